Context: an optimization exercise on an open-source flow, tuned for small area, a short achievable clock period and few clock cycles. The choices shown serve that exercise and are no tape-out recipe. Where RTL was checked, it was by simulation tests only, not by an equivalence proof against the original. Runs are listed by start time; runs that overlapped did not see each other's results, and the first one shown may already differ from the original design. Some runs may be left out. An edit can pass the tests and still lose a function that they never use. For runs 6 to 8, only the layout was checked, not whether the RTL still works.

==> design.v <==
module sspwm_ec (
    input  wire        clk,
    input  wire        rst,
    input  wire        cmd_valid,
    input  wire [31:0] cmd_word,
    output wire        cmd_ready,
    input  wire        rd_en,
    input  wire [15:0] rd_addr,
    output reg  [31:0] rd_data,
    output reg         rd_valid
);
    localparam integer N           = 16;
    localparam integer LEVELS      = 256;
    localparam integer BW          = 8;
    localparam integer CW          = 16;
    localparam integer TICK_SCALE  = 3;
    localparam integer LMAX        = LEVELS - 1;
    localparam integer FRAME_TICKS = LMAX * TICK_SCALE;
    reg [N-1:0][BW-1:0]     bright;
    reg [1:0][7:0]          buf_count;
    reg [1:0][N-1:0]        buf_aa;
    reg [1:0][N:0][CW-1:0]  buf_delta;
    reg [1:0][N:0][N-1:0]   buf_mask;
    reg              busy;         
    reg              h_sel;        
    reg              initd;
    reg              err_illegal;
    reg              err_badch;
    reg [2:0]        first_err;
    reg [31:0]       errcmd;
    reg [BW-1:0]     prev;         
    reg [4:0]        k;            
    assign cmd_ready = ~busy & ~rst;
    wire [3:0]  op  = cmd_word[31:28];
    wire [3:0]  rsv = cmd_word[27:24];
    wire [7:0]  ch  = cmd_word[23:16];
    wire [15:0] val = cmd_word[15:0];
    wire [BW-1:0] val_clamped = (val > LMAX) ? LMAX[BW-1:0] : val[BW-1:0];
    wire is_setter   = (op == 4'h1) || (op == 4'h2);
    wire is_illegal  = (rsv != 4'h0) ||
                       (op == 4'h0 && cmd_word[27:0] != 28'h0) ||
                       ((op == 4'h3 || op == 4'h4) && cmd_word[27:0] != 28'h0) ||
                       (op > 4'h4);
    wire is_all      = (ch == 8'hFF);
    wire is_badch    = !is_illegal && is_setter && !is_all && (ch >= N);
    wire do_set      = !is_illegal && is_setter && !is_badch;
    wire do_publish  = !is_illegal && ((op == 4'h2 && !is_badch) || op == 4'h3 || op == 4'h4);
    wire accept = cmd_valid & cmd_ready;
    reg [BW-1:0] nxt;
    reg [N-1:0]  mask_val;
    reg [N-1:0]  aa_val;
    integer c;
    always @* begin
        nxt = LMAX[BW-1:0];
        for (c = 0; c < N; c = c + 1)
            if (bright[c] > prev && bright[c] < nxt)
                nxt = bright[c];
        for (c = 0; c < N; c = c + 1) begin
            mask_val[c] = (bright[c] != LMAX[BW-1:0]) && (bright[c] <= nxt);
            aa_val[c]   = (bright[c] == {BW{1'b0}});
        end
    end
    wire          found     = (nxt != LMAX[BW-1:0]);
    wire [CW-1:0] delta_val = (nxt - prev) * TICK_SCALE;
    wire          tgt       = ~h_sel;
    integer i;
    always @(posedge clk) begin
        if (rst) begin
            for (i = 0; i < N; i = i + 1)
                bright[i] <= LMAX[BW-1:0];
            busy        <= 1'b0;
            h_sel       <= 1'b0;
            initd       <= 1'b0;
            err_illegal <= 1'b0;
            err_badch   <= 1'b0;
            first_err   <= 3'd0;
            errcmd      <= 32'd0;
            prev        <= {BW{1'b0}};
            k           <= 5'd0;
        end else if (busy) begin
            if (found) begin
                prev <= nxt;
                k    <= k + 5'd1;
            end else begin
                busy  <= 1'b0;
                h_sel <= ~h_sel;
            end
        end else if (accept) begin
            if (is_illegal) begin
                err_illegal <= 1'b1;
                if (first_err == 3'd0) begin
                    first_err <= 3'd1;
                    errcmd    <= cmd_word;
                end
            end
            if (is_badch) begin
                err_badch <= 1'b1;
                if (first_err == 3'd0) begin
                    first_err <= 3'd2;
                    errcmd    <= cmd_word;
                end
            end
            if (do_set) begin
                for (i = 0; i < N; i = i + 1)
                    if (is_all || ch == i)
                        bright[i] <= val_clamped;
            end
            if (do_publish) begin
                busy <= 1'b1;
                prev <= {BW{1'b0}};
                k    <= 5'd0;
                if (op == 4'h4)
                    initd <= 1'b1;
            end
        end
    end
    integer b, j;
    always @(posedge clk) begin
        if (rst) begin
            for (b = 0; b < 2; b = b + 1) begin
                buf_count[b] <= 8'd0;
                buf_aa[b]    <= {N{1'b0}};
                for (j = 0; j <= N; j = j + 1) begin
                    buf_delta[b][j] <= (j == 0) ? FRAME_TICKS[CW-1:0] : {CW{1'b0}};
                    buf_mask[b][j]  <= {N{1'b0}};
                end
            end
        end else if (busy) begin
            buf_delta[tgt][k] <= delta_val;
            buf_mask[tgt][k]  <= mask_val;
            if (!found) begin
                buf_count[tgt] <= {3'b000, k};
                buf_aa[tgt]    <= aa_val;
                for (j = 0; j <= N; j = j + 1)
                    if (j > k) begin
                        buf_delta[tgt][j] <= {CW{1'b0}};
                        buf_mask[tgt][j]  <= mask_val;
                    end
            end
        end
    end
    reg [31:0] rd_mux;
    reg        rb;
    always @* begin
        rd_mux = 32'd0;
        rb     = rd_addr[15];
        if (rd_addr[1:0] == 2'b00) begin
            if (rd_addr == 16'h0000)
                rd_mux = {LMAX[15:0], CW[7:0], N[7:0]};
            else if (rd_addr == 16'h0004)
                rd_mux = TICK_SCALE;
            else if (rd_addr == 16'h0008)
                rd_mux = {16'd0, 5'd0, first_err, 1'b0, err_badch, err_illegal,
                          1'b0, h_sel, initd, 1'b0, busy};
            else if (rd_addr == 16'h000C)
                rd_mux = errcmd;
            else if (rd_addr[15:6] == 10'h004)
                rd_mux = {{(32-BW){1'b0}}, bright[rd_addr[5:2]]};
            else if (rd_addr[15:14] == 2'b01 || rd_addr[15:14] == 2'b10) begin
                if (rd_addr[13:0] == 14'h0000)
                    rd_mux = {24'd0, buf_count[rb]};
                else if (rd_addr[13:0] == 14'h0080)
                    rd_mux = {{(32-N){1'b0}}, buf_aa[rb]};
                else if (rd_addr[13:10] == 4'b0001) begin
                    if (rd_addr[9:2] <= N)
                        rd_mux = {{(32-CW){1'b0}}, buf_delta[rb][rd_addr[9:2]]};
                end
                else if (rd_addr[13:12] == 2'b01 && rd_addr[4:2] == 3'd0) begin
                    if (rd_addr[11:5] <= N)
                        rd_mux = {{(32-N){1'b0}}, buf_mask[rb][rd_addr[11:5]]};
                end
            end
        end
    end
    always @(posedge clk) begin
        if (rst)
            rd_valid <= 1'b0;
        else
            rd_valid <= rd_en;
        if (rd_en)
            rd_data <= rd_mux;
    end
endmodule
==> run.sh <==
#!/bin/bash
# synth_recipe.tcl (not shown) runs the flow's synth.tcl, then flattens the netlist and writes it again
# the make line also repeats each setting of config.mk as NAME=value (left out here)
make -C /OpenROAD-flow-scripts/flow DESIGN_CONFIG=/design/flow/config.mk WORK_HOME=/design/flow/orfs CLKGATE_MAP_FILE= SYNTH_SCRIPT=/design/flow/synth_recipe.tcl finish
==> config.mk <==
export PLATFORM = sky130hd
export DESIGN_NAME = sspwm_ec
export DESIGN_NICKNAME = sspwm_ec
export VERILOG_FILES = /design/flow/design.v
export SDC_FILE = /design/flow/constraint.sdc
export NUM_CORES = 4
export LEC_CHECK = 0
export CAP_MARGIN = 20
export CORE_MARGIN = 2
export CORE_UTILIZATION = 40
export PLACE_DENSITY = 0.6
export SLEW_MARGIN = 20
==> constraint.sdc <==
create_clock -name core_clock -period 38.0 [get_ports {clk}]
set_input_delay 7.6000 -clock core_clock [delete_from_list [all_inputs] [get_ports {clk}]]
set_output_delay 7.6000 -clock core_clock [all_outputs]
set_load 0.01 [all_outputs]
==> results of run 1 <==
stage by stage:
stage	worst slack, ns	util, %	instance area [µm²]	setup TNS, ns
3_5_place_dp	0.353	42.4	76600	0
5_1_grt	-0.0406	45.4	82100	-0.105
4_1_cts	0.204	45.2	81800	0
3_3_place_gp	1.29	42.3	76600	0
6_report	2.49	45.4	82100	0
2_1_floorplan	3.71	-	73000	0
cells in the mapped netlist (all sizes together), types with 59 or more instances:
| cell | number | share of area (%) |
|---|---|---|
| a211oi | 59 | 0.67 |
| a21o | 60 | 0.62 |
| a21oi | 242 | 1.7 |
| a22o | 124 | 1.5 |
| a32oi | 154 | 1.9 |
| and3 | 130 | 1.1 |
| buf | 100 | 0.69 |
| clkbuf | 490 | 2.5 |
| dfxtp | 1318 | 36 |
| ha | 370 | 6.3 |
| inv | 256 | 1.3 |
| mux2i | 569 | 7.8 |
| mux4 | 360 | 11 |
| nand2 | 1030 | 5.3 |
| nand3 | 119 | 0.82 |
| nand4 | 142 | 1.2 |
| nor2 | 293 | 1.5 |
| nor2b | 67 | 0.57 |
| nor3 | 78 | 0.54 |
| o211ai | 183 | 1.9 |
| o21ai | 214 | 1.5 |
| o22ai | 65 | 0.57 |
| o2bb2ai | 218 | 2.6 |
| o32ai | 89 | 1.1 |
cell usage in the layout (no fill, tap or decap), types with 153 or more instances in the layout:
cell type and instances:
sky130_fd_sc_hd__a21oi_1 224, sky130_fd_sc_hd__a32oi_1 153, sky130_fd_sc_hd__buf_4 209, sky130_fd_sc_hd__dfxtp_1 1314
sky130_fd_sc_hd__ha_1 366, sky130_fd_sc_hd__inv_1 252, sky130_fd_sc_hd__mux2i_1 567, sky130_fd_sc_hd__mux4_2 360
sky130_fd_sc_hd__nand2_1 1022, sky130_fd_sc_hd__nor2_1 282, sky130_fd_sc_hd__o211ai_1 182, sky130_fd_sc_hd__o21ai_0 202
sky130_fd_sc_hd__o2bb2ai_1 217
cell type report:
type	count	area share, %
antenna	4	0.0122
clock buffer	217	5.33
clock inverter	56	0.970
inverter	257	1.19
multi-input combinational	5215	52.5
sequential	1350	33.3
tap	2370	3.61
timing repair buffer	300	3.05
metal layers:
layer | part of all wire [%] | GRT usage [%] | wire length (µm) | up-vias
met3 | 10 | 6.44 | 28100 | 649
li1 | - | - | - | 27900
met1 | 42 | 40.6 | 118000 | 31900
met4 | 4.7 | 12.7 | 13200 | 14
met2 | 44 | 44.4 | 123000 | 3298
met5 | 0.050 | 0 | 140 | -
cell families after synthesis:
group	count (synthesis)
simple gates	2028
mux	960
flops	1350
fa+ha+maj	383
xor+xnor	33
buf+inv	847
compound gates	1809
flip-flops by register name (all words and copies together) (netlist names), 3 cells and up, named ones only:
| name | count |
|---|---|
| k | 5 |
| buf_count | 6 |
| prev | 8 |
| buf_mask | 544 |
| rd_data | 32 |
| bright | 128 |
| first_err | 3 |
| errcmd | 32 |
| buf_delta | 544 |
worst max-delay path, delay by kind of cell (launching register included):
| family | cells | cell delay [ns] |
|---|---|---|
| compound gates | 77 | 16.20 |
| simple gates | 50 | 9.13 |
| fa+ha+maj | 17 | 4.91 |
| buf+inv | 17 | 2.60 |
| mux | 5 | 1.83 |
| flops | 1 | 0.62 |
repair_timing:
item	in CTS	in global routing
gates resized for setup	0	41
setup buffers	0	9
endpoints found under the setup margin	0	1136
how the worst max path moves through the flow:
stage,from,end,slack (ns),cells after the start
CTS,bright[2],buf_delta[479],0.20,175
detailed placement,bright[2],buf_mask[440],0.35,170
finish,bright[2],buf_mask[464],2.49,166
global placement,bright[2],buf_delta[475],1.29,177
floorplan,prev[6],buf_delta[363],3.71,188
global route,prev[3],buf_delta[474],-0.04,179
==> impl_metrics.ini, run 1 <==
[outcome]
run_status = complete, no violations

[clocking]
numCtsBuffers = 151
cts_tree = built
htree_num_levels = 4
clk_transition_reported_paths_ns = 0.06
ctsLongestPathBuffers = 3
clkLatencyLatePin_ns = 0.84
hold_buffers = 0
clock_sinks = 1350
clock_tree.root_cell = sky130_fd_sc_hd__clkbuf_16

[logic_synthesis]
main_combinational_cell_family_by_area_after_synthesis = multiplexers
number_of_library_cell_types_mapped_by_synthesis = 111
async_reset_ff_share_pct = 0
synthesized_area_fraction_occupied_by_ao_oa_aoi_and_oai_cells_pct = 19.0
synth.yosys.warnings = 1
syn-cell-area_um2 = 73000
synth_simple_gate_area_share_pct = 12.7
synth_flop_cell = sky130_fd_sc_hd__dfxtp_1
synth.mux.area_fraction_pct = 19.4
adder_cell_share_of_the_synthesized_area_pct = 6.55
synth_cells = 7410
ys_seq_area_share_pct = 37.5
synth_edf_count = 32
synth_xor_xnor_area_share_pct = 0.396
ys_ff_latch = 1350
syn_nets = 7834
syn_avg_cell_area_um2 = 9.85

[place]
place.port_buffers = 85
detailed_place_hpwl_um = 194000
gpl.final_weighted_congestion = 0.996
dpl.cell_count = 9479

[layout]
layout.nets = 7699
layout_stage_area_growth_over_the_synthesis_result_pct = 12.5
number_of_non_filler_instances_in_the_completed_layout = 9769
drive_above_1_share_pct = 14.3
filler_cell_count = 16800
multiInputGateArea_um2 = 43100
area_occupied_by_registers_um2 = 27400

[floorplanning]
placementRows = 156
die_h_um = 431
floorplan.core_area_um2 = 181000
floorplan.die_area_um2 = 186000
fp.dieW_um = 431
start_util_pct = 40.3
number_of_top_level_pins = 86

[grt]
largest_net_degree_at_the_start_of_global_routing = 289
grt_first_pass_wirelength_um = 414000
number_of_antenna_violations_at_the_first_check_in_global_routing = 15
grt_pass1_vias = 60300
grtUsageTotal_pct = 29.5
grt-ovfl-total = 0

[critical_path]
crit_path_start_kind = register
critical-path-top-cell-by-count = sky130_fd_sc_hd__ha_1
critPathMaxFanout = 24
regToRegStartpoint = bright[2]
ff2ff_setup_slack_ns = 2.49
timing.critical_path.to_type = register
rr_worst_depth = 166
path_class = register to register
critical-path-slowest-cell = sky130_fd_sc_hd__nand2_1
worstReg2RegEnd = buf_mask[464]
worst_ep_required_time_ns = 38.72
critPathArrivalTime_ns = 36.23
critical-path-max-stage-delay_ns = 0.90

[timing]
holdWs_ns = 0.448
slew_violations = 0
max_clock_freq_ghz = 0.0282
slew_headroom_pct = 15.1
post-route-period-util_pct = 93.4
min_period_ns = 35.51
pin_slew_with_the_least_headroom_to_its_limit_ns = 1.26
final_count_of_hold_timing_violations = 0
report.final.setup_viol = 0
timing.clock.skew_ns = 0.0637

[hold_path]
hold-path-endpoint = errcmd[28]
worstHoldPathCells = 2
min-delay-start = errcmd[28]
min-delay-path-class = register to register

[routing]
post-route-drc-count = 0
total_via_count_after_detailed_routing = 63700
dr.pass1.iters = 7
routedWlPerCell_um = 28.9
drt_iter0_drc = 7100
viasPerCell = 6.52
drt_wl_total_um = 282000
route.antenna.remaining_nets = 0

[run]
max_cap_violations = 0
Testbench counts, summed over its fixed seeds: cycles 21,256.
Power of run 1 is not shown: the default activity estimate is doubtful for this run.
==> run 2, diff against run 1 <==
==> design.v (replaced) <==
module sspwm_ec (
    input  wire        clk,
    input  wire        rst,
    input  wire        cmd_valid,
    input  wire [31:0] cmd_word,
    output wire        cmd_ready,
    input  wire        rd_en,
    input  wire [15:0] rd_addr,
    output reg  [31:0] rd_data,
    output reg         rd_valid
);
    localparam integer N           = 16;
    localparam integer BW          = 8;
    localparam integer LMAX        = 255;
    reg [N-1:0][BW-1:0]    bright;      
    reg                    rst_d;       
    reg [1:0][N-1:0][BW-1:0] sb;        
    reg [1:0][N-1:0][3:0]    rk;        
    reg [1:0][4:0]           cnt;       
    reg [1:0]                rz;        
    reg              busy;
    reg              h_sel;
    reg              initd;
    reg              err_illegal;
    reg              err_badch;
    reg [1:0]        first_err;
    reg [31:0]       errcmd;            
    assign cmd_ready = ~busy;
    wire [3:0]  op  = cmd_word[31:28];
    wire [3:0]  rsv = cmd_word[27:24];
    wire [7:0]  ch  = cmd_word[23:16];
    wire [15:0] val = cmd_word[15:0];
    wire [BW-1:0] val_clamped = (|val[15:8]) ? 8'hFF : val[7:0];
    wire low_zero    = (cmd_word[27:0] == 28'h0);
    wire is_setter   = (op == 4'h1) || (op == 4'h2);
    wire is_illegal  = (rsv != 4'h0) ||
                       (op == 4'h0 && !low_zero) ||
                       ((op == 4'h3 || op == 4'h4) && !low_zero) ||
                       (op > 4'h4);
    wire is_all      = (ch == 8'hFF);
    wire is_badch    = !is_illegal && is_setter && !is_all && (ch[7:4] != 4'h0);
    wire do_set      = !is_illegal && is_setter && !is_badch;
    wire do_publish  = !is_illegal && ((op == 4'h2 && !is_badch) || op == 4'h3 || op == 4'h4);
    wire accept = cmd_valid & ~busy & ~rst;
    reg [N-1:0]  rem;           
    reg          cfirst;        
    reg [3:0]    j;             
    reg [N-1:0]  rem_eff, hit;
    reg [BW-1:0] nxt;
    reg [N-1:0][BW-1:0] t0;
    reg [7:0][BW-1:0]   t1;
    reg [3:0][BW-1:0]   t2;
    reg [1:0][BW-1:0]   t3;
    integer c;
    always @* begin
        for (c = 0; c < N; c = c + 1)
            rem_eff[c] = cfirst ? ((bright[c] != 8'h00) && (bright[c] != 8'hFF)) : rem[c];
        for (c = 0; c < N; c = c + 1)
            t0[c] = bright[c] | {BW{~rem_eff[c]}};
        for (c = 0; c < 8; c = c + 1)
            t1[c] = (t0[2*c] < t0[2*c+1]) ? t0[2*c] : t0[2*c+1];
        for (c = 0; c < 4; c = c + 1)
            t2[c] = (t1[2*c] < t1[2*c+1]) ? t1[2*c] : t1[2*c+1];
        for (c = 0; c < 2; c = c + 1)
            t3[c] = (t2[2*c] < t2[2*c+1]) ? t2[2*c] : t2[2*c+1];
        nxt = (t3[0] < t3[1]) ? t3[0] : t3[1];
        for (c = 0; c < N; c = c + 1)
            hit[c] = rem_eff[c] && (bright[c] == nxt);
    end
    wire         any_rem = |rem_eff;
    wire         done    = ~|(rem_eff & ~hit);
    wire [4:0]   m       = any_rem ? {1'b0, j} + 5'd1 : 5'd0;
    wire         tgt     = ~h_sel;
    integer i;
    always @(posedge clk) begin
        rst_d <= rst;
        for (i = 0; i < N; i = i + 1)
            if (accept && do_set && (is_all || ch[3:0] == i))
                bright[i] <= val_clamped;
            else if (rst_d)
                bright[i] <= LMAX[BW-1:0];
        if (accept && (is_illegal || is_badch) && first_err == 2'd0)
            errcmd <= cmd_word;
        if (rst) begin
            busy        <= 1'b0;
            h_sel       <= 1'b0;
            initd       <= 1'b0;
            err_illegal <= 1'b0;
            err_badch   <= 1'b0;
            first_err   <= 2'd0;
        end else if (busy) begin
            if (done) begin
                busy  <= 1'b0;
                h_sel <= ~h_sel;
            end
        end else if (accept) begin
            if (is_illegal) begin
                err_illegal <= 1'b1;
                if (first_err == 2'd0)
                    first_err <= 2'd1;
            end
            if (is_badch) begin
                err_badch <= 1'b1;
                if (first_err == 2'd0)
                    first_err <= 2'd2;
            end
            if (do_publish) begin
                busy <= 1'b1;
                if (op == 4'h4)
                    initd <= 1'b1;
            end
        end
    end
    always @(posedge clk) begin
        cfirst <= ~busy;
        if (busy) begin
            rem <= rem_eff & ~hit;
            j   <= j + 4'd1;
        end else
            j   <= 4'd0;
        if (busy) begin
            sb[tgt]  <= bright;
            cnt[tgt] <= m;
            for (c = 0; c < N; c = c + 1)
                if (hit[c])
                    rk[tgt][c] <= j;
        end
        if (rst)
            rz <= 2'b11;
        else if (busy)
            rz[tgt] <= 1'b0;
    end
    wire                  rb   = rd_addr[15];
    wire [N-1:0][BW-1:0]  s_b  = sb[rb] | {N*BW{rz[rb]}};
    wire [N-1:0][3:0]     r_b  = rk[rb];
    wire [4:0]            c_b  = rz[rb] ? 5'd0 : cnt[rb];
    reg [N-1:0]  zv, mv, mask_rd;
    reg [7:0]    hi, lo;
    reg [9:0]    dlt;
    reg [4:0]    k;
    integer q;
    always @* begin
        for (q = 0; q < N; q = q + 1) begin
            zv[q] = (s_b[q] == 8'h00);
            mv[q] = !zv[q] && (s_b[q] != 8'hFF);
        end
        k = rd_addr[6:2];
        for (q = 0; q < N; q = q + 1)
            mask_rd[q] = zv[q] | (mv[q] & ({1'b0, r_b[q]} <= rd_addr[9:5]));
        hi = 8'd0;
        lo = 8'd0;
        for (q = 0; q < N; q = q + 1) begin
            if (mv[q] && {1'b0, r_b[q]} == rd_addr[6:2])
                hi = hi | s_b[q];
            if (mv[q] && {1'b0, r_b[q]} + 5'd1 == rd_addr[6:2])
                lo = lo | s_b[q];
        end
        if (rd_addr[6:2] == c_b)
            hi = 8'hFF;
        dlt = 10'd3 * ({2'b00, hi} - {2'b00, lo});
    end
    reg [31:0] rd_mux;
    always @* begin
        rd_mux = 32'd0;
        if (rd_addr[1:0] == 2'b00) begin
            if (rd_addr == 16'h0000)
                rd_mux = {16'd255, 8'd16, 8'd16};
            else if (rd_addr == 16'h0004)
                rd_mux = 32'd3;
            else if (rd_addr == 16'h0008)
                rd_mux = {16'd0, 5'd0, 1'b0, first_err, 1'b0, err_badch, err_illegal,
                          1'b0, h_sel, initd, 1'b0, busy};
            else if (rd_addr == 16'h000C)
                rd_mux = (first_err == 2'd0) ? 32'd0 : errcmd;
            else if (rd_addr[15:6] == 10'h004)
                rd_mux = {24'd0, bright[rd_addr[5:2]] | {8{rst_d}}};
            else if (rd_addr[15:14] == 2'b01 || rd_addr[15:14] == 2'b10) begin
                if (rd_addr[13:0] == 14'h0000)
                    rd_mux = {27'd0, c_b};
                else if (rd_addr[13:0] == 14'h0080)
                    rd_mux = {16'd0, zv};
                else if (rd_addr[13:10] == 4'b0001) begin
                    if (rd_addr[9:2] <= {3'd0, c_b})
                        rd_mux = {22'd0, dlt};
                end
                else if (rd_addr[13:12] == 2'b01 && rd_addr[4:2] == 3'd0) begin
                    if (rd_addr[11:5] <= 7'd16)
                        rd_mux = {16'd0, mask_rd};
                end
            end
        end
    end
    always @(posedge clk) begin
        rd_valid <= rd_en & ~rst;
        rd_data  <= rd_mux;
    end
endmodule
==> impl_metrics.ini, run 2 <==
[floorplanning]
floorplan.die_area_um2 = 105000
placementRows = 117
die_h_um = 324
floorplan.core_area_um2 = 102000
fp.dieW_um = 324
number_of_top_level_pins = 86
start_util_pct = 40.2

[clocking]
htree_num_levels = 3
clock_sinks = 618
clkLatencyLatePin_ns = 0.65
clk_transition_reported_paths_ns = 0.06
post_cts_resized = 0
cts_tree = built
hold_buffers = 0
numCtsBuffers = 71
ctsLongestPathBuffers = 3
postCtsSetupBuffers = 0
clock_tree.root_cell = sky130_fd_sc_hd__clkbuf_16

[critical_path]
path_class = input pin to register
worst_ep_required_time_ns = 38.49
critPathMaxFanout = 84
crit_path_start_kind = input pin
critPathArrivalTime_ns = 15.84
timing.critical_path.to_type = register

[routing]
routedWlPerCell_um = 32.1
route.antenna.remaining_nets = 0
viasPerCell = 6.46
post-route-drc-count = 0
drt_iter0_drc = 5149
drt_wl_total_um = 176000
total_via_count_after_detailed_routing = 35300
dr.pass1.iters = 9

[timing]
finalSetupTns_ns = 0
min_period_ns = 15.35
post-route-period-util_pct = 40.4
timing.clock.skew_ns = 0.0215
pin_slew_with_the_least_headroom_to_its_limit_ns = 1.21
report.final.setup_viol = 0
slew_violations = 0
slew_headroom_pct = 18.7
final_critical_path_setup_slack_ns = 22.65
final_count_of_hold_timing_violations = 0
grt_setup_unrepaired = no
max_clock_freq_ghz = 0.0651

[layout]
final_instance_area_um2 = 45800
layout.nets = 4301
layout_stage_area_growth_over_the_synthesis_result_pct = 12.1
layout_common_cells = 570 x sky130_fd_sc_hd__edfxtp_1, 365 x sky130_fd_sc_hd__nand2_1, 267 x sky130_fd_sc_hd__nor2_1
drive_above_1_share_pct = 9.91
commonest_non_fill_non_tap_cell_in_the_layout = sky130_fd_sc_hd__edfxtp_1

[logic_synthesis]
synth_flop_cell = sky130_fd_sc_hd__edfxtp_1
top_area_cells_in_the_synthesized_netlist = sky130_fd_sc_hd__edfxtp_1 42%, sky130_fd_sc_hd__ha_1 6.4%, sky130_fd_sc_hd__mux2i_1 3.7%, sky130_fd_sc_hd__xnor2_1 3.6%, sky130_fd_sc_hd__nand2_1 3.4%
syn_avg_cell_area_um2 = 10.2
synth_simple_gate_area_share_pct = 17.1
yosysTopAreaCell = sky130_fd_sc_hd__edfxtp_1
syn_nets = 4258
post-synth-top-area-fraction_pct = 41.9
synth_common_cells = 570 x sky130_fd_sc_hd__edfxtp_1, 365 x sky130_fd_sc_hd__nand2_1, 268 x sky130_fd_sc_hd__nor2_1, 209 x sky130_fd_sc_hd__ha_1, 199 x sky130_fd_sc_hd__inv_1
adder_cell_share_of_the_synthesized_area_pct = 6.50
number_of_library_cell_types_mapped_by_synthesis = 107
synth_xor_xnor_area_share_pct = 5.36
synth_cells = 3995
synthesized_area_fraction_occupied_by_ao_oa_aoi_and_oai_cells_pct = 16.3
synth_edf_count = 570
synth.mux.area_fraction_pct = 6.46
async_reset_ff_share_pct = 0
ys_ff_latch = 618
main_combinational_cell_family_by_area_after_synthesis = simple AND/OR/NAND/NOR gates
synth.yosys.warnings = 1
syn-cell-area_um2 = 40900
ys_seq_area_share_pct = 44.2
yosys.cell_count.top_type = sky130_fd_sc_hd__edfxtp_1

[hold_path]
min-delay-path-class = register to register

[place]
detailed_place_hpwl_um = 132000
post-place-ws_ns = 22.18
place.port_buffers = 85
gpl.final_weighted_congestion = 1.09
detailed_place.area_um2 = 43300

[grt]
grt_pass1_vias = 32600
grt_first_pass_wirelength_um = 245000
grtUsageTotal_pct = 32.9
number_of_antenna_violations_at_the_first_check_in_global_routing = 9
grt-ovfl-total = 0
largest_net_degree_at_the_start_of_global_routing = 85

[outcome]
run_status = complete, no violations

[run]
max_cap_violations = 0
## run 2: changes by cell type after synthesis, sizes merged, moves of 104 or more
cell / before / now
a22o: 124 / 13
nand2: 1030 / 367
edfxtp: 32 / 570
and3: 130 / 26
clkbuf: 490 / 122
o211ai: 183 / 25
mux4: 360 / 40
dfxtp: 1318 / 48
mux2i: 569 / 153
ha: 370 / 209
xnor2: 19 / 166
o2bb2ai: 218 / 7
a32oi: 154 / 1
## run 2: worst paths after layout
check | startpoint | cells after the start | to | slack [ns]
worst min register to register | errcmd[17] | 2 | rd_data[17] | 0.44
worst max-delay path | rd_addr[15] | 28 | rd_data[9] | 22.65
worst min-delay path | errcmd[17] | 2 | rd_data[17] | 0.44
worst max register to register | bright[54] | 42 | h_sel | 23.15
## run 2: cells by family after synthesis
logic type,Yosys count
buffers and inverters,410
multiplexers,211
flip-flops,618
AND/OR/NAND/NOR,1383
adder cells (fa/ha/maj),211
AO/OA/AOI/OAI,912
XOR/XNOR,250
## run 2: layout make-up
| class | count | area [µm²] |
|---|---|---|
| Antenna cell | 4 | 10.0 |
| Tap cell | 1368 | 1710 |
| Sequential cell | 618 | 18100 |
| Clock inverter | 48 | 639 |
| Timing Repair Buffer | 174 | 1540 |
| Multi-Input combinational cell | 2967 | 21200 |
| Inverter | 206 | 782 |
| Fill cell | 9690 | 55800 |
| Clock buffer | 82 | 1830 |
## run 2: per-stage QoR
stage / instances / utilization, % / hold slack [ns]
floorplan: 3995 / - / 0.416
global placement: 5331 / 42.6 / 0.421
detailed placement: 5332 / 42.6 / 0.424
CTS: 5462 / 45.1 / 0.441
global route: 5465 / 45.1 / 0.461
finish: 5467 / 45.1 / 0.440
## run 2: layer usage
layer	share of wire (%)	GRT usage, %	wire, µm	up-vias
met2	43	49.7	75900	2089
met3	9.9	7.21	17500	536
met1	40	44.0	70600	17400
met4	6.7	17.7	11700	4
li1	-	-	-	15300
met5	0.017	0	29	-
## run 2: worst max-delay path, cell delays in order
cell                        delay [ns]
sky130_fd_sc_hd__buf_8            0.50
sky130_fd_sc_hd__mux2_2           0.41
sky130_fd_sc_hd__buf_4            0.31
sky130_fd_sc_hd__a211oi_1         1.02
sky130_fd_sc_hd__nand4_1          0.68
sky130_fd_sc_hd__nand4_1          0.69
sky130_fd_sc_hd__o221ai_1         0.18
sky130_fd_sc_hd__a21oi_1          0.19
sky130_fd_sc_hd__o2111ai_1        0.32
sky130_fd_sc_hd__a221oi_1         0.35
sky130_fd_sc_hd__nand3_1          0.15
sky130_fd_sc_hd__ha_1             0.25
sky130_fd_sc_hd__fa_1             0.48
sky130_fd_sc_hd__inv_1            0.07
sky130_fd_sc_hd__ha_1             0.23
sky130_fd_sc_hd__fa_1             0.41
sky130_fd_sc_hd__a21o_1           0.18
sky130_fd_sc_hd__a21oi_1          0.22
sky130_fd_sc_hd__o21bai_1         0.10
sky130_fd_sc_hd__a21oi_1          0.22
sky130_fd_sc_hd__nor2b_1          0.08
sky130_fd_sc_hd__o21a_1           0.16
sky130_fd_sc_hd__o21ai_0          0.21
sky130_fd_sc_hd__nand2_1          0.08
sky130_fd_sc_hd__nand2_1          0.07
sky130_fd_sc_hd__a221oi_1         0.10
sky130_fd_sc_hd__a221oi_1         0.28
sky130_fd_sc_hd__nor3_1           0.07
Testbench counts for the RTL of run 2, summed over its fixed seeds: cycles 20,185.
Power of run 2 is not shown: the default activity estimate is doubtful for this run.
==> run 3, diff against run 2 <==
==> design.v (replaced) <==
module sspwm_ec (
    input  wire        clk,
    input  wire        rst,
    input  wire        cmd_valid,
    input  wire [31:0] cmd_word,
    output wire        cmd_ready,
    input  wire        rd_en,
    input  wire [15:0] rd_addr,
    output reg  [31:0] rd_data,
    output reg         rd_valid
);
    localparam integer N  = 16;
    localparam integer BW = 8;
    reg [N-1:0][BW-1:0]    bright;      
    reg                    rst_d;       
    reg [1:0][N-1:0][BW-1:0] dd;
    reg [1:0][BW-1:0]        top;
    reg [1:0][4:0]           cnt;
    reg [1:0][N-1:0][4:0]    ek;
    reg [1:0]                rz;
    reg              busy;
    reg              h_sel;
    reg              initd;
    reg              err_illegal;
    reg              err_badch;
    reg [1:0]        first_err;
    reg [31:0]       errcmd;            
    assign cmd_ready = ~busy;
    wire [3:0]  op  = cmd_word[31:28];
    wire [3:0]  rsv = cmd_word[27:24];
    wire [7:0]  ch  = cmd_word[23:16];
    wire [15:0] val = cmd_word[15:0];
    wire [BW-1:0] val_clamped = (|val[15:8]) ? 8'hFF : val[7:0];
    wire low_zero    = (cmd_word[27:0] == 28'h0);
    wire is_setter   = (op == 4'h1) || (op == 4'h2);
    wire is_illegal  = (rsv != 4'h0) ||
                       (op == 4'h0 && !low_zero) ||
                       ((op == 4'h3 || op == 4'h4) && !low_zero) ||
                       (op > 4'h4);
    wire is_all      = (ch == 8'hFF);
    wire is_badch    = !is_illegal && is_setter && !is_all && (ch[7:4] != 4'h0);
    wire do_set      = !is_illegal && is_setter && !is_badch;
    wire do_publish  = !is_illegal && ((op == 4'h2 && !is_badch) || op == 4'h3 || op == 4'h4);
    wire accept = cmd_valid & ~busy & ~rst;
    function automatic lt8(input [7:0] a, input [7:0] b);
        integer n;
        begin
            lt8 = 1'b0;
            for (n = 0; n < 8; n = n + 1)
                lt8 = (~a[n] & b[n]) | (~(a[n] & ~b[n]) & lt8);
        end
    endfunction
    function automatic lt6(input [5:0] a, input [5:0] b);
        integer n;
        begin
            lt6 = 1'b0;
            for (n = 0; n < 6; n = n + 1)
                lt6 = (~a[n] & b[n]) | (~(a[n] & ~b[n]) & lt6);
        end
    endfunction
    reg [N-1:0]  rem;           
    reg          cfirst;        
    reg [3:0]    j;             
    reg [BW-1:0] prev;          
    reg [N-1:0]  isz, isf, rem_eff, hit;
    reg [BW-1:0] nxt;
    reg [N-1:0][BW-1:0] t0;
    reg [7:0][BW-1:0]   t1;
    reg [3:0][BW-1:0]   t2;
    reg [1:0][BW-1:0]   t3;
    integer c;
    always @* begin
        for (c = 0; c < N; c = c + 1) begin
            isz[c]     = (bright[c] == 8'h00);
            isf[c]     = (bright[c] == 8'hFF);
            rem_eff[c] = cfirst ? (!isz[c] && !isf[c]) : rem[c];
        end
        for (c = 0; c < N; c = c + 1)
            t0[c] = bright[c] | {BW{~rem_eff[c]}};
        for (c = 0; c < 8; c = c + 1)
            t1[c] = lt8(t0[2*c], t0[2*c+1]) ? t0[2*c] : t0[2*c+1];
        for (c = 0; c < 4; c = c + 1)
            t2[c] = lt8(t1[2*c], t1[2*c+1]) ? t1[2*c] : t1[2*c+1];
        for (c = 0; c < 2; c = c + 1)
            t3[c] = lt8(t2[2*c], t2[2*c+1]) ? t2[2*c] : t2[2*c+1];
        nxt = lt8(t3[0], t3[1]) ? t3[0] : t3[1];
        for (c = 0; c < N; c = c + 1)
            hit[c] = rem_eff[c] && (bright[c] == nxt);
    end
    wire          any_rem  = |rem_eff;
    wire          done     = ~|(rem_eff & ~hit);
    wire [BW-1:0] prev_eff = cfirst ? 8'h00 : prev;
    wire [BW-1:0] gap      = nxt - prev_eff;
    wire [4:0]    jp1      = {1'b0, j} + 5'd1;
    wire          tgt      = ~h_sel;
    integer i, b;
    always @(posedge clk) begin
        rst_d <= rst;
        for (i = 0; i < N; i = i + 1)
            if (accept && do_set && (is_all || ch[3:0] == i))
                bright[i] <= val_clamped;
            else if (rst_d)
                bright[i] <= 8'hFF;
        if (accept && (is_illegal || is_badch) && first_err == 2'd0)
            errcmd <= cmd_word;
        if (rst) begin
            busy        <= 1'b0;
            h_sel       <= 1'b0;
            initd       <= 1'b0;
            err_illegal <= 1'b0;
            err_badch   <= 1'b0;
            first_err   <= 2'd0;
        end else if (busy) begin
            if (done) begin
                busy  <= 1'b0;
                h_sel <= ~h_sel;
            end
        end else if (accept) begin
            if (is_illegal) begin
                err_illegal <= 1'b1;
                if (first_err == 2'd0)
                    first_err <= 2'd1;
            end
            if (is_badch) begin
                err_badch <= 1'b1;
                if (first_err == 2'd0)
                    first_err <= 2'd2;
            end
            if (do_publish) begin
                busy <= 1'b1;
                if (op == 4'h4)
                    initd <= 1'b1;
            end
        end
    end
    always @(posedge clk) begin
        cfirst <= ~busy;
        if (busy) begin
            rem  <= rem_eff & ~hit;
            j    <= j + 4'd1;
            prev <= nxt;
        end else
            j    <= 4'd0;
        for (b = 0; b < 2; b = b + 1)
            if (busy && tgt == b) begin
                for (c = 0; c < N; c = c + 1) begin
                    if (hit[c])
                        ek[b][c] <= jp1;
                    else if (cfirst && !rem_eff[c])
                        ek[b][c] <= {5{isf[c]}};
                    if (j == c)
                        dd[b][c] <= gap;
                end
                if (done) begin
                    cnt[b] <= any_rem ? jp1 : 5'd0;
                    top[b] <= ~nxt | {BW{~any_rem}};
                end
            end
        if (rst)
            rz <= 2'b11;
        else
            for (b = 0; b < 2; b = b + 1)
                if (busy && done && tgt == b)
                    rz[b] <= 1'b0;
    end
    wire [4:0] kd = rd_addr[6:2];      
    wire [4:0] km = rd_addr[9:5];      
    reg [1:0][BW-1:0] dsel;
    reg [1:0][N-1:0]  msel, asel;
    always @* begin
        for (b = 0; b < 2; b = b + 1) begin
            if (kd[4])
                dsel[b] = (cnt[b] == 5'd16) ? top[b] : 8'h00;
            else if ({1'b0, kd} < cnt[b])
                dsel[b] = dd[b][kd[3:0]];
            else if (kd == cnt[b])
                dsel[b] = top[b];
            else
                dsel[b] = 8'h00;
            for (c = 0; c < N; c = c + 1) begin
                msel[b][c] = lt6({1'b0, ek[b][c]}, {1'b0, km} + 6'd2);
                asel[b][c] = (ek[b][c] == 5'd0);
            end
        end
    end
    wire          rb  = rd_addr[15];
    wire [BW-1:0] dv  = dsel[rb];
    wire [9:0]    dlt = {2'b00, dv} + {1'b0, dv, 1'b0};
    reg [31:0] rd_mux;
    always @* begin
        rd_mux = 32'd0;
        if (rd_addr[1:0] == 2'b00) begin
            if (rd_addr == 16'h0000)
                rd_mux = {16'd255, 8'd16, 8'd16};
            else if (rd_addr == 16'h0004)
                rd_mux = 32'd3;
            else if (rd_addr == 16'h0008)
                rd_mux = {16'd0, 5'd0, 1'b0, first_err, 1'b0, err_badch, err_illegal,
                          1'b0, h_sel, initd, 1'b0, busy};
            else if (rd_addr == 16'h000C)
                rd_mux = (first_err == 2'd0) ? 32'd0 : errcmd;
            else if (rd_addr[15:6] == 10'h004)
                rd_mux = {24'd0, bright[rd_addr[5:2]] | {8{rst_d}}};
            else if (rd_addr[15:14] == 2'b01 || rd_addr[15:14] == 2'b10) begin
                if (rd_addr[13:0] == 14'h0000)
                    rd_mux = {27'd0, rz[rb] ? 5'd0 : cnt[rb]};
                else if (rd_addr[13:0] == 14'h0080)
                    rd_mux = {16'd0, rz[rb] ? 16'd0 : asel[rb]};
                else if (rd_addr[13:10] == 4'b0001) begin
                    if (rd_addr[9:2] <= 8'd16)
                        rd_mux = rz[rb] ? ((kd == 5'd0) ? 32'd765 : 32'd0)
                                        : {22'd0, dlt};
                end
                else if (rd_addr[13:12] == 2'b01 && rd_addr[4:2] == 3'd0) begin
                    if (rd_addr[11:5] <= 7'd16)
                        rd_mux = {16'd0, rz[rb] ? 16'd0 : msel[rb]};
                end
            end
        end
    end
    always @(posedge clk) begin
        rd_valid <= rd_en & ~rst;
        rd_data  <= rd_mux;
    end
endmodule
--- a/config.mk
+++ b/config.mk
@@ -5,6 +5,7 @@
 export SDC_FILE = /design/flow/constraint.sdc
 export NUM_CORES = 4
 export LEC_CHECK = 0
+export ABC_AREA = 1
 export CAP_MARGIN = 20
 export CORE_MARGIN = 2
 export CORE_UTILIZATION = 40
==> impl_metrics.ini, run 3 <==
[floorplanning]
floorplan.die_area_um2 = 97300
start_util_pct = 40.5
floorplan.core_area_um2 = 93600
die_h_um = 312
fp.dieW_um = 312
placementRows = 112
number_of_top_level_pins = 86

[run]
max_cap_violations = 0

[layout]
registers.top_by_ff_count = dd
commonest_non_fill_non_tap_cell_in_the_layout = sky130_fd_sc_hd__nand2_1
layout_common_cells = 1232 x sky130_fd_sc_hd__nand2_1, 626 x sky130_fd_sc_hd__edfxtp_1, 547 x sky130_fd_sc_hd__inv_1
layout_stage_area_growth_over_the_synthesis_result_pct = 12.0
drive_above_1_share_pct = 7.65
number_of_non_filler_instances_in_the_completed_layout = 5845
biggest_registers_after_layout = dd (256), ek (160), bright (128)
antenna_cell_count = 0
max_ffs_per_register = 256
final_instance_area_um2 = 42500
layout.nets = 4621

[logic_synthesis]
synth_flop_cell = sky130_fd_sc_hd__edfxtp_1
ys_ff_latch = 674
adder_cell_share_of_the_synthesized_area_pct = 1.23
main_combinational_cell_family_by_area_after_synthesis = simple AND/OR/NAND/NOR gates
synthesized_area_fraction_occupied_by_ao_oa_aoi_and_oai_cells_pct = 14.1
synth_simple_gate_area_share_pct = 24.0
async_reset_ff_share_pct = 0
syn_nets = 4558
yosysTopAreaCell = sky130_fd_sc_hd__edfxtp_1
synth_edf_count = 626
synth_cells = 4470
synth_common_cells = 1234 x sky130_fd_sc_hd__nand2_1, 626 x sky130_fd_sc_hd__edfxtp_1, 549 x sky130_fd_sc_hd__inv_1, 374 x sky130_fd_sc_hd__nor2_1, 266 x sky130_fd_sc_hd__nand3_1
synth.yosys.warnings = 1
post-synth-top-area-fraction_pct = 49.6
syn-cell-area_um2 = 37900
yosys.cell_count.top_type = sky130_fd_sc_hd__nand2_1
synth.mux.area_fraction_pct = 0.0264
ys_seq_area_share_pct = 52.1
top_area_cells_in_the_synthesized_netlist = sky130_fd_sc_hd__edfxtp_1 50%, sky130_fd_sc_hd__nand2_1 12%, sky130_fd_sc_hd__inv_1 5.4%, sky130_fd_sc_hd__nor2_1 3.7%, sky130_fd_sc_hd__nand3_1 3.5%
synth_xor_xnor_area_share_pct = 0.623
syn_avg_cell_area_um2 = 8.48
number_of_library_cell_types_mapped_by_synthesis = 69

[critical_path]
critical-path-top-cell-by-count = sky130_fd_sc_hd__nand2_1
cpLargestDelayFamily = buffers and inverters
crit_path_start_kind = input pin
ff2ff_setup_slack_ns = 28.50
critical_path.startpoint = rd_addr[3]
timing.critical_path.to_type = register
critPathMaxFanout = 55
regToRegStartpoint = cfirst
critPathArrivalTime_ns = 13.30
worst_ep_required_time_ns = 38.58
critical-path-max-stage-delay_ns = 0.79
cp_num_buf_inv = 6
critical-path-slowest-cell = sky130_fd_sc_hd__clkdlybuf4s50_1
path_class = input pin to register

[timing]
min_period_ns = 12.73
slew_headroom_pct = 26.0
max_clock_freq_ghz = 0.0786
final_critical_path_setup_slack_ns = 25.27
pin_slew_with_the_least_headroom_to_its_limit_ns = 1.11
report.final.setup_viol = 0
post-route-period-util_pct = 33.5
finalSetupTns_ns = 0
timing.clock.skew_ns = 0.0333
final_count_of_hold_timing_violations = 0
grt_setup_unrepaired = no
slew_violations = 0

[place]
detailed_place.area_um2 = 40100
dpl.cell_count = 5707
gpl.final_weighted_congestion = 0.987
detailed_place_hpwl_um = 100000
place.port_buffers = 85
post-place-ws_ns = 24.75

[clocking]
clk_transition_reported_paths_ns = 0.07
hold_buffers = 0
clock_tree.root_cell = sky130_fd_sc_hd__clkbuf_16
clkLatencyLatePin_ns = 0.63
post_cts_resized = 0
postCtsSetupBuffers = 0
clock_sinks = 674
cts_tree = built
htree_num_levels = 3
numCtsBuffers = 75
ctsLongestPathBuffers = 3

[grt]
largest_net_degree_at_the_start_of_global_routing = 58
grt_pass1_vias = 30700
grt_busiest_layer = met2
number_of_antenna_violations_at_the_first_check_in_global_routing = 1
grtUsageTotal_pct = 28.1
grt-ovfl-total = 0
globalRouteMet3Util_pct = 6.20
use_met1_pct = 39.3
grt_first_pass_wirelength_um = 203000
use_met2_pct = 42.7

[routing]
total_via_count_after_detailed_routing = 33500
routedWlPerCell_um = 24.0
drt_wl_total_um = 140000
drt_iter0_drc = 3955
post-route-drc-count = 0
dr.pass1.iters = 8
viasPerCell = 5.74
route.antenna.remaining_nets = 0

[outcome]
run_status = complete, no violations

[hold_path]
min-delay-path-class = register to register
min-delay-start = errcmd[23]
-- run 3: per-stage QoR --
stage / hold slack [ns] / util, %
floorplan: 0.412 / -
global placement: 0.416 / 42.8
detailed placement: 0.422 / 42.8
CTS: 0.434 / 45.3
global route: 0.458 / 45.4
finish: 0.436 / 45.4
-- run 3: worst paths after layout --
path                               endpoint  depth (start not counted)
worst max-delay path             rd_data[7]                         26
worst max register to register       cnt[6]                         56
worst min register to register  rd_data[23]                          2
worst min-delay path            rd_data[23]                          2
-- run 3: kinds of logic (layout without fill, tap and decap cells) --
logic type / Yosys count / in the layout
and+or+nand+nor: 2120 / 2120
AOI/OAI and AO/OA: 856 / 856
buffers and inverters: 756 / 877
DFF: 674 / 674
adders and majority gates: 36 / 36
xor gates and xnor gates: 27 / 27
muxes: 1 / 1
-- run 3: routing by layer --
layer / routed length, µm / part of all wire [%]
met1: 58600 / 42
met2: 61100 / 44
met3: 15400 / 11
met4: 5040 / 3.6
met5: 0 / 0
-- run 3: worst min-delay path: stages (launching register included) --
cell and delay (ns):
sky130_fd_sc_hd__edfxtp_1 0.32, sky130_fd_sc_hd__nand2_1 0.05, sky130_fd_sc_hd__nand2_1 0.04
-- run 3: layout make-up --
cell class | instances | area [µm²]
Inverter | 600 | 2250
Fill cell | 9186 | 51100
Multi-Input combinational cell | 3040 | 15300
Tap cell | 1254 | 1570
Timing Repair Buffer | 142 | 1290
Sequential cell | 674 | 19800
Clock inverter | 41 | 375
Clock buffer | 94 | 1960
Testbench counts for the RTL of run 3, summed over its fixed seeds: cycles 20,185.
Power of run 3 is not shown: the default activity estimate is doubtful for this run.
==> run 4, diff against run 3 <==
==> design.v (replaced) <==
module sspwm_ec (
    input  wire        clk,
    input  wire        rst,
    input  wire        cmd_valid,
    input  wire [31:0] cmd_word,
    output wire        cmd_ready,
    input  wire        rd_en,
    input  wire [15:0] rd_addr,
    output reg  [31:0] rd_data,
    output reg         rd_valid
);
    localparam integer N  = 16;
    localparam integer BW = 8;
    reg [N-1:0][BW-1:0]    bright;      
    reg                    rst_d;       
    reg [1:0][N-1:0][BW-1:0] dd;
    reg [1:0][BW-1:0]        top;
    reg [1:0][4:0]           cnt;
    reg [1:0][N-1:0][4:0]    ek;
    reg [1:0]                rz;
    reg              busy;
    reg              h_sel;
    reg              initd;
    reg              err_illegal;
    reg              err_badch;
    reg [1:0]        first_err;
    reg [31:0]       errcmd;            
    assign cmd_ready = ~busy;
    wire [3:0]  op  = cmd_word[31:28];
    wire [3:0]  rsv = cmd_word[27:24];
    wire [7:0]  ch  = cmd_word[23:16];
    wire [15:0] val = cmd_word[15:0];
    wire [BW-1:0] val_clamped = (|val[15:8]) ? 8'hFF : val[7:0];
    wire low_zero    = (cmd_word[27:0] == 28'h0);
    wire rsv_zero    = (rsv == 4'h0);
    wire op_set      = (op == 4'h1) || (op == 4'h2);
    wire op_pub      = (op == 4'h3) || (op == 4'h4);
    wire is_all      = (ch == 8'hFF);
    wire ch_ok       = is_all || (ch[7:4] == 4'h0);
    wire is_illegal  = !rsv_zero ||
                       (op == 4'h0 && !low_zero) ||
                       (op_pub && !low_zero) ||
                       (op > 4'h4);
    wire is_badch    = rsv_zero && op_set && !ch_ok;
    wire do_set      = rsv_zero && op_set && ch_ok;
    wire do_publish  = rsv_zero && ((op == 4'h2 && ch_ok) || (op_pub && low_zero));
    wire accept = cmd_valid & ~busy & ~rst;
    function automatic lt6(input [5:0] a, input [5:0] b);
        integer n;
        begin
            lt6 = 1'b0;
            for (n = 0; n < 6; n = n + 1)
                lt6 = (~a[n] & b[n]) | (~(a[n] & ~b[n]) & lt6);
        end
    endfunction
    reg [N-1:0]  rem;           
    reg          cfirst;        
    reg [3:0]    j;             
    reg [BW-1:0] prev;          
    reg [N-1:0]  isz, isf, rem_eff, hit;
    reg [BW-1:0] nxt;
    reg [N-1:0]  z;
    integer c, bt;
    always @* begin
        for (c = 0; c < N; c = c + 1) begin
            isz[c]     = (bright[c] == 8'h00);
            isf[c]     = (bright[c] == 8'hFF);
            rem_eff[c] = cfirst ? (!isz[c] && !isf[c]) : rem[c];
        end
        hit = rem_eff;
        for (bt = BW - 1; bt >= 0; bt = bt - 1) begin
            for (c = 0; c < N; c = c + 1)
                z[c] = hit[c] & ~bright[c][bt];
            nxt[bt] = ~|z;
            if (|z)
                hit = z;
        end
    end
    wire          any_rem  = |rem_eff;
    wire          done     = ~|(rem_eff & ~hit);
    wire [BW-1:0] prev_eff = cfirst ? 8'h00 : prev;
    wire [BW-1:0] gap      = nxt - prev_eff;
    wire [4:0]    jp1      = {1'b0, j} + 5'd1;
    wire          tgt      = ~h_sel;
    integer i, b;
    always @(posedge clk) begin
        rst_d <= rst;
        for (i = 0; i < N; i = i + 1)
            if (accept && rsv_zero && op_set && (is_all || ch == i))
                bright[i] <= val_clamped;
            else if (rst_d)
                bright[i] <= 8'hFF;
        if (first_err == 2'd0)
            errcmd <= cmd_word;
        if (rst) begin
            busy        <= 1'b0;
            h_sel       <= 1'b0;
            initd       <= 1'b0;
            err_illegal <= 1'b0;
            err_badch   <= 1'b0;
            first_err   <= 2'd0;
        end else if (busy) begin
            if (done) begin
                busy  <= 1'b0;
                h_sel <= ~h_sel;
            end
        end else if (accept) begin
            if (is_illegal) begin
                err_illegal <= 1'b1;
                if (first_err == 2'd0)
                    first_err <= 2'd1;
            end
            if (is_badch) begin
                err_badch <= 1'b1;
                if (first_err == 2'd0)
                    first_err <= 2'd2;
            end
            if (do_publish) begin
                busy <= 1'b1;
                if (op == 4'h4)
                    initd <= 1'b1;
            end
        end
    end
    always @(posedge clk) begin
        cfirst <= ~busy;
        if (busy) begin
            rem  <= rem_eff & ~hit;
            j    <= j + 4'd1;
            prev <= nxt;
        end else
            j    <= 4'd0;
        for (b = 0; b < 2; b = b + 1)
            if (busy && tgt == b) begin
                for (c = 0; c < N; c = c + 1) begin
                    if (hit[c])
                        ek[b][c] <= {1'b0, j};
                    else if (cfirst && !rem_eff[c])
                        ek[b][c] <= {4'b1111, ~isf[c]};
                    if (j == c)
                        dd[b][c] <= gap;
                end
                if (done) begin
                    cnt[b] <= any_rem ? jp1 : 5'd0;
                    top[b] <= ~nxt | {BW{~any_rem}};
                end
            end
        if (rst)
            rz <= 2'b11;
        else
            for (b = 0; b < 2; b = b + 1)
                if (busy && done && tgt == b)
                    rz[b] <= 1'b0;
    end
    wire [4:0] kd = rd_addr[6:2];      
    wire [4:0] km = rd_addr[9:5];      
    reg [1:0][BW-1:0] dsel;
    reg [1:0][N-1:0]  msel, asel;
    always @* begin
        for (b = 0; b < 2; b = b + 1) begin
            if (kd[4])
                dsel[b] = (cnt[b] == 5'd16) ? top[b] : 8'h00;
            else if (lt6({1'b0, kd}, {1'b0, cnt[b]}))
                dsel[b] = dd[b][kd[3:0]];
            else if (kd == cnt[b])
                dsel[b] = top[b];
            else
                dsel[b] = 8'h00;
            for (c = 0; c < N; c = c + 1) begin
                asel[b][c] = (ek[b][c] == 5'd31);
                msel[b][c] = !lt6({1'b0, km}, {1'b0, ek[b][c]}) || asel[b][c];
            end
        end
    end
    wire          rb  = rd_addr[15];
    wire        a_ok   = (rd_addr[1:0] == 2'b00);
    wire        a_low  = a_ok && (rd_addr[15:4] == 12'h000);
    wire        s_cfg0 = a_low && (rd_addr[3:2] == 2'd0);
    wire        s_cfg1 = a_low && (rd_addr[3:2] == 2'd1);
    wire        s_stat = a_low && (rd_addr[3:2] == 2'd2);
    wire        s_err  = a_low && (rd_addr[3:2] == 2'd3) && (first_err != 2'd0);
    wire        s_br   = a_ok && (rd_addr[15:6] == 10'h004);
    wire        s_buf  = a_ok && (rd_addr[15] ^ rd_addr[14]);
    wire        s_cnt  = s_buf && (rd_addr[13:2] == 12'h000);
    wire        s_aa   = s_buf && (rd_addr[13:2] == 12'h020);
    wire        s_dl   = s_buf && (rd_addr[13:10] == 4'b0001) && (rd_addr[9:7] == 3'd0) &&
                         (!rd_addr[6] || rd_addr[5:2] == 4'd0);
    wire        s_mk   = s_buf && (rd_addr[13:12] == 2'b01) && (rd_addr[4:2] == 3'd0) &&
                         (rd_addr[11:10] == 2'd0) && (!rd_addr[9] || rd_addr[8:5] == 4'd0);
    wire        zb     = rz[rb];
    wire [31:0] rd_mux =
          ({32{s_cfg0}} & {16'd255, 8'd16, 8'd16})
        | ({32{s_cfg1}} & 32'd3)
        | ({32{s_stat}} & {16'd0, 5'd0, 1'b0, first_err, 1'b0, err_badch, err_illegal,
                           1'b0, h_sel, initd, 1'b0, busy})
        | ({32{s_err}}  & errcmd)
        | ({32{s_br}}   & {24'd0, bright[rd_addr[5:2]] | {8{rst_d}}})
        | ({32{s_cnt && !zb}} & {27'd0, cnt[rb]})
        | ({32{s_aa && !zb}}  & {16'd0, asel[rb]})
        | ({32{s_mk && !zb}}  & {16'd0, msel[rb]})
        | ({32{s_dl && zb && kd == 5'd0}} & 32'd765);
    wire [BW-1:0] rd_d = {BW{s_dl && !zb}} & dsel[rb];
    reg [31:0]   ra_word;
    reg [BW-1:0] ra_d;
    always @(posedge clk) begin
        rd_valid <= rd_en & ~rst;
        ra_word  <= rd_mux;
        ra_d     <= rd_d;
    end
    always @* begin
        rd_data = ra_word;
        rd_data[9:0] = ra_word[9:0] | ({2'b00, ra_d} + {1'b0, ra_d, 1'b0});
    end
endmodule
==> impl_metrics.ini, run 4 <==
[layout]
multiInputGateArea_um2 = 11900
layout.nets = 3741
area_occupied_by_registers_um2 = 19900
filler_cell_count = 7946
commonest_non_fill_non_tap_cell_in_the_layout = sky130_fd_sc_hd__nand2_1
antenna_cell_count = 0
layout_common_cells = 999 x sky130_fd_sc_hd__nand2_1, 626 x sky130_fd_sc_hd__edfxtp_1, 357 x sky130_fd_sc_hd__inv_1
biggest_registers_after_layout = dd (256), ek (160), bright (128)
max_ffs_per_register = 256
drive_above_1_share_pct = 6.77
layout_stage_area_growth_over_the_synthesis_result_pct = 13.1
registers.top_by_ff_count = dd

[logic_synthesis]
syn_nets = 3698
synth_common_cells = 1000 x sky130_fd_sc_hd__nand2_1, 626 x sky130_fd_sc_hd__edfxtp_1, 360 x sky130_fd_sc_hd__inv_1, 318 x sky130_fd_sc_hd__nor2_1, 209 x sky130_fd_sc_hd__o21ai_0
main_combinational_cell_family_by_area_after_synthesis = simple AND/OR/NAND/NOR gates
synth_simple_gate_area_share_pct = 20.6
ys_ff_latch = 682
synth_edf_count = 626
synth_xor_xnor_area_share_pct = 0.258
syn-cell-area_um2 = 33900
adder_cell_share_of_the_synthesized_area_pct = 1.56
synth.yosys.warnings = 1
ys_seq_area_share_pct = 58.7
top_area_cells_in_the_synthesized_netlist = sky130_fd_sc_hd__edfxtp_1 55%, sky130_fd_sc_hd__nand2_1 11%, sky130_fd_sc_hd__inv_1 4.0%, sky130_fd_sc_hd__nor2_1 3.5%, sky130_fd_sc_hd__dfxtp_1 3.3%
yosys.cell_count.top_type = sky130_fd_sc_hd__nand2_1
number_of_library_cell_types_mapped_by_synthesis = 55
synth_flop_cell = sky130_fd_sc_hd__edfxtp_1
synthesized_area_fraction_occupied_by_ao_oa_aoi_and_oai_cells_pct = 12.3
synth_cells = 3605
synth.mux.area_fraction_pct = 0
yosysTopAreaCell = sky130_fd_sc_hd__edfxtp_1
async_reset_ff_share_pct = 0
syn_avg_cell_area_um2 = 9.41
post-synth-top-area-fraction_pct = 55.4

[routing]
route.antenna.remaining_nets = 0
routedWlPerCell_um = 23.6
drt_iter0_drc = 3166
viasPerCell = 5.70
dr.pass1.iters = 6
drt_wl_total_um = 114000
post-route-drc-count = 0
total_via_count_after_detailed_routing = 27600

[clocking]
cts_tree = built
numCtsBuffers = 75
ctsLongestPathBuffers = 3
hold_buffers = 0
post_cts_resized = 0
clkLatencyLatePin_ns = 0.65
clock_sinks = 682
clk_transition_reported_paths_ns = 0.06
clock_tree.root_cell = sky130_fd_sc_hd__clkbuf_16
htree_num_levels = 3
postCtsSetupBuffers = 0

[critical_path]
critPathArrivalTime_ns = 12.53
worst_ep_required_time_ns = 38.38
critPathMaxFanout = 32
path_class = register to register
crit_path_start_kind = register
rr_worst_depth = 65
regToRegStartpoint = bright[100]
critical-path-max-stage-delay_ns = 0.52
worstReg2RegEnd = dd[166]
cpLargestDelayFamily = simple AND/OR/NAND/NOR gates
cp_num_buf_inv = 7
critical-path-top-cell-by-count = sky130_fd_sc_hd__nand2_1
critical-path-slowest-cell = sky130_fd_sc_hd__o21ai_0
ff2ff_setup_slack_ns = 25.85
timing.critical_path.to_type = register

[grt]
number_of_antenna_violations_at_the_first_check_in_global_routing = 1
grt_pass1_vias = 25400
grt-ovfl-total = 0
largest_net_degree_at_the_start_of_global_routing = 78
grt_first_pass_wirelength_um = 166000
grtUsageTotal_pct = 25.9

[floorplanning]
fp.dieW_um = 295
die_h_um = 295
floorplan.core_area_um2 = 83800
placementRows = 106
number_of_top_level_pins = 86
start_util_pct = 40.5
floorplan.die_area_um2 = 87200

[place]
place.port_buffers = 85
detailed_place_hpwl_um = 81200
gpl.final_weighted_congestion = 1.05

[timing]
timing.clock.skew_ns = 0.0395
min_period_ns = 12.15
grt_setup_unrepaired = no
finalSetupTns_ns = 0
final_count_of_hold_timing_violations = 0
max_clock_freq_ghz = 0.0823
report.final.setup_viol = 0
post-route-period-util_pct = 32.0
slew_violations = 0
slew_headroom_pct = 20.1
pin_slew_with_the_least_headroom_to_its_limit_ns = 1.19

[hold_path]
worstHoldPathCells = 2
min-delay-start = errcmd[22]
min-delay-path-class = register to register
hold-path-endpoint = ra_word[22]

[run]
max_cap_violations = 0

[outcome]
run_status = complete, no violations
==> run 4: worst min-delay path, delay by kind of cell, from the launching register on <==
kind	cells	cell delay [ns]
flops	1	0.32
simple gates	2	0.09
==> run 4: how the worst max path moves through the flow <==
stage | startpoint | end | slack [ns] | depth (start not counted)
after global placement | cmd_word[17] | bright[24] | 26.18 | 8
after global routing | bright[100] | dd[39] | 24.98 | 68
after floorplan | rd_addr[15] | ra_word[4] | 28.11 | 13
after CTS | bright[100] | dd[159] | 26.23 | 68
after detailed placement | rd_addr[3] | ra_d[5] | 26.14 | 12
final | bright[100] | dd[166] | 25.85 | 65
==> run 4: final cells by class <==
cell class | count | share of cell area [%]
flip-flops and latches | 682 | 51.9
multi-input cells | 2375 | 31.0
clock buffers | 87 | 5.09
inverters | 378 | 3.71
well taps | 1134 | 3.70
repair buffers | 136 | 3.21
clock inverters | 51 | 1.41
==> run 4: routing by layer <==
metal  GRT usage [%]  part of all wire (%)  vias up  wire length (µm)
met5               0                 0.011        -                13
met2            38.8                    43     1484             49100
met3            5.77                    10      241             12000
met4            9.09                   3.5        2              3980
met1            37.0                    43    13200             49200
li1                -                     -    12700                 -
==> run 4: logic make-up (layout without fill, tap and decap cells) <==
logic type               after synthesis  after routing
adder cells (fa/ha/maj)               41             41
XOR/XNOR                              10             10
flip-flops                           682            682
AND/OR/NAND/NOR                     1669           1669
buffers and inverters                548            652
AO/OA/AOI/OAI                        655            655
==> run 4: per-stage QoR <==
step | util (%) | area (µm²) | setup slack (ns) | instances | hold slack, ns
detailed placement | 42.8 | 35900 | 26.14 | 4704 | 0.418
global route | 45.8 | 38400 | 24.98 | 4843 | 0.452
global placement | 42.8 | 35800 | 26.18 | 4704 | 0.419
finish | 45.8 | 38400 | 25.85 | 4843 | 0.430
CTS | 45.8 | 38400 | 26.23 | 4842 | 0.433
floorplan | - | 33900 | 28.11 | 3605 | 0.412
Testbench counts for the RTL of run 4, summed over its fixed seeds: cycles 20,185.
Power of run 4 is not shown: the default activity estimate is doubtful for this run.
==> run 5, diff against run 4 <==
==> flow/run.sh (new file) <==
#!/bin/bash
# Standard layout with two changes to how it is made:
#  - port buffers are sky130_fd_sc_hd__buf_4 instead of the default pick
#  - the repair_timing passes aim for extra setup slack (SETUP_SLACK_MARGIN),
#    so that paths are sized up beyond what the 38 ns clock alone asks for.
# The constraints (constraint.sdc, clock period) are the standard flow's, unchanged.
set -euo pipefail
MARGIN=${MARGIN:-28}
bash standard.sh "SETUP_SLACK_MARGIN=${MARGIN}" \
    "BUFFER_PORTS_ARGS=-buffer_cell sky130_fd_sc_hd__buf_4" finish > make_finish.log 2>&1
==> standard.sh (new file) <==
#!/bin/bash
# synth_recipe.tcl (not shown) runs the flow's synth.tcl, then flattens the netlist and writes it again
# the make line also repeats each setting of config.mk as NAME=value (left out here)
make -C /OpenROAD-flow-scripts/flow DESIGN_CONFIG=/design/flow/config.mk WORK_HOME=/design/flow/orfs CLKGATE_MAP_FILE= SYNTH_SCRIPT=/design/flow/synth_recipe.tcl "${@:-finish}"
removed: run.sh
==> impl_metrics.ini, run 5 <==
[timing]
holdWs_ns = 0.436
min_period_ns = 10.05
final_count_of_hold_timing_violations = 0
post-route-period-util_pct = 26.5
grt_setup_unrepaired = yes
final_critical_path_setup_slack_ns = 27.95
pin_slew_with_the_least_headroom_to_its_limit_ns = 1.03
timing.clock.skew_ns = 0.0296
max_clock_freq_ghz = 0.0995
finalSetupTns_ns = 0
slew_headroom_pct = 31.5
report.final.setup_viol = 0
slew_violations = 0

[outcome]
run_status = complete, no violations

[layout]
area_occupied_by_registers_um2 = 19900
max_ffs_per_register = 256
biggest_registers_after_layout = dd (256), ek (160), bright (128)
filler_cell_count = 7847
commonest_non_fill_non_tap_cell_in_the_layout = sky130_fd_sc_hd__nand2_1
layout_common_cells = 959 x sky130_fd_sc_hd__nand2_1, 626 x sky130_fd_sc_hd__edfxtp_1, 346 x sky130_fd_sc_hd__inv_1
layout.nets = 3830
layout_stage_area_growth_over_the_synthesis_result_pct = 16.9
number_of_non_filler_instances_in_the_completed_layout = 4932
multiInputGateArea_um2 = 12700
registers.top_by_ff_count = dd
drive_above_1_share_pct = 14.4

[floorplanning]
placementRows = 106
floorplan.die_area_um2 = 87200
start_util_pct = 40.5
fp.dieW_um = 295
die_h_um = 295
number_of_top_level_pins = 86
floorplan.core_area_um2 = 83800

[place]
detailed_place_hpwl_um = 80200
gpl.final_weighted_congestion = 1.01
dpl.cell_count = 4697
post-place-ws_ns = 26.29
place.port_buffers = 85

[critical_path]
critical-path-slowest-cell = sky130_fd_sc_hd__inv_2
cpLargestDelayFamily = compound AO/OA/AOI/OAI gates
worst_ep_required_time_ns = 38.50
path_class = input pin to register
crit_path_cell_trace = buf_4, nor2_2, buf_4, inv_2, buf_12, o22ai_1, o21ai_0, o311ai_1, o21ai_0, nand2_1, a221oi_1
crit_path_start_kind = input pin
regToRegStartpoint = cfirst
critical-path-max-stage-delay_ns = 0.45
critPathArrivalTime_ns = 10.56
cp_num_buf_inv = 4
critical_path.startpoint = rd_addr[3]
critPathMaxFanout = 66
timing.critical_path.to_type = register

[grt]
grt-ovfl-total = 0
grtUsageTotal_pct = 25.9
grt_first_pass_wirelength_um = 167000
grt_pass1_vias = 25900
number_of_antenna_violations_at_the_first_check_in_global_routing = 2
largest_net_degree_at_the_start_of_global_routing = 67

[hold_path]
min-delay-path-class = register to register
min-delay-start = errcmd[20]

[clocking]
htree_num_levels = 3
clkLatencyLatePin_ns = 0.65
hold_buffers = 0
clk_transition_reported_paths_ns = 0.06
cts_tree = built
ctsLongestPathBuffers = 3
numCtsBuffers = 74
clock_tree.root_cell = sky130_fd_sc_hd__clkbuf_16
clock_sinks = 682

[logic_synthesis]
syn_avg_cell_area_um2 = 9.41
number_of_library_cell_types_mapped_by_synthesis = 55
synth_edf_count = 626
yosysTopAreaCell = sky130_fd_sc_hd__edfxtp_1
ys_ff_latch = 682
syn-cell-area_um2 = 33900
synth_cells = 3605
yosys.cell_count.top_type = sky130_fd_sc_hd__nand2_1
synth_flop_cell = sky130_fd_sc_hd__edfxtp_1
top_area_cells_in_the_synthesized_netlist = sky130_fd_sc_hd__edfxtp_1 55%, sky130_fd_sc_hd__nand2_1 11%, sky130_fd_sc_hd__inv_1 4.0%, sky130_fd_sc_hd__nor2_1 3.5%, sky130_fd_sc_hd__dfxtp_1 3.3%
ys_seq_area_share_pct = 58.7
async_reset_ff_share_pct = 0
syn_nets = 3698
synth_common_cells = 1000 x sky130_fd_sc_hd__nand2_1, 626 x sky130_fd_sc_hd__edfxtp_1, 360 x sky130_fd_sc_hd__inv_1, 318 x sky130_fd_sc_hd__nor2_1, 209 x sky130_fd_sc_hd__o21ai_0
synth.yosys.warnings = 1
post-synth-top-area-fraction_pct = 55.4

[routing]
drt_wl_total_um = 116000
total_via_count_after_detailed_routing = 28400
viasPerCell = 5.75
dr.pass1.iters = 8
routedWlPerCell_um = 23.6
drt_iter0_drc = 3874
route.antenna.remaining_nets = 0
post-route-drc-count = 0

[run]
max_cap_violations = 0
==> run 5: path summary, 6_finish.rpt <==
path | depth (start not counted) | slack (ns) | to
worst max-delay path | 11 | 27.95 | ra_d[5]
worst min-delay path | 2 | 0.44 | ra_word[20]
worst max register to register | 63 | 28.30 | top[15]
worst min register to register | 2 | 0.44 | ra_word[20]
==> run 5: through the flow <==
| stage | instance area [µm²] | util, % |
|---|---|---|
| finish | 39700 | 47.3 |
| global route | 39700 | 47.3 |
| CTS | 38500 | 45.9 |
| detailed placement | 35700 | 42.5 |
| global placement | 35600 | 42.4 |
| floorplan | 33900 | - |
==> run 5: cells by family (layout without fill, tap and decap cells) <==
family / Yosys count / count (layout) / synth area share, %
xor+xnor: 10 / 10 / 0.258
other cells: 0 / 1 / 0
compound gates: 655 / 655 / 12.3
fa+ha+maj: 41 / 41 / 1.56
flops: 682 / 682 / 58.7
buf+inv: 548 / 721 / 6.60
simple gates: 1669 / 1688 / 20.6
==> run 5: timing repair <==
item,4_1_cts,5_1_grt
gates cloned,8,12
pin swaps,20,55
endpoints found under the hold margin,0,0
setup buffers,15,63
gates resized for setup,50,180
setup endpoints to repair,673,780
==> run 5: layout make-up <==
type / instances / share of cell area (%)
multi-input combinational: 2394 / 32.1
inverter: 378 / 3.67
sequential: 682 / 50.2
clock buffer: 96 / 4.95
timing repair inverter: 1 / 0.0189
antenna: 1 / 0.00631
tap: 1134 / 3.58
timing repair buffer: 206 / 4.26
clock inverter: 40 / 1.18
==> run 5: per-layer routing <==
layer  vias up  global-route usage [%]  routed length (µm)
met5         -                       0                   0
met4         0                    8.60                4420
met3       302                    5.59               13300
met2      1623                    39.2               50500
met1     13600                    36.9               48100
li1      12900                       -                   -
==> run 5: worst min-delay path, stage by stage, from the launching register on <==
cell,delay (ns)
sky130_fd_sc_hd__edfxtp_1,0.32
sky130_fd_sc_hd__nand2_1,0.05
sky130_fd_sc_hd__nand2_1,0.04
Power of run 5 is not shown: the default activity estimate is doubtful for this run.
==> run 6, diff against run 5 <==
--- a/design.v
+++ b/design.v
@@ -11,8 +11,7 @@
 );
     localparam integer N  = 16;
     localparam integer BW = 8;
-    reg [N-1:0][BW-1:0]    bright;      
-    reg                    rst_d;       
+    reg [N-1:0][BW-1:0]    bright;
     reg [1:0][N-1:0][BW-1:0] dd;
     reg [1:0][BW-1:0]        top;
     reg [1:0][4:0]           cnt;
@@ -84,12 +83,9 @@
     wire          tgt      = ~h_sel;
     integer i, b;
     always @(posedge clk) begin
-        rst_d <= rst;
         for (i = 0; i < N; i = i + 1)
-            if (accept && rsv_zero && op_set && (is_all || ch == i))
-                bright[i] <= val_clamped;
-            else if (rst_d)
-                bright[i] <= 8'hFF;
+            if (rst || (accept && rsv_zero && op_set && (is_all || ch == i)))
+                bright[i] <= val_clamped | {BW{rst}};
         if (first_err == 2'd0)
             errcmd <= cmd_word;
         if (rst) begin
@@ -179,6 +175,7 @@
     wire        s_cfg1 = a_low && (rd_addr[3:2] == 2'd1);
     wire        s_stat = a_low && (rd_addr[3:2] == 2'd2);
     wire        s_err  = a_low && (rd_addr[3:2] == 2'd3) && (first_err != 2'd0);
+    wire        s_dlz  = s_dl && zb && kd == 5'd0;
     wire        s_br   = a_ok && (rd_addr[15:6] == 10'h004);
     wire        s_buf  = a_ok && (rd_addr[15] ^ rd_addr[14]);
     wire        s_cnt  = s_buf && (rd_addr[13:2] == 12'h000);
@@ -188,27 +185,30 @@
     wire        s_mk   = s_buf && (rd_addr[13:12] == 2'b01) && (rd_addr[4:2] == 3'd0) &&
                          (rd_addr[11:10] == 2'd0) && (!rd_addr[9] || rd_addr[8:5] == 4'd0);
     wire        zb     = rz[rb];
-    wire [31:0] rd_mux =
-          ({32{s_cfg0}} & {16'd255, 8'd16, 8'd16})
-        | ({32{s_cfg1}} & 32'd3)
-        | ({32{s_stat}} & {16'd0, 5'd0, 1'b0, first_err, 1'b0, err_badch, err_illegal,
+    wire [15:0] rd_mux =
+          ({16{s_cfg0}} & {8'd16, 8'd16})
+        | ({16{s_cfg1}} & 16'd3)
+        | ({16{s_stat}} & {5'd0, 1'b0, first_err, 1'b0, err_badch, err_illegal,
                            1'b0, h_sel, initd, 1'b0, busy})
-        | ({32{s_err}}  & errcmd)
-        | ({32{s_br}}   & {24'd0, bright[rd_addr[5:2]] | {8{rst_d}}})
-        | ({32{s_cnt && !zb}} & {27'd0, cnt[rb]})
-        | ({32{s_aa && !zb}}  & {16'd0, asel[rb]})
-        | ({32{s_mk && !zb}}  & {16'd0, msel[rb]})
-        | ({32{s_dl && zb && kd == 5'd0}} & 32'd765);
+        | ({16{s_br}}   & {8'd0, bright[rd_addr[5:2]]})
+        | ({16{s_cnt && !zb}} & {11'd0, cnt[rb]})
+        | ({16{s_aa && !zb}}  & asel[rb])
+        | ({16{s_mk && !zb}}  & msel[rb])
+        | ({16{s_dlz}} & 16'd765);
     wire [BW-1:0] rd_d = {BW{s_dl && !zb}} & dsel[rb];
-    reg [31:0]   ra_word;
+    reg [15:0]   ra_word;
     reg [BW-1:0] ra_d;
+    reg          ra_err, ra_cfg0;
     always @(posedge clk) begin
         rd_valid <= rd_en & ~rst;
         ra_word  <= rd_mux;
         ra_d     <= rd_d;
+        ra_err   <= s_err;
+        ra_cfg0  <= s_cfg0;
     end
     always @* begin
-        rd_data = ra_word;
-        rd_data[9:0] = ra_word[9:0] | ({2'b00, ra_d} + {1'b0, ra_d, 1'b0});
+        rd_data = ({32{ra_err}} & errcmd)
+                | {8'd0, {8{ra_cfg0}}, ra_word};
+        rd_data[9:0] = rd_data[9:0] | ({2'b00, ra_d} + {1'b0, ra_d, 1'b0});
     end
 endmodule
==> flow/run.sh (replaced) <==
#!/bin/bash
# Standard layout (standard.sh, the ORFS command) with three changes to
# how it is made; the constraints (constraint.sdc, clock period) are the standard flow's:
#  - synthesis maps with flow/abc_area.script (ABC_AREA=1 picks it) in a copy
#    of the ORFS scripts folder; everything else in synthesis is unchanged
#  - port buffers are sky130_fd_sc_hd__buf_4 instead of the default pick
#  - the repair_timing passes aim for extra setup slack (SETUP_SLACK_MARGIN),
#    so that paths are sized beyond what the 38 ns clock alone asks for
# Each ORFS step keeps its own log under orfs/logs; make's output goes to
# make_finish.log.
set -euo pipefail
MARGIN=${MARGIN:-28}
rm -rf scripts_local
cp -r "$FLOW_HOME/scripts" scripts_local
cp flow/abc_area.script scripts_local/abc_area.script
bash standard.sh "SCRIPTS_DIR=$PWD/scripts_local" "SETUP_SLACK_MARGIN=${MARGIN}" \
    "BUFFER_PORTS_ARGS=-buffer_cell sky130_fd_sc_hd__buf_4" finish > make_finish.log 2>&1
==> flow/abc_area.script (new file) <==
strash
dch
map -D 8000
topo
stime -c
==> impl_metrics.ini, run 6 <==
[outcome]
run_status = complete, no violations

[logic_synthesis]
synth_edf_count = 626
synth_common_cells = 626 x sky130_fd_sc_hd__edfxtp_1, 312 x sky130_fd_sc_hd__clkinv_1, 244 x sky130_fd_sc_hd__o22ai_1, 238 x sky130_fd_sc_hd__o21ai_0, 237 x sky130_fd_sc_hd__nor2_1
synth.yosys.warnings = 1
yosysTopAreaCell = sky130_fd_sc_hd__edfxtp_1
ys_seq_area_share_pct = 65.4
synth_flop_cell = sky130_fd_sc_hd__edfxtp_1
synth_cells = 2610
syn_nets = 2703
syn_avg_cell_area_um2 = 11.5
ys_ff_latch = 667
top_area_cells_in_the_synthesized_netlist = sky130_fd_sc_hd__edfxtp_1 63%, sky130_fd_sc_hd__o22ai_1 5.1%, sky130_fd_sc_hd__o21ai_0 4.0%, sky130_fd_sc_hd__clkinv_1 3.9%, sky130_fd_sc_hd__nor2_1 3.0%
async_reset_ff_share_pct = 0
number_of_library_cell_types_mapped_by_synthesis = 42
syn-cell-area_um2 = 30000
yosys.cell_count.top_type = sky130_fd_sc_hd__edfxtp_1
post-synth-top-area-fraction_pct = 62.7

[layout]
commonest_non_fill_non_tap_cell_in_the_layout = sky130_fd_sc_hd__edfxtp_1
number_of_non_filler_instances_in_the_completed_layout = 4038
layout.nets = 3105
registers.top_by_ff_count = dd
max_ffs_per_register = 256
filler_cell_count = 6394
drive_above_1_share_pct = 24.8
layout_common_cells = 626 x sky130_fd_sc_hd__edfxtp_1, 286 x sky130_fd_sc_hd__buf_4, 269 x sky130_fd_sc_hd__clkinv_1
multiInputGateArea_um2 = 11200
area_occupied_by_registers_um2 = 19600
biggest_registers_after_layout = dd (256), ek (160), bright (128)
antenna_cell_count = 0
layout_stage_area_growth_over_the_synthesis_result_pct = 27.9

[clocking]
htree_num_levels = 3
clock_sinks = 667
hold_buffers = 0
numCtsBuffers = 70
ctsLongestPathBuffers = 3
clkLatencyLatePin_ns = 0.63
clk_transition_reported_paths_ns = 0.06
clock_tree.root_cell = sky130_fd_sc_hd__clkbuf_16
cts_tree = built

[grt]
largest_net_degree_at_the_start_of_global_routing = 85
grt_pass1_vias = 23300
grt-ovfl-total = 0
number_of_antenna_violations_at_the_first_check_in_global_routing = 2
grt_first_pass_wirelength_um = 155000
grtUsageTotal_pct = 27.2

[timing]
final_count_of_hold_timing_violations = 0
timing.clock.skew_ns = 0.0325
pin_slew_with_the_least_headroom_to_its_limit_ns = 1.16
report.final.setup_viol = 0
slew_headroom_pct = 22.3
slew_violations = 0
grt_setup_unrepaired = yes
min_period_ns = 10.32
finalSetupTns_ns = 0
max_clock_freq_ghz = 0.0969
holdWs_ns = 0.472
final_critical_path_setup_slack_ns = 27.68
post-route-period-util_pct = 27.2

[critical_path]
worst_ep_required_time_ns = 30.40
critPathMaxFanout = 3
critPathArrivalTime_ns = 2.72
crit_path_start_kind = register
timing.critical_path.to_type = output port
path_class = register to output port

[floorplanning]
floorplan.die_area_um2 = 77200
floorplan.core_area_um2 = 74300
start_util_pct = 40.3
die_h_um = 278
placementRows = 100
number_of_top_level_pins = 86
fp.dieW_um = 278

[routing]
drt_iter0_drc = 2889
viasPerCell = 6.24
dr.pass1.iters = 6
total_via_count_after_detailed_routing = 25200
routedWlPerCell_um = 27.2
drt_wl_total_um = 110000
post-route-drc-count = 0
route.antenna.remaining_nets = 0

[place]
post-place-ws_ns = 23.13
dpl.cell_count = 3703
gpl.final_weighted_congestion = 1.01
place.port_buffers = 85
detailed_place_hpwl_um = 73300

[hold_path]
min-delay-path-class = register to register

[run]
max_cap_violations = 0
## run 6: cell types whose count changed after synthesis, moves of 19 or more
cell                       delta
sky130_fd_sc_hd__nor2_1      -81
sky130_fd_sc_hd__nor4_1      +42
sky130_fd_sc_hd__o21ai_0     +29
sky130_fd_sc_hd__buf_4       -24
sky130_fd_sc_hd__a22oi_1     +49
sky130_fd_sc_hd__inv_1      -360
sky130_fd_sc_hd__nand2_2     -19
sky130_fd_sc_hd__a22o_1      -30
sky130_fd_sc_hd__clkinv_1   +304
sky130_fd_sc_hd__clkbuf_1   -113
sky130_fd_sc_hd__nand2_1    -765
sky130_fd_sc_hd__nand3_1    -122
sky130_fd_sc_hd__a21oi_1     +72
sky130_fd_sc_hd__o22ai_1     +73
## run 6: path summary, 6_finish.rpt
| check | startpoint | end | slack, ns | cells past startpoint |
|---|---|---|---|---|
| worst max-delay path | ra_d[2] | rd_data[8] | 27.68 | 14 |
| worst max register to register | bright[84] | dd[46] | 27.97 | 52 |
| worst min-delay path | rz[1] | rz[1] | 0.47 | 2 |
| worst min register to register | rz[1] | rz[1] | 0.47 | 2 |
## run 6: cell families (layout without fill, tap and decap cells)
kind of cell	Yosys count	after routing	synth area share [%]
adder cells (fa/ha/maj)	43	43	1.83
AO/OA/AOI/OAI	884	884	18.4
XOR/XNOR	11	15	0.321
AND/OR/NAND/NOR	693	693	10.1
flip-flops	667	667	65.4
buffers and inverters	312	767	3.91
## run 6: layout make-up
cell class	instances	area share (%)
clock buffer	87	4.95
clock inverter	42	1.10
inverter	312	3.35
multi-input combinational	1635	29.2
sequential	667	51.2
tap	969	3.16
timing repair buffer	323	7.02
timing repair inverter	3	0.0587
## run 6: routing by layer
metal	global-route usage [%]	part of all wire [%]	vias up
met4	9.18	3.5	0
met2	40.6	44	1532
met3	6.12	11	271
li1	-	-	11000
met1	39.0	42	12400
met5	0	0	-
## run 6: critical path, stage by stage (launching register included)
cell,delay [ns]
sky130_fd_sc_hd__dfxtp_4,0.36
sky130_fd_sc_hd__ha_4,0.23
sky130_fd_sc_hd__a21oi_4,0.12
sky130_fd_sc_hd__and2_4,0.17
sky130_fd_sc_hd__nor2_4,0.04
sky130_fd_sc_hd__nor2_2,0.09
sky130_fd_sc_hd__inv_2,0.05
sky130_fd_sc_hd__a21oi_4,0.14
sky130_fd_sc_hd__nor2_2,0.05
sky130_fd_sc_hd__nor2_1,0.10
sky130_fd_sc_hd__nor2_1,0.06
sky130_fd_sc_hd__nor2_2,0.12
sky130_fd_sc_hd__xor2_2,0.31
sky130_fd_sc_hd__nand2_1,0.12
sky130_fd_sc_hd__buf_6,0.15
## run 6: what timing repair did
| item | CTS | global route |
|---|---|---|
| endpoints found under the setup margin | 692 | 532 |
| resized for setup | 272 | 247 |
| pin swaps | 55 | 52 |
| gates cloned | 5 | 4 |
| hold endpoints to repair | 0 | 0 |
| setup buffers | 112 | 84 |
## run 6: stage by stage
| stage | utilization [%] | cell area, µm² |
|---|---|---|
| after floorplan | - | 30100 |
| after global placement | 43.5 | 32300 |
| after detailed placement | 43.5 | 32300 |
| after CTS | 49.2 | 36600 |
| after global routing | 51.6 | 38400 |
| final | 51.6 | 38400 |
Power of run 6 is not shown: the default activity estimate is doubtful for this run.
==> run 7, diff against run 6 <==
--- a/design.v
+++ b/design.v
@@ -18,13 +18,14 @@
     reg [1:0][N-1:0][4:0]    ek;
     reg [1:0]                rz;
     reg              busy;
+    reg              rdy;               
     reg              h_sel;
     reg              initd;
     reg              err_illegal;
     reg              err_badch;
     reg [1:0]        first_err;
     reg [31:0]       errcmd;            
-    assign cmd_ready = ~busy;
+    assign cmd_ready = rdy;
     wire [3:0]  op  = cmd_word[31:28];
     wire [3:0]  rsv = cmd_word[27:24];
     wire [7:0]  ch  = cmd_word[23:16];
@@ -44,6 +45,36 @@
     wire do_set      = rsv_zero && op_set && ch_ok;
     wire do_publish  = rsv_zero && ((op == 4'h2 && ch_ok) || (op_pub && low_zero));
     wire accept = cmd_valid & ~busy & ~rst;
+    reg  [N-1:0]  wr_br;
+    wire [BW-1:0] br_d   = val_clamped | {BW{rst}};
+    wire          br_mid = (br_d != 8'h00) && (br_d != 8'hFF);
+    integer w;
+    always @* begin
+        for (w = 0; w < N; w = w + 1)
+            wr_br[w] = rst || (accept && rsv_zero && op_set && (is_all || ch == w));
+    end
+    function automatic [9:0] times3(input [7:0] x);
+        reg [9:0] a, b, p, g, pp, gg, c;
+        integer n, d;
+        begin
+            a = {2'b00, x};
+            b = {1'b0, x, 1'b0};
+            p = a ^ b;
+            g = a & b;
+            for (d = 1; d < 10; d = d * 2) begin
+                pp = p;
+                gg = g;
+                for (n = d; n < 10; n = n + 1) begin
+                    gg[n] = g[n] | (p[n] & g[n-d]);
+                    pp[n] = p[n] & p[n-d];
+                end
+                p = pp;
+                g = gg;
+            end
+            c = {g[8:0], 1'b0};
+            times3 = a ^ b ^ c;
+        end
+    endfunction
     function automatic lt6(input [5:0] a, input [5:0] b);
         integer n;
         begin
@@ -64,7 +95,7 @@
         for (c = 0; c < N; c = c + 1) begin
             isz[c]     = (bright[c] == 8'h00);
             isf[c]     = (bright[c] == 8'hFF);
-            rem_eff[c] = cfirst ? (!isz[c] && !isf[c]) : rem[c];
+            rem_eff[c] = rem[c];
         end
         hit = rem_eff;
         for (bt = BW - 1; bt >= 0; bt = bt - 1) begin
@@ -77,19 +108,19 @@
     end
     wire          any_rem  = |rem_eff;
     wire          done     = ~|(rem_eff & ~hit);
-    wire [BW-1:0] prev_eff = cfirst ? 8'h00 : prev;
-    wire [BW-1:0] gap      = nxt - prev_eff;
+    wire [BW-1:0] gap      = nxt - prev;
     wire [4:0]    jp1      = {1'b0, j} + 5'd1;
     wire          tgt      = ~h_sel;
     integer i, b;
     always @(posedge clk) begin
         for (i = 0; i < N; i = i + 1)
-            if (rst || (accept && rsv_zero && op_set && (is_all || ch == i)))
-                bright[i] <= val_clamped | {BW{rst}};
+            if (wr_br[i])
+                bright[i] <= br_d;
         if (first_err == 2'd0)
             errcmd <= cmd_word;
         if (rst) begin
             busy        <= 1'b0;
+            rdy         <= 1'b1;
             h_sel       <= 1'b0;
             initd       <= 1'b0;
             err_illegal <= 1'b0;
@@ -98,6 +129,7 @@
         end else if (busy) begin
             if (done) begin
                 busy  <= 1'b0;
+                rdy   <= 1'b1;
                 h_sel <= ~h_sel;
             end
         end else if (accept) begin
@@ -113,6 +145,7 @@
             end
             if (do_publish) begin
                 busy <= 1'b1;
+                rdy  <= 1'b0;
                 if (op == 4'h4)
                     initd <= 1'b1;
             end
@@ -121,11 +154,15 @@
     always @(posedge clk) begin
         cfirst <= ~busy;
         if (busy) begin
-            rem  <= rem_eff & ~hit;
+            rem  <= rem & ~hit;
             j    <= j + 4'd1;
             prev <= nxt;
-        end else
+        end else begin
+            for (c = 0; c < N; c = c + 1)
+                rem[c] <= wr_br[c] ? br_mid : (!isz[c] && !isf[c]);
             j    <= 4'd0;
+            prev <= 8'h00;
+        end
         for (b = 0; b < 2; b = b + 1)
             if (busy && tgt == b) begin
                 for (c = 0; c < N; c = c + 1) begin
@@ -175,7 +212,6 @@
     wire        s_cfg1 = a_low && (rd_addr[3:2] == 2'd1);
     wire        s_stat = a_low && (rd_addr[3:2] == 2'd2);
     wire        s_err  = a_low && (rd_addr[3:2] == 2'd3) && (first_err != 2'd0);
-    wire        s_dlz  = s_dl && zb && kd == 5'd0;
     wire        s_br   = a_ok && (rd_addr[15:6] == 10'h004);
     wire        s_buf  = a_ok && (rd_addr[15] ^ rd_addr[14]);
     wire        s_cnt  = s_buf && (rd_addr[13:2] == 12'h000);
@@ -185,6 +221,9 @@
     wire        s_mk   = s_buf && (rd_addr[13:12] == 2'b01) && (rd_addr[4:2] == 3'd0) &&
                          (rd_addr[11:10] == 2'd0) && (!rd_addr[9] || rd_addr[8:5] == 4'd0);
     wire        zb     = rz[rb];
+    wire        s_dlz  = s_dl && zb && kd == 5'd0;
+    wire [BW-1:0] rd_d = {BW{s_dl && !zb}} & dsel[rb];
+    wire [9:0]    dlt  = times3(rd_d);
     wire [15:0] rd_mux =
           ({16{s_cfg0}} & {8'd16, 8'd16})
         | ({16{s_cfg1}} & 16'd3)
@@ -194,21 +233,18 @@
         | ({16{s_cnt && !zb}} & {11'd0, cnt[rb]})
         | ({16{s_aa && !zb}}  & asel[rb])
         | ({16{s_mk && !zb}}  & msel[rb])
-        | ({16{s_dlz}} & 16'd765);
-    wire [BW-1:0] rd_d = {BW{s_dl && !zb}} & dsel[rb];
+        | ({16{s_dlz}} & 16'd765)
+        | {6'd0, dlt};
     reg [15:0]   ra_word;
-    reg [BW-1:0] ra_d;
     reg          ra_err, ra_cfg0;
     always @(posedge clk) begin
         rd_valid <= rd_en & ~rst;
         ra_word  <= rd_mux;
-        ra_d     <= rd_d;
         ra_err   <= s_err;
         ra_cfg0  <= s_cfg0;
     end
     always @* begin
         rd_data = ({32{ra_err}} & errcmd)
                 | {8'd0, {8{ra_cfg0}}, ra_word};
-        rd_data[9:0] = rd_data[9:0] | ({2'b00, ra_d} + {1'b0, ra_d, 1'b0});
     end
 endmodule
==> flow/run.sh (replaced) <==
#!/bin/bash
# Standard layout (standard.sh, the ORFS command) with two changes to how
# it is made; the constraints (constraint.sdc, clock period) are the standard flow's:
#  - port buffers are sky130_fd_sc_hd__buf_4 instead of the default pick
#  - the repair_timing passes aim for extra setup slack (SETUP_SLACK_MARGIN),
#    so that paths are sized beyond what the 38 ns clock alone asks for
# Each ORFS step keeps its own log under orfs/logs; make's output goes to
# make_finish.log.
set -euo pipefail
MARGIN=${MARGIN:-28.5}
bash standard.sh "SETUP_SLACK_MARGIN=${MARGIN}" \
    "BUFFER_PORTS_ARGS=-buffer_cell sky130_fd_sc_hd__buf_4" finish > make_finish.log 2>&1
removed: flow/abc_area.script
==> impl_metrics.ini, run 7 <==
[timing]
max_clock_freq_ghz = 0.0975
slew_violations = 0
final_count_of_hold_timing_violations = 0
grt_setup_unrepaired = yes
min_period_ns = 10.26
report.final.setup_viol = 0
pin_slew_with_the_least_headroom_to_its_limit_ns = 1.20
timing.clock.skew_ns = 0.0361
slew_headroom_pct = 19.9
finalSetupTns_ns = 0
post-route-period-util_pct = 27.0
holdWs_ns = 0.453

[clocking]
clk_transition_reported_paths_ns = 0.06
clock_sinks = 660
htree_num_levels = 3
numCtsBuffers = 73
ctsLongestPathBuffers = 3
clock_tree.root_cell = sky130_fd_sc_hd__clkbuf_16
cts_tree = built
hold_buffers = 0
clkLatencyLatePin_ns = 0.64

[logic_synthesis]
top_area_cells_in_the_synthesized_netlist = sky130_fd_sc_hd__edfxtp_1 56%, sky130_fd_sc_hd__nand2_1 9.0%, sky130_fd_sc_hd__inv_1 4.1%, sky130_fd_sc_hd__o21ai_0 3.9%, sky130_fd_sc_hd__dfxtp_1 3.6%
syn-cell-area_um2 = 32500
yosysTopAreaCell = sky130_fd_sc_hd__edfxtp_1
yosys.cell_count.top_type = sky130_fd_sc_hd__nand2_1
synth_cells = 3351
post-synth-top-area-fraction_pct = 55.7
synth_edf_count = 602
synth.yosys.warnings = 1
synth_flop_cell = sky130_fd_sc_hd__edfxtp_1
syn_nets = 3444
number_of_library_cell_types_mapped_by_synthesis = 57
syn_avg_cell_area_um2 = 9.69
synth_common_cells = 777 x sky130_fd_sc_hd__nand2_1, 602 x sky130_fd_sc_hd__edfxtp_1, 359 x sky130_fd_sc_hd__inv_1, 251 x sky130_fd_sc_hd__o21ai_0, 227 x sky130_fd_sc_hd__nor2_1
ys_seq_area_share_pct = 59.2
async_reset_ff_share_pct = 0
ys_ff_latch = 660

[routing]
routedWlPerCell_um = 25.8
dr.pass1.iters = 6
drt_wl_total_um = 121000
drt_iter0_drc = 3752
route.antenna.remaining_nets = 0
viasPerCell = 5.97
total_via_count_after_detailed_routing = 28100
post-route-drc-count = 0

[grt]
grt-ovfl-total = 0
number_of_antenna_violations_at_the_first_check_in_global_routing = 7
largest_net_degree_at_the_start_of_global_routing = 61
grtUsageTotal_pct = 28.0
grt_first_pass_wirelength_um = 170000
grt_pass1_vias = 25400

[place]
dpl.cell_count = 4394
place.port_buffers = 85
gpl.final_weighted_congestion = 1.01
detailed_place_hpwl_um = 77500

[layout]
biggest_registers_after_layout = dd (256), ek (160), bright (128)
registers.top_by_ff_count = dd
layout.nets = 3674
layout_common_cells = 742 x sky130_fd_sc_hd__nand2_1, 602 x sky130_fd_sc_hd__edfxtp_1, 334 x sky130_fd_sc_hd__inv_1
filler_cell_count = 7246
drive_above_1_share_pct = 20.1
commonest_non_fill_non_tap_cell_in_the_layout = sky130_fd_sc_hd__nand2_1
layout_stage_area_growth_over_the_synthesis_result_pct = 24.3
number_of_non_filler_instances_in_the_completed_layout = 4703
max_ffs_per_register = 256

[critical_path]
timing.critical_path.to_type = register
critPathArrivalTime_ns = 10.77
critPathMaxFanout = 8
crit_path_start_kind = input pin
path_class = input pin to register
worst_ep_required_time_ns = 38.51

[run]
max_cap_violations = 0

[floorplanning]
die_h_um = 289
fp.dieW_um = 289
floorplan.core_area_um2 = 80400
start_util_pct = 40.4
placementRows = 104
number_of_top_level_pins = 86
floorplan.die_area_um2 = 83500

[hold_path]
min-delay-path-class = register to register

[outcome]
run_status = complete, no violations
==> run 7: cell count changes after synthesis, moves of 22 or more <==
| cell | change |
|---|---|
| sky130_fd_sc_hd__nand2_2 | +23 |
| sky130_fd_sc_hd__nand2_1 | +542 |
| sky130_fd_sc_hd__inv_1 | +359 |
| sky130_fd_sc_hd__nand3_1 | +122 |
| sky130_fd_sc_hd__edfxtp_1 | -24 |
| sky130_fd_sc_hd__clkbuf_1 | +102 |
| sky130_fd_sc_hd__o22ai_1 | -89 |
| sky130_fd_sc_hd__a21oi_1 | -57 |
| sky130_fd_sc_hd__a221oi_1 | -25 |
| sky130_fd_sc_hd__clkinv_1 | -305 |
| sky130_fd_sc_hd__a22oi_1 | -51 |
| sky130_fd_sc_hd__nand4_1 | +22 |
| sky130_fd_sc_hd__a22o_1 | +28 |
==> run 7: cell families after synthesis <==
logic type / count (synthesis) / share of synthesized area [%]
AND/OR/NAND/NOR: 1411 / 18.9
AO/OA/AOI/OAI: 708 / 13.6
flip-flops: 660 / 59.2
buffers and inverters: 516 / 6.23
adder cells (fa/ha/maj): 43 / 1.69
XOR/XNOR: 13 / 0.351
==> run 7: metal layers <==
metal | wire length, µm | GRT usage (%) | vias up | part of all wire [%]
met5 | 54 | 0 | - | 0.045
met4 | 5870 | 11.9 | 8 | 4.8
met3 | 13600 | 5.17 | 352 | 11
met2 | 52700 | 42.1 | 1765 | 43
met1 | 49000 | 39.6 | 13500 | 40
li1 | - | - | 12400 | -
==> run 7: final cells by class <==
cell class / count / area [µm²] / share of cell area (%)
Timing Repair Buffer: 290 / 3160 / 7.84
Antenna cell: 1 / 2.50 / 0.00620
Inverter: 376 / 1600 / 3.96
Sequential cell: 660 / 19300 / 47.7
Multi-Input combinational cell: 2178 / 12600 / 31.3
Clock inverter: 40 / 379 / 0.939
Timing Repair inverter: 2 / 17.5 / 0.0434
Clock buffer: 96 / 1990 / 4.92
Tap cell: 1060 / 1330 / 3.29
==> run 7: repair_timing <==
item | in CTS | in global routing
gates cloned | 21 | 6
setup endpoints to repair | 650 | 611
resized for setup | 253 | 207
setup buffers | 95 | 50
pin swaps | 70 | 72
==> run 7: final timing paths <==
kind	from	endpoint	slack (ns)	cells after the start
max	rd_addr[2]	ra_word[5]	27.74	22
min	rz[1]	rz[1]	0.45	2
max reg2reg	rem[14]	cnt[8]	28.68	70
min reg2reg	rz[1]	rz[1]	0.45	2
==> run 7: worst max-delay path, stage by stage <==
cell and delay [ns]:
sky130_fd_sc_hd__buf_16 0.13, sky130_fd_sc_hd__buf_6 0.12, sky130_fd_sc_hd__nor2_4 0.13, sky130_fd_sc_hd__buf_12 0.16, sky130_fd_sc_hd__inv_16 0.06, sky130_fd_sc_hd__buf_16 0.16, sky130_fd_sc_hd__o22ai_2 0.11, sky130_fd_sc_hd__nor3_2 0.07
sky130_fd_sc_hd__o311ai_2 0.37, sky130_fd_sc_hd__nor2_1 0.10, sky130_fd_sc_hd__a21oi_2 0.13, sky130_fd_sc_hd__a21oi_2 0.08, sky130_fd_sc_hd__o21ai_2 0.16, sky130_fd_sc_hd__a21oi_4 0.07, sky130_fd_sc_hd__buf_4 0.15, sky130_fd_sc_hd__ha_4 0.30
sky130_fd_sc_hd__nand2_2 0.08, sky130_fd_sc_hd__o21ai_4 0.17, sky130_fd_sc_hd__xor2_1 0.19, sky130_fd_sc_hd__o311ai_1 0.12, sky130_fd_sc_hd__a31oi_1 0.19, sky130_fd_sc_hd__o31ai_1 0.11
==> run 7: stage by stage <==
stage	instance area, µm²	util [%]	setup WS (ns)
finish	40400	50.2	27.74
global route	40400	50.2	27.58
CTS	39100	48.6	27.83
detailed placement	34400	42.7	25.79
global placement	34300	42.7	25.83
floorplan	32700	-	27.51
Power of run 7 is not shown: the default activity estimate is doubtful for this run.
==> run 8, diff against run 7 <==
--- a/config.mk
+++ b/config.mk
@@ -8,6 +8,7 @@
 export ABC_AREA = 1
 export CAP_MARGIN = 20
 export CORE_MARGIN = 2
-export CORE_UTILIZATION = 40
-export PLACE_DENSITY = 0.6
+export CORE_UTILIZATION = 55
+export PLACE_DENSITY = 0.7
 export SLEW_MARGIN = 20
+export TNS_END_PERCENT = 5
==> impl_metrics.ini, run 8 <==
[routing]
drt_wl_total_um = 130000
routedWlPerCell_um = 29.2
met2WireLength_um = 54700
total_via_count_after_detailed_routing = 29500
post-route-drc-count = 0
routedLengthMet1_um = 47100
top_layer = met5
dr.pass1.iters = 7
viasPerCell = 6.64
route.antenna.remaining_nets = 0
wl_met3_um = 19000
drt_iter0_drc = 4433

[timing]
final_count_of_hold_timing_violations = 0
slew_headroom_pct = 12.9
final_critical_path_setup_slack_ns = 27.58
timing.clock.skew_ns = 0.0317
slew_violations = 0
report.final.setup_viol = 0
finalSetupTns_ns = 0
max_clock_freq_ghz = 0.0959
grt_setup_unrepaired = yes
pin_slew_with_the_least_headroom_to_its_limit_ns = 1.30
min_period_ns = 10.42
post-route-period-util_pct = 27.4

[floorplanning]
die_h_um = 247
placementRows = 89
number_of_top_level_pins = 86
fp.dieW_um = 247
start_util_pct = 55.4
floorplan.die_area_um2 = 61000
floorplan.core_area_um2 = 58700

[layout]
layout_common_cells = 709 x sky130_fd_sc_hd__nand2_1, 602 x sky130_fd_sc_hd__edfxtp_1, 343 x sky130_fd_sc_hd__inv_1
commonest_non_fill_non_tap_cell_in_the_layout = sky130_fd_sc_hd__nand2_1
layout.nets = 3705
post_layout_utilization_of_the_core_pct = 68.8
max_ffs_per_register = 256
layout_stage_area_growth_over_the_synthesis_result_pct = 24.3
drive_above_1_share_pct = 21.6
biggest_registers_after_layout = dd (256), ek (160), bright (128)
registers.top_by_ff_count = dd

[grt]
grt-ovfl-total = 0
grt_first_pass_wirelength_um = 178000
number_of_antenna_violations_at_the_first_check_in_global_routing = 10
grt_pass1_vias = 26900
grtUsageTotal_pct = 41.0
largest_net_degree_at_the_start_of_global_routing = 66

[critical_path]
timing.critical_path.to_type = register
crit_path_start_kind = input pin
path_class = input pin to register
worst_ep_required_time_ns = 38.48
critical_path.startpoint = rd_addr[2]
critPathArrivalTime_ns = 10.90
rr_worst_depth = 64
crit_path_cell_trace = buf_16, inv_8, nor2_4, buf_12, clkinv_16, buf_16, o22ai_4, o41ai_2, o211ai_1, o21ai_1, nand2_1, nand3_2, nand3_2, inv_2, ha_4, inv_2, fa_2, o21ai_2, xor2_1, o311ai_2, a31oi_2, o31ai_2
critPathMaxFanout = 8
worstReg2RegEnd = ek[36]
critical-path-max-stage-delay_ns = 0.36
regToRegStartpoint = bright[31]
endpoint = ra_word[5]
critical-path-slowest-cell = sky130_fd_sc_hd__fa_2
ff2ff_setup_slack_ns = 28.33

[clocking]
clkLatencyLatePin_ns = 0.64
hold_buffers = 0
htree_num_levels = 3
ctsLongestPathBuffers = 3
clk_transition_reported_paths_ns = 0.07
clock_sinks = 660
clock_tree.root_cell = sky130_fd_sc_hd__clkbuf_16
cts_tree = built
numCtsBuffers = 69

[logic_synthesis]
ys_ff_latch = 660
syn_avg_cell_area_um2 = 9.69
syn_nets = 3444
synth_cells = 3351
synth_flop_cell = sky130_fd_sc_hd__edfxtp_1
yosys.cell_count.top_type = sky130_fd_sc_hd__nand2_1
ys_seq_area_share_pct = 59.2
synth_edf_count = 602
yosysTopAreaCell = sky130_fd_sc_hd__edfxtp_1
top_area_cells_in_the_synthesized_netlist = sky130_fd_sc_hd__edfxtp_1 56%, sky130_fd_sc_hd__nand2_1 9.0%, sky130_fd_sc_hd__inv_1 4.1%, sky130_fd_sc_hd__o21ai_0 3.9%, sky130_fd_sc_hd__dfxtp_1 3.6%
post-synth-top-area-fraction_pct = 55.7
number_of_library_cell_types_mapped_by_synthesis = 57
synth.yosys.warnings = 1
syn-cell-area_um2 = 32500
synth_common_cells = 777 x sky130_fd_sc_hd__nand2_1, 602 x sky130_fd_sc_hd__edfxtp_1, 359 x sky130_fd_sc_hd__inv_1, 251 x sky130_fd_sc_hd__o21ai_0, 227 x sky130_fd_sc_hd__nor2_1
async_reset_ff_share_pct = 0

[place]
detailed_place_hpwl_um = 80500
gpl.final_weighted_congestion = 1.08
post-place-ws_ns = 25.17
place.port_buffers = 85

[hold_path]
worstHoldPathCells = 2
min-delay-path-class = register to register
min-delay-start = rz[0]

[run]
max_cap_violations = 0

[outcome]
run_status = complete, no violations
run 8: cell counts after synthesis:
No cell type changed its count.
run 8: how the worst min path moves through the flow:
stage                           end  slack [ns]
after floorplan               rz[1]        0.42
after global placement        rz[0]        0.44
after detailed placement      rz[0]        0.45
after CTS                     rz[0]        0.46
after global routing      err_badch        0.49
final                         rz[0]        0.47
run 8: timing repair:
item / in CTS / in global routing
pin swaps: 69 / 113
setup buffers: 104 / 64
gates cloned: 24 / 8
endpoints found under the setup margin: 714 / 562
resized for setup: 229 / 275
run 8: cells by family (layout without fill, tap and decap cells):
| group | count (synthesis) | in the layout | share of synthesized area (%) |
|---|---|---|---|
| simple gates | 1411 | 1417 | 18.9 |
| compound gates | 708 | 708 | 13.6 |
| flops | 660 | 660 | 59.2 |
| buf+inv | 516 | 825 | 6.23 |
| fa+ha+maj | 43 | 43 | 1.69 |
| xor+xnor | 13 | 13 | 0.351 |
| other cells | 0 | 2 | 0 |
run 8: worst max-delay path: cells and delay by family:
| kind | cells | cell delay (ns) |
|---|---|---|
| compound gates | 8 | 1.50 |
| fa+ha+maj | 2 | 0.50 |
| buf+inv | 7 | 0.73 |
| xor+xnor | 1 | 0.20 |
| simple gates | 4 | 0.32 |
run 8: metrics by stage:
stage / cell area (µm²) / instances / hold WS (ns)
floorplan: 32600 / 3351 / 0.419
global placement: 33900 / 4109 / 0.444
detailed placement: 33900 / 4110 / 0.446
CTS: 38700 / 4363 / 0.457
global route: 40400 / 4439 / 0.494
finish: 40400 / 4441 / 0.468
run 8: area by class of cell:
type / instances / area [µm²]
timing repair buffer: 320 / 3340
inverter: 376 / 1570
antenna: 2 / 5.00
multi-input combinational: 2181 / 12800
sequential: 660 / 19200
tap: 773 / 967
clock inverter: 42 / 608
timing repair inverter: 4 / 35.0
clock buffer: 83 / 1820
fill: 4311 / 18300
run 8: layer usage:
layer	up-vias	GRT usage (%)
met2	2304	59.8
met5	-	0
met4	6	21.7
li1	12500	-
met1	14200	55.1
met3	513	12.9
Power of run 8 is not shown: the default activity estimate is doubtful for this run.
==> run 9, diff against run 8 <==
--- a/design.v
+++ b/design.v
@@ -45,6 +45,8 @@
     wire do_set      = rsv_zero && op_set && ch_ok;
     wire do_publish  = rsv_zero && ((op == 4'h2 && ch_ok) || (op_pub && low_zero));
     wire accept = cmd_valid & ~busy & ~rst;
+    wire start_pub = accept && rsv_zero && op_pub && low_zero;
+    wire step      = ((busy && !fin) || start_pub) && !rst;
     reg  [N-1:0]  wr_br;
     wire [BW-1:0] br_d   = val_clamped | {BW{rst}};
     wire          br_mid = (br_d != 8'h00) && (br_d != 8'hFF);
@@ -84,7 +86,7 @@
         end
     endfunction
     reg [N-1:0]  rem;           
-    reg          cfirst;        
+    reg          fin;           
     reg [3:0]    j;             
     reg [BW-1:0] prev;          
     reg [N-1:0]  isz, isf, rem_eff, hit;
@@ -127,7 +129,7 @@
             err_badch   <= 1'b0;
             first_err   <= 2'd0;
         end else if (busy) begin
-            if (done) begin
+            if (fin || done) begin
                 busy  <= 1'b0;
                 rdy   <= 1'b1;
                 h_sel <= ~h_sel;
@@ -152,8 +154,8 @@
         end
     end
     always @(posedge clk) begin
-        cfirst <= ~busy;
-        if (busy) begin
+        fin <= !rst && start_pub && done;
+        if (step && !done) begin
             rem  <= rem & ~hit;
             j    <= j + 4'd1;
             prev <= nxt;
@@ -164,11 +166,11 @@
             prev <= 8'h00;
         end
         for (b = 0; b < 2; b = b + 1)
-            if (busy && tgt == b) begin
+            if (step && tgt == b) begin
                 for (c = 0; c < N; c = c + 1) begin
                     if (hit[c])
                         ek[b][c] <= {1'b0, j};
-                    else if (cfirst && !rem_eff[c])
+                    else if (j == 4'd0 && !rem_eff[c])
                         ek[b][c] <= {4'b1111, ~isf[c]};
                     if (j == c)
                         dd[b][c] <= gap;
@@ -182,7 +184,7 @@
             rz <= 2'b11;
         else
             for (b = 0; b < 2; b = b + 1)
-                if (busy && done && tgt == b)
+                if (step && done && tgt == b)
                     rz[b] <= 1'b0;
     end
     wire [4:0] kd = rd_addr[6:2];      
@@ -223,7 +225,6 @@
     wire        zb     = rz[rb];
     wire        s_dlz  = s_dl && zb && kd == 5'd0;
     wire [BW-1:0] rd_d = {BW{s_dl && !zb}} & dsel[rb];
-    wire [9:0]    dlt  = times3(rd_d);
     wire [15:0] rd_mux =
           ({16{s_cfg0}} & {8'd16, 8'd16})
         | ({16{s_cfg1}} & 16'd3)
@@ -233,18 +234,20 @@
         | ({16{s_cnt && !zb}} & {11'd0, cnt[rb]})
         | ({16{s_aa && !zb}}  & asel[rb])
         | ({16{s_mk && !zb}}  & msel[rb])
-        | ({16{s_dlz}} & 16'd765)
-        | {6'd0, dlt};
+        | ({16{s_dlz}} & 16'd765);
     reg [15:0]   ra_word;
+    reg [BW-1:0] ra_d;
     reg          ra_err, ra_cfg0;
     always @(posedge clk) begin
         rd_valid <= rd_en & ~rst;
         ra_word  <= rd_mux;
+        ra_d     <= rd_d;
         ra_err   <= s_err;
         ra_cfg0  <= s_cfg0;
     end
     always @* begin
         rd_data = ({32{ra_err}} & errcmd)
-                | {8'd0, {8{ra_cfg0}}, ra_word};
+                | {8'd0, {8{ra_cfg0}}, ra_word}
+                | {22'd0, times3(ra_d)};
     end
 endmodule
--- a/flow/run.sh
+++ b/flow/run.sh
@@ -7,6 +7,6 @@
 # Each ORFS step keeps its own log under orfs/logs; make's output goes to
 # make_finish.log.
 set -euo pipefail
-MARGIN=${MARGIN:-28.5}
+MARGIN=${MARGIN:-28}
 bash standard.sh "SETUP_SLACK_MARGIN=${MARGIN}" \
     "BUFFER_PORTS_ARGS=-buffer_cell sky130_fd_sc_hd__buf_4" finish > make_finish.log 2>&1
--- a/config.mk
+++ b/config.mk
@@ -8,7 +8,6 @@
 export ABC_AREA = 1
 export CAP_MARGIN = 20
 export CORE_MARGIN = 2
-export CORE_UTILIZATION = 55
-export PLACE_DENSITY = 0.7
+export CORE_UTILIZATION = 40
+export PLACE_DENSITY = 0.6
 export SLEW_MARGIN = 20
-export TNS_END_PERCENT = 5
==> impl_metrics.ini, run 9 <==
[critical_path]
cp.depth = 11
path_class = register to output port
rr_worst_depth = 62
critPathArrivalTime_ns = 2.57
critical-path-slowest-cell = sky130_fd_sc_hd__dfxtp_4
worst_ep_required_time_ns = 30.40
crit_path_cell_trace = ha_4, a21oi_2, nand2_2, a21oi_2, o21bai_1, nand2_1, nand2_1, a21oi_2, xnor2_2, a211o_1, buf_6
critical-path-max-stage-delay_ns = 0.37
cpLargestDelayFamily = compound AO/OA/AOI/OAI gates
cp_num_buf_inv = 1
critical-path-top-cell-by-count = sky130_fd_sc_hd__a21oi_2
timing.critical_path.to_type = output port
crit_path_start_kind = register
critPathMaxFanout = 3

[floorplanning]
placementRows = 104
floorplan.die_area_um2 = 84000
die_h_um = 290
floorplan.core_area_um2 = 80700
start_util_pct = 40.5
number_of_top_level_pins = 86
fp.dieW_um = 290

[grt]
grt-ovfl-total = 0
grt_pass1_vias = 24000
grtUsageTotal_pct = 24.9
globalRouteMet3Util_pct = 5.57
use_met2_pct = 36.9
number_of_antenna_violations_at_the_first_check_in_global_routing = 5
grt_first_pass_wirelength_um = 154000
grt_busiest_layer = met2
use_met1_pct = 36.3
largest_net_degree_at_the_start_of_global_routing = 69

[clocking]
clkLatencyLatePin_ns = 0.64
htree_num_levels = 3
cts_tree = built
clock_tree.root_cell = sky130_fd_sc_hd__clkbuf_16
clock_sinks = 668
ctsLongestPathBuffers = 3
hold_buffers = 0
numCtsBuffers = 74
clk_transition_reported_paths_ns = 0.06

[layout]
layout_common_cells = 710 x sky130_fd_sc_hd__nand2_1, 602 x sky130_fd_sc_hd__edfxtp_1, 331 x sky130_fd_sc_hd__inv_1
antenna_cell_count = 0
post_layout_utilization_of_the_core_pct = 47.4
drive_above_1_share_pct = 14.8
layout_stage_area_growth_over_the_synthesis_result_pct = 16.9
max_ffs_per_register = 256
filler_cell_count = 7380
biggest_registers_after_layout = dd (256), ek (160), bright (128)
registers.top_by_ff_count = dd
commonest_non_fill_non_tap_cell_in_the_layout = sky130_fd_sc_hd__nand2_1
layout.nets = 3525

[logic_synthesis]
syn_nets = 3396
synth.mux.area_fraction_pct = 0.0306
syn-cell-area_um2 = 32700
main_combinational_cell_family_by_area_after_synthesis = simple AND/OR/NAND/NOR gates
ys_ff_latch = 668
synth_flop_cell = sky130_fd_sc_hd__edfxtp_1
ys_seq_area_share_pct = 59.4
synth_common_cells = 720 x sky130_fd_sc_hd__nand2_1, 602 x sky130_fd_sc_hd__edfxtp_1, 342 x sky130_fd_sc_hd__inv_1, 241 x sky130_fd_sc_hd__o21ai_0, 219 x sky130_fd_sc_hd__nor2_1
async_reset_ff_share_pct = 0
top_area_cells_in_the_synthesized_netlist = sky130_fd_sc_hd__edfxtp_1 55%, sky130_fd_sc_hd__nand2_1 8.3%, sky130_fd_sc_hd__dfxtp_1 4.0%, sky130_fd_sc_hd__inv_1 3.9%, sky130_fd_sc_hd__o22ai_1 3.7%
post-synth-top-area-fraction_pct = 55.3
synthesized_area_fraction_occupied_by_ao_oa_aoi_and_oai_cells_pct = 14.1
synth_cells = 3303
adder_cell_share_of_the_synthesized_area_pct = 1.74
synth_xor_xnor_area_share_pct = 0.349
synth.yosys.warnings = 1
syn_avg_cell_area_um2 = 9.89
yosys.cell_count.top_type = sky130_fd_sc_hd__nand2_1
synth_edf_count = 602
synth_simple_gate_area_share_pct = 18.3
yosysTopAreaCell = sky130_fd_sc_hd__edfxtp_1
number_of_library_cell_types_mapped_by_synthesis = 61

[run]
max_cap_violations = 0

[place]
detailed_place_hpwl_um = 74200
place.port_buffers = 85
gpl.final_weighted_congestion = 0.976

[timing]
finalSetupTns_ns = 0
post-route-period-util_pct = 26.8
pin_slew_with_the_least_headroom_to_its_limit_ns = 1.15
max_clock_freq_ghz = 0.0983
timing.clock.skew_ns = 0.0334
min_period_ns = 10.17
grt_setup_unrepaired = yes
holdWs_ns = 0.473
slew_headroom_pct = 23.2
report.final.setup_viol = 0
final_count_of_hold_timing_violations = 0
slew_violations = 0

[hold_path]
min-delay-path-class = register to register
worstHoldPathCells = 2

[routing]
drt_wl_total_um = 109000
post-route-drc-count = 0
dr.pass1.iters = 7
total_via_count_after_detailed_routing = 26500
route.antenna.remaining_nets = 0
viasPerCell = 5.83
routedWlPerCell_um = 23.9
drt_iter0_drc = 3054

[outcome]
run_status = complete, no violations
[run 9: changes by cell type in the layout (fill, tap and decap cells not counted), sizes merged, moves of 6 or more]
| cell | change |
|---|---|
| o22ai | +40 |
| dfxtp | +8 |
| a21o | -10 |
| bufbuf | -7 |
| nand2 | -56 |
| a211oi | -6 |
| inv | -18 |
| buf | -127 |
| nand3b | +19 |
| a221oi | +10 |
| nor3 | -19 |
| nand3 | -25 |
| o21ai | +7 |
| nor4 | +6 |
[run 9: what timing repair did]
item / 4_1_cts / 5_1_grt
resized for setup: 82 / 71
endpoints found under the setup margin: 579 / 719
gates cloned: 8 / 8
pin swaps: 33 / 28
setup buffers: 45 / 19
[run 9: final timing paths]
kind	from	end	slack, ns
setup / recovery	ra_d[3]	rd_data[8]	27.83
hold / removal	rz[0]	rz[0]	0.47
setup reg to reg	bright[31]	dd[22]	28.35
hold reg to reg	rz[0]	rz[0]	0.47
[run 9: routing by layer]
layer | routed length (µm) | part of all wire [%]
met1 | 45800 | 42
met4 | 3800 | 3.5
met3 | 12300 | 11
met5 | 13 | 0.012
met2 | 46600 | 43
[run 9: tightest hold or removal path: stages, from the launching register on]
cell,delay [ns]
sky130_fd_sc_hd__dfxtp_1,0.30
sky130_fd_sc_hd__inv_1,0.07
sky130_fd_sc_hd__o21ai_1,0.06
[run 9: layout make-up]
| type | count | area, µm² | share of cell area [%] |
|---|---|---|---|
| timing repair inverter | 2 | 17.5 | 0.0459 |
| clock buffer | 88 | 1970 | 5.15 |
| tap | 1060 | 1330 | 3.47 |
| multi-input combinational | 2146 | 12000 | 31.5 |
| clock inverter | 46 | 514 | 1.35 |
| timing repair buffer | 183 | 1530 | 4.00 |
| inverter | 357 | 1380 | 3.62 |
| sequential | 668 | 19400 | 50.9 |
[run 9: kinds of logic after synthesis]
family / after synthesis
and+or+nand+nor: 1341
AOI/OAI and AO/OA: 733
DFF: 668
buffers and inverters: 502
adders and majority gates: 45
xor gates and xnor gates: 13
muxes: 1
[run 9: per-stage QoR]
stage               cells  worst slack [ns]  cell area, µm²
floorplan            3303             28.00           32900
global placement     4335             26.34           34500
detailed placement   4335             26.25           34500
CTS                  4522             27.81           37700
global route         4550             27.77           38200
finish               4550             27.83           38200
Testbench counts for the RTL of run 9, summed over its fixed seeds: cycles 19,735.
Power of run 9 is not shown: the default activity estimate is doubtful for this run.
==> run 10, diff against run 9 <==
--- a/config.mk
+++ b/config.mk
@@ -9,5 +9,6 @@
 export CAP_MARGIN = 20
 export CORE_MARGIN = 2
 export CORE_UTILIZATION = 40
+export CTS_BUF_LIST = sky130_fd_sc_hd__clkbuf_4 sky130_fd_sc_hd__clkbuf_8
 export PLACE_DENSITY = 0.6
 export SLEW_MARGIN = 20
==> impl_metrics.ini, run 10 <==
[routing]
drt_iter0_drc = 3301
routedWlPerCell_um = 23.6
dr.pass1.iters = 6
route.antenna.remaining_nets = 0
post-route-drc-count = 0
drt_wl_total_um = 109000
total_via_count_after_detailed_routing = 26700
viasPerCell = 5.78

[timing]
report.final.setup_viol = 0
final_count_of_hold_timing_violations = 0
finalSetupTns_ns = 0
holdWs_ns = 0.471
grt_setup_unrepaired = yes
post-route-period-util_pct = 27.0
slew_headroom_pct = 25.7
slew_violations = 0
final_critical_path_setup_slack_ns = 27.73
max_clock_freq_ghz = 0.0974
min_period_ns = 10.27
pin_slew_with_the_least_headroom_to_its_limit_ns = 1.11
timing.clock.skew_ns = 0.0479

[critical_path]
crit_path_cell_trace = ha_4, a21oi_2, nand2_2, buf_4, buf_6, buf_4, buf_4, buf_6, buf_6, xnor2_4, nand2_1, buf_6
critical-path-top-cell-by-count = sky130_fd_sc_hd__buf_6
timing.critical_path.to_type = output port
critical-path-max-stage-delay_ns = 0.37
crit_path_start_kind = register
cp_num_buf_inv = 7
critPathArrivalTime_ns = 2.67
cpLargestDelayFamily = buffers and inverters
worst_ep_required_time_ns = 30.40
critPathMaxFanout = 3
critical-path-slowest-cell = sky130_fd_sc_hd__dfxtp_4
path_class = register to output port

[clocking]
clock_sinks = 668
hold_buffers = 0
clk_transition_reported_paths_ns = 0.06
ctsLongestPathBuffers = 3
clock_tree.root_cell = sky130_fd_sc_hd__clkbuf_8
clkLatencyLatePin_ns = 0.75
cts_tree = built
numCtsBuffers = 107
htree_num_levels = 3

[logic_synthesis]
ys_seq_area_share_pct = 59.4
syn_nets = 3396
synth_common_cells = 720 x sky130_fd_sc_hd__nand2_1, 602 x sky130_fd_sc_hd__edfxtp_1, 342 x sky130_fd_sc_hd__inv_1, 241 x sky130_fd_sc_hd__o21ai_0, 219 x sky130_fd_sc_hd__nor2_1
yosysTopAreaCell = sky130_fd_sc_hd__edfxtp_1
syn_avg_cell_area_um2 = 9.89
synth_flop_cell = sky130_fd_sc_hd__edfxtp_1
async_reset_ff_share_pct = 0
yosys.cell_count.top_type = sky130_fd_sc_hd__nand2_1
ys_ff_latch = 668
number_of_library_cell_types_mapped_by_synthesis = 61
post-synth-top-area-fraction_pct = 55.3
synth_edf_count = 602
top_area_cells_in_the_synthesized_netlist = sky130_fd_sc_hd__edfxtp_1 55%, sky130_fd_sc_hd__nand2_1 8.3%, sky130_fd_sc_hd__dfxtp_1 4.0%, sky130_fd_sc_hd__inv_1 3.9%, sky130_fd_sc_hd__o22ai_1 3.7%
synth.yosys.warnings = 1
synth_cells = 3303
syn-cell-area_um2 = 32700

[floorplanning]
die_h_um = 290
placementRows = 104
floorplan.die_area_um2 = 84000
start_util_pct = 40.5
floorplan.core_area_um2 = 80700
number_of_top_level_pins = 86
fp.dieW_um = 290

[place]
place.port_buffers = 85
dpl.cell_count = 4335
gpl.final_weighted_congestion = 0.976
post-place-ws_ns = 26.25
detailed_place_hpwl_um = 74200

[outcome]
run_status = complete, no violations

[grt]
grt_pass1_vias = 24300
grt_first_pass_wirelength_um = 155000
number_of_antenna_violations_at_the_first_check_in_global_routing = 5
grt-ovfl-total = 0
largest_net_degree_at_the_start_of_global_routing = 69
grtUsageTotal_pct = 25.0

[layout]
layout_stage_area_growth_over_the_synthesis_result_pct = 16.7
number_of_non_filler_instances_in_the_completed_layout = 4625
layout_common_cells = 711 x sky130_fd_sc_hd__nand2_1, 602 x sky130_fd_sc_hd__edfxtp_1, 333 x sky130_fd_sc_hd__inv_1
biggest_registers_after_layout = dd (256), ek (160), bright (128)
registers.top_by_ff_count = dd
drive_above_1_share_pct = 16.5
commonest_non_fill_non_tap_cell_in_the_layout = sky130_fd_sc_hd__nand2_1
layout.nets = 3569
max_ffs_per_register = 256

[hold_path]
min-delay-path-class = register to register

[run]
max_cap_violations = 0
-- run 10: changes by cell type in the layout (fill, tap and decap cells not counted), sizes merged, moves of 2 or more --
cell	before	now
buf	180	190
bufinv	9	7
clkbuf	91	142
clkinv	33	52
inv	358	351
nor2	248	250
-- run 10: cell type report --
type / instances / area [µm²]
fillers: 7410 / 42600
flip-flops and latches: 668 / 19400
multi-input cells: 2149 / 12100
clock buffers: 139 / 1740
repair buffers: 193 / 1640
inverters: 357 / 1380
well taps: 1060 / 1330
clock inverters: 58 / 472
diodes: 1 / 2.50
-- run 10: path summary, 6_finish.rpt --
kind	startpoint	endpoint	slack, ns	cells after the start
worst min register to register	rz[0]	rz[0]	0.47	2
worst max register to register	bright[31]	dd[70]	28.32	62
worst min-delay path	rz[0]	rz[0]	0.47	2
worst max-delay path	ra_d[3]	rd_data[4]	27.73	12
-- run 10: through the flow --
stage	utilization, %	cell area (µm²)
after floorplan	-	32900
after CTS	46.4	37400
after detailed placement	42.8	34500
after global routing	47.2	38100
final	47.2	38100
after global placement	42.8	34500
-- run 10: logic make-up after synthesis --
group / synth area share, %
AO/OA/AOI/OAI: 14.1
XOR/XNOR: 0.349
adder cells (fa/ha/maj): 1.74
buffers and inverters: 6.14
flip-flops: 59.4
multiplexers: 0.0306
AND/OR/NAND/NOR: 18.3
-- run 10: metal layers --
layer,part of all wire [%],global-route usage (%),wire (µm)
met1,42,36.2,46200
met4,3.7,8.74,4030
met5,0.012,0,13
met3,11,5.47,12100
met2,43,36.9,46900
-- run 10: worst reg2reg max path, delay by kind of cell (launching register included) --
family / cells / cell delay [ns]
compound gates: 3 / 0.58
xor+xnor: 1 / 0.31
fa+ha+maj: 2 / 0.64
buf+inv: 9 / 1.29
flops: 1 / 0.42
simple gates: 47 / 6.29
-- run 10: timing repair --
item	4_1_cts	5_1_grt
endpoints found under the setup margin	564	720
setup buffers	44	29
resized for setup	79	86
pin swaps	31	30
gates cloned	8	10
Power of run 10 is not shown: the default activity estimate is doubtful for this run.
==> run 11, diff against run 10 <==
--- a/flow/run.sh
+++ b/flow/run.sh
@@ -7,6 +7,6 @@
 # Each ORFS step keeps its own log under orfs/logs; make's output goes to
 # make_finish.log.
 set -euo pipefail
-MARGIN=${MARGIN:-28}
+MARGIN=${MARGIN:-27.8}
 bash standard.sh "SETUP_SLACK_MARGIN=${MARGIN}" \
     "BUFFER_PORTS_ARGS=-buffer_cell sky130_fd_sc_hd__buf_4" finish > make_finish.log 2>&1
--- a/config.mk
+++ b/config.mk
@@ -9,6 +9,5 @@
 export CAP_MARGIN = 20
 export CORE_MARGIN = 2
 export CORE_UTILIZATION = 40
-export CTS_BUF_LIST = sky130_fd_sc_hd__clkbuf_4 sky130_fd_sc_hd__clkbuf_8
 export PLACE_DENSITY = 0.6
 export SLEW_MARGIN = 20
==> impl_metrics.ini, run 11 <==
[grt]
largest_net_degree_at_the_start_of_global_routing = 69
grt-ovfl-total = 0
number_of_antenna_violations_at_the_first_check_in_global_routing = 4
grt_pass1_vias = 24200
grt_first_pass_wirelength_um = 157000
grtUsageTotal_pct = 25.4

[layout]
max_ffs_per_register = 256
biggest_registers_after_layout = dd (256), ek (160), bright (128)
layout.nets = 3500
drive_above_1_share_pct = 13.4
registers.top_by_ff_count = dd
layout_common_cells = 716 x sky130_fd_sc_hd__nand2_1, 602 x sky130_fd_sc_hd__edfxtp_1, 336 x sky130_fd_sc_hd__inv_1
layout_stage_area_growth_over_the_synthesis_result_pct = 15.9
post_layout_utilization_of_the_core_pct = 46.9
filler_cell_count = 7474
final_instance_area_um2 = 37800
commonest_non_fill_non_tap_cell_in_the_layout = sky130_fd_sc_hd__nand2_1

[timing]
max_clock_freq_ghz = 0.0983
grt_setup_unrepaired = yes
report.final.setup_viol = 0
slew_violations = 0
post-route-period-util_pct = 26.8
slew_headroom_pct = 25.6
pin_slew_with_the_least_headroom_to_its_limit_ns = 1.11
final_critical_path_setup_slack_ns = 27.82
finalSetupTns_ns = 0
min_period_ns = 10.18
timing.clock.skew_ns = 0.0253
final_count_of_hold_timing_violations = 0

[logic_synthesis]
async_reset_ff_share_pct = 0
syn-cell-area_um2 = 32700
syn_avg_cell_area_um2 = 9.89
ys_ff_latch = 668
yosys.cell_count.top_type = sky130_fd_sc_hd__nand2_1
synth.yosys.warnings = 1
synth_flop_cell = sky130_fd_sc_hd__edfxtp_1
post-synth-top-area-fraction_pct = 55.3
number_of_library_cell_types_mapped_by_synthesis = 61
synth_cells = 3303
synth_edf_count = 602
top_area_cells_in_the_synthesized_netlist = sky130_fd_sc_hd__edfxtp_1 55%, sky130_fd_sc_hd__nand2_1 8.3%, sky130_fd_sc_hd__dfxtp_1 4.0%, sky130_fd_sc_hd__inv_1 3.9%, sky130_fd_sc_hd__o22ai_1 3.7%
syn_nets = 3396
synth_common_cells = 720 x sky130_fd_sc_hd__nand2_1, 602 x sky130_fd_sc_hd__edfxtp_1, 342 x sky130_fd_sc_hd__inv_1, 241 x sky130_fd_sc_hd__o21ai_0, 219 x sky130_fd_sc_hd__nor2_1
yosysTopAreaCell = sky130_fd_sc_hd__edfxtp_1
ys_seq_area_share_pct = 59.4

[routing]
dr.pass1.iters = 6
viasPerCell = 5.83
routedWlPerCell_um = 24.1
total_via_count_after_detailed_routing = 26400
drt_iter0_drc = 3460
route.antenna.remaining_nets = 0
post-route-drc-count = 0
drt_wl_total_um = 109000

[floorplanning]
fp.dieW_um = 290
floorplan.core_area_um2 = 80700
placementRows = 104
number_of_top_level_pins = 86
floorplan.die_area_um2 = 84000
die_h_um = 290
start_util_pct = 40.5

[critical_path]
crit_path_start_kind = input pin
timing.critical_path.to_type = register
worst_ep_required_time_ns = 38.55
critPathArrivalTime_ns = 10.73
critPathMaxFanout = 50
path_class = input pin to register

[clocking]
numCtsBuffers = 72
htree_num_levels = 3
clkLatencyLatePin_ns = 0.63
clock_tree.root_cell = sky130_fd_sc_hd__clkbuf_16
hold_buffers = 0
clock_sinks = 668
cts_tree = built
ctsLongestPathBuffers = 3
clk_transition_reported_paths_ns = 0.06

[place]
detailed_place_hpwl_um = 76200
place.port_buffers = 85
post-place-ws_ns = 26.79
gpl.final_weighted_congestion = 0.963
detailed_place.area_um2 = 34500

[run]
max_cap_violations = 0

[outcome]
run_status = complete, no violations

[hold_path]
min-delay-path-class = register to register
## run 11: cell count changes in the layout (fill, tap and decap cells not counted), sizes merged
| cell | change |
|---|---|
| clkinv | -36 |
| inv | +3 |
| clkdlybuf4s18 | +1 |
| bufinv | +1 |
| nand2 | -1 |
| nor2 | -6 |
| buf | -27 |
| clkinvlp | +1 |
| clkbuf | -37 |
## run 11: logic make-up (layout without fill, tap and decap cells)
| group | Yosys count | count (layout) | synth area share, % |
|---|---|---|---|
| compound gates | 733 | 733 | 14.1 |
| xor+xnor | 13 | 13 | 0.349 |
| fa+ha+maj | 45 | 45 | 1.74 |
| buf+inv | 502 | 653 | 6.14 |
| flops | 668 | 668 | 59.4 |
| mux | 1 | 1 | 0.0306 |
| other cells | 0 | 1 | 0 |
| simple gates | 1341 | 1350 | 18.3 |
## run 11: path summary, 6_finish.rpt
check / cells past startpoint / from / endpoint / slack (ns)
setup / recovery: 7 / rd_addr[3] / ra_word[5] / 27.82
hold / removal: 2 / rz[1] / rz[1] / 0.47
setup reg to reg: 64 / bright[127] / dd[239] / 28.44
hold reg to reg: 2 / rz[1] / rz[1] / 0.47
## run 11: stage by stage
stage | hold WS [ns] | std cells
floorplan | 0.425 | 3303
CTS | 0.465 | 4497
finish | 0.468 | 4524
detailed placement | 0.452 | 4340
global placement | 0.451 | 4340
global route | 0.479 | 4523
## run 11: layout make-up
class | instances | area (µm²) | area share [%]
clock buffer | 103 | 2010 | 5.32
antenna | 1 | 2.50 | 0.00661
sequential | 668 | 19400 | 51.4
tap | 1060 | 1330 | 3.50
clock inverter | 27 | 347 | 0.916
multi-input combinational | 2142 | 12000 | 31.6
timing repair buffer | 166 | 1410 | 3.72
inverter | 357 | 1360 | 3.60
## run 11: critical path, stage by stage
cell and delay, ns:
sky130_fd_sc_hd__buf_4 0.15, sky130_fd_sc_hd__nand2_4 0.47, sky130_fd_sc_hd__buf_4 0.67, sky130_fd_sc_hd__o22ai_1 0.16
sky130_fd_sc_hd__o311ai_0 0.83, sky130_fd_sc_hd__nand4_1 0.54, sky130_fd_sc_hd__nand3_1 0.22
## run 11: what timing repair did
item / in CTS / in global routing
gates cloned: 3 / 7
gates resized for setup: 65 / 71
pin swaps: 11 / 26
setup buffers: 24 / 18
setup endpoints to repair: 344 / 653
## run 11: metal layers
metal / vias up / share of wire (%) / GRT usage [%] / wire length [µm]
met5: - / 0 / 0 / 0
li1: 12100 / - / - / -
met2: 1477 / 42 / 37.0 / 46300
met1: 12600 / 43 / 37.5 / 47200
met4: 0 / 2.8 / 8.13 / 3080
met3: 182 / 11 / 5.49 / 12400
Power of run 11 is not shown: the default activity estimate is doubtful for this run.
==> run 12, diff against run 11 <==
==> flow/run.sh (replaced) <==
#!/bin/bash
# Standard layout (standard.sh, the ORFS command) with three changes to
# how it is made; the constraints (constraint.sdc, clock period) are the standard flow's:
#  - synthesis maps with flow/abc_area.script (ABC_AREA=1 picks it) in a copy
#    of the ORFS scripts folder; everything else in synthesis is unchanged
#  - port buffers are sky130_fd_sc_hd__buf_4 instead of the default pick
#  - the repair_timing passes aim for extra setup slack (SETUP_SLACK_MARGIN),
#    so that paths are sized beyond what the 38 ns clock alone asks for
# Each ORFS step keeps its own log under orfs/logs; make's output goes to
# make_finish.log.
set -euo pipefail
MARGIN=${MARGIN:-28}
rm -rf scripts_local
cp -r "$FLOW_HOME/scripts" scripts_local
cp flow/abc_area.script scripts_local/abc_area.script
bash standard.sh "SCRIPTS_DIR=$PWD/scripts_local" "SETUP_SLACK_MARGIN=${MARGIN}" \
    "BUFFER_PORTS_ARGS=-buffer_cell sky130_fd_sc_hd__buf_4" finish > make_finish.log 2>&1
==> flow/abc_area.script (new file) <==
strash
&get -n
&fraig -x
&put
dc2
strash
&get -n
&dch -f
&nf
&put
buffer -c
topo
stime -c
upsize -c
dnsize -c
==> impl_metrics.ini, run 12 <==
[logic_synthesis]
yosysTopAreaCell = sky130_fd_sc_hd__edfxtp_1
synth.yosys.warnings = 1
synth_common_cells = 602 x sky130_fd_sc_hd__edfxtp_1, 202 x sky130_fd_sc_hd__o22ai_1, 189 x sky130_fd_sc_hd__nor2_1, 149 x sky130_fd_sc_hd__a21oi_1, 147 x sky130_fd_sc_hd__o21ai_0
synth_edf_count = 602
post-synth-top-area-fraction_pct = 58.9
number_of_library_cell_types_mapped_by_synthesis = 80
synth_flop_cell = sky130_fd_sc_hd__edfxtp_1
syn-cell-area_um2 = 30700
ys_seq_area_share_pct = 63.2
synth_cells = 2533
ys_ff_latch = 668
syn_avg_cell_area_um2 = 12.1
async_reset_ff_share_pct = 0
top_area_cells_in_the_synthesized_netlist = sky130_fd_sc_hd__edfxtp_1 59%, sky130_fd_sc_hd__dfxtp_1 4.3%, sky130_fd_sc_hd__o22ai_1 4.1%, sky130_fd_sc_hd__maj3_1 2.6%, sky130_fd_sc_hd__a21oi_1 2.4%
yosys.cell_count.top_type = sky130_fd_sc_hd__edfxtp_1
syn_nets = 2626

[grt]
grt_first_pass_wirelength_um = 164000
number_of_antenna_violations_at_the_first_check_in_global_routing = 2
grt-ovfl-total = 0
grt_pass1_vias = 23500
grtUsageTotal_pct = 28.9
largest_net_degree_at_the_start_of_global_routing = 65

[clocking]
clock_tree.root_cell = sky130_fd_sc_hd__clkbuf_16
ctsLongestPathBuffers = 3
htree_num_levels = 3
numCtsBuffers = 73
cts_tree = built
hold_buffers = 0
clk_transition_reported_paths_ns = 0.06
clock_sinks = 668
clkLatencyLatePin_ns = 0.65

[routing]
total_via_count_after_detailed_routing = 24600
dr.pass1.iters = 9
viasPerCell = 6.28
post-route-drc-count = 0
route.antenna.remaining_nets = 0
drt_iter0_drc = 2871
routedWlPerCell_um = 30.3
drt_wl_total_um = 119000

[critical_path]
crit_path_cell_trace = buf_12, ha_4, nor2b_2, o21ai_1, nand2b_1, a21o_1, a21o_1, a221oi_2, o21ai_1, buf_4
cpLargestDelayFamily = compound AO/OA/AOI/OAI gates
path_class = register to output port
cp_num_buf_inv = 2
critical-path-slowest-cell = sky130_fd_sc_hd__dfxtp_4
regToRegStartpoint = bright[55]
crit_path_start_kind = register
critical-path-max-stage-delay_ns = 0.38
critPathMaxFanout = 3
ff2ff_setup_slack_ns = 27.82
rr_worst_depth = 49
worst_ep_required_time_ns = 30.40
timing.critical_path.to_type = output port
critPathArrivalTime_ns = 2.61
worstReg2RegEnd = dd[63]

[timing]
min_period_ns = 10.21
post-route-period-util_pct = 26.9
pin_slew_with_the_least_headroom_to_its_limit_ns = 1.14
max_clock_freq_ghz = 0.0980
report.final.setup_viol = 0
grt_setup_unrepaired = yes
finalSetupTns_ns = 0
holdWs_ns = 0.458
slew_headroom_pct = 24.0
final_count_of_hold_timing_violations = 0
slew_violations = 0
timing.clock.skew_ns = 0.0482

[layout]
drive_above_1_share_pct = 27.8
layout_stage_area_growth_over_the_synthesis_result_pct = 29.5
layout.nets = 2920
number_of_non_filler_instances_in_the_completed_layout = 3918
max_ffs_per_register = 256
registers.top_by_ff_count = dd
antenna_cell_count = 0
layout_common_cells = 602 x sky130_fd_sc_hd__edfxtp_1, 235 x sky130_fd_sc_hd__buf_4, 188 x sky130_fd_sc_hd__o22ai_1
biggest_registers_after_layout = dd (256), ek (160), bright (128)
commonest_non_fill_non_tap_cell_in_the_layout = sky130_fd_sc_hd__edfxtp_1
post_layout_utilization_of_the_core_pct = 52.4
filler_cell_count = 6415

[floorplanning]
fp.dieW_um = 281
floorplan.die_area_um2 = 79000
placementRows = 101
die_h_um = 281
floorplan.core_area_um2 = 75900
number_of_top_level_pins = 86
start_util_pct = 40.4

[hold_path]
hold-path-endpoint = rz[1]
min-delay-start = rz[1]
worstHoldPathCells = 2
min-delay-path-class = register to register

[place]
detailed_place_hpwl_um = 77000
gpl.final_weighted_congestion = 0.964
dpl.cell_count = 3549
place.port_buffers = 85

[outcome]
run_status = complete, no violations

[run]
max_cap_violations = 0
-- run 12: changes by cell type in the layout (fill, tap and decap cells not counted), sizes merged, moves of 42 or more --
cell    before  now
nand3      183   30
a21oi       77  153
nand2b       0   42
nor2b        0   55
o21ai      263  156
maj3         4   81
nand2      747  130
nor2       244  190
inv        354   74
buf        163  330
-- run 12: per-stage QoR --
step	setup slack [ns]	area, µm²
after floorplan	27.90	30800
after global placement	24.75	32500
after detailed placement	24.97	32500
after CTS	27.79	38000
after global routing	27.55	39800
final	27.79	39800
-- run 12: per-layer routing --
metal / track usage [%] / up-vias / wire (µm)
li1: - / 10500 / -
met1: 38.7 / 12400 / 47800
met2: 45.6 / 1376 / 54300
met3: 5.19 / 309 / 10100
met4: 13.5 / 4 / 6450
met5: 0 / - / 27
-- run 12: worst max-delay path by stage --
stage | start | slack (ns) | end | cells past startpoint
floorplan | cmd_word[21] | 27.90 | dd[0] | 10
global placement | rem[12] | 24.75 | dd[196] | 39
detailed placement | bright[103] | 24.97 | dd[212] | 39
CTS | ra_d[2] | 27.79 | rd_data[8] | 12
global route | bright[55] | 27.55 | dd[119] | 49
finish | ra_d[2] | 27.79 | rd_data[7] | 10
-- run 12: layout make-up --
cell class,instances,area [µm²],share of cell area [%]
Clock buffer,109,2140,5.39
Clock inverter,27,355,0.894
Inverter,76,315,0.793
Multi-Input combinational cell,1670,12800,32.1
Sequential cell,668,19400,48.9
Tap cell,1030,1290,3.24
Timing Repair Buffer,336,3430,8.63
Timing Repair inverter,2,23.8,0.0598
-- run 12: repair_timing --
action	in CTS	in global routing
endpoints found under the hold margin	0	0
setup buffers	112	99
gates resized for setup	332	162
setup endpoints to repair	1007	759
pin swaps	80	105
gates cloned	10	12
-- run 12: cells by family (layout without fill, tap and decap cells) --
kind of cell	count (synthesis)	after routing	synth area share, %
buf+inv	207	550	2.81
fa+ha+maj	122	122	4.36
mux	37	37	1.21
flops	668	668	63.2
simple gates	701	712	11.9
compound gates	786	786	16.2
xor+xnor	12	13	0.342
-- run 12: worst min-delay path, delay by kind of cell (launching register included) --
| kind | cells | cell delay, ns |
|---|---|---|
| flip-flops | 1 | 0.31 |
| AO/OA/AOI/OAI | 1 | 0.06 |
| buffers and inverters | 1 | 0.05 |
Power of run 12 is not shown: the default activity estimate is doubtful for this run.
==> run 13, diff against run 12 <==
==> flow/run.sh (replaced) <==
#!/bin/bash
# Standard layout (standard.sh, the ORFS command) with two changes to how
# it is made; the constraints (constraint.sdc, clock period) are the standard flow's:
#  - port buffers are sky130_fd_sc_hd__buf_4 instead of the default pick
#  - the repair_timing passes aim for extra setup slack (SETUP_SLACK_MARGIN),
#    so that paths are sized beyond what the 38 ns clock alone asks for
# Each ORFS step keeps its own log under orfs/logs; make's output goes to
# make_finish.log.
set -euo pipefail
MARGIN=${MARGIN:-28}
bash standard.sh "SETUP_SLACK_MARGIN=${MARGIN}" \
    "BUFFER_PORTS_ARGS=-buffer_cell sky130_fd_sc_hd__buf_4" finish > make_finish.log 2>&1
--- a/config.mk
+++ b/config.mk
@@ -8,6 +8,6 @@
 export ABC_AREA = 1
 export CAP_MARGIN = 20
 export CORE_MARGIN = 2
-export CORE_UTILIZATION = 40
-export PLACE_DENSITY = 0.6
+export CORE_UTILIZATION = 60
+export PLACE_DENSITY = 0.75
 export SLEW_MARGIN = 20
removed: flow/abc_area.script
==> impl_metrics.ini, run 13 <==
[outcome]
run_status = complete, no violations

[floorplanning]
floorplan.core_area_um2 = 53800
fp.dieW_um = 237
floorplan.die_area_um2 = 56300
start_util_pct = 60.7
number_of_top_level_pins = 86
die_h_um = 237
placementRows = 85

[logic_synthesis]
top_area_cells_in_the_synthesized_netlist = sky130_fd_sc_hd__edfxtp_1 55%, sky130_fd_sc_hd__nand2_1 8.3%, sky130_fd_sc_hd__dfxtp_1 4.0%, sky130_fd_sc_hd__inv_1 3.9%, sky130_fd_sc_hd__o22ai_1 3.7%
ys_ff_latch = 668
yosysTopAreaCell = sky130_fd_sc_hd__edfxtp_1
async_reset_ff_share_pct = 0
synth_cells = 3303
yosys.cell_count.top_type = sky130_fd_sc_hd__nand2_1
synth_flop_cell = sky130_fd_sc_hd__edfxtp_1
synth_common_cells = 720 x sky130_fd_sc_hd__nand2_1, 602 x sky130_fd_sc_hd__edfxtp_1, 342 x sky130_fd_sc_hd__inv_1, 241 x sky130_fd_sc_hd__o21ai_0, 219 x sky130_fd_sc_hd__nor2_1
ys_seq_area_share_pct = 59.4
number_of_library_cell_types_mapped_by_synthesis = 61
post-synth-top-area-fraction_pct = 55.3
syn_nets = 3396
syn_avg_cell_area_um2 = 9.89
synth.yosys.warnings = 1
synth_edf_count = 602
syn-cell-area_um2 = 32700

[routing]
drt_wl_total_um = 113000
dr.pass1.iters = 7
route.antenna.remaining_nets = 0
routedWlPerCell_um = 27.1
total_via_count_after_detailed_routing = 28200
viasPerCell = 6.74
drt_iter0_drc = 4675
post-route-drc-count = 0

[clocking]
clock_tree.root_cell = sky130_fd_sc_hd__clkbuf_16
numCtsBuffers = 70
clock_sinks = 668
clkLatencyLatePin_ns = 0.63
ctsLongestPathBuffers = 3
htree_num_levels = 3
clk_transition_reported_paths_ns = 0.07
cts_tree = built
hold_buffers = 0

[critical_path]
worst_ep_required_time_ns = 30.40
crit_path_start_kind = register
regToRegStartpoint = bright[119]
worstReg2RegEnd = dd[46]
critPathArrivalTime_ns = 2.56
timing.critical_path.to_type = output port
rr_worst_depth = 63
critPathMaxFanout = 4
ff2ff_setup_slack_ns = 28.32
path_class = register to output port

[timing]
finalSetupTns_ns = 0
slew_violations = 0
report.final.setup_viol = 0
final_count_of_hold_timing_violations = 0
slew_headroom_pct = 20.0
timing.clock.skew_ns = 0.0299
max_clock_freq_ghz = 0.0984
pin_slew_with_the_least_headroom_to_its_limit_ns = 1.20
post-route-period-util_pct = 26.7
min_period_ns = 10.16
grt_setup_unrepaired = yes

[layout]
max_ffs_per_register = 256
drive_above_1_share_pct = 14.7
commonest_non_fill_non_tap_cell_in_the_layout = sky130_fd_sc_hd__nand2_1
biggest_registers_after_layout = dd (256), ek (160), bright (128)
layout.nets = 3521
registers.top_by_ff_count = dd
layout_stage_area_growth_over_the_synthesis_result_pct = 16.4
layout_common_cells = 709 x sky130_fd_sc_hd__nand2_1, 602 x sky130_fd_sc_hd__edfxtp_1, 331 x sky130_fd_sc_hd__inv_1

[place]
gpl.final_weighted_congestion = 1.09
place.port_buffers = 85
detailed_place_hpwl_um = 75200

[grt]
grt_first_pass_wirelength_um = 164000
grt-ovfl-total = 0
grt_pass1_vias = 26200
number_of_antenna_violations_at_the_first_check_in_global_routing = 3
largest_net_degree_at_the_start_of_global_routing = 87
grtUsageTotal_pct = 39.5

[run]
max_cap_violations = 0

[hold_path]
hold-path-endpoint = rz[0]
worstHoldPathCells = 2
min-delay-start = rz[0]
min-delay-path-class = register to register
[run 13: repair_timing]
action | in CTS | in global routing
pin swaps | 31 | 35
gates resized for setup | 85 | 90
setup endpoints to repair | 765 | 757
setup buffers | 39 | 39
cloned | 8 | 5
[run 13: cell families after synthesis]
family	synth area share (%)
and+or+nand+nor	18.3
muxes	0.0306
xor gates and xnor gates	0.349
buffers and inverters	6.14
AOI/OAI and AO/OA	14.1
DFF	59.4
adders and majority gates	1.74
[run 13: through the flow]
step	worst slack [ns]	utilization, %	instance area (µm²)	hold WS (ns)	cells
floorplan	28.00	-	32900	0.427	3303
global placement	26.18	63.2	34000	0.449	3960
detailed placement	26.07	63.2	34000	0.453	3960
CTS	27.84	69.3	37300	0.466	4136
global route	27.74	70.6	38000	0.496	4181
finish	27.84	70.7	38000	0.465	4183
[run 13: worst max-delay path by stage]
stage           startpoint  slack (ns)     endpoint
3_5_place_dp           rst       26.07       dd[84]
3_3_place_gp           rst       26.18      dd[108]
5_1_grt            ra_d[2]       27.74   rd_data[8]
6_report           ra_d[3]       27.84   rd_data[8]
4_1_cts            ra_d[2]       27.84   rd_data[8]
2_1_floorplan  rd_addr[15]       28.00  ra_word[10]
[run 13: area by class of cell]
| class | count | area [µm²] |
|---|---|---|
| clock inverters | 38 | 455 |
| clock buffers | 91 | 1890 |
| multi-input cells | 2145 | 12200 |
| diodes | 2 | 5.00 |
| inverters | 357 | 1390 |
| flip-flops and latches | 668 | 19400 |
| repair buffers | 185 | 1750 |
| fillers | 3854 | 15800 |
| well taps | 696 | 871 |
| repair inverters | 1 | 8.76 |
[run 13: worst max-delay path: stages, from the launching register on]
cell	delay, ns
sky130_fd_sc_hd__dfxtp_4	0.42
sky130_fd_sc_hd__ha_4	0.23
sky130_fd_sc_hd__a21oi_2	0.15
sky130_fd_sc_hd__nand2_2	0.08
sky130_fd_sc_hd__a21oi_2	0.15
sky130_fd_sc_hd__o21bai_1	0.09
sky130_fd_sc_hd__nand2_1	0.11
sky130_fd_sc_hd__nand2_2	0.08
sky130_fd_sc_hd__a21oi_4	0.15
sky130_fd_sc_hd__xnor2_2	0.10
sky130_fd_sc_hd__a211o_1	0.26
sky130_fd_sc_hd__buf_6	0.12
[run 13: metal layers]
| layer | wire length (µm) | GRT usage (%) | up-vias | share of wire (%) |
|---|---|---|---|---|
| li1 | - | - | 12100 | - |
| met3 | 17000 | 10.5 | 404 | 15 |
| met5 | 43 | 0 | - | 0.038 |
| met2 | 48700 | 58.3 | 2280 | 43 |
| met1 | 42400 | 55.9 | 13400 | 37 |
| met4 | 5380 | 16.1 | 6 | 4.7 |
Power of run 13 is not shown: the default activity estimate is doubtful for this run.
==> run 14, diff against run 13 <==
--- a/design.v
+++ b/design.v
@@ -77,6 +77,25 @@
             times3 = a ^ b ^ c;
         end
     endfunction
+    function automatic [9:0] pg_sum(input [9:0] p0, input [9:0] g0);
+        reg [9:0] p, g, pp, gg;
+        integer n, d;
+        begin
+            p = p0;
+            g = g0;
+            for (d = 1; d < 10; d = d * 2) begin
+                pp = p;
+                gg = g;
+                for (n = d; n < 10; n = n + 1) begin
+                    gg[n] = g[n] | (p[n] & g[n-d]);
+                    pp[n] = p[n] & p[n-d];
+                end
+                p = pp;
+                g = gg;
+            end
+            pg_sum = p0 ^ {g[8:0], 1'b0};
+        end
+    endfunction
     function automatic lt6(input [5:0] a, input [5:0] b);
         integer n;
         begin
@@ -236,18 +255,19 @@
         | ({16{s_mk && !zb}}  & msel[rb])
         | ({16{s_dlz}} & 16'd765);
     reg [15:0]   ra_word;
-    reg [BW-1:0] ra_d;
+    reg [9:0]    ra_p, ra_g;        
     reg          ra_err, ra_cfg0;
     always @(posedge clk) begin
         rd_valid <= rd_en & ~rst;
         ra_word  <= rd_mux;
-        ra_d     <= rd_d;
+        ra_p     <= {2'b00, rd_d} ^ {1'b0, rd_d, 1'b0};
+        ra_g     <= {2'b00, rd_d} & {1'b0, rd_d, 1'b0};
         ra_err   <= s_err;
         ra_cfg0  <= s_cfg0;
     end
     always @* begin
         rd_data = ({32{ra_err}} & errcmd)
                 | {8'd0, {8{ra_cfg0}}, ra_word}
-                | {22'd0, times3(ra_d)};
+                | {22'd0, pg_sum(ra_p, ra_g)};
     end
 endmodule
--- a/config.mk
+++ b/config.mk
@@ -8,6 +8,6 @@
 export ABC_AREA = 1
 export CAP_MARGIN = 20
 export CORE_MARGIN = 2
-export CORE_UTILIZATION = 60
-export PLACE_DENSITY = 0.75
+export CORE_UTILIZATION = 40
+export PLACE_DENSITY = 0.6
 export SLEW_MARGIN = 20
==> impl_metrics.ini, run 14 <==
[logic_synthesis]
synthesized_area_fraction_occupied_by_ao_oa_aoi_and_oai_cells_pct = 14.1
top_area_cells_in_the_synthesized_netlist = sky130_fd_sc_hd__edfxtp_1 55%, sky130_fd_sc_hd__nand2_1 8.2%, sky130_fd_sc_hd__dfxtp_1 4.5%, sky130_fd_sc_hd__inv_1 3.8%, sky130_fd_sc_hd__o21ai_0 3.5%
post-synth-top-area-fraction_pct = 55.2
synth_common_cells = 719 x sky130_fd_sc_hd__nand2_1, 602 x sky130_fd_sc_hd__edfxtp_1, 332 x sky130_fd_sc_hd__inv_1, 254 x sky130_fd_sc_hd__nor2_1, 232 x sky130_fd_sc_hd__o21ai_0
number_of_library_cell_types_mapped_by_synthesis = 58
synth.mux.area_fraction_pct = 0
main_combinational_cell_family_by_area_after_synthesis = simple AND/OR/NAND/NOR gates
synth_cells = 3313
adder_cell_share_of_the_synthesized_area_pct = 1.61
synth_simple_gate_area_share_pct = 18.3
ys_seq_area_share_pct = 59.8
syn_avg_cell_area_um2 = 9.88
synth_xor_xnor_area_share_pct = 0.321
synth.yosys.warnings = 1
ys_ff_latch = 676
async_reset_ff_share_pct = 0
yosysTopAreaCell = sky130_fd_sc_hd__edfxtp_1
syn-cell-area_um2 = 32700
syn_nets = 3404
synth_flop_cell = sky130_fd_sc_hd__edfxtp_1
yosys.cell_count.top_type = sky130_fd_sc_hd__nand2_1
synth_edf_count = 602

[layout]
layout_stage_area_growth_over_the_synthesis_result_pct = 17.3
commonest_non_fill_non_tap_cell_in_the_layout = sky130_fd_sc_hd__nand2_1
max_ffs_per_register = 256
drive_above_1_share_pct = 14.3
layout_common_cells = 713 x sky130_fd_sc_hd__nand2_1, 602 x sky130_fd_sc_hd__edfxtp_1, 318 x sky130_fd_sc_hd__inv_1
registers.top_by_ff_count = dd
biggest_registers_after_layout = dd (256), ek (160), bright (128)
antenna_cell_count = 0
filler_cell_count = 7443
layout.nets = 3546

[run]
max_cap_violations = 0

[timing]
slew_violations = 0
final_count_of_hold_timing_violations = 0
finalSetupTns_ns = 0
grt_setup_unrepaired = yes
min_period_ns = 9.98
report.final.setup_viol = 0
pin_slew_with_the_least_headroom_to_its_limit_ns = 1.12
max_clock_freq_ghz = 0.100
slew_headroom_pct = 24.7
post-route-period-util_pct = 26.3
timing.clock.skew_ns = 0.0316

[critical_path]
critPathMaxFanout = 64
cp.depth = 12
cp_num_buf_inv = 4
critical-path-top-cell-by-count = sky130_fd_sc_hd__buf_4
critical_path.startpoint = rd_addr[3]
regToRegStartpoint = rem[9]
timing.critical_path.to_type = register
path_class = input pin to register
crit_path_cell_trace = buf_4, nor2_1, buf_4, inv_8, buf_12, o22ai_1, o21ai_1, o211ai_1, o21ai_0, nand2_1, a221oi_2, ha_1
critical-path-slowest-cell = sky130_fd_sc_hd__a221oi_2
critPathArrivalTime_ns = 10.49
crit_path_start_kind = input pin
cpLargestDelayFamily = compound AO/OA/AOI/OAI gates
rr_worst_depth = 68
critical-path-max-stage-delay_ns = 0.39
worst_ep_required_time_ns = 38.51

[hold_path]
min-delay-start = rz[0]
min-delay-path-class = register to register
worstHoldPathCells = 2

[floorplanning]
placementRows = 104
die_h_um = 290
fp.dieW_um = 290
start_util_pct = 40.5
number_of_top_level_pins = 86
floorplan.die_area_um2 = 84100
floorplan.core_area_um2 = 80800

[grt]
number_of_antenna_violations_at_the_first_check_in_global_routing = 5
grt_first_pass_wirelength_um = 161000
grtUsageTotal_pct = 25.5
grt-ovfl-total = 0
largest_net_degree_at_the_start_of_global_routing = 71
grt_pass1_vias = 24800

[clocking]
clk_transition_reported_paths_ns = 0.06
numCtsBuffers = 74
cts_tree = built
hold_buffers = 0
ctsLongestPathBuffers = 3
clock_sinks = 676
clock_tree.root_cell = sky130_fd_sc_hd__clkbuf_16
clkLatencyLatePin_ns = 0.64
htree_num_levels = 3

[place]
place.port_buffers = 85
gpl.final_weighted_congestion = 0.981
detailed_place_hpwl_um = 75100

[routing]
total_via_count_after_detailed_routing = 26900
drt_wl_total_um = 111000
dr.pass1.iters = 6
drt_iter0_drc = 3417
viasPerCell = 5.89
post-route-drc-count = 0
route.antenna.remaining_nets = 0
routedWlPerCell_um = 24.3

[outcome]
run_status = complete, no violations
==> run 14: cell type report <==
cell class | count | area, µm² | share of cell area, %
flip-flops and latches | 676 | 19600 | 51.0
repair buffers | 203 | 1850 | 4.83
multi-input cells | 2153 | 11900 | 31.0
clock inverters | 37 | 370 | 0.965
repair inverters | 1 | 8.76 | 0.0228
clock buffers | 96 | 1990 | 5.17
well taps | 1060 | 1330 | 3.46
inverters | 346 | 1380 | 3.60
==> run 14: what timing repair did <==
action,in CTS,in global routing
pin swaps,18,14
hold endpoints to repair,0,0
cloned,3,2
resized for setup,88,79
setup buffers,42,32
setup endpoints to repair,857,770
==> run 14: final timing paths <==
check        endpoint  slack [ns]
max           ra_p[3]       28.02
min             rz[0]        0.47
max reg2reg    dd[78]       28.49
min reg2reg     rz[0]        0.47
==> run 14: cells by family after synthesis <==
logic type               count (synthesis)
adder cells (fa/ha/maj)                 42
buffers and inverters                  486
XOR/XNOR                                12
flip-flops                             676
AO/OA/AOI/OAI                          734
AND/OR/NAND/NOR                       1363
==> run 14: per-layer routing <==
layer | wire length, µm | up-vias | track usage, % | part of all wire, %
li1 | - | 12200 | - | -
met4 | 3980 | 6 | 9.39 | 3.6
met1 | 46600 | 13000 | 36.5 | 42
met3 | 12000 | 240 | 5.13 | 11
met5 | 36 | - | 0 | 0.032
met2 | 48300 | 1501 | 38.4 | 44
==> run 14: per-stage QoR <==
| step | hold slack, ns | worst slack, ns | util [%] | instance area [µm²] | instances |
|---|---|---|---|---|---|
| floorplan | 0.424 | 27.93 | - | 32900 | 3313 |
| global placement | 0.452 | 25.83 | 42.9 | 34600 | 4360 |
| detailed placement | 0.454 | 25.80 | 42.9 | 34600 | 4360 |
| CTS | 0.460 | 28.00 | 46.8 | 37800 | 4538 |
| global route | 0.482 | 27.94 | 47.5 | 38400 | 4572 |
| finish | 0.465 | 28.02 | 47.5 | 38400 | 4572 |
==> run 14: tightest hold or removal path, cell delays in order, from the launching register on <==
cell                      delay (ns)
sky130_fd_sc_hd__dfxtp_1        0.30
sky130_fd_sc_hd__inv_1          0.06
sky130_fd_sc_hd__o21ai_1        0.07
Testbench counts for the RTL of run 14, summed over its fixed seeds: cycles 19,735.
Power of run 14 is not shown: the default activity estimate is doubtful for this run.

-- port drivers added, routing unchanged --
Ports are ideal in the flow. The routed layouts listed here were re-timed in OpenROAD.
Step 1: set_driving_cell puts a clkbuf_16 on clk and a buf_2 on each other input, an assumption about the parent block.
Step 2 times the ports against the registers' clock, not the clock port: input delays grow and output delays shrink by t, the midpoint of the rising clock arrivals with the driver on.
Three values: ideal ports, drivers, drivers and shift; two values: the first two.
| run | t, ns | setup slack, ns | worst register clock-pin slew, ns | worst data-port slew with drivers (ns) | cell pins on the clock port's net |
|---|---|---|---|---|---|
| run 1 | 0.895 | 2.494 / 2.494 / 2.494 | 0.07 / 0.07 | 0.19 | 1 |
| run 2 | 0.706 | 22.646 / 22.650 / 21.944 | 0.07 / 0.07 | 0.07 | 1 |
| run 3 | 0.682 | 25.272 / 25.312 / 24.629 | 0.07 / 0.07 | 0.05 | 1 |
| run 4 | 0.694 | 25.847 / 25.847 / 25.847 | 0.06 / 0.06 | 0.06 | 1 |
| run 5 | 0.701 | 27.946 / 27.949 / 27.248 | 0.07 / 0.07 | 0.06 | 1 |
| run 6 | 0.671 | 27.675 / 27.614 / 27.357 | 0.07 / 0.07 | 0.06 | 1 |
| run 7 | 0.689 | 27.739 / 27.686 / 26.997 | 0.07 / 0.07 | 0.18 | 1 |
| run 8 | 0.689 | 27.577 / 27.492 / 26.804 | 0.07 / 0.07 | 0.23 | 1 |
| run 9 | 0.688 | 27.828 / 27.766 / 27.325 | 0.07 / 0.07 | 0.06 | 1 |
| run 10 | 0.790 | 27.728 / 27.669 / 27.279 | 0.07 / 0.07 | 0.05 | 1 |
| run 11 | 0.677 | 27.824 / 27.810 / 27.186 | 0.07 / 0.07 | 0.14 | 1 |
| run 12 | 0.700 | 27.793 / 27.722 / 27.378 | 0.07 / 0.07 | 0.05 | 1 |
| run 13 | 0.681 | 27.838 / 27.773 / 27.293 | 0.07 / 0.07 | 0.05 | 1 |
| run 14 | 0.693 | 28.021 / 28.001 / 27.308 | 0.07 / 0.07 | 0.09 | 1 |
After both steps every run listed still meets setup and hold. For run 8, which loses most, drivers alone change the setup slack by -0.085 ns; drivers and shift together by -0.773 ns.
